This design comes from an exercise in tuning for small area, a short achievable clock period and few clock cycles per item on the open sky130 flow, not from production work. The RTL was checked by simulation tests, not by an equivalence proof against the original design. Runs are listed by start time; runs that overlapped did not see each other's results, and the first one shown may already differ from the original design. Not every run is shown, and edits may drop behaviour that the tests do not exercise. Power is estimated from default activity; no workload was simulated.

### design/flow/design.v
module fp32_mul (
    input  wire [31:0] a,
    input  wire [31:0] b,
    output reg  [31:0] y
);
    wire       sa = a[31];
    wire       sb = b[31];
    wire [7:0] ea = a[30:23];
    wire [7:0] eb = b[30:23];
    wire [22:0] fa = a[22:0];
    wire [22:0] fb = b[22:0];
    wire a_zero = (ea == 8'd0);
    wire b_zero = (eb == 8'd0);
    wire a_inf  = (ea == 8'hff) && (fa == 23'd0);
    wire b_inf  = (eb == 8'hff) && (fb == 23'd0);
    wire a_nan  = (ea == 8'hff) && (fa != 23'd0);
    wire b_nan  = (eb == 8'hff) && (fb != 23'd0);
    wire sy     = sa ^ sb;
    wire [47:0] prod = {1'b1, fa} * {1'b1, fb};
    reg  [22:0] frac;
    reg         guard;
    reg         sticky;
    reg  [9:0]  exp;       
    reg  [23:0] frac_r;    
    reg  [9:0]  exp_r;
    always @(*) begin
        if (prod[47]) begin
            frac   = prod[46:24];
            guard  = prod[23];
            sticky = |prod[22:0];
            exp    = {2'b00, ea} + {2'b00, eb} - 10'd126;
        end else begin
            frac   = prod[45:23];
            guard  = prod[22];
            sticky = |prod[21:0];
            exp    = {2'b00, ea} + {2'b00, eb} - 10'd127;
        end
        frac_r = {1'b0, frac} + {23'd0, guard & (sticky | frac[0])};
        exp_r  = frac_r[23] ? exp + 10'd1 : exp;
        if (a_nan || b_nan || (a_inf && b_zero) || (b_inf && a_zero))
            y = 32'h7fc00000;
        else if (a_inf || b_inf)
            y = {sy, 8'hff, 23'd0};
        else if (a_zero || b_zero)
            y = {sy, 31'd0};
        else if ($signed(exp_r) >= 10'sd255)
            y = {sy, 8'hff, 23'd0};
        else if ($signed(exp_r) <= 10'sd0)
            y = {sy, 31'd0};
        else
            y = {sy, exp_r[7:0], frac_r[22:0]};
    end
endmodule
module fp32_add (
    input  wire [31:0] a,
    input  wire [31:0] b,
    input  wire        sub,
    output reg  [31:0] y
);
    wire       sa = a[31];
    wire       sb = b[31] ^ sub;
    wire [7:0] ea = a[30:23];
    wire [7:0] eb = b[30:23];
    wire [22:0] fa = a[22:0];
    wire [22:0] fb = b[22:0];
    wire a_zero = (ea == 8'd0);
    wire b_zero = (eb == 8'd0);
    wire a_inf  = (ea == 8'hff) && (fa == 23'd0);
    wire b_inf  = (eb == 8'hff) && (fb == 23'd0);
    wire a_nan  = (ea == 8'hff) && (fa != 23'd0);
    wire b_nan  = (eb == 8'hff) && (fb != 23'd0);
    wire swap = {eb, fb} > {ea, fa};
    wire        s_big = swap ? sb : sa;
    wire        s_sml = swap ? sa : sb;
    wire [7:0]  e_big = swap ? eb : ea;
    wire [7:0]  e_sml = swap ? ea : eb;
    wire [22:0] f_big = swap ? fb : fa;
    wire [22:0] f_sml = swap ? fa : fb;
    wire [7:0]  diff  = e_big - e_sml;
    wire        eff_sub = s_big ^ s_sml;
    reg  [26:0] m_big;     
    reg  [26:0] m_sml;
    reg  [26:0] shifted;
    reg  [27:0] sum;
    reg  [26:0] norm;
    reg  [9:0]  exp;
    reg  [4:0]  lz;
    reg  [24:0] frac_r;
    reg  [9:0]  exp_r;
    reg  [31:0] res;
    integer i;
    always @(*) begin
        m_big = {1'b1, f_big, 3'b000};
        m_sml = {1'b1, f_sml, 3'b000};
        if (diff >= 8'd27)
            shifted = 27'd1;
        else begin
            shifted = m_sml >> diff;
            if ((m_sml & ((27'd1 << diff) - 27'd1)) != 27'd0)
                shifted[0] = 1'b1;
        end
        if (eff_sub)
            sum = {1'b0, m_big} - {1'b0, shifted};
        else
            sum = {1'b0, m_big} + {1'b0, shifted};
        exp = {2'b00, e_big};
        lz  = 5'd0;
        if (sum[27]) begin
            norm = {sum[27:2], sum[1] | sum[0]};
            exp  = exp + 10'd1;
        end else begin
            for (i = 0; i <= 26; i = i + 1)
                if (sum[i])
                    lz = 5'd26 - i[4:0];
            norm = sum[26:0] << lz;
            exp  = exp - {5'd0, lz};
        end
        frac_r = {1'b0, norm[26:3]} + {24'd0, norm[2] & ((|norm[1:0]) | norm[3])};
        exp_r  = frac_r[24] ? exp + 10'd1 : exp;
        if (sum == 28'd0)
            res = 32'd0;
        else if ($signed(exp_r) >= 10'sd255)
            res = {s_big, 8'hff, 23'd0};
        else if ($signed(exp_r) <= 10'sd0)
            res = {s_big, 31'd0};
        else
            res = {s_big, exp_r[7:0], frac_r[22:0]};
        if (a_nan || b_nan || (a_inf && b_inf && (sa != sb)))
            y = 32'h7fc00000;
        else if (a_inf)
            y = {sa, 8'hff, 23'd0};
        else if (b_inf)
            y = {sb, 8'hff, 23'd0};
        else if (a_zero && b_zero)
            y = {sa & sb, 31'd0};
        else if (a_zero)
            y = {sb, b[30:0]};
        else if (b_zero)
            y = a;
        else
            y = res;
    end
endmodule
module pob_fx_tail (
    input  wire        clk,
    input  wire        rst,
    input  wire        cfg_we,
    input  wire [2:0]  cfg_addr,
    input  wire [31:0] cfg_wdata,
    input  wire        in_valid,
    output wire        in_ready,
    input  wire [31:0] in_l,
    input  wire [31:0] in_r,
    output wire        out_valid,
    input  wire        out_ready,
    output reg  [31:0] out_l,
    output reg  [31:0] out_r
);
    localparam [31:0] K_DC    = 32'h3f7eb852;    
    localparam [31:0] GAIN_RST = 32'h3f4ccccd;   
    localparam [1:0] S_IDLE = 2'd0, S_RUN = 2'd1, S_DONE = 2'd2;
    reg [31:0] nb0, nb1, nb2, na1, na2, gain;
    reg        eq_on;
    reg [31:0] z1 [0:1];
    reg [31:0] z2 [0:1];
    reg [31:0] x1 [0:1];
    reg [31:0] y1 [0:1];
    reg [1:0]  state;
    reg        ch;
    reg [3:0]  step;
    reg [31:0] xin [0:1];
    reg [31:0] y, t0, t1, z1n, z2n;
    reg  [31:0] mul_a, mul_b, add_a, add_b;
    reg         add_sub;
    wire [31:0] mul_y, add_y;
    fp32_mul u_mul (.a(mul_a), .b(mul_b), .y(mul_y));
    fp32_add u_add (.a(add_a), .b(add_b), .sub(add_sub), .y(add_y));
    function [31:0] clamp10;
        input [31:0] v;
        begin
            if (v[30:23] == 8'hff && v[22:0] != 23'd0)
                clamp10 = 32'h00000000;
            else if (v[30:0] > 31'h41200000)
                clamp10 = {v[31], 31'h41200000};
            else
                clamp10 = v;
        end
    endfunction
    function [31:0] clamp1;
        input [31:0] v;
        begin
            if (v[30:23] == 8'hff && v[22:0] != 23'd0)
                clamp1 = 32'h00000000;
            else if (v[30:0] > 31'h3f800000)
                clamp1 = {v[31], 31'h3f800000};
            else
                clamp1 = v;
        end
    endfunction
    wire [31:0] x = xin[ch];
    always @(*) begin
        mul_a = 32'd0; mul_b = 32'd0;
        add_a = 32'd0; add_b = 32'd0; add_sub = 1'b0;
        case (step)
            4'd0:  begin mul_a = nb0;    mul_b = x;   end   
            4'd1:  begin add_a = t0;     add_b = z1[ch]; end   
            4'd2:  begin mul_a = nb1;    mul_b = x;   end   
            4'd3:  begin mul_a = na1;    mul_b = y;   end   
            4'd4:  begin add_a = t0;     add_b = t1; add_sub = 1'b1; end   
            4'd5:  begin add_a = t0;     add_b = z2[ch]; end   
            4'd6:  begin mul_a = nb2;    mul_b = x;   end   
            4'd7:  begin mul_a = na2;    mul_b = y;   end   
            4'd8:  begin add_a = t0;     add_b = t1; add_sub = 1'b1; end   
            4'd9:  begin add_a = y;      add_b = x1[ch]; add_sub = 1'b1; end   
            4'd10: begin mul_a = K_DC;   mul_b = y1[ch]; end   
            4'd11: begin add_a = t0;     add_b = t1;  end   
            4'd12: begin mul_a = t0;     mul_b = gain; end   
            default: ;
        endcase
    end
    assign in_ready  = (state == S_IDLE);
    assign out_valid = (state == S_DONE);
    always @(posedge clk) begin
        if (rst) begin
            state <= S_IDLE;
            ch    <= 1'b0;
            step  <= 4'd0;
            nb0   <= 32'd0;
            nb1   <= 32'd0;
            nb2   <= 32'd0;
            na1   <= 32'd0;
            na2   <= 32'd0;
            gain  <= GAIN_RST;
            eq_on <= 1'b0;
            z1[0] <= 32'd0; z1[1] <= 32'd0;
            z2[0] <= 32'd0; z2[1] <= 32'd0;
            x1[0] <= 32'd0; x1[1] <= 32'd0;
            y1[0] <= 32'd0; y1[1] <= 32'd0;
            out_l <= 32'd0;
            out_r <= 32'd0;
        end else begin
            case (state)
                S_IDLE: begin
                    if (cfg_we) begin
                        case (cfg_addr)
                            3'd0: nb0   <= cfg_wdata;
                            3'd1: nb1   <= cfg_wdata;
                            3'd2: nb2   <= cfg_wdata;
                            3'd3: na1   <= cfg_wdata;
                            3'd4: na2   <= cfg_wdata;
                            3'd5: gain  <= cfg_wdata;
                            3'd6: eq_on <= cfg_wdata[0];
                            default: ;
                        endcase
                    end
                    if (in_valid) begin
                        xin[0] <= in_l;
                        xin[1] <= in_r;
                        state  <= S_RUN;
                        ch     <= 1'b0;
                        if (eq_on) begin
                            step <= 4'd0;
                        end else begin
                            y    <= in_l;
                            z1n  <= 32'd0;
                            z2n  <= 32'd0;
                            step <= 4'd9;
                        end
                    end
                end
                S_RUN: begin
                    step <= step + 4'd1;
                    case (step)
                        4'd0:  t0  <= mul_y;
                        4'd1:  y   <= add_y;
                        4'd2:  t0  <= mul_y;
                        4'd3:  t1  <= mul_y;
                        4'd4:  t0  <= add_y;
                        4'd5:  z1n <= clamp10(add_y);
                        4'd6:  t0  <= mul_y;
                        4'd7:  t1  <= mul_y;
                        4'd8:  z2n <= clamp10(add_y);
                        4'd9:  t0  <= add_y;
                        4'd10: t1  <= mul_y;
                        4'd11: t0  <= add_y;
                        4'd12: begin
                            z1[ch] <= z1n;
                            z2[ch] <= z2n;
                            x1[ch] <= clamp10(y);
                            y1[ch] <= clamp10(t0);
                            if (ch == 1'b0) begin
                                out_l <= clamp1(mul_y);
                                ch    <= 1'b1;
                                if (eq_on) begin
                                    step <= 4'd0;
                                end else begin
                                    y    <= xin[1];
                                    z1n  <= 32'd0;
                                    z2n  <= 32'd0;
                                    step <= 4'd9;
                                end
                            end else begin
                                out_r <= clamp1(mul_y);
                                state <= S_DONE;
                            end
                        end
                        default: ;
                    endcase
                end
                S_DONE: begin
                    if (out_ready)
                        state <= S_IDLE;
                end
                default: state <= S_IDLE;
            endcase
        end
    end
endmodule
### design/flow/run.sh
#!/bin/bash
# synth_recipe.tcl (not shown) runs the flow's synth.tcl, then flattens the netlist and writes it again
# the make line also repeats each setting of config.mk as NAME=value (left out here)
make -C /OpenROAD-flow-scripts/flow DESIGN_CONFIG=/design/flow/config.mk WORK_HOME=/design/flow/orfs CLKGATE_MAP_FILE= SYNTH_SCRIPT=/design/flow/synth_recipe.tcl finish
### design/flow/config.mk
export PLATFORM = sky130hd
export DESIGN_NAME = pob_fx_tail
export DESIGN_NICKNAME = pob_fx_tail
export VERILOG_FILES = /design/flow/design.v
export SDC_FILE = /design/flow/constraint.sdc
export NUM_CORES = 4
export LEC_CHECK = 0
export CAP_MARGIN = 20
export CORE_MARGIN = 2
export CORE_UTILIZATION = 40
export SLEW_MARGIN = 20
### design/flow/constraint.sdc
create_clock -name core_clock -period 17.0 [get_ports {clk}]
set_input_delay 3.4000 -clock core_clock [delete_from_list [all_inputs] [get_ports {clk}]]
set_output_delay 3.4000 -clock core_clock [all_outputs]
set_load 0.01 [all_outputs]
==> reports/metrics.yaml, run 1 <==
sta:
  fmax_ghz: 0.0620
  post-route-period-util_pct: 94.8
  rsz0062_at_grt: "false"
  skew_ps: 28.2
  slew-limit-headroom_pct: 23.6
  setup_viol: 0
  tightest_slew_ps: 1150
  fin_setup_tns_ps: 0
  drv_slew: 0
  timing.hold.ws_ps: 454
  finalCriticalPeriod_ps: 16120
  finalHoldViolCount: 0
detailed_routing:
  wl_um: 272000
  vias_per_cell: 6.04
  drt-pass1-iter-count: 7
  initialDrtViolationCount: 7694
  drc_errors: 0
  antenna_left: 0
  vias: 58944
  wl_per_cell_um: 27.9
logic_synthesis:
  synthAdderAreaFrac_pct: 20.4
  syn_inst: 7413
  synth_edf_count: 480
  synth-main-ff-cell: "edfxtp_1"
  synth-xor-area-share_pct: 1.90
  synth_cell_types: 116
  synth_compound_area_share_pct: 16.1
  synthMuxAreaShare_pct: 4.27
  syn_area_um2: 64400
  yosys_warnings: 4
  yosys.area_share.simple_pct: 19.8
  synth.yosys.seq_area_share_pct: 30.6
  async_flop_share_pct: 0
  ys_ff_latch: 745
  synth_comb_area_leader: "adder cells"
  avgSynthCellArea_um2: 8.69
place:
  gp_congestion: 1.05
  io_buffers: 169
  dp_cells: 9617
  dpl_cell_area_um2: 69800
  hpwl_um: 211000
global_route:
  track_usage_pct: 32.6
  grt_pass1_wl_um: 394000
  antenna_found_initial: 11
  grt_start_max_net_pins: 81
  grt_pass1_vias: 56292
  grt-ovfl-total: 0
critical_path:
  rrSetupSlack_ps: 880
  critPathRequiredTime_ps: 17520
  cpPeakStageDelay_ps: 820
  startpoint_type: "flop"
  r2r_cells: 47
  worst-path-max-fanout: 34
  cp_slowest_cell: "nor4_1"
  crit_path_end_kind: "flop"
  cpMostUsedCell: "inv_1"
  crit_arrival_ps: 16640
  timing_worst_setup_path_type: "flop to flop"
final_layout:
  mostFrequentLayoutCell: "nand2_1"
  layout.cells.non_filler: 9760
  multi_input_area_um2: 40700
  layout_common_cells: "nand2_1, inv_1, a21oi_1"
  fillCellCount: 15667
  syn2layout_area_growth_pct: 12.6
  fin_util_pct: 45.3
  ff_latch_area_um2: 19700
  fin_nets: 8403
  final_area_um2: 72500
  drive_gt1_share_pct: 8.84
floorplanning:
  chipWidth_um: 405
  start_util_pct: 40.2
  die-area_um2: 164000
  io_pins: 170
  num_rows: 147
  die_h_um: 405
  design.core.area_um2: 160000
power_and_ir_drop:
  power_density_nw_per_um2: 136
  p_leak_uw: 0.0289
  peakVddDrop_uv: 149
cts:
  clockBufferDepth: 3
  hold_buffers: 0
  clk_latency_ps: 690
  cts_tree: "built"
  root_buffer: "clkbuf_16"
  htreeDepth: 3
  cts_buffers: 76
  clock_sinks: 745
  clk_pin_slew_ps: 70
min_path:
  min_path_type: "flop to flop"
  hold_depth: 2
run:
  drv_cap: 0
run_status:
  outcome: "no timing/DRC/antenna violations"
synthesized netlist by cell type (50+ instances only):
| cell type | number | area share [%] |
|---|---|---|
| xnor2_1 | 93 | 1.3 |
| a22oi_1 | 101 | 1.2 |
| a21o_1 | 56 | 0.65 |
| fa_1 | 485 | 15 |
| mux2_2 | 67 | 1.2 |
| clkbuf_1 | 369 | 2.1 |
| edfxtp_1 | 480 | 22 |
| nor4_1 | 61 | 0.59 |
| a31oi_1 | 84 | 0.82 |
| a21oi_1 | 502 | 3.9 |
| nor3_1 | 122 | 0.95 |
| o21ai_0 | 232 | 1.8 |
| nand3_1 | 175 | 1.4 |
| nand4_1 | 61 | 0.59 |
| nor2_1 | 469 | 2.7 |
| o211ai_1 | 50 | 0.58 |
| a211oi_1 | 54 | 0.63 |
| a221oi_1 | 62 | 0.84 |
| o21ai_1 | 55 | 0.43 |
| dfxtp_1 | 265 | 8.2 |
| and2_1 | 304 | 3.0 |
| inv_1 | 703 | 4.1 |
| ha_1 | 275 | 5.3 |
| mux2i_1 | 166 | 2.6 |
| nand2_1 | 1310 | 7.6 |
registers in the layout (all words and copies together), names as in the netlist, 64 cells and up, named ones only:
signal / cells
y1: 64
x1: 64
xin: 64
z1: 64
z2: 64
power breakdown:
part / total [uW] / internal, uW / switching [uW]
logic: 5970 / 1960 / 4010
clock network: 1760 / 992 / 764
registers: 2130 / 2040 / 90.2
total: 9860 / 4990 / 4870
logic make-up after synthesis:
| group | Yosys count |
|---|---|
| flops | 745 |
| compound gates | 1582 |
| mux | 254 |
| buf+inv | 1157 |
| xor+xnor | 139 |
| simple gates | 2776 |
| fa+ha+maj | 760 |
final timing paths:
check | to | start
worst max-delay path | out_r[6] | step[3]
worst min-delay path | out_r[27] | out_r[27]
worst max register to register | out_r[6] | step[3]
worst min register to register | out_r[27] | out_r[27]
layer usage:
layer	global-route usage (%)	share of wire, %
met5	0	0.017
met1	44.3	40
met4	12.6	4.6
met2	49.6	44
met3	8.69	12
final cells by class:
cell class,instances,share of cell area [%]
multi-input cells,5511,56.0
flip-flops and latches,745,27.2
inverters,711,3.70
clock inverters,31,0.493
diodes,2,0.00690
repair buffers,494,5.84
clock buffers,106,3.00
well taps,2160,3.73
timing repair:
item                                   in CTS  in global routing
setup buffers                               0                  3
endpoints found under the hold margin       0                  0
setup endpoints to repair                   0                143
resized for setup                           0                 36
through the flow:
step           total power (uW)  worst slack [ps]
6_report                   9860               876
4_1_cts                    9640               372
3_3_place_gp               7930               580
2_1_floorplan              5490              1070
5_1_grt                   10200              22.6
3_5_place_dp               7880               565
worst max-delay path, delay by kind of cell, from the launching register on:
kind	cells	cell delay (ps)
AOI/OAI and AO/OA	16	4050
xor gates and xnor gates	1	600
DFF	1	520
and+or+nand+nor	12	5270
buffers and inverters	10	2440
adders and majority gates	8	3010
Testbench counts, summed over its fixed seeds: cycles 96,256, frames 4,096.
==> inputs of run 2 (changes only) <==
==> design/flow/design.v (replaced) <==
module fp32_mul (
    input  wire        clk,
    input  wire [31:0] a,       
    input  wire [31:0] b,
    output reg  [31:0] y
);
    wire       sa = a[31];
    wire       sb = b[31];
    wire [7:0] ea = a[30:23];
    wire [7:0] eb = b[30:23];
    wire [22:0] fa = a[22:0];
    wire [22:0] fb = b[22:0];
    wire a_zero = (ea == 8'd0);
    wire b_zero = (eb == 8'd0);
    wire a_inf  = (ea == 8'hff) && (fa == 23'd0);
    wire b_inf  = (eb == 8'hff) && (fb == 23'd0);
    wire a_nan  = (ea == 8'hff) && (fa != 23'd0);
    wire b_nan  = (eb == 8'hff) && (fb != 23'd0);
    wire [47:0] cs_s, cs_c;
    mul24cs u_cs (.x({1'b1, fb}), .y({1'b1, fa}), .s(cs_s), .c(cs_c));
    reg [47:0] p1_s, p1_c;
    reg [8:0]  p1_esum;
    reg        p1_sy;
    reg [1:0]  p1_spec;    
    always @(posedge clk) begin
        p1_s    <= cs_s;
        p1_c    <= cs_c;
        p1_esum <= {1'b0, ea} + {1'b0, eb};
        p1_sy   <= sa ^ sb;
        if (a_nan || b_nan || (a_inf && b_zero) || (b_inf && a_zero))
            p1_spec <= 2'd1;
        else if (a_inf || b_inf)
            p1_spec <= 2'd2;
        else if (a_zero || b_zero)
            p1_spec <= 2'd3;
        else
            p1_spec <= 2'd0;
    end
    wire [47:0] prod = p1_s + p1_c;
    reg  [22:0] frac;
    reg         guard;
    reg         sticky;
    reg  [9:0]  exp;
    reg  [23:0] frac_r;
    reg  [9:0]  exp_r;
    reg  [31:0] res;
    always @(*) begin
        if (prod[47]) begin
            frac   = prod[46:24];
            guard  = prod[23];
            sticky = |prod[22:0];
            exp    = {1'b0, p1_esum} - 10'd126;
        end else begin
            frac   = prod[45:23];
            guard  = prod[22];
            sticky = |prod[21:0];
            exp    = {1'b0, p1_esum} - 10'd127;
        end
        frac_r = {1'b0, frac} + {23'd0, guard & (sticky | frac[0])};
        exp_r  = frac_r[23] ? exp + 10'd1 : exp;
        case (p1_spec)
            2'd1: res = 32'h7fc00000;
            2'd2: res = {p1_sy, 8'hff, 23'd0};
            2'd3: res = {p1_sy, 31'd0};
            default:
                if ($signed(exp_r) >= 10'sd255)
                    res = {p1_sy, 8'hff, 23'd0};
                else if ($signed(exp_r) <= 10'sd0)
                    res = {p1_sy, 31'd0};
                else
                    res = {p1_sy, exp_r[7:0], frac_r[22:0]};
        endcase
    end
    always @(posedge clk)
        y <= res;
endmodule
module mul24cs (
    input  wire [23:0] x,
    input  wire [23:0] y,
    output wire [47:0] s,
    output wire [47:0] c
);
    wire [25:0] ye = {2'b00, y};
    wire one0 = ye[0] ^ 1'b0;
    wire two0 = (ye[1] & ~ye[0] & ~1'b0) | (~ye[1] & ye[0] & 1'b0);
    wire neg0 = ye[1];
    wire [24:0] r0;
    assign r0[0] = ((one0 & x[0]) | (two0 & 1'b0)) ^ neg0;
    assign r0[1] = ((one0 & x[1]) | (two0 & x[0])) ^ neg0;
    assign r0[2] = ((one0 & x[2]) | (two0 & x[1])) ^ neg0;
    assign r0[3] = ((one0 & x[3]) | (two0 & x[2])) ^ neg0;
    assign r0[4] = ((one0 & x[4]) | (two0 & x[3])) ^ neg0;
    assign r0[5] = ((one0 & x[5]) | (two0 & x[4])) ^ neg0;
    assign r0[6] = ((one0 & x[6]) | (two0 & x[5])) ^ neg0;
    assign r0[7] = ((one0 & x[7]) | (two0 & x[6])) ^ neg0;
    assign r0[8] = ((one0 & x[8]) | (two0 & x[7])) ^ neg0;
    assign r0[9] = ((one0 & x[9]) | (two0 & x[8])) ^ neg0;
    assign r0[10] = ((one0 & x[10]) | (two0 & x[9])) ^ neg0;
    assign r0[11] = ((one0 & x[11]) | (two0 & x[10])) ^ neg0;
    assign r0[12] = ((one0 & x[12]) | (two0 & x[11])) ^ neg0;
    assign r0[13] = ((one0 & x[13]) | (two0 & x[12])) ^ neg0;
    assign r0[14] = ((one0 & x[14]) | (two0 & x[13])) ^ neg0;
    assign r0[15] = ((one0 & x[15]) | (two0 & x[14])) ^ neg0;
    assign r0[16] = ((one0 & x[16]) | (two0 & x[15])) ^ neg0;
    assign r0[17] = ((one0 & x[17]) | (two0 & x[16])) ^ neg0;
    assign r0[18] = ((one0 & x[18]) | (two0 & x[17])) ^ neg0;
    assign r0[19] = ((one0 & x[19]) | (two0 & x[18])) ^ neg0;
    assign r0[20] = ((one0 & x[20]) | (two0 & x[19])) ^ neg0;
    assign r0[21] = ((one0 & x[21]) | (two0 & x[20])) ^ neg0;
    assign r0[22] = ((one0 & x[22]) | (two0 & x[21])) ^ neg0;
    assign r0[23] = ((one0 & x[23]) | (two0 & x[22])) ^ neg0;
    assign r0[24] = ((one0 & 1'b0) | (two0 & x[23])) ^ neg0;
    wire one1 = ye[2] ^ ye[1];
    wire two1 = (ye[3] & ~ye[2] & ~ye[1]) | (~ye[3] & ye[2] & ye[1]);
    wire neg1 = ye[3];
    wire [24:0] r1;
    assign r1[0] = ((one1 & x[0]) | (two1 & 1'b0)) ^ neg1;
    assign r1[1] = ((one1 & x[1]) | (two1 & x[0])) ^ neg1;
    assign r1[2] = ((one1 & x[2]) | (two1 & x[1])) ^ neg1;
    assign r1[3] = ((one1 & x[3]) | (two1 & x[2])) ^ neg1;
    assign r1[4] = ((one1 & x[4]) | (two1 & x[3])) ^ neg1;
    assign r1[5] = ((one1 & x[5]) | (two1 & x[4])) ^ neg1;
    assign r1[6] = ((one1 & x[6]) | (two1 & x[5])) ^ neg1;
    assign r1[7] = ((one1 & x[7]) | (two1 & x[6])) ^ neg1;
    assign r1[8] = ((one1 & x[8]) | (two1 & x[7])) ^ neg1;
    assign r1[9] = ((one1 & x[9]) | (two1 & x[8])) ^ neg1;
    assign r1[10] = ((one1 & x[10]) | (two1 & x[9])) ^ neg1;
    assign r1[11] = ((one1 & x[11]) | (two1 & x[10])) ^ neg1;
    assign r1[12] = ((one1 & x[12]) | (two1 & x[11])) ^ neg1;
    assign r1[13] = ((one1 & x[13]) | (two1 & x[12])) ^ neg1;
    assign r1[14] = ((one1 & x[14]) | (two1 & x[13])) ^ neg1;
    assign r1[15] = ((one1 & x[15]) | (two1 & x[14])) ^ neg1;
    assign r1[16] = ((one1 & x[16]) | (two1 & x[15])) ^ neg1;
    assign r1[17] = ((one1 & x[17]) | (two1 & x[16])) ^ neg1;
    assign r1[18] = ((one1 & x[18]) | (two1 & x[17])) ^ neg1;
    assign r1[19] = ((one1 & x[19]) | (two1 & x[18])) ^ neg1;
    assign r1[20] = ((one1 & x[20]) | (two1 & x[19])) ^ neg1;
    assign r1[21] = ((one1 & x[21]) | (two1 & x[20])) ^ neg1;
    assign r1[22] = ((one1 & x[22]) | (two1 & x[21])) ^ neg1;
    assign r1[23] = ((one1 & x[23]) | (two1 & x[22])) ^ neg1;
    assign r1[24] = ((one1 & 1'b0) | (two1 & x[23])) ^ neg1;
    wire one2 = ye[4] ^ ye[3];
    wire two2 = (ye[5] & ~ye[4] & ~ye[3]) | (~ye[5] & ye[4] & ye[3]);
    wire neg2 = ye[5];
    wire [24:0] r2;
    assign r2[0] = ((one2 & x[0]) | (two2 & 1'b0)) ^ neg2;
    assign r2[1] = ((one2 & x[1]) | (two2 & x[0])) ^ neg2;
    assign r2[2] = ((one2 & x[2]) | (two2 & x[1])) ^ neg2;
    assign r2[3] = ((one2 & x[3]) | (two2 & x[2])) ^ neg2;
    assign r2[4] = ((one2 & x[4]) | (two2 & x[3])) ^ neg2;
    assign r2[5] = ((one2 & x[5]) | (two2 & x[4])) ^ neg2;
    assign r2[6] = ((one2 & x[6]) | (two2 & x[5])) ^ neg2;
    assign r2[7] = ((one2 & x[7]) | (two2 & x[6])) ^ neg2;
    assign r2[8] = ((one2 & x[8]) | (two2 & x[7])) ^ neg2;
    assign r2[9] = ((one2 & x[9]) | (two2 & x[8])) ^ neg2;
    assign r2[10] = ((one2 & x[10]) | (two2 & x[9])) ^ neg2;
    assign r2[11] = ((one2 & x[11]) | (two2 & x[10])) ^ neg2;
    assign r2[12] = ((one2 & x[12]) | (two2 & x[11])) ^ neg2;
    assign r2[13] = ((one2 & x[13]) | (two2 & x[12])) ^ neg2;
    assign r2[14] = ((one2 & x[14]) | (two2 & x[13])) ^ neg2;
    assign r2[15] = ((one2 & x[15]) | (two2 & x[14])) ^ neg2;
    assign r2[16] = ((one2 & x[16]) | (two2 & x[15])) ^ neg2;
    assign r2[17] = ((one2 & x[17]) | (two2 & x[16])) ^ neg2;
    assign r2[18] = ((one2 & x[18]) | (two2 & x[17])) ^ neg2;
    assign r2[19] = ((one2 & x[19]) | (two2 & x[18])) ^ neg2;
    assign r2[20] = ((one2 & x[20]) | (two2 & x[19])) ^ neg2;
    assign r2[21] = ((one2 & x[21]) | (two2 & x[20])) ^ neg2;
    assign r2[22] = ((one2 & x[22]) | (two2 & x[21])) ^ neg2;
    assign r2[23] = ((one2 & x[23]) | (two2 & x[22])) ^ neg2;
    assign r2[24] = ((one2 & 1'b0) | (two2 & x[23])) ^ neg2;
    wire one3 = ye[6] ^ ye[5];
    wire two3 = (ye[7] & ~ye[6] & ~ye[5]) | (~ye[7] & ye[6] & ye[5]);
    wire neg3 = ye[7];
    wire [24:0] r3;
    assign r3[0] = ((one3 & x[0]) | (two3 & 1'b0)) ^ neg3;
    assign r3[1] = ((one3 & x[1]) | (two3 & x[0])) ^ neg3;
    assign r3[2] = ((one3 & x[2]) | (two3 & x[1])) ^ neg3;
    assign r3[3] = ((one3 & x[3]) | (two3 & x[2])) ^ neg3;
    assign r3[4] = ((one3 & x[4]) | (two3 & x[3])) ^ neg3;
    assign r3[5] = ((one3 & x[5]) | (two3 & x[4])) ^ neg3;
    assign r3[6] = ((one3 & x[6]) | (two3 & x[5])) ^ neg3;
    assign r3[7] = ((one3 & x[7]) | (two3 & x[6])) ^ neg3;
    assign r3[8] = ((one3 & x[8]) | (two3 & x[7])) ^ neg3;
    assign r3[9] = ((one3 & x[9]) | (two3 & x[8])) ^ neg3;
    assign r3[10] = ((one3 & x[10]) | (two3 & x[9])) ^ neg3;
    assign r3[11] = ((one3 & x[11]) | (two3 & x[10])) ^ neg3;
    assign r3[12] = ((one3 & x[12]) | (two3 & x[11])) ^ neg3;
    assign r3[13] = ((one3 & x[13]) | (two3 & x[12])) ^ neg3;
    assign r3[14] = ((one3 & x[14]) | (two3 & x[13])) ^ neg3;
    assign r3[15] = ((one3 & x[15]) | (two3 & x[14])) ^ neg3;
    assign r3[16] = ((one3 & x[16]) | (two3 & x[15])) ^ neg3;
    assign r3[17] = ((one3 & x[17]) | (two3 & x[16])) ^ neg3;
    assign r3[18] = ((one3 & x[18]) | (two3 & x[17])) ^ neg3;
    assign r3[19] = ((one3 & x[19]) | (two3 & x[18])) ^ neg3;
    assign r3[20] = ((one3 & x[20]) | (two3 & x[19])) ^ neg3;
    assign r3[21] = ((one3 & x[21]) | (two3 & x[20])) ^ neg3;
    assign r3[22] = ((one3 & x[22]) | (two3 & x[21])) ^ neg3;
    assign r3[23] = ((one3 & x[23]) | (two3 & x[22])) ^ neg3;
    assign r3[24] = ((one3 & 1'b0) | (two3 & x[23])) ^ neg3;
    wire one4 = ye[8] ^ ye[7];
    wire two4 = (ye[9] & ~ye[8] & ~ye[7]) | (~ye[9] & ye[8] & ye[7]);
    wire neg4 = ye[9];
    wire [24:0] r4;
    assign r4[0] = ((one4 & x[0]) | (two4 & 1'b0)) ^ neg4;
    assign r4[1] = ((one4 & x[1]) | (two4 & x[0])) ^ neg4;
    assign r4[2] = ((one4 & x[2]) | (two4 & x[1])) ^ neg4;
    assign r4[3] = ((one4 & x[3]) | (two4 & x[2])) ^ neg4;
    assign r4[4] = ((one4 & x[4]) | (two4 & x[3])) ^ neg4;
    assign r4[5] = ((one4 & x[5]) | (two4 & x[4])) ^ neg4;
    assign r4[6] = ((one4 & x[6]) | (two4 & x[5])) ^ neg4;
    assign r4[7] = ((one4 & x[7]) | (two4 & x[6])) ^ neg4;
    assign r4[8] = ((one4 & x[8]) | (two4 & x[7])) ^ neg4;
    assign r4[9] = ((one4 & x[9]) | (two4 & x[8])) ^ neg4;
    assign r4[10] = ((one4 & x[10]) | (two4 & x[9])) ^ neg4;
    assign r4[11] = ((one4 & x[11]) | (two4 & x[10])) ^ neg4;
    assign r4[12] = ((one4 & x[12]) | (two4 & x[11])) ^ neg4;
    assign r4[13] = ((one4 & x[13]) | (two4 & x[12])) ^ neg4;
    assign r4[14] = ((one4 & x[14]) | (two4 & x[13])) ^ neg4;
    assign r4[15] = ((one4 & x[15]) | (two4 & x[14])) ^ neg4;
    assign r4[16] = ((one4 & x[16]) | (two4 & x[15])) ^ neg4;
    assign r4[17] = ((one4 & x[17]) | (two4 & x[16])) ^ neg4;
    assign r4[18] = ((one4 & x[18]) | (two4 & x[17])) ^ neg4;
    assign r4[19] = ((one4 & x[19]) | (two4 & x[18])) ^ neg4;
    assign r4[20] = ((one4 & x[20]) | (two4 & x[19])) ^ neg4;
    assign r4[21] = ((one4 & x[21]) | (two4 & x[20])) ^ neg4;
    assign r4[22] = ((one4 & x[22]) | (two4 & x[21])) ^ neg4;
    assign r4[23] = ((one4 & x[23]) | (two4 & x[22])) ^ neg4;
    assign r4[24] = ((one4 & 1'b0) | (two4 & x[23])) ^ neg4;
    wire one5 = ye[10] ^ ye[9];
    wire two5 = (ye[11] & ~ye[10] & ~ye[9]) | (~ye[11] & ye[10] & ye[9]);
    wire neg5 = ye[11];
    wire [24:0] r5;
    assign r5[0] = ((one5 & x[0]) | (two5 & 1'b0)) ^ neg5;
    assign r5[1] = ((one5 & x[1]) | (two5 & x[0])) ^ neg5;
    assign r5[2] = ((one5 & x[2]) | (two5 & x[1])) ^ neg5;
    assign r5[3] = ((one5 & x[3]) | (two5 & x[2])) ^ neg5;
    assign r5[4] = ((one5 & x[4]) | (two5 & x[3])) ^ neg5;
    assign r5[5] = ((one5 & x[5]) | (two5 & x[4])) ^ neg5;
    assign r5[6] = ((one5 & x[6]) | (two5 & x[5])) ^ neg5;
    assign r5[7] = ((one5 & x[7]) | (two5 & x[6])) ^ neg5;
    assign r5[8] = ((one5 & x[8]) | (two5 & x[7])) ^ neg5;
    assign r5[9] = ((one5 & x[9]) | (two5 & x[8])) ^ neg5;
    assign r5[10] = ((one5 & x[10]) | (two5 & x[9])) ^ neg5;
    assign r5[11] = ((one5 & x[11]) | (two5 & x[10])) ^ neg5;
    assign r5[12] = ((one5 & x[12]) | (two5 & x[11])) ^ neg5;
    assign r5[13] = ((one5 & x[13]) | (two5 & x[12])) ^ neg5;
    assign r5[14] = ((one5 & x[14]) | (two5 & x[13])) ^ neg5;
    assign r5[15] = ((one5 & x[15]) | (two5 & x[14])) ^ neg5;
    assign r5[16] = ((one5 & x[16]) | (two5 & x[15])) ^ neg5;
    assign r5[17] = ((one5 & x[17]) | (two5 & x[16])) ^ neg5;
    assign r5[18] = ((one5 & x[18]) | (two5 & x[17])) ^ neg5;
    assign r5[19] = ((one5 & x[19]) | (two5 & x[18])) ^ neg5;
    assign r5[20] = ((one5 & x[20]) | (two5 & x[19])) ^ neg5;
    assign r5[21] = ((one5 & x[21]) | (two5 & x[20])) ^ neg5;
    assign r5[22] = ((one5 & x[22]) | (two5 & x[21])) ^ neg5;
    assign r5[23] = ((one5 & x[23]) | (two5 & x[22])) ^ neg5;
    assign r5[24] = ((one5 & 1'b0) | (two5 & x[23])) ^ neg5;
    wire one6 = ye[12] ^ ye[11];
    wire two6 = (ye[13] & ~ye[12] & ~ye[11]) | (~ye[13] & ye[12] & ye[11]);
    wire neg6 = ye[13];
    wire [24:0] r6;
    assign r6[0] = ((one6 & x[0]) | (two6 & 1'b0)) ^ neg6;
    assign r6[1] = ((one6 & x[1]) | (two6 & x[0])) ^ neg6;
    assign r6[2] = ((one6 & x[2]) | (two6 & x[1])) ^ neg6;
    assign r6[3] = ((one6 & x[3]) | (two6 & x[2])) ^ neg6;
    assign r6[4] = ((one6 & x[4]) | (two6 & x[3])) ^ neg6;
    assign r6[5] = ((one6 & x[5]) | (two6 & x[4])) ^ neg6;
    assign r6[6] = ((one6 & x[6]) | (two6 & x[5])) ^ neg6;
    assign r6[7] = ((one6 & x[7]) | (two6 & x[6])) ^ neg6;
    assign r6[8] = ((one6 & x[8]) | (two6 & x[7])) ^ neg6;
    assign r6[9] = ((one6 & x[9]) | (two6 & x[8])) ^ neg6;
    assign r6[10] = ((one6 & x[10]) | (two6 & x[9])) ^ neg6;
    assign r6[11] = ((one6 & x[11]) | (two6 & x[10])) ^ neg6;
    assign r6[12] = ((one6 & x[12]) | (two6 & x[11])) ^ neg6;
    assign r6[13] = ((one6 & x[13]) | (two6 & x[12])) ^ neg6;
    assign r6[14] = ((one6 & x[14]) | (two6 & x[13])) ^ neg6;
    assign r6[15] = ((one6 & x[15]) | (two6 & x[14])) ^ neg6;
    assign r6[16] = ((one6 & x[16]) | (two6 & x[15])) ^ neg6;
    assign r6[17] = ((one6 & x[17]) | (two6 & x[16])) ^ neg6;
    assign r6[18] = ((one6 & x[18]) | (two6 & x[17])) ^ neg6;
    assign r6[19] = ((one6 & x[19]) | (two6 & x[18])) ^ neg6;
    assign r6[20] = ((one6 & x[20]) | (two6 & x[19])) ^ neg6;
    assign r6[21] = ((one6 & x[21]) | (two6 & x[20])) ^ neg6;
    assign r6[22] = ((one6 & x[22]) | (two6 & x[21])) ^ neg6;
    assign r6[23] = ((one6 & x[23]) | (two6 & x[22])) ^ neg6;
    assign r6[24] = ((one6 & 1'b0) | (two6 & x[23])) ^ neg6;
    wire one7 = ye[14] ^ ye[13];
    wire two7 = (ye[15] & ~ye[14] & ~ye[13]) | (~ye[15] & ye[14] & ye[13]);
    wire neg7 = ye[15];
    wire [24:0] r7;
    assign r7[0] = ((one7 & x[0]) | (two7 & 1'b0)) ^ neg7;
    assign r7[1] = ((one7 & x[1]) | (two7 & x[0])) ^ neg7;
    assign r7[2] = ((one7 & x[2]) | (two7 & x[1])) ^ neg7;
    assign r7[3] = ((one7 & x[3]) | (two7 & x[2])) ^ neg7;
    assign r7[4] = ((one7 & x[4]) | (two7 & x[3])) ^ neg7;
    assign r7[5] = ((one7 & x[5]) | (two7 & x[4])) ^ neg7;
    assign r7[6] = ((one7 & x[6]) | (two7 & x[5])) ^ neg7;
    assign r7[7] = ((one7 & x[7]) | (two7 & x[6])) ^ neg7;
    assign r7[8] = ((one7 & x[8]) | (two7 & x[7])) ^ neg7;
    assign r7[9] = ((one7 & x[9]) | (two7 & x[8])) ^ neg7;
    assign r7[10] = ((one7 & x[10]) | (two7 & x[9])) ^ neg7;
    assign r7[11] = ((one7 & x[11]) | (two7 & x[10])) ^ neg7;
    assign r7[12] = ((one7 & x[12]) | (two7 & x[11])) ^ neg7;
    assign r7[13] = ((one7 & x[13]) | (two7 & x[12])) ^ neg7;
    assign r7[14] = ((one7 & x[14]) | (two7 & x[13])) ^ neg7;
    assign r7[15] = ((one7 & x[15]) | (two7 & x[14])) ^ neg7;
    assign r7[16] = ((one7 & x[16]) | (two7 & x[15])) ^ neg7;
    assign r7[17] = ((one7 & x[17]) | (two7 & x[16])) ^ neg7;
    assign r7[18] = ((one7 & x[18]) | (two7 & x[17])) ^ neg7;
    assign r7[19] = ((one7 & x[19]) | (two7 & x[18])) ^ neg7;
    assign r7[20] = ((one7 & x[20]) | (two7 & x[19])) ^ neg7;
    assign r7[21] = ((one7 & x[21]) | (two7 & x[20])) ^ neg7;
    assign r7[22] = ((one7 & x[22]) | (two7 & x[21])) ^ neg7;
    assign r7[23] = ((one7 & x[23]) | (two7 & x[22])) ^ neg7;
    assign r7[24] = ((one7 & 1'b0) | (two7 & x[23])) ^ neg7;
    wire one8 = ye[16] ^ ye[15];
    wire two8 = (ye[17] & ~ye[16] & ~ye[15]) | (~ye[17] & ye[16] & ye[15]);
    wire neg8 = ye[17];
    wire [24:0] r8;
    assign r8[0] = ((one8 & x[0]) | (two8 & 1'b0)) ^ neg8;
    assign r8[1] = ((one8 & x[1]) | (two8 & x[0])) ^ neg8;
    assign r8[2] = ((one8 & x[2]) | (two8 & x[1])) ^ neg8;
    assign r8[3] = ((one8 & x[3]) | (two8 & x[2])) ^ neg8;
    assign r8[4] = ((one8 & x[4]) | (two8 & x[3])) ^ neg8;
    assign r8[5] = ((one8 & x[5]) | (two8 & x[4])) ^ neg8;
    assign r8[6] = ((one8 & x[6]) | (two8 & x[5])) ^ neg8;
    assign r8[7] = ((one8 & x[7]) | (two8 & x[6])) ^ neg8;
    assign r8[8] = ((one8 & x[8]) | (two8 & x[7])) ^ neg8;
    assign r8[9] = ((one8 & x[9]) | (two8 & x[8])) ^ neg8;
    assign r8[10] = ((one8 & x[10]) | (two8 & x[9])) ^ neg8;
    assign r8[11] = ((one8 & x[11]) | (two8 & x[10])) ^ neg8;
    assign r8[12] = ((one8 & x[12]) | (two8 & x[11])) ^ neg8;
    assign r8[13] = ((one8 & x[13]) | (two8 & x[12])) ^ neg8;
    assign r8[14] = ((one8 & x[14]) | (two8 & x[13])) ^ neg8;
    assign r8[15] = ((one8 & x[15]) | (two8 & x[14])) ^ neg8;
    assign r8[16] = ((one8 & x[16]) | (two8 & x[15])) ^ neg8;
    assign r8[17] = ((one8 & x[17]) | (two8 & x[16])) ^ neg8;
    assign r8[18] = ((one8 & x[18]) | (two8 & x[17])) ^ neg8;
    assign r8[19] = ((one8 & x[19]) | (two8 & x[18])) ^ neg8;
    assign r8[20] = ((one8 & x[20]) | (two8 & x[19])) ^ neg8;
    assign r8[21] = ((one8 & x[21]) | (two8 & x[20])) ^ neg8;
    assign r8[22] = ((one8 & x[22]) | (two8 & x[21])) ^ neg8;
    assign r8[23] = ((one8 & x[23]) | (two8 & x[22])) ^ neg8;
    assign r8[24] = ((one8 & 1'b0) | (two8 & x[23])) ^ neg8;
    wire one9 = ye[18] ^ ye[17];
    wire two9 = (ye[19] & ~ye[18] & ~ye[17]) | (~ye[19] & ye[18] & ye[17]);
    wire neg9 = ye[19];
    wire [24:0] r9;
    assign r9[0] = ((one9 & x[0]) | (two9 & 1'b0)) ^ neg9;
    assign r9[1] = ((one9 & x[1]) | (two9 & x[0])) ^ neg9;
    assign r9[2] = ((one9 & x[2]) | (two9 & x[1])) ^ neg9;
    assign r9[3] = ((one9 & x[3]) | (two9 & x[2])) ^ neg9;
    assign r9[4] = ((one9 & x[4]) | (two9 & x[3])) ^ neg9;
    assign r9[5] = ((one9 & x[5]) | (two9 & x[4])) ^ neg9;
    assign r9[6] = ((one9 & x[6]) | (two9 & x[5])) ^ neg9;
    assign r9[7] = ((one9 & x[7]) | (two9 & x[6])) ^ neg9;
    assign r9[8] = ((one9 & x[8]) | (two9 & x[7])) ^ neg9;
    assign r9[9] = ((one9 & x[9]) | (two9 & x[8])) ^ neg9;
    assign r9[10] = ((one9 & x[10]) | (two9 & x[9])) ^ neg9;
    assign r9[11] = ((one9 & x[11]) | (two9 & x[10])) ^ neg9;
    assign r9[12] = ((one9 & x[12]) | (two9 & x[11])) ^ neg9;
    assign r9[13] = ((one9 & x[13]) | (two9 & x[12])) ^ neg9;
    assign r9[14] = ((one9 & x[14]) | (two9 & x[13])) ^ neg9;
    assign r9[15] = ((one9 & x[15]) | (two9 & x[14])) ^ neg9;
    assign r9[16] = ((one9 & x[16]) | (two9 & x[15])) ^ neg9;
    assign r9[17] = ((one9 & x[17]) | (two9 & x[16])) ^ neg9;
    assign r9[18] = ((one9 & x[18]) | (two9 & x[17])) ^ neg9;
    assign r9[19] = ((one9 & x[19]) | (two9 & x[18])) ^ neg9;
    assign r9[20] = ((one9 & x[20]) | (two9 & x[19])) ^ neg9;
    assign r9[21] = ((one9 & x[21]) | (two9 & x[20])) ^ neg9;
    assign r9[22] = ((one9 & x[22]) | (two9 & x[21])) ^ neg9;
    assign r9[23] = ((one9 & x[23]) | (two9 & x[22])) ^ neg9;
    assign r9[24] = ((one9 & 1'b0) | (two9 & x[23])) ^ neg9;
    wire one10 = ye[20] ^ ye[19];
    wire two10 = (ye[21] & ~ye[20] & ~ye[19]) | (~ye[21] & ye[20] & ye[19]);
    wire neg10 = ye[21];
    wire [24:0] r10;
    assign r10[0] = ((one10 & x[0]) | (two10 & 1'b0)) ^ neg10;
    assign r10[1] = ((one10 & x[1]) | (two10 & x[0])) ^ neg10;
    assign r10[2] = ((one10 & x[2]) | (two10 & x[1])) ^ neg10;
    assign r10[3] = ((one10 & x[3]) | (two10 & x[2])) ^ neg10;
    assign r10[4] = ((one10 & x[4]) | (two10 & x[3])) ^ neg10;
    assign r10[5] = ((one10 & x[5]) | (two10 & x[4])) ^ neg10;
    assign r10[6] = ((one10 & x[6]) | (two10 & x[5])) ^ neg10;
    assign r10[7] = ((one10 & x[7]) | (two10 & x[6])) ^ neg10;
    assign r10[8] = ((one10 & x[8]) | (two10 & x[7])) ^ neg10;
    assign r10[9] = ((one10 & x[9]) | (two10 & x[8])) ^ neg10;
    assign r10[10] = ((one10 & x[10]) | (two10 & x[9])) ^ neg10;
    assign r10[11] = ((one10 & x[11]) | (two10 & x[10])) ^ neg10;
    assign r10[12] = ((one10 & x[12]) | (two10 & x[11])) ^ neg10;
    assign r10[13] = ((one10 & x[13]) | (two10 & x[12])) ^ neg10;
    assign r10[14] = ((one10 & x[14]) | (two10 & x[13])) ^ neg10;
    assign r10[15] = ((one10 & x[15]) | (two10 & x[14])) ^ neg10;
    assign r10[16] = ((one10 & x[16]) | (two10 & x[15])) ^ neg10;
    assign r10[17] = ((one10 & x[17]) | (two10 & x[16])) ^ neg10;
    assign r10[18] = ((one10 & x[18]) | (two10 & x[17])) ^ neg10;
    assign r10[19] = ((one10 & x[19]) | (two10 & x[18])) ^ neg10;
    assign r10[20] = ((one10 & x[20]) | (two10 & x[19])) ^ neg10;
    assign r10[21] = ((one10 & x[21]) | (two10 & x[20])) ^ neg10;
    assign r10[22] = ((one10 & x[22]) | (two10 & x[21])) ^ neg10;
    assign r10[23] = ((one10 & x[23]) | (two10 & x[22])) ^ neg10;
    assign r10[24] = ((one10 & 1'b0) | (two10 & x[23])) ^ neg10;
    wire one11 = ye[22] ^ ye[21];
    wire two11 = (ye[23] & ~ye[22] & ~ye[21]) | (~ye[23] & ye[22] & ye[21]);
    wire neg11 = ye[23];
    wire [24:0] r11;
    assign r11[0] = ((one11 & x[0]) | (two11 & 1'b0)) ^ neg11;
    assign r11[1] = ((one11 & x[1]) | (two11 & x[0])) ^ neg11;
    assign r11[2] = ((one11 & x[2]) | (two11 & x[1])) ^ neg11;
    assign r11[3] = ((one11 & x[3]) | (two11 & x[2])) ^ neg11;
    assign r11[4] = ((one11 & x[4]) | (two11 & x[3])) ^ neg11;
    assign r11[5] = ((one11 & x[5]) | (two11 & x[4])) ^ neg11;
    assign r11[6] = ((one11 & x[6]) | (two11 & x[5])) ^ neg11;
    assign r11[7] = ((one11 & x[7]) | (two11 & x[6])) ^ neg11;
    assign r11[8] = ((one11 & x[8]) | (two11 & x[7])) ^ neg11;
    assign r11[9] = ((one11 & x[9]) | (two11 & x[8])) ^ neg11;
    assign r11[10] = ((one11 & x[10]) | (two11 & x[9])) ^ neg11;
    assign r11[11] = ((one11 & x[11]) | (two11 & x[10])) ^ neg11;
    assign r11[12] = ((one11 & x[12]) | (two11 & x[11])) ^ neg11;
    assign r11[13] = ((one11 & x[13]) | (two11 & x[12])) ^ neg11;
    assign r11[14] = ((one11 & x[14]) | (two11 & x[13])) ^ neg11;
    assign r11[15] = ((one11 & x[15]) | (two11 & x[14])) ^ neg11;
    assign r11[16] = ((one11 & x[16]) | (two11 & x[15])) ^ neg11;
    assign r11[17] = ((one11 & x[17]) | (two11 & x[16])) ^ neg11;
    assign r11[18] = ((one11 & x[18]) | (two11 & x[17])) ^ neg11;
    assign r11[19] = ((one11 & x[19]) | (two11 & x[18])) ^ neg11;
    assign r11[20] = ((one11 & x[20]) | (two11 & x[19])) ^ neg11;
    assign r11[21] = ((one11 & x[21]) | (two11 & x[20])) ^ neg11;
    assign r11[22] = ((one11 & x[22]) | (two11 & x[21])) ^ neg11;
    assign r11[23] = ((one11 & x[23]) | (two11 & x[22])) ^ neg11;
    assign r11[24] = ((one11 & 1'b0) | (two11 & x[23])) ^ neg11;
    wire one12 = ye[24] ^ ye[23];
    wire two12 = (ye[25] & ~ye[24] & ~ye[23]) | (~ye[25] & ye[24] & ye[23]);
    wire neg12 = ye[25];
    wire [24:0] r12;
    assign r12[0] = ((one12 & x[0]) | (two12 & 1'b0)) ^ neg12;
    assign r12[1] = ((one12 & x[1]) | (two12 & x[0])) ^ neg12;
    assign r12[2] = ((one12 & x[2]) | (two12 & x[1])) ^ neg12;
    assign r12[3] = ((one12 & x[3]) | (two12 & x[2])) ^ neg12;
    assign r12[4] = ((one12 & x[4]) | (two12 & x[3])) ^ neg12;
    assign r12[5] = ((one12 & x[5]) | (two12 & x[4])) ^ neg12;
    assign r12[6] = ((one12 & x[6]) | (two12 & x[5])) ^ neg12;
    assign r12[7] = ((one12 & x[7]) | (two12 & x[6])) ^ neg12;
    assign r12[8] = ((one12 & x[8]) | (two12 & x[7])) ^ neg12;
    assign r12[9] = ((one12 & x[9]) | (two12 & x[8])) ^ neg12;
    assign r12[10] = ((one12 & x[10]) | (two12 & x[9])) ^ neg12;
    assign r12[11] = ((one12 & x[11]) | (two12 & x[10])) ^ neg12;
    assign r12[12] = ((one12 & x[12]) | (two12 & x[11])) ^ neg12;
    assign r12[13] = ((one12 & x[13]) | (two12 & x[12])) ^ neg12;
    assign r12[14] = ((one12 & x[14]) | (two12 & x[13])) ^ neg12;
    assign r12[15] = ((one12 & x[15]) | (two12 & x[14])) ^ neg12;
    assign r12[16] = ((one12 & x[16]) | (two12 & x[15])) ^ neg12;
    assign r12[17] = ((one12 & x[17]) | (two12 & x[16])) ^ neg12;
    assign r12[18] = ((one12 & x[18]) | (two12 & x[17])) ^ neg12;
    assign r12[19] = ((one12 & x[19]) | (two12 & x[18])) ^ neg12;
    assign r12[20] = ((one12 & x[20]) | (two12 & x[19])) ^ neg12;
    assign r12[21] = ((one12 & x[21]) | (two12 & x[20])) ^ neg12;
    assign r12[22] = ((one12 & x[22]) | (two12 & x[21])) ^ neg12;
    assign r12[23] = ((one12 & x[23]) | (two12 & x[22])) ^ neg12;
    assign r12[24] = ((one12 & 1'b0) | (two12 & x[23])) ^ neg12;
    wire hs1 = r0[24] ^ r1[22];
    wire hc2 = r0[24] & r1[22];
    wire fs3 = ~neg0 ^ r1[23] ^ r2[21];
    wire fc4 = (~neg0 & r1[23]) | (~neg0 & r2[21]) | (r1[23] & r2[21]);
    wire hs5 = r1[24] ^ r2[22];
    wire hc6 = r1[24] & r2[22];
    wire hs7 = r0[16] ^ r1[14];
    wire hc8 = r0[16] & r1[14];
    wire hs9 = r0[17] ^ r1[15];
    wire hc10 = r0[17] & r1[15];
    wire fs11 = r0[18] ^ r1[16] ^ r2[14];
    wire fc12 = (r0[18] & r1[16]) | (r0[18] & r2[14]) | (r1[16] & r2[14]);
    wire hs13 = r3[12] ^ r4[10];
    wire hc14 = r3[12] & r4[10];
    wire fs15 = r0[19] ^ r1[17] ^ r2[15];
    wire fc16 = (r0[19] & r1[17]) | (r0[19] & r2[15]) | (r1[17] & r2[15]);
    wire hs17 = r3[13] ^ r4[11];
    wire hc18 = r3[13] & r4[11];
    wire fs19 = r0[20] ^ r1[18] ^ r2[16];
    wire fc20 = (r0[20] & r1[18]) | (r0[20] & r2[16]) | (r1[18] & r2[16]);
    wire fs21 = r3[14] ^ r4[12] ^ r5[10];
    wire fc22 = (r3[14] & r4[12]) | (r3[14] & r5[10]) | (r4[12] & r5[10]);
    wire hs23 = r6[8] ^ r7[6];
    wire hc24 = r6[8] & r7[6];
    wire fs25 = r0[21] ^ r1[19] ^ r2[17];
    wire fc26 = (r0[21] & r1[19]) | (r0[21] & r2[17]) | (r1[19] & r2[17]);
    wire fs27 = r3[15] ^ r4[13] ^ r5[11];
    wire fc28 = (r3[15] & r4[13]) | (r3[15] & r5[11]) | (r4[13] & r5[11]);
    wire hs29 = r6[9] ^ r7[7];
    wire hc30 = r6[9] & r7[7];
    wire fs31 = r0[22] ^ r1[20] ^ r2[18];
    wire fc32 = (r0[22] & r1[20]) | (r0[22] & r2[18]) | (r1[20] & r2[18]);
    wire fs33 = r3[16] ^ r4[14] ^ r5[12];
    wire fc34 = (r3[16] & r4[14]) | (r3[16] & r5[12]) | (r4[14] & r5[12]);
    wire fs35 = r6[10] ^ r7[8] ^ r8[6];
    wire fc36 = (r6[10] & r7[8]) | (r6[10] & r8[6]) | (r7[8] & r8[6]);
    wire hs37 = r9[4] ^ r10[2];
    wire hc38 = r9[4] & r10[2];
    wire fs39 = r0[23] ^ r1[21] ^ r2[19];
    wire fc40 = (r0[23] & r1[21]) | (r0[23] & r2[19]) | (r1[21] & r2[19]);
    wire fs41 = r3[17] ^ r4[15] ^ r5[13];
    wire fc42 = (r3[17] & r4[15]) | (r3[17] & r5[13]) | (r4[15] & r5[13]);
    wire fs43 = r6[11] ^ r7[9] ^ r8[7];
    wire fc44 = (r6[11] & r7[9]) | (r6[11] & r8[7]) | (r7[9] & r8[7]);
    wire hs45 = r9[5] ^ r10[3];
    wire hc46 = r9[5] & r10[3];
    wire fs47 = hs1 ^ r2[20] ^ r3[18];
    wire fc48 = (hs1 & r2[20]) | (hs1 & r3[18]) | (r2[20] & r3[18]);
    wire fs49 = r4[16] ^ r5[14] ^ r6[12];
    wire fc50 = (r4[16] & r5[14]) | (r4[16] & r6[12]) | (r5[14] & r6[12]);
    wire fs51 = r7[10] ^ r8[8] ^ r9[6];
    wire fc52 = (r7[10] & r8[8]) | (r7[10] & r9[6]) | (r8[8] & r9[6]);
    wire fs53 = r10[4] ^ r11[2] ^ r12[0];
    wire fc54 = (r10[4] & r11[2]) | (r10[4] & r12[0]) | (r11[2] & r12[0]);
    wire fs55 = fs3 ^ r3[19] ^ r4[17];
    wire fc56 = (fs3 & r3[19]) | (fs3 & r4[17]) | (r3[19] & r4[17]);
    wire fs57 = r5[15] ^ r6[13] ^ r7[11];
    wire fc58 = (r5[15] & r6[13]) | (r5[15] & r7[11]) | (r6[13] & r7[11]);
    wire fs59 = r8[9] ^ r9[7] ^ r10[5];
    wire fc60 = (r8[9] & r9[7]) | (r8[9] & r10[5]) | (r9[7] & r10[5]);
    wire fs61 = r11[3] ^ r12[1] ^ 1'b1;
    wire fc62 = (r11[3] & r12[1]) | (r11[3] & 1'b1) | (r12[1] & 1'b1);
    wire fs63 = hs5 ^ r3[20] ^ r4[18];
    wire fc64 = (hs5 & r3[20]) | (hs5 & r4[18]) | (r3[20] & r4[18]);
    wire fs65 = r5[16] ^ r6[14] ^ r7[12];
    wire fc66 = (r5[16] & r6[14]) | (r5[16] & r7[12]) | (r6[14] & r7[12]);
    wire fs67 = r8[10] ^ r9[8] ^ r10[6];
    wire fc68 = (r8[10] & r9[8]) | (r8[10] & r10[6]) | (r9[8] & r10[6]);
    wire fs69 = r11[4] ^ r12[2] ^ 1'b1;
    wire fc70 = (r11[4] & r12[2]) | (r11[4] & 1'b1) | (r12[2] & 1'b1);
    wire fs71 = ~neg1 ^ r2[23] ^ r3[21];
    wire fc72 = (~neg1 & r2[23]) | (~neg1 & r3[21]) | (r2[23] & r3[21]);
    wire fs73 = r4[19] ^ r5[17] ^ r6[15];
    wire fc74 = (r4[19] & r5[17]) | (r4[19] & r6[15]) | (r5[17] & r6[15]);
    wire fs75 = r7[13] ^ r8[11] ^ r9[9];
    wire fc76 = (r7[13] & r8[11]) | (r7[13] & r9[9]) | (r8[11] & r9[9]);
    wire fs77 = r10[7] ^ r11[5] ^ r12[3];
    wire fc78 = (r10[7] & r11[5]) | (r10[7] & r12[3]) | (r11[5] & r12[3]);
    wire fs79 = r2[24] ^ r3[22] ^ r4[20];
    wire fc80 = (r2[24] & r3[22]) | (r2[24] & r4[20]) | (r3[22] & r4[20]);
    wire fs81 = r5[18] ^ r6[16] ^ r7[14];
    wire fc82 = (r5[18] & r6[16]) | (r5[18] & r7[14]) | (r6[16] & r7[14]);
    wire fs83 = r8[12] ^ r9[10] ^ r10[8];
    wire fc84 = (r8[12] & r9[10]) | (r8[12] & r10[8]) | (r9[10] & r10[8]);
    wire hs85 = r11[6] ^ r12[4];
    wire hc86 = r11[6] & r12[4];
    wire fs87 = ~neg2 ^ r3[23] ^ r4[21];
    wire fc88 = (~neg2 & r3[23]) | (~neg2 & r4[21]) | (r3[23] & r4[21]);
    wire fs89 = r5[19] ^ r6[17] ^ r7[15];
    wire fc90 = (r5[19] & r6[17]) | (r5[19] & r7[15]) | (r6[17] & r7[15]);
    wire fs91 = r8[13] ^ r9[11] ^ r10[9];
    wire fc92 = (r8[13] & r9[11]) | (r8[13] & r10[9]) | (r9[11] & r10[9]);
    wire fs93 = r3[24] ^ r4[22] ^ r5[20];
    wire fc94 = (r3[24] & r4[22]) | (r3[24] & r5[20]) | (r4[22] & r5[20]);
    wire fs95 = r6[18] ^ r7[16] ^ r8[14];
    wire fc96 = (r6[18] & r7[16]) | (r6[18] & r8[14]) | (r7[16] & r8[14]);
    wire hs97 = r9[12] ^ r10[10];
    wire hc98 = r9[12] & r10[10];
    wire fs99 = ~neg3 ^ r4[23] ^ r5[21];
    wire fc100 = (~neg3 & r4[23]) | (~neg3 & r5[21]) | (r4[23] & r5[21]);
    wire fs101 = r6[19] ^ r7[17] ^ r8[15];
    wire fc102 = (r6[19] & r7[17]) | (r6[19] & r8[15]) | (r7[17] & r8[15]);
    wire fs103 = r4[24] ^ r5[22] ^ r6[20];
    wire fc104 = (r4[24] & r5[22]) | (r4[24] & r6[20]) | (r5[22] & r6[20]);
    wire hs105 = r7[18] ^ r8[16];
    wire hc106 = r7[18] & r8[16];
    wire fs107 = ~neg4 ^ r5[23] ^ r6[21];
    wire fc108 = (~neg4 & r5[23]) | (~neg4 & r6[21]) | (r5[23] & r6[21]);
    wire hs109 = r5[24] ^ r6[22];
    wire hc110 = r5[24] & r6[22];
    wire hs111 = r0[10] ^ r1[8];
    wire hc112 = r0[10] & r1[8];
    wire hs113 = r0[11] ^ r1[9];
    wire hc114 = r0[11] & r1[9];
    wire fs115 = r0[12] ^ r1[10] ^ r2[8];
    wire fc116 = (r0[12] & r1[10]) | (r0[12] & r2[8]) | (r1[10] & r2[8]);
    wire hs117 = r3[6] ^ r4[4];
    wire hc118 = r3[6] & r4[4];
    wire fs119 = r0[13] ^ r1[11] ^ r2[9];
    wire fc120 = (r0[13] & r1[11]) | (r0[13] & r2[9]) | (r1[11] & r2[9]);
    wire hs121 = r3[7] ^ r4[5];
    wire hc122 = r3[7] & r4[5];
    wire fs123 = r0[14] ^ r1[12] ^ r2[10];
    wire fc124 = (r0[14] & r1[12]) | (r0[14] & r2[10]) | (r1[12] & r2[10]);
    wire fs125 = r3[8] ^ r4[6] ^ r5[4];
    wire fc126 = (r3[8] & r4[6]) | (r3[8] & r5[4]) | (r4[6] & r5[4]);
    wire hs127 = r6[2] ^ r7[0];
    wire hc128 = r6[2] & r7[0];
    wire fs129 = r0[15] ^ r1[13] ^ r2[11];
    wire fc130 = (r0[15] & r1[13]) | (r0[15] & r2[11]) | (r1[13] & r2[11]);
    wire fs131 = r3[9] ^ r4[7] ^ r5[5];
    wire fc132 = (r3[9] & r4[7]) | (r3[9] & r5[5]) | (r4[7] & r5[5]);
    wire hs133 = r6[3] ^ r7[1];
    wire hc134 = r6[3] & r7[1];
    wire fs135 = hs7 ^ r2[12] ^ r3[10];
    wire fc136 = (hs7 & r2[12]) | (hs7 & r3[10]) | (r2[12] & r3[10]);
    wire fs137 = r4[8] ^ r5[6] ^ r6[4];
    wire fc138 = (r4[8] & r5[6]) | (r4[8] & r6[4]) | (r5[6] & r6[4]);
    wire fs139 = r7[2] ^ r8[0] ^ neg8;
    wire fc140 = (r7[2] & r8[0]) | (r7[2] & neg8) | (r8[0] & neg8);
    wire fs141 = hs9 ^ r2[13] ^ r3[11];
    wire fc142 = (hs9 & r2[13]) | (hs9 & r3[11]) | (r2[13] & r3[11]);
    wire fs143 = r4[9] ^ r5[7] ^ r6[5];
    wire fc144 = (r4[9] & r5[7]) | (r4[9] & r6[5]) | (r5[7] & r6[5]);
    wire fs145 = r7[3] ^ r8[1] ^ hc8;
    wire fc146 = (r7[3] & r8[1]) | (r7[3] & hc8) | (r8[1] & hc8);
    wire fs147 = fs11 ^ hs13 ^ r5[8];
    wire fc148 = (fs11 & hs13) | (fs11 & r5[8]) | (hs13 & r5[8]);
    wire fs149 = r6[6] ^ r7[4] ^ r8[2];
    wire fc150 = (r6[6] & r7[4]) | (r6[6] & r8[2]) | (r7[4] & r8[2]);
    wire fs151 = r9[0] ^ neg9 ^ hc10;
    wire fc152 = (r9[0] & neg9) | (r9[0] & hc10) | (neg9 & hc10);
    wire fs153 = fs15 ^ hs17 ^ r5[9];
    wire fc154 = (fs15 & hs17) | (fs15 & r5[9]) | (hs17 & r5[9]);
    wire fs155 = r6[7] ^ r7[5] ^ r8[3];
    wire fc156 = (r6[7] & r7[5]) | (r6[7] & r8[3]) | (r7[5] & r8[3]);
    wire fs157 = r9[1] ^ fc12 ^ hc14;
    wire fc158 = (r9[1] & fc12) | (r9[1] & hc14) | (fc12 & hc14);
    wire fs159 = fs19 ^ fs21 ^ hs23;
    wire fc160 = (fs19 & fs21) | (fs19 & hs23) | (fs21 & hs23);
    wire fs161 = r8[4] ^ r9[2] ^ r10[0];
    wire fc162 = (r8[4] & r9[2]) | (r8[4] & r10[0]) | (r9[2] & r10[0]);
    wire fs163 = neg10 ^ fc16 ^ hc18;
    wire fc164 = (neg10 & fc16) | (neg10 & hc18) | (fc16 & hc18);
    wire fs165 = fs25 ^ fs27 ^ hs29;
    wire fc166 = (fs25 & fs27) | (fs25 & hs29) | (fs27 & hs29);
    wire fs167 = r8[5] ^ r9[3] ^ r10[1];
    wire fc168 = (r8[5] & r9[3]) | (r8[5] & r10[1]) | (r9[3] & r10[1]);
    wire fs169 = fc20 ^ fc22 ^ hc24;
    wire fc170 = (fc20 & fc22) | (fc20 & hc24) | (fc22 & hc24);
    wire fs171 = fs31 ^ fs33 ^ fs35;
    wire fc172 = (fs31 & fs33) | (fs31 & fs35) | (fs33 & fs35);
    wire fs173 = hs37 ^ r11[0] ^ neg11;
    wire fc174 = (hs37 & r11[0]) | (hs37 & neg11) | (r11[0] & neg11);
    wire fs175 = fc26 ^ fc28 ^ hc30;
    wire fc176 = (fc26 & fc28) | (fc26 & hc30) | (fc28 & hc30);
    wire fs177 = fs39 ^ fs41 ^ fs43;
    wire fc178 = (fs39 & fs41) | (fs39 & fs43) | (fs41 & fs43);
    wire fs179 = hs45 ^ r11[1] ^ fc32;
    wire fc180 = (hs45 & r11[1]) | (hs45 & fc32) | (r11[1] & fc32);
    wire fs181 = fc34 ^ fc36 ^ hc38;
    wire fc182 = (fc34 & fc36) | (fc34 & hc38) | (fc36 & hc38);
    wire fs183 = fs47 ^ fs49 ^ fs51;
    wire fc184 = (fs47 & fs49) | (fs47 & fs51) | (fs49 & fs51);
    wire fs185 = fs53 ^ neg12 ^ fc40;
    wire fc186 = (fs53 & neg12) | (fs53 & fc40) | (neg12 & fc40);
    wire fs187 = fc42 ^ fc44 ^ hc46;
    wire fc188 = (fc42 & fc44) | (fc42 & hc46) | (fc44 & hc46);
    wire fs189 = fs55 ^ fs57 ^ fs59;
    wire fc190 = (fs55 & fs57) | (fs55 & fs59) | (fs57 & fs59);
    wire fs191 = fs61 ^ hc2 ^ fc48;
    wire fc192 = (fs61 & hc2) | (fs61 & fc48) | (hc2 & fc48);
    wire fs193 = fc50 ^ fc52 ^ fc54;
    wire fc194 = (fc50 & fc52) | (fc50 & fc54) | (fc52 & fc54);
    wire fs195 = fs63 ^ fs65 ^ fs67;
    wire fc196 = (fs63 & fs65) | (fs63 & fs67) | (fs65 & fs67);
    wire fs197 = fs69 ^ fc4 ^ fc56;
    wire fc198 = (fs69 & fc4) | (fs69 & fc56) | (fc4 & fc56);
    wire fs199 = fc58 ^ fc60 ^ fc62;
    wire fc200 = (fc58 & fc60) | (fc58 & fc62) | (fc60 & fc62);
    wire fs201 = fs71 ^ fs73 ^ fs75;
    wire fc202 = (fs71 & fs73) | (fs71 & fs75) | (fs73 & fs75);
    wire fs203 = fs77 ^ hc6 ^ fc64;
    wire fc204 = (fs77 & hc6) | (fs77 & fc64) | (hc6 & fc64);
    wire fs205 = fc66 ^ fc68 ^ fc70;
    wire fc206 = (fc66 & fc68) | (fc66 & fc70) | (fc68 & fc70);
    wire fs207 = fs79 ^ fs81 ^ fs83;
    wire fc208 = (fs79 & fs81) | (fs79 & fs83) | (fs81 & fs83);
    wire fs209 = hs85 ^ 1'b1 ^ fc72;
    wire fc210 = (hs85 & 1'b1) | (hs85 & fc72) | (1'b1 & fc72);
    wire fs211 = fc74 ^ fc76 ^ fc78;
    wire fc212 = (fc74 & fc76) | (fc74 & fc78) | (fc76 & fc78);
    wire fs213 = fs87 ^ fs89 ^ fs91;
    wire fc214 = (fs87 & fs89) | (fs87 & fs91) | (fs89 & fs91);
    wire fs215 = r11[7] ^ r12[5] ^ fc80;
    wire fc216 = (r11[7] & r12[5]) | (r11[7] & fc80) | (r12[5] & fc80);
    wire fs217 = fc82 ^ fc84 ^ hc86;
    wire fc218 = (fc82 & fc84) | (fc82 & hc86) | (fc84 & hc86);
    wire fs219 = fs93 ^ fs95 ^ hs97;
    wire fc220 = (fs93 & fs95) | (fs93 & hs97) | (fs95 & hs97);
    wire fs221 = r11[8] ^ r12[6] ^ 1'b1;
    wire fc222 = (r11[8] & r12[6]) | (r11[8] & 1'b1) | (r12[6] & 1'b1);
    wire fs223 = fc88 ^ fc90 ^ fc92;
    wire fc224 = (fc88 & fc90) | (fc88 & fc92) | (fc90 & fc92);
    wire fs225 = fs99 ^ fs101 ^ r9[13];
    wire fc226 = (fs99 & fs101) | (fs99 & r9[13]) | (fs101 & r9[13]);
    wire fs227 = r10[11] ^ r11[9] ^ r12[7];
    wire fc228 = (r10[11] & r11[9]) | (r10[11] & r12[7]) | (r11[9] & r12[7]);
    wire fs229 = fc94 ^ fc96 ^ hc98;
    wire fc230 = (fc94 & fc96) | (fc94 & hc98) | (fc96 & hc98);
    wire fs231 = fs103 ^ hs105 ^ r9[14];
    wire fc232 = (fs103 & hs105) | (fs103 & r9[14]) | (hs105 & r9[14]);
    wire fs233 = r10[12] ^ r11[10] ^ r12[8];
    wire fc234 = (r10[12] & r11[10]) | (r10[12] & r12[8]) | (r11[10] & r12[8]);
    wire fs235 = 1'b1 ^ fc100 ^ fc102;
    wire fc236 = (1'b1 & fc100) | (1'b1 & fc102) | (fc100 & fc102);
    wire fs237 = fs107 ^ r7[19] ^ r8[17];
    wire fc238 = (fs107 & r7[19]) | (fs107 & r8[17]) | (r7[19] & r8[17]);
    wire fs239 = r9[15] ^ r10[13] ^ r11[11];
    wire fc240 = (r9[15] & r10[13]) | (r9[15] & r11[11]) | (r10[13] & r11[11]);
    wire fs241 = r12[9] ^ fc104 ^ hc106;
    wire fc242 = (r12[9] & fc104) | (r12[9] & hc106) | (fc104 & hc106);
    wire fs243 = hs109 ^ r7[20] ^ r8[18];
    wire fc244 = (hs109 & r7[20]) | (hs109 & r8[18]) | (r7[20] & r8[18]);
    wire fs245 = r9[16] ^ r10[14] ^ r11[12];
    wire fc246 = (r9[16] & r10[14]) | (r9[16] & r11[12]) | (r10[14] & r11[12]);
    wire fs247 = r12[10] ^ 1'b1 ^ fc108;
    wire fc248 = (r12[10] & 1'b1) | (r12[10] & fc108) | (1'b1 & fc108);
    wire fs249 = ~neg5 ^ r6[23] ^ r7[21];
    wire fc250 = (~neg5 & r6[23]) | (~neg5 & r7[21]) | (r6[23] & r7[21]);
    wire fs251 = r8[19] ^ r9[17] ^ r10[15];
    wire fc252 = (r8[19] & r9[17]) | (r8[19] & r10[15]) | (r9[17] & r10[15]);
    wire fs253 = r11[13] ^ r12[11] ^ hc110;
    wire fc254 = (r11[13] & r12[11]) | (r11[13] & hc110) | (r12[11] & hc110);
    wire fs255 = r6[24] ^ r7[22] ^ r8[20];
    wire fc256 = (r6[24] & r7[22]) | (r6[24] & r8[20]) | (r7[22] & r8[20]);
    wire fs257 = r9[18] ^ r10[16] ^ r11[14];
    wire fc258 = (r9[18] & r10[16]) | (r9[18] & r11[14]) | (r10[16] & r11[14]);
    wire hs259 = r12[12] ^ 1'b1;
    wire hc260 = r12[12] & 1'b1;
    wire fs261 = ~neg6 ^ r7[23] ^ r8[21];
    wire fc262 = (~neg6 & r7[23]) | (~neg6 & r8[21]) | (r7[23] & r8[21]);
    wire fs263 = r9[19] ^ r10[17] ^ r11[15];
    wire fc264 = (r9[19] & r10[17]) | (r9[19] & r11[15]) | (r10[17] & r11[15]);
    wire fs265 = r7[24] ^ r8[22] ^ r9[20];
    wire fc266 = (r7[24] & r8[22]) | (r7[24] & r9[20]) | (r8[22] & r9[20]);
    wire hs267 = r10[18] ^ r11[16];
    wire hc268 = r10[18] & r11[16];
    wire fs269 = ~neg7 ^ r8[23] ^ r9[21];
    wire fc270 = (~neg7 & r8[23]) | (~neg7 & r9[21]) | (r8[23] & r9[21]);
    wire hs271 = r8[24] ^ r9[22];
    wire hc272 = r8[24] & r9[22];
    wire hs273 = r0[6] ^ r1[4];
    wire hc274 = r0[6] & r1[4];
    wire hs275 = r0[7] ^ r1[5];
    wire hc276 = r0[7] & r1[5];
    wire fs277 = r0[8] ^ r1[6] ^ r2[4];
    wire fc278 = (r0[8] & r1[6]) | (r0[8] & r2[4]) | (r1[6] & r2[4]);
    wire hs279 = r3[2] ^ r4[0];
    wire hc280 = r3[2] & r4[0];
    wire fs281 = r0[9] ^ r1[7] ^ r2[5];
    wire fc282 = (r0[9] & r1[7]) | (r0[9] & r2[5]) | (r1[7] & r2[5]);
    wire hs283 = r3[3] ^ r4[1];
    wire hc284 = r3[3] & r4[1];
    wire fs285 = hs111 ^ r2[6] ^ r3[4];
    wire fc286 = (hs111 & r2[6]) | (hs111 & r3[4]) | (r2[6] & r3[4]);
    wire fs287 = r4[2] ^ r5[0] ^ neg5;
    wire fc288 = (r4[2] & r5[0]) | (r4[2] & neg5) | (r5[0] & neg5);
    wire fs289 = hs113 ^ r2[7] ^ r3[5];
    wire fc290 = (hs113 & r2[7]) | (hs113 & r3[5]) | (r2[7] & r3[5]);
    wire fs291 = r4[3] ^ r5[1] ^ hc112;
    wire fc292 = (r4[3] & r5[1]) | (r4[3] & hc112) | (r5[1] & hc112);
    wire fs293 = fs115 ^ hs117 ^ r5[2];
    wire fc294 = (fs115 & hs117) | (fs115 & r5[2]) | (hs117 & r5[2]);
    wire fs295 = r6[0] ^ neg6 ^ hc114;
    wire fc296 = (r6[0] & neg6) | (r6[0] & hc114) | (neg6 & hc114);
    wire fs297 = fs119 ^ hs121 ^ r5[3];
    wire fc298 = (fs119 & hs121) | (fs119 & r5[3]) | (hs121 & r5[3]);
    wire fs299 = r6[1] ^ fc116 ^ hc118;
    wire fc300 = (r6[1] & fc116) | (r6[1] & hc118) | (fc116 & hc118);
    wire fs301 = fs123 ^ fs125 ^ hs127;
    wire fc302 = (fs123 & fs125) | (fs123 & hs127) | (fs125 & hs127);
    wire fs303 = neg7 ^ fc120 ^ hc122;
    wire fc304 = (neg7 & fc120) | (neg7 & hc122) | (fc120 & hc122);
    wire fs305 = fs129 ^ fs131 ^ hs133;
    wire fc306 = (fs129 & fs131) | (fs129 & hs133) | (fs131 & hs133);
    wire fs307 = fc124 ^ fc126 ^ hc128;
    wire fc308 = (fc124 & fc126) | (fc124 & hc128) | (fc126 & hc128);
    wire fs309 = fs135 ^ fs137 ^ fs139;
    wire fc310 = (fs135 & fs137) | (fs135 & fs139) | (fs137 & fs139);
    wire fs311 = fc130 ^ fc132 ^ hc134;
    wire fc312 = (fc130 & fc132) | (fc130 & hc134) | (fc132 & hc134);
    wire fs313 = fs141 ^ fs143 ^ fs145;
    wire fc314 = (fs141 & fs143) | (fs141 & fs145) | (fs143 & fs145);
    wire fs315 = fc136 ^ fc138 ^ fc140;
    wire fc316 = (fc136 & fc138) | (fc136 & fc140) | (fc138 & fc140);
    wire fs317 = fs147 ^ fs149 ^ fs151;
    wire fc318 = (fs147 & fs149) | (fs147 & fs151) | (fs149 & fs151);
    wire fs319 = fc142 ^ fc144 ^ fc146;
    wire fc320 = (fc142 & fc144) | (fc142 & fc146) | (fc144 & fc146);
    wire fs321 = fs153 ^ fs155 ^ fs157;
    wire fc322 = (fs153 & fs155) | (fs153 & fs157) | (fs155 & fs157);
    wire fs323 = fc148 ^ fc150 ^ fc152;
    wire fc324 = (fc148 & fc150) | (fc148 & fc152) | (fc150 & fc152);
    wire fs325 = fs159 ^ fs161 ^ fs163;
    wire fc326 = (fs159 & fs161) | (fs159 & fs163) | (fs161 & fs163);
    wire fs327 = fc154 ^ fc156 ^ fc158;
    wire fc328 = (fc154 & fc156) | (fc154 & fc158) | (fc156 & fc158);
    wire fs329 = fs165 ^ fs167 ^ fs169;
    wire fc330 = (fs165 & fs167) | (fs165 & fs169) | (fs167 & fs169);
    wire fs331 = fc160 ^ fc162 ^ fc164;
    wire fc332 = (fc160 & fc162) | (fc160 & fc164) | (fc162 & fc164);
    wire fs333 = fs171 ^ fs173 ^ fs175;
    wire fc334 = (fs171 & fs173) | (fs171 & fs175) | (fs173 & fs175);
    wire fs335 = fc166 ^ fc168 ^ fc170;
    wire fc336 = (fc166 & fc168) | (fc166 & fc170) | (fc168 & fc170);
    wire fs337 = fs177 ^ fs179 ^ fs181;
    wire fc338 = (fs177 & fs179) | (fs177 & fs181) | (fs179 & fs181);
    wire fs339 = fc172 ^ fc174 ^ fc176;
    wire fc340 = (fc172 & fc174) | (fc172 & fc176) | (fc174 & fc176);
    wire fs341 = fs183 ^ fs185 ^ fs187;
    wire fc342 = (fs183 & fs185) | (fs183 & fs187) | (fs185 & fs187);
    wire fs343 = fc178 ^ fc180 ^ fc182;
    wire fc344 = (fc178 & fc180) | (fc178 & fc182) | (fc180 & fc182);
    wire fs345 = fs189 ^ fs191 ^ fs193;
    wire fc346 = (fs189 & fs191) | (fs189 & fs193) | (fs191 & fs193);
    wire fs347 = fc184 ^ fc186 ^ fc188;
    wire fc348 = (fc184 & fc186) | (fc184 & fc188) | (fc186 & fc188);
    wire fs349 = fs195 ^ fs197 ^ fs199;
    wire fc350 = (fs195 & fs197) | (fs195 & fs199) | (fs197 & fs199);
    wire fs351 = fc190 ^ fc192 ^ fc194;
    wire fc352 = (fc190 & fc192) | (fc190 & fc194) | (fc192 & fc194);
    wire fs353 = fs201 ^ fs203 ^ fs205;
    wire fc354 = (fs201 & fs203) | (fs201 & fs205) | (fs203 & fs205);
    wire fs355 = fc196 ^ fc198 ^ fc200;
    wire fc356 = (fc196 & fc198) | (fc196 & fc200) | (fc198 & fc200);
    wire fs357 = fs207 ^ fs209 ^ fs211;
    wire fc358 = (fs207 & fs209) | (fs207 & fs211) | (fs209 & fs211);
    wire fs359 = fc202 ^ fc204 ^ fc206;
    wire fc360 = (fc202 & fc204) | (fc202 & fc206) | (fc204 & fc206);
    wire fs361 = fs213 ^ fs215 ^ fs217;
    wire fc362 = (fs213 & fs215) | (fs213 & fs217) | (fs215 & fs217);
    wire fs363 = fc208 ^ fc210 ^ fc212;
    wire fc364 = (fc208 & fc210) | (fc208 & fc212) | (fc210 & fc212);
    wire fs365 = fs219 ^ fs221 ^ fs223;
    wire fc366 = (fs219 & fs221) | (fs219 & fs223) | (fs221 & fs223);
    wire fs367 = fc214 ^ fc216 ^ fc218;
    wire fc368 = (fc214 & fc216) | (fc214 & fc218) | (fc216 & fc218);
    wire fs369 = fs225 ^ fs227 ^ fs229;
    wire fc370 = (fs225 & fs227) | (fs225 & fs229) | (fs227 & fs229);
    wire fs371 = fc220 ^ fc222 ^ fc224;
    wire fc372 = (fc220 & fc222) | (fc220 & fc224) | (fc222 & fc224);
    wire fs373 = fs231 ^ fs233 ^ fs235;
    wire fc374 = (fs231 & fs233) | (fs231 & fs235) | (fs233 & fs235);
    wire fs375 = fc226 ^ fc228 ^ fc230;
    wire fc376 = (fc226 & fc228) | (fc226 & fc230) | (fc228 & fc230);
    wire fs377 = fs237 ^ fs239 ^ fs241;
    wire fc378 = (fs237 & fs239) | (fs237 & fs241) | (fs239 & fs241);
    wire fs379 = fc232 ^ fc234 ^ fc236;
    wire fc380 = (fc232 & fc234) | (fc232 & fc236) | (fc234 & fc236);
    wire fs381 = fs243 ^ fs245 ^ fs247;
    wire fc382 = (fs243 & fs245) | (fs243 & fs247) | (fs245 & fs247);
    wire fs383 = fc238 ^ fc240 ^ fc242;
    wire fc384 = (fc238 & fc240) | (fc238 & fc242) | (fc240 & fc242);
    wire fs385 = fs249 ^ fs251 ^ fs253;
    wire fc386 = (fs249 & fs251) | (fs249 & fs253) | (fs251 & fs253);
    wire fs387 = fc244 ^ fc246 ^ fc248;
    wire fc388 = (fc244 & fc246) | (fc244 & fc248) | (fc246 & fc248);
    wire fs389 = fs255 ^ fs257 ^ hs259;
    wire fc390 = (fs255 & fs257) | (fs255 & hs259) | (fs257 & hs259);
    wire fs391 = fc250 ^ fc252 ^ fc254;
    wire fc392 = (fc250 & fc252) | (fc250 & fc254) | (fc252 & fc254);
    wire fs393 = fs261 ^ fs263 ^ r12[13];
    wire fc394 = (fs261 & fs263) | (fs261 & r12[13]) | (fs263 & r12[13]);
    wire fs395 = fc256 ^ fc258 ^ hc260;
    wire fc396 = (fc256 & fc258) | (fc256 & hc260) | (fc258 & hc260);
    wire fs397 = fs265 ^ hs267 ^ r12[14];
    wire fc398 = (fs265 & hs267) | (fs265 & r12[14]) | (hs267 & r12[14]);
    wire fs399 = 1'b1 ^ fc262 ^ fc264;
    wire fc400 = (1'b1 & fc262) | (1'b1 & fc264) | (fc262 & fc264);
    wire fs401 = fs269 ^ r10[19] ^ r11[17];
    wire fc402 = (fs269 & r10[19]) | (fs269 & r11[17]) | (r10[19] & r11[17]);
    wire fs403 = r12[15] ^ fc266 ^ hc268;
    wire fc404 = (r12[15] & fc266) | (r12[15] & hc268) | (fc266 & hc268);
    wire fs405 = hs271 ^ r10[20] ^ r11[18];
    wire fc406 = (hs271 & r10[20]) | (hs271 & r11[18]) | (r10[20] & r11[18]);
    wire fs407 = r12[16] ^ 1'b1 ^ fc270;
    wire fc408 = (r12[16] & 1'b1) | (r12[16] & fc270) | (1'b1 & fc270);
    wire fs409 = ~neg8 ^ r9[23] ^ r10[21];
    wire fc410 = (~neg8 & r9[23]) | (~neg8 & r10[21]) | (r9[23] & r10[21]);
    wire fs411 = r11[19] ^ r12[17] ^ hc272;
    wire fc412 = (r11[19] & r12[17]) | (r11[19] & hc272) | (r12[17] & hc272);
    wire fs413 = r9[24] ^ r10[22] ^ r11[20];
    wire fc414 = (r9[24] & r10[22]) | (r9[24] & r11[20]) | (r10[22] & r11[20]);
    wire hs415 = r12[18] ^ 1'b1;
    wire hc416 = r12[18] & 1'b1;
    wire fs417 = ~neg9 ^ r10[23] ^ r11[21];
    wire fc418 = (~neg9 & r10[23]) | (~neg9 & r11[21]) | (r10[23] & r11[21]);
    wire hs419 = r10[24] ^ r11[22];
    wire hc420 = r10[24] & r11[22];
    wire hs421 = r0[4] ^ r1[2];
    wire hc422 = r0[4] & r1[2];
    wire hs423 = r0[5] ^ r1[3];
    wire hc424 = r0[5] & r1[3];
    wire fs425 = hs273 ^ r2[2] ^ r3[0];
    wire fc426 = (hs273 & r2[2]) | (hs273 & r3[0]) | (r2[2] & r3[0]);
    wire fs427 = hs275 ^ r2[3] ^ r3[1];
    wire fc428 = (hs275 & r2[3]) | (hs275 & r3[1]) | (r2[3] & r3[1]);
    wire fs429 = fs277 ^ hs279 ^ neg4;
    wire fc430 = (fs277 & hs279) | (fs277 & neg4) | (hs279 & neg4);
    wire fs431 = fs281 ^ hs283 ^ fc278;
    wire fc432 = (fs281 & hs283) | (fs281 & fc278) | (hs283 & fc278);
    wire fs433 = fs285 ^ fs287 ^ fc282;
    wire fc434 = (fs285 & fs287) | (fs285 & fc282) | (fs287 & fc282);
    wire fs435 = fs289 ^ fs291 ^ fc286;
    wire fc436 = (fs289 & fs291) | (fs289 & fc286) | (fs291 & fc286);
    wire fs437 = fs293 ^ fs295 ^ fc290;
    wire fc438 = (fs293 & fs295) | (fs293 & fc290) | (fs295 & fc290);
    wire fs439 = fs297 ^ fs299 ^ fc294;
    wire fc440 = (fs297 & fs299) | (fs297 & fc294) | (fs299 & fc294);
    wire fs441 = fs301 ^ fs303 ^ fc298;
    wire fc442 = (fs301 & fs303) | (fs301 & fc298) | (fs303 & fc298);
    wire fs443 = fs305 ^ fs307 ^ fc302;
    wire fc444 = (fs305 & fs307) | (fs305 & fc302) | (fs307 & fc302);
    wire fs445 = fs309 ^ fs311 ^ fc306;
    wire fc446 = (fs309 & fs311) | (fs309 & fc306) | (fs311 & fc306);
    wire fs447 = fs313 ^ fs315 ^ fc310;
    wire fc448 = (fs313 & fs315) | (fs313 & fc310) | (fs315 & fc310);
    wire fs449 = fs317 ^ fs319 ^ fc314;
    wire fc450 = (fs317 & fs319) | (fs317 & fc314) | (fs319 & fc314);
    wire fs451 = fs321 ^ fs323 ^ fc318;
    wire fc452 = (fs321 & fs323) | (fs321 & fc318) | (fs323 & fc318);
    wire fs453 = fs325 ^ fs327 ^ fc322;
    wire fc454 = (fs325 & fs327) | (fs325 & fc322) | (fs327 & fc322);
    wire fs455 = fs329 ^ fs331 ^ fc326;
    wire fc456 = (fs329 & fs331) | (fs329 & fc326) | (fs331 & fc326);
    wire fs457 = fs333 ^ fs335 ^ fc330;
    wire fc458 = (fs333 & fs335) | (fs333 & fc330) | (fs335 & fc330);
    wire fs459 = fs337 ^ fs339 ^ fc334;
    wire fc460 = (fs337 & fs339) | (fs337 & fc334) | (fs339 & fc334);
    wire fs461 = fs341 ^ fs343 ^ fc338;
    wire fc462 = (fs341 & fs343) | (fs341 & fc338) | (fs343 & fc338);
    wire fs463 = fs345 ^ fs347 ^ fc342;
    wire fc464 = (fs345 & fs347) | (fs345 & fc342) | (fs347 & fc342);
    wire fs465 = fs349 ^ fs351 ^ fc346;
    wire fc466 = (fs349 & fs351) | (fs349 & fc346) | (fs351 & fc346);
    wire fs467 = fs353 ^ fs355 ^ fc350;
    wire fc468 = (fs353 & fs355) | (fs353 & fc350) | (fs355 & fc350);
    wire fs469 = fs357 ^ fs359 ^ fc354;
    wire fc470 = (fs357 & fs359) | (fs357 & fc354) | (fs359 & fc354);
    wire fs471 = fs361 ^ fs363 ^ fc358;
    wire fc472 = (fs361 & fs363) | (fs361 & fc358) | (fs363 & fc358);
    wire fs473 = fs365 ^ fs367 ^ fc362;
    wire fc474 = (fs365 & fs367) | (fs365 & fc362) | (fs367 & fc362);
    wire fs475 = fs369 ^ fs371 ^ fc366;
    wire fc476 = (fs369 & fs371) | (fs369 & fc366) | (fs371 & fc366);
    wire fs477 = fs373 ^ fs375 ^ fc370;
    wire fc478 = (fs373 & fs375) | (fs373 & fc370) | (fs375 & fc370);
    wire fs479 = fs377 ^ fs379 ^ fc374;
    wire fc480 = (fs377 & fs379) | (fs377 & fc374) | (fs379 & fc374);
    wire fs481 = fs381 ^ fs383 ^ fc378;
    wire fc482 = (fs381 & fs383) | (fs381 & fc378) | (fs383 & fc378);
    wire fs483 = fs385 ^ fs387 ^ fc382;
    wire fc484 = (fs385 & fs387) | (fs385 & fc382) | (fs387 & fc382);
    wire fs485 = fs389 ^ fs391 ^ fc386;
    wire fc486 = (fs389 & fs391) | (fs389 & fc386) | (fs391 & fc386);
    wire fs487 = fs393 ^ fs395 ^ fc390;
    wire fc488 = (fs393 & fs395) | (fs393 & fc390) | (fs395 & fc390);
    wire fs489 = fs397 ^ fs399 ^ fc394;
    wire fc490 = (fs397 & fs399) | (fs397 & fc394) | (fs399 & fc394);
    wire fs491 = fs401 ^ fs403 ^ fc398;
    wire fc492 = (fs401 & fs403) | (fs401 & fc398) | (fs403 & fc398);
    wire fs493 = fs405 ^ fs407 ^ fc402;
    wire fc494 = (fs405 & fs407) | (fs405 & fc402) | (fs407 & fc402);
    wire fs495 = fs409 ^ fs411 ^ fc406;
    wire fc496 = (fs409 & fs411) | (fs409 & fc406) | (fs411 & fc406);
    wire fs497 = fs413 ^ hs415 ^ fc410;
    wire fc498 = (fs413 & hs415) | (fs413 & fc410) | (hs415 & fc410);
    wire fs499 = fs417 ^ r12[19] ^ fc414;
    wire fc500 = (fs417 & r12[19]) | (fs417 & fc414) | (r12[19] & fc414);
    wire fs501 = hs419 ^ r12[20] ^ 1'b1;
    wire fc502 = (hs419 & r12[20]) | (hs419 & 1'b1) | (r12[20] & 1'b1);
    wire fs503 = ~neg10 ^ r11[23] ^ r12[21];
    wire fc504 = (~neg10 & r11[23]) | (~neg10 & r12[21]) | (r11[23] & r12[21]);
    wire hs505 = r11[24] ^ r12[22];
    wire hc506 = r11[24] & r12[22];
    wire hs507 = r0[2] ^ r1[0];
    wire hc508 = r0[2] & r1[0];
    wire hs509 = r0[3] ^ r1[1];
    wire hc510 = r0[3] & r1[1];
    wire fs511 = hs421 ^ r2[0] ^ neg2;
    wire fc512 = (hs421 & r2[0]) | (hs421 & neg2) | (r2[0] & neg2);
    wire fs513 = hs423 ^ r2[1] ^ hc422;
    wire fc514 = (hs423 & r2[1]) | (hs423 & hc422) | (r2[1] & hc422);
    wire fs515 = fs425 ^ neg3 ^ hc424;
    wire fc516 = (fs425 & neg3) | (fs425 & hc424) | (neg3 & hc424);
    wire fs517 = fs427 ^ hc274 ^ fc426;
    wire fc518 = (fs427 & hc274) | (fs427 & fc426) | (hc274 & fc426);
    wire fs519 = fs429 ^ hc276 ^ fc428;
    wire fc520 = (fs429 & hc276) | (fs429 & fc428) | (hc276 & fc428);
    wire fs521 = fs431 ^ hc280 ^ fc430;
    wire fc522 = (fs431 & hc280) | (fs431 & fc430) | (hc280 & fc430);
    wire fs523 = fs433 ^ hc284 ^ fc432;
    wire fc524 = (fs433 & hc284) | (fs433 & fc432) | (hc284 & fc432);
    wire fs525 = fs435 ^ fc288 ^ fc434;
    wire fc526 = (fs435 & fc288) | (fs435 & fc434) | (fc288 & fc434);
    wire fs527 = fs437 ^ fc292 ^ fc436;
    wire fc528 = (fs437 & fc292) | (fs437 & fc436) | (fc292 & fc436);
    wire fs529 = fs439 ^ fc296 ^ fc438;
    wire fc530 = (fs439 & fc296) | (fs439 & fc438) | (fc296 & fc438);
    wire fs531 = fs441 ^ fc300 ^ fc440;
    wire fc532 = (fs441 & fc300) | (fs441 & fc440) | (fc300 & fc440);
    wire fs533 = fs443 ^ fc304 ^ fc442;
    wire fc534 = (fs443 & fc304) | (fs443 & fc442) | (fc304 & fc442);
    wire fs535 = fs445 ^ fc308 ^ fc444;
    wire fc536 = (fs445 & fc308) | (fs445 & fc444) | (fc308 & fc444);
    wire fs537 = fs447 ^ fc312 ^ fc446;
    wire fc538 = (fs447 & fc312) | (fs447 & fc446) | (fc312 & fc446);
    wire fs539 = fs449 ^ fc316 ^ fc448;
    wire fc540 = (fs449 & fc316) | (fs449 & fc448) | (fc316 & fc448);
    wire fs541 = fs451 ^ fc320 ^ fc450;
    wire fc542 = (fs451 & fc320) | (fs451 & fc450) | (fc320 & fc450);
    wire fs543 = fs453 ^ fc324 ^ fc452;
    wire fc544 = (fs453 & fc324) | (fs453 & fc452) | (fc324 & fc452);
    wire fs545 = fs455 ^ fc328 ^ fc454;
    wire fc546 = (fs455 & fc328) | (fs455 & fc454) | (fc328 & fc454);
    wire fs547 = fs457 ^ fc332 ^ fc456;
    wire fc548 = (fs457 & fc332) | (fs457 & fc456) | (fc332 & fc456);
    wire fs549 = fs459 ^ fc336 ^ fc458;
    wire fc550 = (fs459 & fc336) | (fs459 & fc458) | (fc336 & fc458);
    wire fs551 = fs461 ^ fc340 ^ fc460;
    wire fc552 = (fs461 & fc340) | (fs461 & fc460) | (fc340 & fc460);
    wire fs553 = fs463 ^ fc344 ^ fc462;
    wire fc554 = (fs463 & fc344) | (fs463 & fc462) | (fc344 & fc462);
    wire fs555 = fs465 ^ fc348 ^ fc464;
    wire fc556 = (fs465 & fc348) | (fs465 & fc464) | (fc348 & fc464);
    wire fs557 = fs467 ^ fc352 ^ fc466;
    wire fc558 = (fs467 & fc352) | (fs467 & fc466) | (fc352 & fc466);
    wire fs559 = fs469 ^ fc356 ^ fc468;
    wire fc560 = (fs469 & fc356) | (fs469 & fc468) | (fc356 & fc468);
    wire fs561 = fs471 ^ fc360 ^ fc470;
    wire fc562 = (fs471 & fc360) | (fs471 & fc470) | (fc360 & fc470);
    wire fs563 = fs473 ^ fc364 ^ fc472;
    wire fc564 = (fs473 & fc364) | (fs473 & fc472) | (fc364 & fc472);
    wire fs565 = fs475 ^ fc368 ^ fc474;
    wire fc566 = (fs475 & fc368) | (fs475 & fc474) | (fc368 & fc474);
    wire fs567 = fs477 ^ fc372 ^ fc476;
    wire fc568 = (fs477 & fc372) | (fs477 & fc476) | (fc372 & fc476);
    wire fs569 = fs479 ^ fc376 ^ fc478;
    wire fc570 = (fs479 & fc376) | (fs479 & fc478) | (fc376 & fc478);
    wire fs571 = fs481 ^ fc380 ^ fc480;
    wire fc572 = (fs481 & fc380) | (fs481 & fc480) | (fc380 & fc480);
    wire fs573 = fs483 ^ fc384 ^ fc482;
    wire fc574 = (fs483 & fc384) | (fs483 & fc482) | (fc384 & fc482);
    wire fs575 = fs485 ^ fc388 ^ fc484;
    wire fc576 = (fs485 & fc388) | (fs485 & fc484) | (fc388 & fc484);
    wire fs577 = fs487 ^ fc392 ^ fc486;
    wire fc578 = (fs487 & fc392) | (fs487 & fc486) | (fc392 & fc486);
    wire fs579 = fs489 ^ fc396 ^ fc488;
    wire fc580 = (fs489 & fc396) | (fs489 & fc488) | (fc396 & fc488);
    wire fs581 = fs491 ^ fc400 ^ fc490;
    wire fc582 = (fs491 & fc400) | (fs491 & fc490) | (fc400 & fc490);
    wire fs583 = fs493 ^ fc404 ^ fc492;
    wire fc584 = (fs493 & fc404) | (fs493 & fc492) | (fc404 & fc492);
    wire fs585 = fs495 ^ fc408 ^ fc494;
    wire fc586 = (fs495 & fc408) | (fs495 & fc494) | (fc408 & fc494);
    wire fs587 = fs497 ^ fc412 ^ fc496;
    wire fc588 = (fs497 & fc412) | (fs497 & fc496) | (fc412 & fc496);
    wire fs589 = fs499 ^ hc416 ^ fc498;
    wire fc590 = (fs499 & hc416) | (fs499 & fc498) | (hc416 & fc498);
    wire fs591 = fs501 ^ fc418 ^ fc500;
    wire fc592 = (fs501 & fc418) | (fs501 & fc500) | (fc418 & fc500);
    wire fs593 = fs503 ^ hc420 ^ fc502;
    wire fc594 = (fs503 & hc420) | (fs503 & fc502) | (hc420 & fc502);
    wire fs595 = hs505 ^ 1'b1 ^ fc504;
    wire fc596 = (hs505 & 1'b1) | (hs505 & fc504) | (1'b1 & fc504);
    wire fs597 = ~neg11 ^ r12[23] ^ hc506;
    wire fc598 = (~neg11 & r12[23]) | (~neg11 & hc506) | (r12[23] & hc506);
    assign s[0] = r0[0];
    assign c[0] = neg0;
    assign s[1] = r0[1];
    assign c[1] = 1'b0;
    assign s[2] = hs507;
    assign c[2] = neg1;
    assign s[3] = hs509;
    assign c[3] = hc508;
    assign s[4] = fs511;
    assign c[4] = hc510;
    assign s[5] = fs513;
    assign c[5] = fc512;
    assign s[6] = fs515;
    assign c[6] = fc514;
    assign s[7] = fs517;
    assign c[7] = fc516;
    assign s[8] = fs519;
    assign c[8] = fc518;
    assign s[9] = fs521;
    assign c[9] = fc520;
    assign s[10] = fs523;
    assign c[10] = fc522;
    assign s[11] = fs525;
    assign c[11] = fc524;
    assign s[12] = fs527;
    assign c[12] = fc526;
    assign s[13] = fs529;
    assign c[13] = fc528;
    assign s[14] = fs531;
    assign c[14] = fc530;
    assign s[15] = fs533;
    assign c[15] = fc532;
    assign s[16] = fs535;
    assign c[16] = fc534;
    assign s[17] = fs537;
    assign c[17] = fc536;
    assign s[18] = fs539;
    assign c[18] = fc538;
    assign s[19] = fs541;
    assign c[19] = fc540;
    assign s[20] = fs543;
    assign c[20] = fc542;
    assign s[21] = fs545;
    assign c[21] = fc544;
    assign s[22] = fs547;
    assign c[22] = fc546;
    assign s[23] = fs549;
    assign c[23] = fc548;
    assign s[24] = fs551;
    assign c[24] = fc550;
    assign s[25] = fs553;
    assign c[25] = fc552;
    assign s[26] = fs555;
    assign c[26] = fc554;
    assign s[27] = fs557;
    assign c[27] = fc556;
    assign s[28] = fs559;
    assign c[28] = fc558;
    assign s[29] = fs561;
    assign c[29] = fc560;
    assign s[30] = fs563;
    assign c[30] = fc562;
    assign s[31] = fs565;
    assign c[31] = fc564;
    assign s[32] = fs567;
    assign c[32] = fc566;
    assign s[33] = fs569;
    assign c[33] = fc568;
    assign s[34] = fs571;
    assign c[34] = fc570;
    assign s[35] = fs573;
    assign c[35] = fc572;
    assign s[36] = fs575;
    assign c[36] = fc574;
    assign s[37] = fs577;
    assign c[37] = fc576;
    assign s[38] = fs579;
    assign c[38] = fc578;
    assign s[39] = fs581;
    assign c[39] = fc580;
    assign s[40] = fs583;
    assign c[40] = fc582;
    assign s[41] = fs585;
    assign c[41] = fc584;
    assign s[42] = fs587;
    assign c[42] = fc586;
    assign s[43] = fs589;
    assign c[43] = fc588;
    assign s[44] = fs591;
    assign c[44] = fc590;
    assign s[45] = fs593;
    assign c[45] = fc592;
    assign s[46] = fs595;
    assign c[46] = fc594;
    assign s[47] = fs597;
    assign c[47] = fc596;
endmodule
module fp32_add (
    input  wire        clk,
    input  wire [31:0] a,
    input  wire [31:0] b,
    output reg  [31:0] y
);
    wire       sa = a[31];
    wire       sb = b[31];
    wire [7:0] ea = a[30:23];
    wire [7:0] eb = b[30:23];
    wire [22:0] fa = a[22:0];
    wire [22:0] fb = b[22:0];
    wire a_zero = (ea == 8'd0);
    wire b_zero = (eb == 8'd0);
    wire a_inf  = (ea == 8'hff) && (fa == 23'd0);
    wire b_inf  = (eb == 8'hff) && (fb == 23'd0);
    wire a_nan  = (ea == 8'hff) && (fa != 23'd0);
    wire b_nan  = (eb == 8'hff) && (fb != 23'd0);
    wire        swap  = {eb, fb} > {ea, fa};
    wire        s_big = swap ? sb : sa;
    wire        s_sml = swap ? sa : sb;
    wire [7:0]  e_big = swap ? eb : ea;
    wire [22:0] f_big = swap ? fb : fa;
    wire [22:0] f_sml = swap ? fa : fb;
    wire        z_sml = swap ? a_zero : b_zero;
    wire [7:0]  diff  = swap ? (eb - ea) : (ea - eb);
    wire        eff_sub = s_big ^ s_sml;
    reg  [26:0] m_sml;
    reg  [26:0] shifted;
    always @(*) begin
        m_sml = {1'b1, f_sml, 3'b000};
        if (z_sml)
            shifted = 27'd0;
        else if (diff >= 8'd27)
            shifted = 27'd1;
        else begin
            shifted = m_sml >> diff;
            if ((m_sml & ((27'd1 << diff) - 27'd1)) != 27'd0)
                shifted[0] = 1'b1;
        end
    end
    wire [27:0] m_big = {2'b01, f_big, 3'b000};
    wire [27:0] sum1  = eff_sub ? (m_big - {1'b0, shifted}) : (m_big + {1'b0, shifted});
    reg [27:0] p1_sum;
    reg [7:0]  p1_exp;
    reg        p1_sign;
    reg [1:0]  p1_spec;    
    reg        p1_ssgn;    
    always @(posedge clk) begin
        p1_sum  <= sum1;
        p1_exp  <= e_big;
        p1_sign <= s_big;
        if (a_nan || b_nan || (a_inf && b_inf && (sa != sb))) begin
            p1_spec <= 2'd1;
            p1_ssgn <= 1'b0;
        end else if (a_inf) begin
            p1_spec <= 2'd2;
            p1_ssgn <= sa;
        end else if (b_inf) begin
            p1_spec <= 2'd2;
            p1_ssgn <= sb;
        end else if (a_zero && b_zero) begin
            p1_spec <= 2'd3;
            p1_ssgn <= sa & sb;
        end else begin
            p1_spec <= 2'd0;
            p1_ssgn <= 1'b0;
        end
    end
    reg  [26:0] norm;
    reg  [9:0]  exp;
    reg  [4:0]  lz;
    reg  [24:0] frac_r;
    reg  [9:0]  exp_r;
    reg  [31:0] res;
    integer i;
    always @(*) begin
        exp = {2'b00, p1_exp};
        lz  = 5'd0;
        if (p1_sum[27]) begin
            norm = {p1_sum[27:2], p1_sum[1] | p1_sum[0]};
            exp  = exp + 10'd1;
        end else begin
            for (i = 0; i <= 26; i = i + 1)
                if (p1_sum[i])
                    lz = 5'd26 - i[4:0];
            norm = p1_sum[26:0] << lz;
            exp  = exp - {5'd0, lz};
        end
        frac_r = {1'b0, norm[26:3]} + {24'd0, norm[2] & ((|norm[1:0]) | norm[3])};
        exp_r  = frac_r[24] ? exp + 10'd1 : exp;
        case (p1_spec)
            2'd1: res = 32'h7fc00000;
            2'd2: res = {p1_ssgn, 8'hff, 23'd0};
            2'd3: res = {p1_ssgn, 31'd0};
            default:
                if (p1_sum == 28'd0)
                    res = 32'd0;
                else if ($signed(exp_r) >= 10'sd255)
                    res = {p1_sign, 8'hff, 23'd0};
                else if ($signed(exp_r) <= 10'sd0)
                    res = {p1_sign, 31'd0};
                else
                    res = {p1_sign, exp_r[7:0], frac_r[22:0]};
        endcase
    end
    always @(posedge clk)
        y <= res;
endmodule
module pob_fx_tail (
    input  wire        clk,
    input  wire        rst,
    input  wire        cfg_we,
    input  wire [2:0]  cfg_addr,
    input  wire [31:0] cfg_wdata,
    input  wire        in_valid,
    output reg         in_ready,
    input  wire [31:0] in_l,
    input  wire [31:0] in_r,
    output reg         out_valid,
    input  wire        out_ready,
    output reg  [31:0] out_l,
    output reg  [31:0] out_r
);
    localparam [31:0] K_DC     = 32'h3f7eb852;   
    localparam [31:0] GAIN_RST = 32'h3f4ccccd;   
    reg [31:0] nb0, nb1, nb2, na1, na2, gain;
    reg        eq_on;
    function [31:0] clamp10;
        input [31:0] v;
        begin
            if (v[30:23] == 8'hff && v[22:0] != 23'd0)
                clamp10 = 32'h00000000;
            else if (v[30:0] > 31'h41200000)
                clamp10 = {v[31], 31'h41200000};
            else
                clamp10 = v;
        end
    endfunction
    function [31:0] clamp1;
        input [31:0] v;
        begin
            if (v[30:23] == 8'hff && v[22:0] != 23'd0)
                clamp1 = 32'h00000000;
            else if (v[30:0] > 31'h3f800000)
                clamp1 = {v[31], 31'h3f800000};
            else
                clamp1 = v;
        end
    endfunction
    reg        ph;           
    reg [3:0]  sl;           
    reg        v0, v1;       
    reg        mo, mp;       
    reg [1:0]  pend;         
    wire [3:0] last = mo ? 4'd13 : 4'd5;
    wire       wrap = (sl == last);
    wire       acc  = in_valid & in_ready;
    wire       take = out_valid & out_ready;
    wire [3:0] sl_w   = wrap ? 4'd0 : sl + 4'd1;
    wire       v0_w   = v0 & ~wrap;
    wire       v1_w   = wrap ? v0 : v1;
    wire       last_w = (sl_w == last);
    wire [3:0] sl_n   = acc ? 4'd0 : sl_w;
    wire       v0_n   = acc | v0_w;
    wire       v1_n   = acc ? v0 : v1_w;
    wire       mo_n   = acc ? eq_on : mo;
    wire [1:0] pend_n = pend + {1'b0, acc} - {1'b0, take};
    always @(posedge clk) begin
        if (rst) begin
            ph       <= 1'b0;
            sl       <= 4'd0;
            v0       <= 1'b0;
            v1       <= 1'b0;
            mo       <= 1'b0;
            mp       <= 1'b0;
            pend     <= 2'd0;
            in_ready <= 1'b0;
        end else begin
            ph   <= ~ph;
            sl   <= sl_n;
            v0   <= v0_n;
            v1   <= v1_n;
            mo   <= mo_n;
            if (acc | wrap)
                mp <= mo;
            pend <= pend_n;
            in_ready <= ~acc & ~cfg_we & ~ph & ~(pend[1] & ~take) &
                        ((last_w & (mo == eq_on)) | (~v0_w & ~v1_w));
        end
    end
    wire on0  = v0 &  mo;
    wire off0 = v0 & ~mo;
    wire on1  = v1 &  mp;
    wire off1 = v1 & ~mp;
    always @(posedge clk) begin
        if (rst) begin
            nb0   <= 32'd0;
            nb1   <= 32'd0;
            nb2   <= 32'd0;
            na1   <= 32'd0;
            na2   <= 32'd0;
            gain  <= GAIN_RST;
            eq_on <= 1'b0;
        end else if (cfg_we) begin
            case (cfg_addr)
                3'd0: nb0   <= cfg_wdata;
                3'd1: nb1   <= cfg_wdata;
                3'd2: nb2   <= cfg_wdata;
                3'd3: na1   <= cfg_wdata;
                3'd4: na2   <= cfg_wdata;
                3'd5: gain  <= cfg_wdata;
                3'd6: eq_on <= cfg_wdata[0];
                default: ;
            endcase
        end
    end
    reg  [31:0] mul_a, mul_b, add_a, add_b;
    wire [31:0] mr, ar;      
    fp32_mul u_mul (.clk(clk), .a(mul_a), .b(mul_b), .y(mr));
    fp32_add u_add (.clk(clk), .a(add_a), .b(add_b), .y(ar));
    reg [31:0] x_h, x_t, z1_h, z1_t, z2_h, z2_t, x1_h, x1_t, y1_h, y1_t;
    wire [2:0] sp = sl[3:1];     
    always @(*) begin
        mul_a = K_DC;
        mul_b = y1_h;
        add_a = mr;
        add_b = x1_h;
        if (mo) begin
            case (sp)
                3'd0: begin mul_a = nb0;  mul_b = x_h;  end
                3'd1: begin mul_a = nb1;  mul_b = x_h;  end
                3'd2: begin mul_a = K_DC; mul_b = y1_h; end
                3'd3: begin mul_a = na1;  mul_b = z1_h; end
                3'd4: begin mul_a = gain; mul_b = ar;   end
                3'd5: begin mul_a = na2;  mul_b = z1_h; end
                default: begin mul_a = nb2; mul_b = x_h; end
            endcase
        end else begin
            case (sp)
                3'd2: begin mul_a = gain; mul_b = ar;   end
                default: begin mul_a = K_DC; mul_b = y1_h; end
            endcase
        end
        if (on1 & (sp == 3'd0)) begin
            add_a = mr;   add_b = {~z2_h[31], z2_h[30:0]};       
        end else if (mo) begin
            case (sp)
                3'd1: begin add_a = z1_h; add_b = mr; end                      
                3'd2: begin add_a = ar;   add_b = {~x1_h[31], x1_h[30:0]}; end  
                3'd3: begin add_a = ar;   add_b = mr; end                      
                3'd4: begin add_a = y1_h; add_b = {~mr[31], mr[30:0]}; end    
                default: begin add_a = ar; add_b = z2_h; end                   
            endcase
        end else begin
            case (sp)
                3'd0: begin add_a = x_h; add_b = {~x1_h[31], x1_h[30:0]}; end  
                default: begin add_a = ar; add_b = mr; end                     
            endcase
        end
    end
    wire        off_x1 = off0 & (sp == 3'd0);
    wire [31:0] cl_out = clamp10(off_x1 ? x_h : ar);
    wire w_x1  = (on0 & (sp == 3'd2)) | off_x1;
    wire w_z1y = on0 & (sp == 3'd2);                  
    wire w_z1  = on0 & (sp == 3'd6);                  
    wire w_z0  = off0 & (sp == 3'd0);                 
    wire w_z2m = on0 & (sp == 3'd6);                  
    wire w_z2  = on1 & (sp == 3'd1);                  
    wire w_y1m = on0 & (sp == 3'd2);                  
    wire w_y1  = (on0 & (sp == 3'd4)) | (off0 & (sp == 3'd2));
    always @(posedge clk) begin
        if (rst) begin
            z1_h <= 32'd0; z1_t <= 32'd0;
            z2_h <= 32'd0; z2_t <= 32'd0;
            x1_h <= 32'd0; x1_t <= 32'd0;
            y1_h <= 32'd0; y1_t <= 32'd0;
        end else begin
            z1_h <= z1_t;
            z2_h <= z2_t;
            x1_h <= x1_t;
            y1_h <= y1_t;
            z1_t <= w_z0 ? 32'd0 : w_z1y ? ar : w_z1 ? cl_out : z1_h;
            z2_t <= w_z0 ? 32'd0 : w_z2m ? mr : w_z2 ? cl_out : z2_h;
            x1_t <= w_x1 ? cl_out : x1_h;
            y1_t <= w_y1m ? mr : w_y1 ? cl_out : y1_h;
        end
    end
    always @(posedge clk) begin
        if (in_ready) begin
            x_h <= in_l;
            x_t <= in_r;
        end else begin
            x_h <= x_t;
            x_t <= x_h;
        end
    end
    reg  [31:0] s_l, s_r;
    reg         sfull;
    wire [31:0] cl1 = clamp1(mr);
    wire wr_l = (on0 & (sl == 4'd10)) | (off1 & (sl == 4'd0));
    wire wr_r = (on0 & (sl == 4'd11)) | (off1 & (sl == 4'd1));
    always @(posedge clk) begin
        if (wr_l)
            s_l <= cl1;
        if (wr_r & out_valid & ~out_ready)
            s_r <= cl1;
        if (rst) begin
            out_valid <= 1'b0;
            sfull     <= 1'b0;
        end else if (wr_r) begin
            if (~out_valid | out_ready) begin
                out_l     <= s_l;
                out_r     <= cl1;
                out_valid <= 1'b1;
            end else
                sfull <= 1'b1;
        end else if (take) begin
            if (sfull) begin
                out_l <= s_l;
                out_r <= s_r;
                sfull <= 1'b0;
            end else
                out_valid <= 1'b0;
        end
    end
endmodule
==> run 2 against run 1 <==
  * Still clean on timing, DRC and antenna
  * Sequential share of layout area decreased by 2.0 points
  * Die area increased by 4.5%
  * Via count increased by 14%
  * Area after synthesis increased by 4.5%
  * Clock power increased by 26%
  * First-iteration DRC count increased by 9.9%
  * Maximum frequency increased by 42%
  * Synthesized cell count increased by 15%
  * Wire length increased by 1.3%
  * Sequential power increased by 32%
  * Combinational power increased by 11%
  * Critical endpoint is now u_add.p1_sum[24]
  * Largest cell class unchanged
==> reports/metrics.yaml, run 2 <==
run_status:
  outcome: "no timing/DRC/antenna violations"
global_route:
  top_usage_layer: "met2"
  grt-ovfl-total: 0  # unchanged
  grt.met2_usage_pct: 49.4  # -0.19 points
  grt_use_met1_pct: 39.4  # -4.9 points
  track_usage_pct: 30.7  # -1.9 points
  use_met3_pct: 5.94  # -2.7 points
  antenna_found_initial: 10  # -1
  grt_start_max_net_pins: 149  # +84%
  grt_pass1_vias: 62968  # +12%
  grt_pass1_wl_um: 408000  # +3.7%
final_layout:
  largestRegisters: "u_mul.p1_s: 48 flops, u_mul.p1_c: 47 flops"
  syn2layout_area_growth_pct: 9.79
  drive_gt1_share_pct: 9.20  # +0.36 points
  fin_util_pct: 44.2  # -1.1 points
  fillCellCount: 16547  # +5.6%
  fin_nets: 8799  # +4.7%
  multi_input_area_um2: 44300  # +8.8%
  ff_latch_area_um2: 18600  # -5.5%
  largest_register_ff_count: 48
  layout_common_cells: "nand2_1, a21oi_1, dfxtp_1"
  top_register: "u_mul.p1_s"
  mostFrequentLayoutCell: "nand2_1"
critical_path:
  worst-path-max-fanout: 65  # +91%
  rrSetupSlack_ps: 5640  # +4770 ps
  critPathRequiredTime_ps: 17660  # +140 ps
  crit_arrival_ps: 12020  # -4620 ps
  r2r_cells: 37  # -21%
  rr_startpoint: "sl[3]"
  startpoint_type: "flop"
  cp_slowest_cell: "a222oi_1"
  timing_worst_setup_path_type: "flop to flop"
  cpMostUsedCell: "a21oi_1"
  cpPeakStageDelay_ps: 1000  # +180 ps
  rr_endpoint: "u_add.p1_sum[24]"
  crit_path_end_kind: "flop"
cts:
  hold_buffers: 0  # unchanged
  clk_latency_ps: 740  # +50 ps
  cts.repair.resized: 0  # unchanged
  clockBufferDepth: 3  # unchanged
  root_buffer: "clkbuf_16"
  clk_pin_slew_ps: 60  # about the same
  post_cts_buffers: 0  # unchanged
  cts_tree: "built"
  cts_buffers: 97  # +28%
  htreeDepth: 3  # unchanged
  clock_sinks: 866  # +16%
run:
  drv_cap: 0  # unchanged
detailed_routing:
  drc_errors: 0  # unchanged
  vias: 67193  # +14%
  vias_per_cell: 6.39  # +5.7%
  antenna_left: 0  # unchanged
  wl_per_cell_um: 26.2  # -6.0%
  wl_um: 276000  # +1.3%
  initialDrtViolationCount: 8453  # +9.9%
  drt-pass1-iter-count: 9  # +2
floorplanning:
  start_util_pct: 40.3  # +0.061 points
  io_pins: 170  # unchanged
  num_rows: 150  # +2.0%
  chipWidth_um: 414  # +2.2%
  die-area_um2: 172000  # +4.5%
  die_h_um: 414  # +2.2%
  design.core.area_um2: 167000  # +4.4%
sta:
  post-route-period-util_pct: 66.8  # -28 points
  fin_setup_tns_ps: 0  # unchanged
  fmax_ghz: 0.0880  # +42%
  finalHoldViolCount: 0  # unchanged
  rsz0062_at_grt: "false"
  slew-limit-headroom_pct: 17.2  # -6.4 points
  finalCriticalPeriod_ps: 11360  # -4770 ps
  timing.hold.ws_ps: 396  # -58.1 ps
  skew_ps: 64.0  # +35.8 ps
  setup_viol: 0  # unchanged
  drv_slew: 0  # unchanged
  tightest_slew_ps: 1240  # +92.4 ps
min_path:
  min_to: "y1_h[7]"
  hp-start: "y1_t[7]"
  min_path_type: "flop to flop"
  hold_depth: 1  # -1
logic_synthesis:
  syn_area_um2: 67400  # +4.5%
  ys_ff_latch: 866  # +16%
  synth-xor-area-share_pct: 2.17  # +0.27 points
  synth.top_cells.by_count: "nand2_1, a21oi_1, dfxtp_1"
  synth-main-ff-cell: "dfxtp_1"
  synth_comb_area_leader: "compound AO/OA/AOI/OAI gates"
  synth_compound_area_share_pct: 27.6  # +12 points
  avgSynthCellArea_um2: 7.88  # -9.4%
  yosys.area_share.simple_pct: 17.7  # -2.1 points
  synth_edf_count: 128  # -73%
  synth_top_area_share_pct: 21.9  # -0.44 points
  syn_inst: 8550  # +15%
  synthMuxAreaShare_pct: 6.09  # +1.8 points
  yosys.area.top_type: "dfxtp_1"
  yosys_warnings: 3  # -1
  async_flop_share_pct: 0  # unchanged
  synth_cell_types: 131  # +13%
  synthAdderAreaFrac_pct: 11.5  # -8.9 points
  synth_area_leaders: "dfxtp_1, fa_1, a21oi_1, edfxtp_1, nand2_1"
  synth.yosys.seq_area_share_pct: 27.6  # -3.0 points
  synth.most_common_cell: "nand2_1"
place:
  hpwl_um: 193000  # -8.3%
  io_buffers: 169  # unchanged
  gp_congestion: 0.967  # -8.1%
power_and_ir_drop:
  p_leak_uw: 0.0279  # -3.3%
  totalPowerFinal_uw: 11600  # +18%
  peakVddDrop_uv: 90.2  # -39%
  power_density_nw_per_um2: 157  # +16%
run 2: cell types whose count changed after synthesis, sizes merged, moves of 243 or more:
cell / previous run / this run
a21oi: 505 / 869
dfxtp: 265 / 738
nand2: 1311 / 1023
edfxtp: 480 / 128
inv: 708 / 419
o21ai: 289 / 675
and2: 305 / 62
clkbuf: 369 / 628
run 2: cell families after synthesis:
group	count (synthesis)
buf+inv	1238
mux	347
other cells	1
simple gates	2573
xor+xnor	165
flops	866
fa+ha+maj	470
compound gates	2890
run 2: cell type report:
| type | instances | area share, % |
|---|---|---|
| diodes | 4 | 0.0135 |
| clock buffers | 132 | 3.70 |
| clock inverters | 51 | 0.848 |
| inverters | 436 | 2.21 |
| multi-input cells | 6447 | 59.8 |
| flip-flops and latches | 866 | 25.2 |
| well taps | 2204 | 3.73 |
| repair buffers | 382 | 4.46 |
run 2: how the worst max path moves through the flow:
stage	endpoint	startpoint	depth (start not counted)	slack (ps)
4_1_cts	u_add.p1_sum[27]	sl[3]	40	5870
6_report	u_add.p1_sum[24]	sl[3]	37	5640
2_1_floorplan	out_l[0]	rst	3	7890
3_3_place_gp	u_add.p1_sum[27]	sl[3]	40	5910
5_1_grt	u_add.p1_sum[24]	sl[3]	37	5080
3_5_place_dp	u_add.p1_sum[27]	sl[3]	40	5920
run 2: per-layer routing:
layer / vias to the layer above / share of wire (%)
met4: 12 / 5.5
met2: 3829 / 45
li1: 30118 / -
met5: - / 0.037
met1: 32386 / 40
met3: 848 / 9.4
run 2: power breakdown:
group	switching (uW)	internal (uW)	leakage, uW
clock	944	1270	0.00162
combinational	4230	2370	0.0190
sequential	463	2360	0.00730
run 2: metrics by stage:
stage               std cells  worst slack, ps  cell area [um^2]
floorplan                8551             7890             67400
global placement        10335             5910             70600
detailed placement      10335             5920             70600
CTS                     10518             5870             73900
global route            10518             5080             73900
finish                  10522             5640             74000
run 2: worst max-delay path, delay by kind of cell (launching register included):
family / cells / cell delay (ps)
AOI/OAI and AO/OA: 24 / 6160
muxes: 3 / 1870
adders and majority gates: 2 / 650
and+or+nand+nor: 5 / 530
buffers and inverters: 3 / 1190
DFF: 1 / 820
Testbench counts for the RTL of run 2, summed over its fixed seeds: cycles 49,190, frames 4,096.
==> inputs of run 3 (changes only) <==
--- a/design/flow/design.v
+++ b/design/flow/design.v
@@ -1178,20 +1178,26 @@
     wire [22:0] f_big = swap ? fb : fa;
-    wire [22:0] f_sml = swap ? fa : fb;
-    wire        z_sml = swap ? a_zero : b_zero;
-    wire [7:0]  diff  = swap ? (eb - ea) : (ea - eb);
     wire        eff_sub = s_big ^ s_sml;
-    reg  [26:0] m_sml;
-    reg  [26:0] shifted;
-    always @(*) begin
-        m_sml = {1'b1, f_sml, 3'b000};
-        if (z_sml)
-            shifted = 27'd0;
-        else if (diff >= 8'd27)
-            shifted = 27'd1;
-        else begin
-            shifted = m_sml >> diff;
-            if ((m_sml & ((27'd1 << diff) - 27'd1)) != 27'd0)
-                shifted[0] = 1'b1;
+    wire [8:0]  d_ab  = {1'b0, ea} - {1'b0, eb};    
+    wire [8:0]  d_ba  = {1'b0, eb} - {1'b0, ea};    
+    function [26:0] align;
+        input        zero;
+        input [22:0] f;
+        input [7:0]  d;
+        reg   [26:0] m;
+        begin
+            m = {1'b1, f, 3'b000};
+            if (zero)
+                align = 27'd0;
+            else if (d >= 8'd27)
+                align = 27'd1;
+            else begin
+                align = m >> d;
+                if ((m & ((27'd1 << d) - 27'd1)) != 27'd0)
+                    align[0] = 1'b1;
+            end
         end
-    end
+    endfunction
+    wire [26:0] a_sh = align(a_zero, fa, d_ba[7:0]);
+    wire [26:0] b_sh = align(b_zero, fb, d_ab[7:0]);
+    wire [26:0] shifted = swap ? a_sh : b_sh;
     wire [27:0] m_big = {2'b01, f_big, 3'b000};
@@ -1378,39 +1384,60 @@
     wire [2:0] sp = sl[3:1];     
-    always @(*) begin
-        mul_a = K_DC;
-        mul_b = y1_h;
-        add_a = mr;
-        add_b = x1_h;
-        if (mo) begin
-            case (sp)
-                3'd0: begin mul_a = nb0;  mul_b = x_h;  end
-                3'd1: begin mul_a = nb1;  mul_b = x_h;  end
-                3'd2: begin mul_a = K_DC; mul_b = y1_h; end
-                3'd3: begin mul_a = na1;  mul_b = z1_h; end
-                3'd4: begin mul_a = gain; mul_b = ar;   end
-                3'd5: begin mul_a = na2;  mul_b = z1_h; end
-                default: begin mul_a = nb2; mul_b = x_h; end
-            endcase
-        end else begin
-            case (sp)
-                3'd2: begin mul_a = gain; mul_b = ar;   end
-                default: begin mul_a = K_DC; mul_b = y1_h; end
-            endcase
-        end
-        if (on1 & (sp == 3'd0)) begin
-            add_a = mr;   add_b = {~z2_h[31], z2_h[30:0]};       
-        end else if (mo) begin
-            case (sp)
-                3'd1: begin add_a = z1_h; add_b = mr; end                      
-                3'd2: begin add_a = ar;   add_b = {~x1_h[31], x1_h[30:0]}; end  
-                3'd3: begin add_a = ar;   add_b = mr; end                      
-                3'd4: begin add_a = y1_h; add_b = {~mr[31], mr[30:0]}; end    
-                default: begin add_a = ar; add_b = z2_h; end                   
-            endcase
-        end else begin
-            case (sp)
-                3'd0: begin add_a = x_h; add_b = {~x1_h[31], x1_h[30:0]}; end  
-                default: begin add_a = ar; add_b = mr; end                     
-            endcase
+    function [19:0] dec;
+        input       on;      
+        input [2:0] p;       
+        input       tail;    
+        reg   [6:0] ma;
+        reg   [3:0] mb;
+        reg   [4:0] aa;
+        reg   [2:0] ab;
+        reg         ng;
+        begin
+            if (on) begin
+                case (p)
+                    3'd0: begin ma = 7'b0000001; mb = 4'b0001; end   
+                    3'd1: begin ma = 7'b0000010; mb = 4'b0001; end   
+                    3'd2: begin ma = 7'b0000100; mb = 4'b0010; end   
+                    3'd3: begin ma = 7'b0001000; mb = 4'b0100; end   
+                    3'd4: begin ma = 7'b0010000; mb = 4'b1000; end   
+                    3'd5: begin ma = 7'b0100000; mb = 4'b0100; end   
+                    default: begin ma = 7'b1000000; mb = 4'b0001; end   
+                endcase
+                case (p)
+                    3'd1: begin aa = 5'b00010; ab = 3'b010; ng = 1'b0; end   
+                    3'd2: begin aa = 5'b00100; ab = 3'b001; ng = 1'b1; end   
+                    3'd3: begin aa = 5'b00100; ab = 3'b010; ng = 1'b0; end   
+                    3'd4: begin aa = 5'b01000; ab = 3'b010; ng = 1'b1; end   
+                    default: begin aa = 5'b00100; ab = 3'b100; ng = 1'b0; end   
+                endcase
+            end else begin
+                case (p)
+                    3'd2: begin ma = 7'b0010000; mb = 4'b1000; end   
+                    default: begin ma = 7'b0000100; mb = 4'b0010; end   
+                endcase
+                case (p)
+                    3'd0: begin aa = 5'b10000; ab = 3'b001; ng = 1'b1; end   
+                    default: begin aa = 5'b00100; ab = 3'b010; ng = 1'b0; end   
+                endcase
+            end
+            if (tail) begin aa = 5'b00001; ab = 3'b100; ng = 1'b1; end   
+            dec = {ng, ab, aa, mb, ma};
         end
+    endfunction
+    wire        mp_n = (acc | wrap) ? mo : mp;
+    wire [2:0]  sp_n = sl_n[3:1];
+    reg  [19:0] sel;
+    always @(posedge clk)
+        sel <= dec(mo_n, sp_n, v1_n & mp_n & (sp_n == 3'd0));
+    wire [31:0] x1_neg = {x1_h[31] ^ sel[19], x1_h[30:0]};
+    wire [31:0] mr_neg = {mr[31] ^ sel[19], mr[30:0]};
+    wire [31:0] z2_neg = {z2_h[31] ^ sel[19], z2_h[30:0]};
+    always @(*) begin
+        mul_a = ({32{sel[0]}} & nb0) | ({32{sel[1]}} & nb1) | ({32{sel[2]}} & K_DC) |
+                ({32{sel[3]}} & na1) | ({32{sel[4]}} & gain) | ({32{sel[5]}} & na2) |
+                ({32{sel[6]}} & nb2);
+        mul_b = ({32{sel[7]}} & x_h) | ({32{sel[8]}} & y1_h) | ({32{sel[9]}} & z1_h) |
+                ({32{sel[10]}} & ar);
+        add_a = ({32{sel[11]}} & mr) | ({32{sel[12]}} & z1_h) | ({32{sel[13]}} & ar) |
+                ({32{sel[14]}} & y1_h) | ({32{sel[15]}} & x_h);
+        add_b = ({32{sel[16]}} & x1_neg) | ({32{sel[17]}} & mr_neg) | ({32{sel[18]}} & z2_neg);
     end
==> run 3 against run 2 <==
  * Still clean on timing, DRC and antenna
  * Clock skew grew 16 ps
  * First-iteration DRC count rose by 8.1%
  * Area after synthesis down 5.0%
  * Register-to-register slack gained 2600 ps
  * Cell area down 4.0%
  * Maximum frequency up 30%
  * Synthesized cell count decreased by 6.4%
  * Highest routed layer unchanged
==> reports/metrics.yaml, run 3 <==
run_status:
  outcome: "no timing/DRC/antenna violations"
place:
  hpwl_um: 190000  # -1.8%
  io_buffers: 169  # unchanged
  post-place-ws_ps: 8370  # +2450 ps
  gp_congestion: 0.977  # +1.0%
  dpl_cell_area_um2: 67500  # -4.4%
sta:
  post-route-period-util_pct: 51.3  # -15 points
  drv_slew: 0  # unchanged
  finalCriticalPeriod_ps: 8730  # -2630 ps
  tightest_slew_ps: 1170  # -64.5 ps
  timing.hold.ws_ps: 386  # -10.6 ps
  timing.final.ws_setup_ps: 8270  # +2630 ps
  finalHoldViolCount: 0  # unchanged
  rsz0062_at_grt: "false"
  setup_viol: 0  # unchanged
  fin_setup_tns_ps: 0  # unchanged
  skew_ps: 80.2  # +16.3 ps
  slew-limit-headroom_pct: 21.7  # +4.5 points
  fmax_ghz: 0.115  # +30%
logic_synthesis:
  synth-main-ff-cell: "dfxtp_1"
  syn_inst: 8007  # -6.4%
  synth_area_leaders: "dfxtp_1, fa_1, edfxtp_1, nand2_1, a21oi_1"
  synth.top_cells.by_count: "nand2_1, dfxtp_1, a21oi_1"
  synth.yosys.seq_area_share_pct: 29.7  # +2.1 points
  ys_ff_latch: 886  # +2.3%
  synth_cell_types: 110  # -16%
  yosys.area.top_type: "dfxtp_1"
  avgSynthCellArea_um2: 7.99  # +1.4%
  syn_area_um2: 64000  # -5.0%
  synth_top_area_share_pct: 23.7  # +1.8 points
  async_flop_share_pct: 0  # unchanged
  yosys_warnings: 3  # unchanged
  synth.most_common_cell: "nand2_1"
  synth_edf_count: 128  # unchanged
final_layout:
  layout_common_cells: "nand2_1, dfxtp_1, a21oi_1"
  final_area_um2: 71000  # -4.0%
  largestRegisters: "u_mul.p1_s: 48 flops, u_mul.p1_c: 47 flops"
  mostFrequentLayoutCell: "nand2_1"
  fillCellCount: 15681  # -5.2%
  top_register: "u_mul.p1_s"
  multi_input_area_um2: 40800  # -7.8%
  ff_latch_area_um2: 19000  # +2.1%
  syn2layout_area_growth_pct: 11.0
  drive_gt1_share_pct: 8.15  # -1.0 points
  fin_nets: 8369  # -4.9%
  largest_register_ff_count: 48  # unchanged
critical_path:
  startpoint_type: "flop"
  critPathRequiredTime_ps: 17580  # -80 ps
  crit_arrival_ps: 9300  # -2720 ps
  crit_path_end_kind: "flop"
  timing_worst_setup_path_type: "flop to flop"
  worst-path-max-fanout: 18  # -72%
  rrSetupSlack_ps: 8270  # +2630 ps
cts:
  cts_buffers: 98  # +1.0%
  cts.repair.resized: 0  # unchanged
  clk_pin_slew_ps: 70  # about the same
  post_cts_buffers: 0  # unchanged
  clockBufferDepth: 3  # unchanged
  clk_latency_ps: 740  # about the same
  cts_tree: "built"
  hold_buffers: 0  # unchanged
  clock_sinks: 886  # +2.3%
  root_buffer: "clkbuf_16"
  htreeDepth: 3  # unchanged
floorplanning:
  die-area_um2: 163000  # -5.0%
  design.core.area_um2: 159000  # -5.2%
  chipWidth_um: 404  # -2.5%
  io_pins: 170  # unchanged
  start_util_pct: 40.3  # +0.065 points
  die_h_um: 404  # -2.5%
  num_rows: 146  # -2.7%
global_route:
  grt-ovfl-total: 0  # unchanged
  antenna_found_initial: 9  # -1
  track_usage_pct: 31.6  # +0.87 points
  grt_pass1_wl_um: 394000  # -3.4%
  grt_pass1_vias: 59532  # -5.5%
  grt_start_max_net_pins: 105  # -30%
detailed_routing:
  vias_per_cell: 6.36  # -0.41%
  initialDrtViolationCount: 9136  # +8.1%
  wl_per_cell_um: 26.8  # +2.2%
  wl_um: 267000  # -3.2%
  drt-pass1-iter-count: 10  # +1
  drc_errors: 0  # unchanged
  antenna_left: 0  # unchanged
  vias: 63362  # -5.7%
power_and_ir_drop:
  p_leak_uw: 0.0272  # -2.7%
  power_density_nw_per_um2: 192  # +22%
  power_frac_seq_pct: 20.7  # -3.6 points
  totalPowerFinal_uw: 13600  # +17%
  peakVddDrop_uv: 149  # +65%
  p_sw_uw: 6850  # +22%
  p_int_uw: 6760  # +13%
  switching_share_pct: 50.3  # +1.9 points
  combPwrFrac_pct: 62.5  # +5.8 points
  power.share.clock_pct: 16.9  # -2.1 points
min_path:
  min_path_type: "flop to flop"
run:
  drv_cap: 0  # unchanged
-- run 3: path summary, 6_finish.rpt --
check                              from               end  cells after the start
worst max-delay path            sel[17]  u_add.p1_sum[24]                     22
worst min-delay path            s_l[15]         out_l[15]                      0
worst max register to register  sel[17]  u_add.p1_sum[24]                     22
worst min register to register  s_l[15]         out_l[15]                      0
-- run 3: stage by stage --
step,util (%),std cells
floorplan,-,8008
detailed placement,42.5,9775
global placement,42.5,9775
global route,44.8,9959
finish,44.8,9963
CTS,44.8,9957
-- run 3: cell type report --
cell class                 instances  share of cell area [%]
tap                             2072                    3.65
multi-input combinational       5975                    57.5
sequential                       886                    26.8
inverter                         449                    2.37
clock inverter                    45                   0.946
clock buffer                     137                    4.00
antenna                            4                  0.0141
timing repair buffer             395                    4.78
-- run 3: kinds of logic (layout without fill, tap and decap cells) --
kind of cell	Yosys count	after routing	synth area share, %
xor gates and xnor gates	178	178	2.44
buffers and inverters	1147	1026	6.80
DFF	886	886	29.7
muxes	277	277	4.91
adders and majority gates	464	464	12.0
other	1	6	0.00586
and+or+nand+nor	2423	2423	17.5
AOI/OAI and AO/OA	2631	2631	26.6
-- run 3: worst max-delay path, cell delays in order, from the launching register on --
cell and delay, ps:
dfxtp_1 540, a222oi_1 820, ha_1 640, o22a_1 370, xnor2_1 800, o21ai_0 510, nor3_2 600, a21oi_1 170
a2111oi_0 530, a41o_1 320, o21ai_0 130, inv_1 90, ha_1 180, inv_1 50, o41ai_1 570, a211oi_1 250
o41ai_1 700, a21oi_1 250, o31ai_1 550, a21oi_1 140, nor2_1 110, o31ai_1 80, xnor2_1 140
-- run 3: layer usage --
layer	wire, um	up-vias	global-route usage, %
met5	62	-	0
met4	14500	10	15.2
met3	27100	688	6.95
met2	119000	3562	49.0
met1	107000	30577	41.5
li1	-	28525	-
-- run 3: power groups by stage --
stage                     Combinational (uW)  Clock, uW  Sequential (uW)
after detailed placement                8290          0             2840
final                                   8500       2300             2810
after floorplan                         5720          0             2640
after CTS                               8340       2330             2800
after global placement                  8290          0             2830
after global routing                    9250       2410             2820
Testbench counts for the RTL of run 3, summed over its fixed seeds: cycles 49,190, frames 4,096.
==> inputs of run 4 (changes only) <==
--- a/design/flow/design.v
+++ b/design/flow/design.v
@@ -2,3 +2,10 @@
     input  wire        clk,
-    input  wire [31:0] a,       
+    input  wire [12:0] a_one,
+    input  wire [12:0] a_two,
+    input  wire [12:0] a_neg,
+    input  wire [7:0]  ea,
+    input  wire        sa,
+    input  wire        a_zero,
+    input  wire        a_inf,
+    input  wire        a_nan,
     input  wire [31:0] b,
@@ -6,16 +13,11 @@
 );
-    wire       sa = a[31];
     wire       sb = b[31];
-    wire [7:0] ea = a[30:23];
     wire [7:0] eb = b[30:23];
-    wire [22:0] fa = a[22:0];
     wire [22:0] fb = b[22:0];
-    wire a_zero = (ea == 8'd0);
     wire b_zero = (eb == 8'd0);
-    wire a_inf  = (ea == 8'hff) && (fa == 23'd0);
     wire b_inf  = (eb == 8'hff) && (fb == 23'd0);
-    wire a_nan  = (ea == 8'hff) && (fa != 23'd0);
     wire b_nan  = (eb == 8'hff) && (fb != 23'd0);
     wire [47:0] cs_s, cs_c;
-    mul24cs u_cs (.x({1'b1, fb}), .y({1'b1, fa}), .s(cs_s), .c(cs_c));
+    mul24cs u_cs (.x({1'b1, fb}), .one(a_one), .two(a_two), .neg(a_neg),
+                  .s(cs_s), .c(cs_c));
     reg [47:0] p1_s, p1_c;
@@ -39,2 +41,14 @@
     wire [47:0] prod = p1_s + p1_c;
+    reg [25:0] p2_hi;      
+    reg        p2_lo;      
+    reg [8:0]  p2_esum;
+    reg        p2_sy;
+    reg [1:0]  p2_spec;
+    always @(posedge clk) begin
+        p2_hi   <= prod[47:22];
+        p2_lo   <= |prod[21:0];
+        p2_esum <= p1_esum;
+        p2_sy   <= p1_sy;
+        p2_spec <= p1_spec;
+    end
     reg  [22:0] frac;
@@ -47,12 +61,12 @@
     always @(*) begin
-        if (prod[47]) begin
-            frac   = prod[46:24];
-            guard  = prod[23];
-            sticky = |prod[22:0];
-            exp    = {1'b0, p1_esum} - 10'd126;
+        if (p2_hi[25]) begin
+            frac   = p2_hi[24:2];
+            guard  = p2_hi[1];
+            sticky = p2_hi[0] | p2_lo;
+            exp    = {1'b0, p2_esum} - 10'd126;
         end else begin
-            frac   = prod[45:23];
-            guard  = prod[22];
-            sticky = |prod[21:0];
-            exp    = {1'b0, p1_esum} - 10'd127;
+            frac   = p2_hi[23:1];
+            guard  = p2_hi[0];
+            sticky = p2_lo;
+            exp    = {1'b0, p2_esum} - 10'd127;
         end
@@ -60,13 +74,13 @@
         exp_r  = frac_r[23] ? exp + 10'd1 : exp;
-        case (p1_spec)
+        case (p2_spec)
             2'd1: res = 32'h7fc00000;
-            2'd2: res = {p1_sy, 8'hff, 23'd0};
-            2'd3: res = {p1_sy, 31'd0};
+            2'd2: res = {p2_sy, 8'hff, 23'd0};
+            2'd3: res = {p2_sy, 31'd0};
             default:
                 if ($signed(exp_r) >= 10'sd255)
-                    res = {p1_sy, 8'hff, 23'd0};
+                    res = {p2_sy, 8'hff, 23'd0};
                 else if ($signed(exp_r) <= 10'sd0)
-                    res = {p1_sy, 31'd0};
+                    res = {p2_sy, 31'd0};
                 else
-                    res = {p1_sy, exp_r[7:0], frac_r[22:0]};
+                    res = {p2_sy, exp_r[7:0], frac_r[22:0]};
         endcase
@@ -76,5 +90,72 @@
 endmodule
+module fp32_mul_dec (
+    input  wire [31:0] a,
+    output wire [12:0] one,
+    output wire [12:0] two,
+    output wire [12:0] neg,
+    output wire [7:0]  ea,
+    output wire        sa,
+    output wire        a_zero,
+    output wire        a_inf,
+    output wire        a_nan
+);
+    assign ea     = a[30:23];
+    assign sa     = a[31];
+    assign a_zero = (a[30:23] == 8'd0);
+    assign a_inf  = (a[30:23] == 8'hff) && (a[22:0] == 23'd0);
+    assign a_nan  = (a[30:23] == 8'hff) && (a[22:0] != 23'd0);
+    booth_enc u_enc (.y({1'b1, a[22:0]}), .one(one), .two(two), .neg(neg));
+endmodule
+module booth_enc (
+    input  wire [23:0] y,
+    output wire [12:0] one,
+    output wire [12:0] two,
+    output wire [12:0] neg
+);
+    wire [25:0] ye = {2'b00, y};
+    assign one[0] = ye[0] ^ 1'b0;
+    assign two[0] = (ye[1] & ~ye[0] & ~1'b0) | (~ye[1] & ye[0] & 1'b0);
+    assign neg[0] = ye[1];
+    assign one[1] = ye[2] ^ ye[1];
+    assign two[1] = (ye[3] & ~ye[2] & ~ye[1]) | (~ye[3] & ye[2] & ye[1]);
+    assign neg[1] = ye[3];
+    assign one[2] = ye[4] ^ ye[3];
+    assign two[2] = (ye[5] & ~ye[4] & ~ye[3]) | (~ye[5] & ye[4] & ye[3]);
+    assign neg[2] = ye[5];
+    assign one[3] = ye[6] ^ ye[5];
+    assign two[3] = (ye[7] & ~ye[6] & ~ye[5]) | (~ye[7] & ye[6] & ye[5]);
+    assign neg[3] = ye[7];
+    assign one[4] = ye[8] ^ ye[7];
+    assign two[4] = (ye[9] & ~ye[8] & ~ye[7]) | (~ye[9] & ye[8] & ye[7]);
+    assign neg[4] = ye[9];
+    assign one[5] = ye[10] ^ ye[9];
+    assign two[5] = (ye[11] & ~ye[10] & ~ye[9]) | (~ye[11] & ye[10] & ye[9]);
+    assign neg[5] = ye[11];
+    assign one[6] = ye[12] ^ ye[11];
+    assign two[6] = (ye[13] & ~ye[12] & ~ye[11]) | (~ye[13] & ye[12] & ye[11]);
+    assign neg[6] = ye[13];
+    assign one[7] = ye[14] ^ ye[13];
+    assign two[7] = (ye[15] & ~ye[14] & ~ye[13]) | (~ye[15] & ye[14] & ye[13]);
+    assign neg[7] = ye[15];
+    assign one[8] = ye[16] ^ ye[15];
+    assign two[8] = (ye[17] & ~ye[16] & ~ye[15]) | (~ye[17] & ye[16] & ye[15]);
+    assign neg[8] = ye[17];
+    assign one[9] = ye[18] ^ ye[17];
+    assign two[9] = (ye[19] & ~ye[18] & ~ye[17]) | (~ye[19] & ye[18] & ye[17]);
+    assign neg[9] = ye[19];
+    assign one[10] = ye[20] ^ ye[19];
+    assign two[10] = (ye[21] & ~ye[20] & ~ye[19]) | (~ye[21] & ye[20] & ye[19]);
+    assign neg[10] = ye[21];
+    assign one[11] = ye[22] ^ ye[21];
+    assign two[11] = (ye[23] & ~ye[22] & ~ye[21]) | (~ye[23] & ye[22] & ye[21]);
+    assign neg[11] = ye[23];
+    assign one[12] = ye[24] ^ ye[23];
+    assign two[12] = (ye[25] & ~ye[24] & ~ye[23]) | (~ye[25] & ye[24] & ye[23]);
+    assign neg[12] = ye[25];
+endmodule
 module mul24cs (
     input  wire [23:0] x,
-    input  wire [23:0] y,
+    input  wire [12:0] one,
+    input  wire [12:0] two,
+    input  wire [12:0] neg,
     output wire [47:0] s,
@@ -82,6 +163,5 @@
 );
-    wire [25:0] ye = {2'b00, y};
-    wire one0 = ye[0] ^ 1'b0;
-    wire two0 = (ye[1] & ~ye[0] & ~1'b0) | (~ye[1] & ye[0] & 1'b0);
-    wire neg0 = ye[1];
+    wire one0 = one[0];
+    wire two0 = two[0];
+    wire neg0 = neg[0];
     wire [24:0] r0;
@@ -112,5 +192,5 @@
     assign r0[24] = ((one0 & 1'b0) | (two0 & x[23])) ^ neg0;
-    wire one1 = ye[2] ^ ye[1];
-    wire two1 = (ye[3] & ~ye[2] & ~ye[1]) | (~ye[3] & ye[2] & ye[1]);
-    wire neg1 = ye[3];
+    wire one1 = one[1];
+    wire two1 = two[1];
+    wire neg1 = neg[1];
     wire [24:0] r1;
@@ -141,5 +221,5 @@
     assign r1[24] = ((one1 & 1'b0) | (two1 & x[23])) ^ neg1;
-    wire one2 = ye[4] ^ ye[3];
-    wire two2 = (ye[5] & ~ye[4] & ~ye[3]) | (~ye[5] & ye[4] & ye[3]);
-    wire neg2 = ye[5];
+    wire one2 = one[2];
+    wire two2 = two[2];
+    wire neg2 = neg[2];
     wire [24:0] r2;
@@ -170,5 +250,5 @@
     assign r2[24] = ((one2 & 1'b0) | (two2 & x[23])) ^ neg2;
-    wire one3 = ye[6] ^ ye[5];
-    wire two3 = (ye[7] & ~ye[6] & ~ye[5]) | (~ye[7] & ye[6] & ye[5]);
-    wire neg3 = ye[7];
+    wire one3 = one[3];
+    wire two3 = two[3];
+    wire neg3 = neg[3];
     wire [24:0] r3;
@@ -199,5 +279,5 @@
     assign r3[24] = ((one3 & 1'b0) | (two3 & x[23])) ^ neg3;
-    wire one4 = ye[8] ^ ye[7];
-    wire two4 = (ye[9] & ~ye[8] & ~ye[7]) | (~ye[9] & ye[8] & ye[7]);
-    wire neg4 = ye[9];
+    wire one4 = one[4];
+    wire two4 = two[4];
+    wire neg4 = neg[4];
     wire [24:0] r4;
@@ -228,5 +308,5 @@
     assign r4[24] = ((one4 & 1'b0) | (two4 & x[23])) ^ neg4;
-    wire one5 = ye[10] ^ ye[9];
-    wire two5 = (ye[11] & ~ye[10] & ~ye[9]) | (~ye[11] & ye[10] & ye[9]);
-    wire neg5 = ye[11];
+    wire one5 = one[5];
+    wire two5 = two[5];
+    wire neg5 = neg[5];
     wire [24:0] r5;
@@ -257,5 +337,5 @@
     assign r5[24] = ((one5 & 1'b0) | (two5 & x[23])) ^ neg5;
-    wire one6 = ye[12] ^ ye[11];
-    wire two6 = (ye[13] & ~ye[12] & ~ye[11]) | (~ye[13] & ye[12] & ye[11]);
-    wire neg6 = ye[13];
+    wire one6 = one[6];
+    wire two6 = two[6];
+    wire neg6 = neg[6];
     wire [24:0] r6;
@@ -286,5 +366,5 @@
     assign r6[24] = ((one6 & 1'b0) | (two6 & x[23])) ^ neg6;
-    wire one7 = ye[14] ^ ye[13];
-    wire two7 = (ye[15] & ~ye[14] & ~ye[13]) | (~ye[15] & ye[14] & ye[13]);
-    wire neg7 = ye[15];
+    wire one7 = one[7];
+    wire two7 = two[7];
+    wire neg7 = neg[7];
     wire [24:0] r7;
@@ -315,5 +395,5 @@
     assign r7[24] = ((one7 & 1'b0) | (two7 & x[23])) ^ neg7;
-    wire one8 = ye[16] ^ ye[15];
-    wire two8 = (ye[17] & ~ye[16] & ~ye[15]) | (~ye[17] & ye[16] & ye[15]);
-    wire neg8 = ye[17];
+    wire one8 = one[8];
+    wire two8 = two[8];
+    wire neg8 = neg[8];
     wire [24:0] r8;
@@ -344,5 +424,5 @@
     assign r8[24] = ((one8 & 1'b0) | (two8 & x[23])) ^ neg8;
-    wire one9 = ye[18] ^ ye[17];
-    wire two9 = (ye[19] & ~ye[18] & ~ye[17]) | (~ye[19] & ye[18] & ye[17]);
-    wire neg9 = ye[19];
+    wire one9 = one[9];
+    wire two9 = two[9];
+    wire neg9 = neg[9];
     wire [24:0] r9;
@@ -373,5 +453,5 @@
     assign r9[24] = ((one9 & 1'b0) | (two9 & x[23])) ^ neg9;
-    wire one10 = ye[20] ^ ye[19];
-    wire two10 = (ye[21] & ~ye[20] & ~ye[19]) | (~ye[21] & ye[20] & ye[19]);
-    wire neg10 = ye[21];
+    wire one10 = one[10];
+    wire two10 = two[10];
+    wire neg10 = neg[10];
     wire [24:0] r10;
@@ -402,5 +482,5 @@
     assign r10[24] = ((one10 & 1'b0) | (two10 & x[23])) ^ neg10;
-    wire one11 = ye[22] ^ ye[21];
-    wire two11 = (ye[23] & ~ye[22] & ~ye[21]) | (~ye[23] & ye[22] & ye[21]);
-    wire neg11 = ye[23];
+    wire one11 = one[11];
+    wire two11 = two[11];
+    wire neg11 = neg[11];
     wire [24:0] r11;
@@ -431,5 +511,5 @@
     assign r11[24] = ((one11 & 1'b0) | (two11 & x[23])) ^ neg11;
-    wire one12 = ye[24] ^ ye[23];
-    wire two12 = (ye[25] & ~ye[24] & ~ye[23]) | (~ye[25] & ye[24] & ye[23]);
-    wire neg12 = ye[25];
+    wire one12 = one[12];
+    wire two12 = two[12];
+    wire neg12 = neg[12];
     wire [24:0] r12;
@@ -1173,10 +1253,5 @@
     wire b_nan  = (eb == 8'hff) && (fb != 23'd0);
-    wire        swap  = {eb, fb} > {ea, fa};
-    wire        s_big = swap ? sb : sa;
-    wire        s_sml = swap ? sa : sb;
-    wire [7:0]  e_big = swap ? eb : ea;
-    wire [22:0] f_big = swap ? fb : fa;
-    wire        eff_sub = s_big ^ s_sml;
     wire [8:0]  d_ab  = {1'b0, ea} - {1'b0, eb};    
     wire [8:0]  d_ba  = {1'b0, eb} - {1'b0, ea};    
+    wire        swap  = d_ab[8] | ((ea == eb) & (fb > fa));    
     function [26:0] align;
@@ -1201,8 +1276,7 @@
     wire [26:0] b_sh = align(b_zero, fb, d_ab[7:0]);
-    wire [26:0] shifted = swap ? a_sh : b_sh;
-    wire [27:0] m_big = {2'b01, f_big, 3'b000};
-    wire [27:0] sum1  = eff_sub ? (m_big - {1'b0, shifted}) : (m_big + {1'b0, shifted});
-    reg [27:0] p1_sum;
+    reg [22:0] p1_fbig;
+    reg [26:0] p1_sml;
     reg [7:0]  p1_exp;
     reg        p1_sign;
+    reg        p1_sub;
     reg [1:0]  p1_spec;    
@@ -1210,5 +1284,7 @@
     always @(posedge clk) begin
-        p1_sum  <= sum1;
-        p1_exp  <= e_big;
-        p1_sign <= s_big;
+        p1_fbig <= swap ? fb : fa;
+        p1_sml  <= swap ? a_sh : b_sh;
+        p1_exp  <= swap ? eb : ea;
+        p1_sign <= swap ? sb : sa;
+        p1_sub  <= sa ^ sb;
         if (a_nan || b_nan || (a_inf && b_inf && (sa != sb))) begin
@@ -1230,5 +1306,28 @@
     end
+    wire [27:0] m_big = {2'b01, p1_fbig, 3'b000};
+    wire [27:0] sum   = p1_sub ? (m_big - {1'b0, p1_sml}) : (m_big + {1'b0, p1_sml});
+    reg  [4:0] lz;
+    integer i;
+    always @(*) begin
+        lz = 5'd0;
+        for (i = 0; i <= 26; i = i + 1)
+            if (sum[i])
+                lz = 5'd26 - i[4:0];
+    end
+    reg [27:0] p2_sum;
+    reg [4:0]  p2_lz;
+    reg [7:0]  p2_exp;
+    reg        p2_sign;
+    reg [1:0]  p2_spec;
+    reg        p2_ssgn;
+    always @(posedge clk) begin
+        p2_sum  <= sum;
+        p2_lz   <= lz;
+        p2_exp  <= p1_exp;
+        p2_sign <= p1_sign;
+        p2_spec <= p1_spec;
+        p2_ssgn <= p1_ssgn;
+    end
     reg  [26:0] norm;
     reg  [9:0]  exp;
-    reg  [4:0]  lz;
     reg  [24:0] frac_r;
@@ -1236,15 +1335,9 @@
     reg  [31:0] res;
-    integer i;
     always @(*) begin
-        exp = {2'b00, p1_exp};
-        lz  = 5'd0;
-        if (p1_sum[27]) begin
-            norm = {p1_sum[27:2], p1_sum[1] | p1_sum[0]};
-            exp  = exp + 10'd1;
+        if (p2_sum[27]) begin
+            norm = {p2_sum[27:2], p2_sum[1] | p2_sum[0]};
+            exp  = {2'b00, p2_exp} + 10'd1;
         end else begin
-            for (i = 0; i <= 26; i = i + 1)
-                if (p1_sum[i])
-                    lz = 5'd26 - i[4:0];
-            norm = p1_sum[26:0] << lz;
-            exp  = exp - {5'd0, lz};
+            norm = p2_sum[26:0] << p2_lz;
+            exp  = {2'b00, p2_exp} - {5'd0, p2_lz};
         end
@@ -1252,15 +1345,15 @@
         exp_r  = frac_r[24] ? exp + 10'd1 : exp;
-        case (p1_spec)
+        case (p2_spec)
             2'd1: res = 32'h7fc00000;
-            2'd2: res = {p1_ssgn, 8'hff, 23'd0};
-            2'd3: res = {p1_ssgn, 31'd0};
+            2'd2: res = {p2_ssgn, 8'hff, 23'd0};
+            2'd3: res = {p2_ssgn, 31'd0};
             default:
-                if (p1_sum == 28'd0)
+                if (p2_sum == 28'd0)
                     res = 32'd0;
                 else if ($signed(exp_r) >= 10'sd255)
-                    res = {p1_sign, 8'hff, 23'd0};
+                    res = {p2_sign, 8'hff, 23'd0};
                 else if ($signed(exp_r) <= 10'sd0)
-                    res = {p1_sign, 31'd0};
+                    res = {p2_sign, 31'd0};
                 else
-                    res = {p1_sign, exp_r[7:0], frac_r[22:0]};
+                    res = {p2_sign, exp_r[7:0], frac_r[22:0]};
         endcase
@@ -1311,3 +1404,2 @@
     endfunction
-    reg        ph;           
     reg [3:0]  sl;           
@@ -1316,3 +1408,3 @@
     reg [1:0]  pend;         
-    wire [3:0] last = mo ? 4'd13 : 4'd5;
+    wire [3:0] last = mo ? 4'd13 : 4'd7;
     wire       wrap = (sl == last);
@@ -1323,11 +1415,6 @@
     wire       v1_w   = wrap ? v0 : v1;
+    wire       mp_w   = wrap ? mo : mp;
     wire       last_w = (sl_w == last);
-    wire [3:0] sl_n   = acc ? 4'd0 : sl_w;
-    wire       v0_n   = acc | v0_w;
-    wire       v1_n   = acc ? v0 : v1_w;
-    wire       mo_n   = acc ? eq_on : mo;
-    wire [1:0] pend_n = pend + {1'b0, acc} - {1'b0, take};
     always @(posedge clk) begin
         if (rst) begin
-            ph       <= 1'b0;
             sl       <= 4'd0;
@@ -1340,11 +1427,16 @@
         end else begin
-            ph   <= ~ph;
-            sl   <= sl_n;
-            v0   <= v0_n;
-            v1   <= v1_n;
-            mo   <= mo_n;
-            if (acc | wrap)
+            if (acc) begin
+                sl <= 4'd0;
+                v0 <= 1'b1;
+                v1 <= v0;
+                mo <= eq_on;
                 mp <= mo;
-            pend <= pend_n;
-            in_ready <= ~acc & ~cfg_we & ~ph & ~(pend[1] & ~take) &
+            end else begin
+                sl <= sl_w;
+                v0 <= v0_w;
+                v1 <= v1_w;
+                mp <= mp_w;
+            end
+            pend <= pend + {1'b0, acc} - {1'b0, take};
+            in_ready <= ~acc & ~cfg_we & ~(pend[1] & ~take) &
                         ((last_w & (mo == eq_on)) | (~v0_w & ~v1_w));
@@ -1378,92 +1470,171 @@
     end
-    reg  [31:0] mul_a, mul_b, add_a, add_b;
-    wire [31:0] mr, ar;      
-    fp32_mul u_mul (.clk(clk), .a(mul_a), .b(mul_b), .y(mr));
-    fp32_add u_add (.clk(clk), .a(add_a), .b(add_b), .y(ar));
-    reg [31:0] x_h, x_t, z1_h, z1_t, z2_h, z2_t, x1_h, x1_t, y1_h, y1_t;
-    wire [2:0] sp = sl[3:1];     
-    function [19:0] dec;
+    localparam [6:0] P_NB0 = 7'h01, P_NB1 = 7'h02, P_K = 7'h04, P_NA1 = 7'h08,
+                     P_GAIN = 7'h10, P_NA2 = 7'h20, P_NB2 = 7'h40;
+    localparam [6:0] D_XL = 7'h40, D_XR = 7'h20, D_AR = 7'h10, D_Z1L = 7'h08,
+                     D_Z1R = 7'h04, D_Y1L = 7'h02, D_Y1R = 7'h01;
+    localparam [8:0] A_Z1L = 9'h100, A_Z1R = 9'h080, A_TL = 9'h040, A_TR = 9'h020,
+                     A_AR = 9'h010, A_X1L = 9'h008, A_X1R = 9'h004, A_XL = 9'h002,
+                     A_XR = 9'h001;
+    localparam [4:0] B_MR = 5'h10, B_X1L = 5'h08, B_X1R = 5'h04, B_Z2L = 5'h02,
+                     B_Z2R = 5'h01;
+    function [28:0] sel_of;
         input       on;      
-        input [2:0] p;       
-        input       tail;    
-        reg   [6:0] ma;
-        reg   [3:0] mb;
-        reg   [4:0] aa;
-        reg   [2:0] ab;
+        input [3:0] s;       
+        reg   [6:0] mp_, md;
+        reg   [8:0] aa;
+        reg   [4:0] ab;
         reg         ng;
         begin
+            ng = 1'b0;
             if (on) begin
-                case (p)
-                    3'd0: begin ma = 7'b0000001; mb = 4'b0001; end   
-                    3'd1: begin ma = 7'b0000010; mb = 4'b0001; end   
-                    3'd2: begin ma = 7'b0000100; mb = 4'b0010; end   
-                    3'd3: begin ma = 7'b0001000; mb = 4'b0100; end   
-                    3'd4: begin ma = 7'b0010000; mb = 4'b1000; end   
-                    3'd5: begin ma = 7'b0100000; mb = 4'b0100; end   
-                    default: begin ma = 7'b1000000; mb = 4'b0001; end   
+                case (s)
+                    4'd0:  begin mp_ = P_NB0;  md = D_XL;  end
+                    4'd1:  begin mp_ = P_NB0;  md = D_XR;  end
+                    4'd2:  begin mp_ = P_NB1;  md = D_XL;  end
+                    4'd3:  begin mp_ = P_NB1;  md = D_XR;  end
+                    4'd4:  begin mp_ = P_GAIN; md = D_AR;  end
+                    4'd5:  begin mp_ = P_GAIN; md = D_AR;  end
+                    4'd6:  begin mp_ = P_NA1;  md = D_AR;  end
+                    4'd7:  begin mp_ = P_NA1;  md = D_AR;  end
+                    4'd8:  begin mp_ = P_NB2;  md = D_XL;  end
+                    4'd9:  begin mp_ = P_NB2;  md = D_XR;  end
+                    4'd10: begin mp_ = P_NA2;  md = D_Z1L; end
+                    4'd11: begin mp_ = P_NA2;  md = D_Z1R; end
+                    4'd12: begin mp_ = P_K;    md = D_Y1L; end
+                    default: begin mp_ = P_K;  md = D_Y1R; end
                 endcase
-                case (p)
-                    3'd1: begin aa = 5'b00010; ab = 3'b010; ng = 1'b0; end   
-                    3'd2: begin aa = 5'b00100; ab = 3'b001; ng = 1'b1; end   
-                    3'd3: begin aa = 5'b00100; ab = 3'b010; ng = 1'b0; end   
-                    3'd4: begin aa = 5'b01000; ab = 3'b010; ng = 1'b1; end   
-                    default: begin aa = 5'b00100; ab = 3'b100; ng = 1'b0; end   
+                case (s)
+                    4'd1:  begin aa = A_X1L; ab = B_MR;  end              
+                    4'd2:  begin aa = A_X1R; ab = B_MR;  end
+                    4'd3:  begin aa = A_Z1L; ab = B_MR;  end              
+                    4'd4:  begin aa = A_Z1R; ab = B_MR;  end
+                    4'd5:  begin aa = A_TL;  ab = B_Z2L; ng = 1'b1; end   
+                    4'd6:  begin aa = A_TR;  ab = B_Z2R; ng = 1'b1; end
+                    4'd7:  begin aa = A_Z1L; ab = B_X1L; ng = 1'b1; end   
+                    4'd8:  begin aa = A_Z1R; ab = B_X1R; ng = 1'b1; end
+                    4'd9:  begin aa = A_TL;  ab = B_MR;  ng = 1'b1; end   
+                    4'd10: begin aa = A_TR;  ab = B_MR;  ng = 1'b1; end
+                    4'd12: begin aa = A_AR;  ab = B_Z2L; end              
+                    4'd13: begin aa = A_AR;  ab = B_Z2R; end
+                    default: begin aa = A_AR; ab = B_MR; end              
                 endcase
             end else begin
-                case (p)
-                    3'd2: begin ma = 7'b0010000; mb = 4'b1000; end   
-                    default: begin ma = 7'b0000100; mb = 4'b0010; end   
+                case (s[2:0])
+                    3'd0:  begin mp_ = P_K;    md = D_Y1L; end
+                    3'd1:  begin mp_ = P_K;    md = D_Y1R; end
+                    3'd6:  begin mp_ = P_GAIN; md = D_AR;  end
+                    3'd7:  begin mp_ = P_GAIN; md = D_AR;  end
+                    default: begin mp_ = P_K;  md = D_Y1L; end            
                 endcase
-                case (p)
-                    3'd0: begin aa = 5'b10000; ab = 3'b001; ng = 1'b1; end   
-                    default: begin aa = 5'b00100; ab = 3'b010; ng = 1'b0; end   
+                case (s[2:0])
+                    3'd0:  begin aa = A_XL;  ab = B_X1L; ng = 1'b1; end   
+                    3'd1:  begin aa = A_XR;  ab = B_X1R; ng = 1'b1; end
+                    default: begin aa = A_AR; ab = B_MR; end              
                 endcase
             end
-            if (tail) begin aa = 5'b00001; ab = 3'b100; ng = 1'b1; end   
-            dec = {ng, ab, aa, mb, ma};
+            sel_of = {ng, ab, aa, md, mp_};
         end
     endfunction
-    wire        mp_n = (acc | wrap) ? mo : mp;
-    wire [2:0]  sp_n = sl_n[3:1];
-    reg  [19:0] sel;
+    reg  [28:0] sel;
+    always @(posedge clk)
+        sel <= acc ? sel_of(eq_on, 4'd0) : sel_of(mo, sl_w);
+    wire [28:0] sn_w = sel_of(mo, sl_w);
+    wire [31:0] pa_w = ({32{sn_w[0]}} & nb0) | ({32{sn_w[1]}} & nb1) | ({32{sn_w[2]}} & K_DC) |
+                       ({32{sn_w[3]}} & na1) | ({32{sn_w[4]}} & gain) | ({32{sn_w[5]}} & na2) |
+                       ({32{sn_w[6]}} & nb2);
+    wire [31:0] pa_a = eq_on ? nb0 : K_DC;
+    wire [50:0] pd_w, pd_a;
+    fp32_mul_dec u_dec_w (.a(pa_w), .one(pd_w[12:0]), .two(pd_w[25:13]), .neg(pd_w[38:26]),
+                          .ea(pd_w[46:39]), .sa(pd_w[47]), .a_zero(pd_w[48]),
+                          .a_inf(pd_w[49]), .a_nan(pd_w[50]));
+    fp32_mul_dec u_dec_a (.a(pa_a), .one(pd_a[12:0]), .two(pd_a[25:13]), .neg(pd_a[38:26]),
+                          .ea(pd_a[46:39]), .sa(pd_a[47]), .a_zero(pd_a[48]),
+                          .a_inf(pd_a[49]), .a_nan(pd_a[50]));
+    reg  [50:0] pd;
     always @(posedge clk)
-        sel <= dec(mo_n, sp_n, v1_n & mp_n & (sp_n == 3'd0));
-    wire [31:0] x1_neg = {x1_h[31] ^ sel[19], x1_h[30:0]};
-    wire [31:0] mr_neg = {mr[31] ^ sel[19], mr[30:0]};
-    wire [31:0] z2_neg = {z2_h[31] ^ sel[19], z2_h[30:0]};
+        pd <= acc ? pd_a : pd_w;
+    reg  [31:0] mul_b, add_a, add_b;
+    wire [31:0] mr, ar;      
+    fp32_mul u_mul (.clk(clk), .a_one(pd[12:0]), .a_two(pd[25:13]), .a_neg(pd[38:26]),
+                    .ea(pd[46:39]), .sa(pd[47]), .a_zero(pd[48]), .a_inf(pd[49]),
+                    .a_nan(pd[50]), .b(mul_b), .y(mr));
+    fp32_add u_add (.clk(clk), .a(add_a), .b(add_b), .y(ar));
+    reg [31:0] x_l, x_r, z1_l, z1_r, z2_l, z2_r, x1_l, x1_r, y1_l, y1_r, t_l, t_r;
+    wire        ng = sel[28];
     always @(*) begin
-        mul_a = ({32{sel[0]}} & nb0) | ({32{sel[1]}} & nb1) | ({32{sel[2]}} & K_DC) |
-                ({32{sel[3]}} & na1) | ({32{sel[4]}} & gain) | ({32{sel[5]}} & na2) |
-                ({32{sel[6]}} & nb2);
-        mul_b = ({32{sel[7]}} & x_h) | ({32{sel[8]}} & y1_h) | ({32{sel[9]}} & z1_h) |
-                ({32{sel[10]}} & ar);
-        add_a = ({32{sel[11]}} & mr) | ({32{sel[12]}} & z1_h) | ({32{sel[13]}} & ar) |
-                ({32{sel[14]}} & y1_h) | ({32{sel[15]}} & x_h);
-        add_b = ({32{sel[16]}} & x1_neg) | ({32{sel[17]}} & mr_neg) | ({32{sel[18]}} & z2_neg);
+        mul_b = ({32{sel[13]}} & x_l)  | ({32{sel[12]}} & x_r)  | ({32{sel[11]}} & ar) |
+                ({32{sel[10]}} & z1_l) | ({32{sel[9]}}  & z1_r) |
+                ({32{sel[8]}}  & y1_l) | ({32{sel[7]}}  & y1_r);
+        add_a = ({32{sel[22]}} & z1_l) | ({32{sel[21]}} & z1_r) |
+                ({32{sel[20]}} & t_l)  | ({32{sel[19]}} & t_r)  | ({32{sel[18]}} & ar) |
+                ({32{sel[17]}} & x1_l) | ({32{sel[16]}} & x1_r) |
+                ({32{sel[15]}} & x_l)  | ({32{sel[14]}} & x_r);
+        add_b = ({32{sel[27]}} & {mr[31] ^ ng, mr[30:0]}) |
+                ({32{sel[26]}} & {x1_l[31] ^ ng, x1_l[30:0]}) |
+                ({32{sel[25]}} & {x1_r[31] ^ ng, x1_r[30:0]}) |
+                ({32{sel[24]}} & {z2_l[31] ^ ng, z2_l[30:0]}) |
+                ({32{sel[23]}} & {z2_r[31] ^ ng, z2_r[30:0]});
+    end
+    reg [1:0] w_t;                       
+    reg [1:0] w_z1, w_z1y, w_z10;        
+    reg [1:0] w_z2, w_z2m, w_z20;        
+    reg [1:0] w_x1, w_x1d, w_x1x;        
+    reg [1:0] w_y1;                      
+    localparam [1:0] WL = 2'b01, WR = 2'b10;
+    always @(*) begin
+        w_t = 2'b00; w_z1 = 2'b00; w_z1y = 2'b00; w_z10 = 2'b00;
+        w_z2 = 2'b00; w_z2m = 2'b00; w_z20 = 2'b00;
+        w_x1 = 2'b00; w_x1d = 2'b00; w_x1x = 2'b00; w_y1 = 2'b00;
+        if (on0) begin
+            case (sl)
+                4'd5:  w_t   = WL;                       
+                4'd6:  begin w_t = WR; w_z1y = WL; end   
+                4'd7:  w_z1y = WR;
+                4'd10: w_x1d = WL;                       
+                4'd11: begin w_x1d = WR; w_t = WL; end   
+                4'd12: w_t   = WR;
+                4'd13: w_z2m = WL;                       
+                default: ;
+            endcase
+        end
+        if (on1) begin
+            case (sl)
+                4'd0:  w_z2m = WR;
+                4'd1:  begin w_z1 = WL; w_x1 = WL; end   
+                4'd2:  begin w_z1 = WR; w_x1 = WR; end
+                4'd4:  w_y1  = WL;                       
+                4'd5:  w_y1  = WR;
+                4'd8:  w_z2  = WL;                       
+                4'd9:  w_z2  = WR;
+                default: ;
+            endcase
+        end
+        if (off0) begin
+            case (sl)
+                4'd0:  begin w_x1x = WL; w_z10 = WL; w_z20 = WL; end   
+                4'd1:  begin w_x1x = WR; w_z10 = WR; w_z20 = WR; end
+                4'd6:  w_y1  = WL;                       
+                4'd7:  w_y1  = WR;
+                default: ;
+            endcase
+        end
     end
-    wire        off_x1 = off0 & (sp == 3'd0);
-    wire [31:0] cl_out = clamp10(off_x1 ? x_h : ar);
-    wire w_x1  = (on0 & (sp == 3'd2)) | off_x1;
-    wire w_z1y = on0 & (sp == 3'd2);                  
-    wire w_z1  = on0 & (sp == 3'd6);                  
-    wire w_z0  = off0 & (sp == 3'd0);                 
-    wire w_z2m = on0 & (sp == 3'd6);                  
-    wire w_z2  = on1 & (sp == 3'd1);                  
-    wire w_y1m = on0 & (sp == 3'd2);                  
-    wire w_y1  = (on0 & (sp == 3'd4)) | (off0 & (sp == 3'd2));
+    wire [31:0] cl_ar = clamp10(ar);
+    wire [31:0] cl_z1 = clamp10(w_x1[0] ? z1_l : z1_r);
+    wire [31:0] cl_x  = clamp10(w_x1x[0] ? x_l : x_r);
     always @(posedge clk) begin
         if (rst) begin
-            z1_h <= 32'd0; z1_t <= 32'd0;
-            z2_h <= 32'd0; z2_t <= 32'd0;
-            x1_h <= 32'd0; x1_t <= 32'd0;
-            y1_h <= 32'd0; y1_t <= 32'd0;
+            z1_l <= 32'd0; z1_r <= 32'd0;
+            z2_l <= 32'd0; z2_r <= 32'd0;
+            x1_l <= 32'd0; x1_r <= 32'd0;
+            y1_l <= 32'd0; y1_r <= 32'd0;
         end else begin
-            z1_h <= z1_t;
-            z2_h <= z2_t;
-            x1_h <= x1_t;
-            y1_h <= y1_t;
-            z1_t <= w_z0 ? 32'd0 : w_z1y ? ar : w_z1 ? cl_out : z1_h;
-            z2_t <= w_z0 ? 32'd0 : w_z2m ? mr : w_z2 ? cl_out : z2_h;
-            x1_t <= w_x1 ? cl_out : x1_h;
-            y1_t <= w_y1m ? mr : w_y1 ? cl_out : y1_h;
+            if (w_z1[0] | w_z1y[0] | w_z10[0]) z1_l <= w_z10[0] ? 32'd0 : w_z1y[0] ? ar : cl_ar;
+            if (w_z1[1] | w_z1y[1] | w_z10[1]) z1_r <= w_z10[1] ? 32'd0 : w_z1y[1] ? ar : cl_ar;
+            if (w_z2[0] | w_z2m[0] | w_z20[0]) z2_l <= w_z20[0] ? 32'd0 : w_z2m[0] ? mr : cl_ar;
+            if (w_z2[1] | w_z2m[1] | w_z20[1]) z2_r <= w_z20[1] ? 32'd0 : w_z2m[1] ? mr : cl_ar;
+            if (w_x1[0] | w_x1d[0] | w_x1x[0]) x1_l <= w_x1d[0] ? ar : w_x1x[0] ? cl_x : cl_z1;
+            if (w_x1[1] | w_x1d[1] | w_x1x[1]) x1_r <= w_x1d[1] ? ar : w_x1x[1] ? cl_x : cl_z1;
+            if (w_y1[0]) y1_l <= cl_ar;
+            if (w_y1[1]) y1_r <= cl_ar;
         end
@@ -1471,8 +1642,9 @@
     always @(posedge clk) begin
+        if (w_t[0]) t_l <= mr;
+        if (w_t[1]) t_r <= mr;
+    end
+    always @(posedge clk) begin
         if (in_ready) begin
-            x_h <= in_l;
-            x_t <= in_r;
-        end else begin
-            x_h <= x_t;
-            x_t <= x_h;
+            x_l <= in_l;
+            x_r <= in_r;
         end
@@ -1482,4 +1654,4 @@
     wire [31:0] cl1 = clamp1(mr);
-    wire wr_l = (on0 & (sl == 4'd10)) | (off1 & (sl == 4'd0));
-    wire wr_r = (on0 & (sl == 4'd11)) | (off1 & (sl == 4'd1));
+    wire wr_l = (on1 & (sl == 4'd7)) | (off1 & (sl == 4'd1));
+    wire wr_r = (on1 & (sl == 4'd8)) | (off1 & (sl == 4'd2));
     always @(posedge clk) begin
==> run 4 against run 3 <==
  * Still clean on timing, DRC and antenna
  * First-iteration DRC count decreased by 2.6%
  * Register-to-register slack better by 2500 ps
  * Sequential power increased by 25%
  * Sequential cell count up 219
  * Via count grew 0.34%
  * Critical path type is now input pin to flop
==> reports/metrics.yaml, run 4 <==
floorplanning:
  design.core.area_um2: 172000  # +8.2%
  die-area_um2: 176000  # +7.7%
  chipWidth_um: 419  # +3.8%
  io_pins: 170  # unchanged
  start_util_pct: 40.2  # -0.14 points
  num_rows: 152  # +4.1%
  die_h_um: 419  # +3.8%
cts:
  clock_sinks: 1105  # +25%
  cts_tree: "built"
  clockBufferDepth: 3  # unchanged
  cts.repair.resized: 0  # unchanged
  htreeDepth: 4  # +1
  cts_buffers: 130  # +33%
  clk_pin_slew_ps: 60  # about the same
  hold_buffers: 0  # unchanged
  clk_latency_ps: 800  # +60 ps
  root_buffer: "clkbuf_16"
  post_cts_buffers: 0  # unchanged
power_and_ir_drop:
  power_frac_seq_pct: 28.8  # +8.1 points
  p_leak_uw: 0.0286  # +5.1%
  peakVddDrop_uv: 181  # +21%
  power_density_nw_per_um2: 157  # -18%
  combPwrFrac_pct: 47.3  # -15 points
  switching_share_pct: 43.8  # -6.5 points
  power.share.clock_pct: 23.8  # +6.9 points
  p_sw_uw: 5360  # -22%
  p_int_uw: 6860  # +1.6%
  totalPowerFinal_uw: 12200  # -10%
logic_synthesis:
  synth_cell_types: 100  # -9.1%
  yosys.area.top_type: "dfxtp_1"
  avgSynthCellArea_um2: 8.84  # +11%
  synth_area_leaders: "dfxtp_1, edfxtp_1, fa_1, a22oi_1, nand2_1"
  syn_inst: 7807  # -2.5%
  async_flop_share_pct: 0  # unchanged
  synth_edf_count: 256  # +100%
  ys_ff_latch: 1105  # +25%
  synth-main-ff-cell: "dfxtp_1"
  synth.yosys.seq_area_share_pct: 35.8  # +6.1 points
  yosys_warnings: 3  # unchanged
  syn_area_um2: 69000  # +7.8%
  synth.top_cells.by_count: "nand2_1, dfxtp_1, a21oi_1"
  synth_top_area_share_pct: 24.6  # +0.92 points
  synth.most_common_cell: "nand2_1"
place:
  post-place-ws_ps: 10130  # +1760 ps
  gp_congestion: 1.01  # +3.7%
  hpwl_um: 183000  # -3.3%
  io_buffers: 169  # unchanged
critical_path:
  crit_arrival_ps: 6840  # -2460 ps
  endpoint: "x1_r[3]"
  worst-path-max-fanout: 131  # +113
  r2r_cells: 12  # -45%
  rrSetupSlack_ps: 10810  # +2540 ps
  crit_path_end_kind: "flop"
  timing_worst_setup_path_type: "input pin to flop"
  crit_path_start: "rst"
  critPathRequiredTime_ps: 17630  # +50 ps
  rr_endpoint: "x1_r[15]"
  startpoint_type: "input pin"
  rr_startpoint: "sl[3]"
final_layout:
  fillCellCount: 16606  # +5.9%
  largest_register_ff_count: 48  # unchanged
  fin_nets: 8297  # -0.86%
  top_register: "u_mul.p1_s"
  mostFrequentLayoutCell: "nand2_1"
  largestRegisters: "u_mul.p1_s: 48 flops, pd: 47 flops, u_mul.p1_c: 47 flops"
  layout_common_cells: "nand2_1, dfxtp_1, a21oi_1"
  syn2layout_area_growth_pct: 12.6
  drive_gt1_share_pct: 8.72  # +0.57 points
sta:
  drv_slew: 0  # unchanged
  post-route-period-util_pct: 36.6  # -15 points
  fmax_ghz: 0.161  # +40%
  timing.final.ws_setup_ps: 10780  # +2510 ps
  tightest_slew_ps: 1290  # +119 ps
  rsz0062_at_grt: "false"
  finalCriticalPeriod_ps: 6220  # -2510 ps
  setup_viol: 0  # unchanged
  slew-limit-headroom_pct: 13.7  # -8.0 points
  fin_setup_tns_ps: 0  # unchanged
  skew_ps: 53.0  # -27.3 ps
  finalHoldViolCount: 0  # unchanged
detailed_routing:
  wl_um: 273000  # +2.3%
  initialDrtViolationCount: 8897  # -2.6%
  wl_per_cell_um: 26.9  # +0.39%
  drt-pass1-iter-count: 10  # unchanged
  antenna_left: 0  # unchanged
  vias_per_cell: 6.27  # -1.5%
  vias: 63580  # +0.34%
  drc_errors: 0  # unchanged
run:
  drv_cap: 0  # unchanged
global_route:
  antenna_found_initial: 8  # -1
  grt_start_max_net_pins: 132  # +26%
  track_usage_pct: 30.2  # -1.4 points
  grt_pass1_wl_um: 402000  # +1.9%
  grt-ovfl-total: 0  # unchanged
  grt_pass1_vias: 61551  # +3.4%
run_status:
  outcome: "no timing/DRC/antenna violations"
min_path:
  min_path_type: "flop to flop"
[run 4: power groups by stage]
stage | Clock [uW] | Combinational, uW | Sequential, uW
after floorplan | 0 | 4090 | 3270
after global placement | 0 | 5570 | 3540
after detailed placement | 0 | 5620 | 3540
after CTS | 2950 | 5660 | 3490
after global routing | 3050 | 6280 | 3540
final | 2910 | 5780 | 3520
[run 4: metrics by stage]
| step | cells | hold WS (ps) | util, % | area [um^2] |
|---|---|---|---|---|
| after floorplan | 7808 | 310 | - | 69000 |
| after global placement | 9899 | 311 | 42.7 | 73200 |
| after detailed placement | 9900 | 312 | 42.7 | 73200 |
| after CTS | 10139 | 321 | 45.2 | 77600 |
| after global routing | 10142 | 330 | 45.3 | 77700 |
| final | 10148 | 322 | 45.3 | 77700 |
[run 4: cells by family (layout without fill, tap and decap cells)]
family	Yosys count	in the layout	share of synthesized area, %
simple gates	2390	2390	16.0
compound gates	2086	2086	20.5
flops	1105	1105	35.8
buf+inv	1019	1042	5.69
fa+ha+maj	470	470	11.3
xor+xnor	448	448	5.69
mux	288	288	5.04
other cells	1	9	0.00544
[run 4: worst max-delay path: stages]
cell and delay (ps):
buf_8 620, buf_4 810, buf_4 820, buf_4 820, nor4_1 150
[run 4: worst min path at each step]
stage / startpoint / endpoint / slack [ps] / depth (start not counted)
after detailed placement: u_mul.p1_esum[0] / u_mul.p2_esum[0] / 310 / 0
after floorplan: u_add.p1_exp[0] / u_add.p2_exp[0] / 310 / 0
after global routing: u_mul.p1_esum[4] / u_mul.p2_esum[4] / 330 / 0
final: u_add.p1_exp[6] / u_add.p2_exp[6] / 320 / 0
after CTS: u_add.p1_exp[6] / u_add.p2_exp[6] / 320 / 0
after global placement: u_mul.p1_esum[4] / u_mul.p2_esum[4] / 310 / 0
[run 4: routing by layer]
metal | part of all wire, % | track usage (%) | wire length (um)
met1 | 38 | 37.4 | 104000
met4 | 7.2 | 19.6 | 19700
met2 | 45 | 47.6 | 122000
met3 | 9.7 | 6.52 | 26500
met5 | 0.014 | 0 | 37
[run 4: area by class of cell]
class                           instances  area, um^2  share of cell area [%]
Multi-Input combinational cell       5684       40800                    52.5
Sequential cell                      1105       24700                    31.8
Clock buffer                          186        3740                    4.82
Timing Repair Buffer                  372        3240                    4.17
Tap cell                             2310        2890                    3.72
Inverter                              431        1620                    2.08
Clock inverter                         53         694                   0.894
Antenna cell                            7        17.5                  0.0226
Testbench counts for the RTL of run 4, summed over its fixed seeds: cycles 51,328, frames 4,096.
==> inputs of run 5 (changes only) <==
--- a/design/flow/design.v
+++ b/design/flow/design.v
@@ -1448,23 +1448,22 @@
     wire off1 = v1 & ~mp;
+    reg rst_q;
+    always @(posedge clk)
+        rst_q <= rst;
+    wire       cfg_w = cfg_we & ~rst;
+    wire [7:0] cfg_a = cfg_w ? (8'd1 << cfg_addr) : 8'd0;
     always @(posedge clk) begin
-        if (rst) begin
-            nb0   <= 32'd0;
-            nb1   <= 32'd0;
-            nb2   <= 32'd0;
-            na1   <= 32'd0;
-            na2   <= 32'd0;
-            gain  <= GAIN_RST;
-            eq_on <= 1'b0;
-        end else if (cfg_we) begin
-            case (cfg_addr)
-                3'd0: nb0   <= cfg_wdata;
-                3'd1: nb1   <= cfg_wdata;
-                3'd2: nb2   <= cfg_wdata;
-                3'd3: na1   <= cfg_wdata;
-                3'd4: na2   <= cfg_wdata;
-                3'd5: gain  <= cfg_wdata;
-                3'd6: eq_on <= cfg_wdata[0];
-                default: ;
-            endcase
-        end
+        if (cfg_a[0])   nb0   <= cfg_wdata;
+        else if (rst_q) nb0   <= 32'd0;
+        if (cfg_a[1])   nb1   <= cfg_wdata;
+        else if (rst_q) nb1   <= 32'd0;
+        if (cfg_a[2])   nb2   <= cfg_wdata;
+        else if (rst_q) nb2   <= 32'd0;
+        if (cfg_a[3])   na1   <= cfg_wdata;
+        else if (rst_q) na1   <= 32'd0;
+        if (cfg_a[4])   na2   <= cfg_wdata;
+        else if (rst_q) na2   <= 32'd0;
+        if (cfg_a[5])   gain  <= cfg_wdata;
+        else if (rst_q) gain  <= GAIN_RST;
+        if (cfg_a[6])   eq_on <= cfg_wdata[0];
+        else if (rst_q) eq_on <= 1'b0;
     end
@@ -1625,3 +1624,3 @@
     always @(posedge clk) begin
-        if (rst) begin
+        if (rst_q) begin
             z1_l <= 32'd0; z1_r <= 32'd0;
==> run 5 against run 4 <==
  * Combinational power fell by 3%
  * Via count fell by 3.8%
  * Count of clock-buffer cells in the layout is 30 lower
  * Area after synthesis up 0.98%
  * Die area grew 0.97%
  * Worst hold slack got worse by 28 ps
  * Non-clock buffer count grew 6
  * Critical path type unchanged
==> reports/metrics.yaml, run 5 <==
cts:
  hold_buffers: 0  # unchanged
  clk_latency_ps: 810  # about the same
  root_buffer: "clkbuf_16"
  cts_buffers: 121  # -6.9%
  cts.repair.resized: 0  # unchanged
  cts_tree: "built"
  clock_sinks: 1106  # +0.090%
  post_cts_buffers: 0  # unchanged
  htreeDepth: 3  # -1
  clockBufferDepth: 3  # unchanged
  clk_pin_slew_ps: 70  # about the same
critical_path:
  startpoint_type: "input pin"
  worst-path-max-fanout: 32  # -76%
  rr_endpoint: "x1_r[8]"
  critPathRequiredTime_ps: 17430  # -200 ps
  crit_path_end_kind: "flop"
  cpPeakStageDelay_ps: 840  # +20 ps
  cp_top_family: "simple AND/OR/NAND/NOR gates"
  cp_slowest_cell: "nand3b_1"
  timing_worst_setup_path_type: "input pin to flop"
  r2r_cells: 12  # unchanged
  crit_arrival_ps: 6570  # -270 ps
  rr_startpoint: "sl[0]"
  worst-path-buf-inv: 1  # -3
  rrSetupSlack_ps: 10880  # +70 ps
  crit_chain: "clkdlybuf4s50_1 -> nand3b_1 -> nor2_1 -> or2_2"
sta:
  setup_viol: 0  # unchanged
  rsz0062_at_grt: "false"
  fin_setup_tns_ps: 0  # unchanged
  finalCriticalPeriod_ps: 6140  # -80.5 ps
  finalHoldViolCount: 0  # unchanged
  skew_ps: 68.9  # +15.9 ps
  drv_slew: 0  # unchanged
  fmax_ghz: 0.163  # +1.3%
  post-route-period-util_pct: 36.1  # -0.47 points
  tightest_slew_ps: 1210  # -80.6 ps
  slew-limit-headroom_pct: 18.9  # +5.2 points
global_route:
  grt_start_max_net_pins: 79  # -40%
  antenna_found_initial: 4  # -4
  grt_pass1_wl_um: 398000  # -1.1%
  track_usage_pct: 29.4  # -0.81 points
  grt_pass1_vias: 59348  # -3.6%
  grt-ovfl-total: 0  # unchanged
final_layout:
  drive_gt1_share_pct: 8.35  # -0.37 points
  mostFrequentLayoutCell: "dfxtp_1"
  layout_common_cells: "dfxtp_1, nand2_1, a22oi_1"
  largest_register_ff_count: 48  # unchanged
  layout.cells.non_filler: 9800  # -3.4%
  diodes: 0  # -7
  top_register: "u_mul.p1_s"
  fin_nets: 7945  # -4.2%
  syn2layout_area_growth_pct: 12.1
  largestRegisters: "u_mul.p1_s: 48 flops, pd: 47 flops, u_mul.p1_c: 47 flops"
detailed_routing:
  vias: 61158  # -3.8%
  wl_per_cell_um: 27.7  # +2.8%
  antenna_left: 0  # unchanged
  wl_um: 271000  # -0.68%
  drt-pass1-iter-count: 12  # +2
  initialDrtViolationCount: 8160  # -8.3%
  vias_per_cell: 6.24  # -0.39%
  drc_errors: 0  # unchanged
logic_synthesis:
  synth_compound_area_share_pct: 20.3  # -0.21 points
  synth_top_area_share_pct: 19.4  # -5.3 points
  yosys.area_share.simple_pct: 15.2  # -0.78 points
  synthMuxAreaShare_pct: 4.05  # -0.98 points
  syn_area_um2: 69700  # +0.98%
  synth.top_cells.by_count: "dfxtp_1, nand2_1, a22oi_1"
  yosys_warnings: 3  # unchanged
  syn_inst: 7425  # -4.9%
  synth-xor-area-share_pct: 5.62  # -0.073 points
  async_flop_share_pct: 0  # unchanged
  synth-main-ff-cell: "dfxtp_1"
  yosys.area.top_type: "edfxtp_1"
  synth_comb_area_leader: "compound AO/OA/AOI/OAI gates"
  ys_ff_latch: 1106  # +0.090%
  synth.most_common_cell: "dfxtp_1"
  avgSynthCellArea_um2: 9.38  # +6.2%
  synth.yosys.seq_area_share_pct: 38.2  # +2.5 points
  synthAdderAreaFrac_pct: 11.2  # -0.11 points
  synth_cell_types: 109  # +9.0%
  synth_edf_count: 449  # +75%
  synth_area_leaders: "edfxtp_1, dfxtp_1, fa_1, a22oi_1, ha_1"
floorplanning:
  die_h_um: 421  # +0.48%
  die-area_um2: 177000  # +0.97%
  chipWidth_um: 421  # +0.48%
  num_rows: 153  # +0.66%
  start_util_pct: 40.2  # -0.051 points
  design.core.area_um2: 173000  # +1.1%
  io_pins: 170  # unchanged
min_path:
  min_to: "u_add.p2_exp[4]"
  min_path_type: "flop to flop"
  hp-start: "u_add.p1_exp[4]"
  hold_depth: 0  # unchanged
power_and_ir_drop:
  power_density_nw_per_um2: 152  # -3.6%
  peakVddDrop_uv: 125  # -31%
  p_leak_uw: 0.0288  # +0.76%
place:
  gp_congestion: 1.01  # -0.32%
  io_buffers: 169  # unchanged
  dp_cells: 9573  # -3.3%
  hpwl_um: 189000  # +3.3%
run:
  drv_cap: 0  # unchanged
run_status:
  outcome: "no timing/DRC/antenna violations"
## run 5: layout make-up
class                           count  area [um^2]
Tap cell                         2325         2910
Sequential cell                  1106        26600
Timing Repair Buffer              378         3260
Fill cell                       16635        95300
Clock inverter                     70          847
Clock buffer                      156         3320
Multi-Input combinational cell   5346        39500
Inverter                          419         1570
## run 5: through the flow
step           util (%)  setup slack (ps)  area [um^2]  total power (uW)  hold slack (ps)
2_1_floorplan         -              8080        69700              7120              310
3_3_place_gp       42.6             10140        73900              8940              311
3_5_place_dp       42.6             10040        73900              8950              312
4_1_cts            45.0             10900        78100             11700              290
5_1_grt            45.0             10520        78100             12400              311
6_report           45.0             10860        78100             11800              294
## run 5: worst max-delay path by stage
stage | start | to | slack, ps | cells after the start
after floorplan | rst | out_l[0] | 8080 | 2
after global placement | rst | gain[17] | 10140 | 4
after detailed placement | rst | gain[17] | 10040 | 4
after CTS | rst | gain[16] | 10900 | 4
after global routing | rst | gain[16] | 10520 | 4
final | rst | gain[27] | 10860 | 4
## run 5: power breakdown
group	internal (uW)	switching [uW]	leakage, uW
Clock	1600	1170	0.00201
Sequential	3110	382	0.00997
Combinational	1950	3640	0.0168
Total	6660	5190	0.0288
## run 5: cells by family (layout without fill, tap and decap cells)
kind of cell / Yosys count / after routing
other: 1 / 2
muxes: 232 / 232
DFF: 1106 / 1106
AOI/OAI and AO/OA: 2022 / 2022
buffers and inverters: 974 / 1023
xor gates and xnor gates: 445 / 445
adders and majority gates: 470 / 470
and+or+nand+nor: 2175 / 2175
## run 5: per-layer routing
metal	track usage [%]	routed length [um]
met1	36.1	103000
met2	47.2	123000
met3	6.18	24800
met4	18.3	19600
met5	0	20
## run 5: worst register-to-register path, cell delays in order, from the launching register on
cell      delay [ps]
dfxtp_1          630
ha_1             370
nand3_1          460
nor2_4           750
buf_4            450
mux2i_1          560
nor4bb_1         490
nand4_1          220
a211oi_1         840
o21ai_4          510
o221ai_1         440
o211ai_1         140
a21oi_1          170
Testbench counts for the RTL of run 5, summed over its fixed seeds: cycles 51,328, frames 4,096.
==> inputs of run 6 (changes only) <==
--- a/design/flow/design.v
+++ b/design/flow/design.v
@@ -1412,3 +1412,2 @@
     wire       take = out_valid & out_ready;
-    wire [3:0] sl_w   = wrap ? 4'd0 : sl + 4'd1;
     wire       v0_w   = v0 & ~wrap;
@@ -1416,2 +1415,5 @@
     wire       mp_w   = wrap ? mo : mp;
+    wire       idle_w = ~v0_w & ~v1_w;
+    wire [3:0] sl_w   = (wrap | idle_w) ? 4'd0 : sl + 4'd1;
+    wire       mo_w   = idle_w ? eq_on : mo;
     wire       last_w = (sl_w == last);
@@ -1427,17 +1429,10 @@
         end else begin
-            if (acc) begin
-                sl <= 4'd0;
-                v0 <= 1'b1;
-                v1 <= v0;
-                mo <= eq_on;
-                mp <= mo;
-            end else begin
-                sl <= sl_w;
-                v0 <= v0_w;
-                v1 <= v1_w;
-                mp <= mp_w;
-            end
+            sl <= sl_w;
+            mo <= mo_w;
+            mp <= mp_w;
+            v0 <= acc | v0_w;
+            v1 <= v1_w;
             pend <= pend + {1'b0, acc} - {1'b0, take};
-            in_ready <= ~acc & ~cfg_we & ~(pend[1] & ~take) &
-                        ((last_w & (mo == eq_on)) | (~v0_w & ~v1_w));
+            in_ready <= ~acc & ~cfg_we & ~cfg_wq & ~(pend[1] & ~take) &
+                        ((last_w & (mo == eq_on)) | idle_w);
         end
@@ -1448,21 +1443,27 @@
     wire off1 = v1 & ~mp;
-    reg rst_q;
-    always @(posedge clk)
-        rst_q <= rst;
-    wire       cfg_w = cfg_we & ~rst;
-    wire [7:0] cfg_a = cfg_w ? (8'd1 << cfg_addr) : 8'd0;
+    reg        rst_q;
+    reg        cfg_wq;
+    reg [2:0]  cfg_aq;
+    reg [31:0] cfg_dq;
     always @(posedge clk) begin
-        if (cfg_a[0])   nb0   <= cfg_wdata;
+        rst_q  <= rst;
+        cfg_wq <= cfg_we & ~rst;
+        cfg_aq <= cfg_addr;
+        cfg_dq <= cfg_wdata;
+    end
+    wire [7:0] cfg_a = cfg_wq ? (8'd1 << cfg_aq) : 8'd0;
+    always @(posedge clk) begin
+        if (cfg_a[0])   nb0   <= cfg_dq;
         else if (rst_q) nb0   <= 32'd0;
-        if (cfg_a[1])   nb1   <= cfg_wdata;
+        if (cfg_a[1])   nb1   <= cfg_dq;
         else if (rst_q) nb1   <= 32'd0;
-        if (cfg_a[2])   nb2   <= cfg_wdata;
+        if (cfg_a[2])   nb2   <= cfg_dq;
         else if (rst_q) nb2   <= 32'd0;
-        if (cfg_a[3])   na1   <= cfg_wdata;
+        if (cfg_a[3])   na1   <= cfg_dq;
         else if (rst_q) na1   <= 32'd0;
-        if (cfg_a[4])   na2   <= cfg_wdata;
+        if (cfg_a[4])   na2   <= cfg_dq;
         else if (rst_q) na2   <= 32'd0;
-        if (cfg_a[5])   gain  <= cfg_wdata;
+        if (cfg_a[5])   gain  <= cfg_dq;
         else if (rst_q) gain  <= GAIN_RST;
-        if (cfg_a[6])   eq_on <= cfg_wdata[0];
+        if (cfg_a[6])   eq_on <= cfg_dq[0];
         else if (rst_q) eq_on <= 1'b0;
@@ -1536,6 +1537,6 @@
     endfunction
+    wire [28:0] sn_w = sel_of(mo_w, sl_w);
     reg  [28:0] sel;
     always @(posedge clk)
-        sel <= acc ? sel_of(eq_on, 4'd0) : sel_of(mo, sl_w);
-    wire [28:0] sn_w = sel_of(mo, sl_w);
+        sel <= sn_w;
     wire [31:0] pa_w = ({32{sn_w[0]}} & nb0) | ({32{sn_w[1]}} & nb1) | ({32{sn_w[2]}} & K_DC) |
@@ -1543,13 +1544,9 @@
                        ({32{sn_w[6]}} & nb2);
-    wire [31:0] pa_a = eq_on ? nb0 : K_DC;
-    wire [50:0] pd_w, pd_a;
-    fp32_mul_dec u_dec_w (.a(pa_w), .one(pd_w[12:0]), .two(pd_w[25:13]), .neg(pd_w[38:26]),
-                          .ea(pd_w[46:39]), .sa(pd_w[47]), .a_zero(pd_w[48]),
-                          .a_inf(pd_w[49]), .a_nan(pd_w[50]));
-    fp32_mul_dec u_dec_a (.a(pa_a), .one(pd_a[12:0]), .two(pd_a[25:13]), .neg(pd_a[38:26]),
-                          .ea(pd_a[46:39]), .sa(pd_a[47]), .a_zero(pd_a[48]),
-                          .a_inf(pd_a[49]), .a_nan(pd_a[50]));
+    wire [50:0] pd_w;
+    fp32_mul_dec u_dec (.a(pa_w), .one(pd_w[12:0]), .two(pd_w[25:13]), .neg(pd_w[38:26]),
+                        .ea(pd_w[46:39]), .sa(pd_w[47]), .a_zero(pd_w[48]),
+                        .a_inf(pd_w[49]), .a_nan(pd_w[50]));
     reg  [50:0] pd;
     always @(posedge clk)
-        pd <= acc ? pd_a : pd_w;
+        pd <= pd_w;
     reg  [31:0] mul_b, add_a, add_b;
@@ -1621,4 +1618,8 @@
     wire [31:0] cl_ar = clamp10(ar);
-    wire [31:0] cl_z1 = clamp10(w_x1[0] ? z1_l : z1_r);
-    wire [31:0] cl_x  = clamp10(w_x1x[0] ? x_l : x_r);
+    reg  [3:0]  cx;      
+    always @(posedge clk)
+        cx <= mo_w ? {2'b00, sl_w == 4'd2, sl_w == 4'd1} :
+                     {sl_w == 4'd1, sl_w == 4'd0, 2'b00};
+    wire [31:0] cl_x1 = clamp10(({32{cx[0]}} & z1_l) | ({32{cx[1]}} & z1_r) |
+                                ({32{cx[2]}} & x_l)  | ({32{cx[3]}} & x_r));
     always @(posedge clk) begin
@@ -1634,4 +1635,4 @@
             if (w_z2[1] | w_z2m[1] | w_z20[1]) z2_r <= w_z20[1] ? 32'd0 : w_z2m[1] ? mr : cl_ar;
-            if (w_x1[0] | w_x1d[0] | w_x1x[0]) x1_l <= w_x1d[0] ? ar : w_x1x[0] ? cl_x : cl_z1;
-            if (w_x1[1] | w_x1d[1] | w_x1x[1]) x1_r <= w_x1d[1] ? ar : w_x1x[1] ? cl_x : cl_z1;
+            if (w_x1[0] | w_x1d[0] | w_x1x[0]) x1_l <= w_x1d[0] ? ar : cl_x1;
+            if (w_x1[1] | w_x1d[1] | w_x1x[1]) x1_r <= w_x1d[1] ? ar : cl_x1;
             if (w_y1[0]) y1_l <= cl_ar;
@@ -1645,3 +1646,3 @@
     always @(posedge clk) begin
-        if (in_ready) begin
+        if (wrap | (~v0 & ~v1)) begin
             x_l <= in_l;
==> run 6 against run 5 <==
  * Still clean
  * First-iteration DRC count grew 6.6%
  * Clock skew down 8.0 ps
  * Maximum frequency increased by 1.5%
  * Critical path type is now flop to flop
  * Critical endpoint is now u_add.p1_sml[0]
  * Highest routed layer unchanged
==> reports/metrics.yaml, run 6 <==
cts:
  clk_pin_slew_ps: 60  # about the same
  cts_buffers: 131  # +8.3%
  hold_buffers: 0  # unchanged
  root_buffer: "clkbuf_16"
  cts.repair.resized: 0  # unchanged
  post_cts_buffers: 0  # unchanged
  cts_tree: "built"
  clk_latency_ps: 810  # about the same
  clock_sinks: 1146  # +3.6%
  clockBufferDepth: 3  # unchanged
  htreeDepth: 4  # +1
critical_path:
  critPathRequiredTime_ps: 17620  # +190 ps
  cpPeakStageDelay_ps: 880  # +40 ps
  crit_arrival_ps: 6670  # +100 ps
  worst-path-max-fanout: 32  # unchanged
  crit_chain: "buf_4 -> a222oi_1 -> nand3_1 -> a221oi_1 -> inv_1 -> fa_1 -> nand3b_1 -> a21oi_1 -> nand3_1 -> o211a_1 -> nor4_1 -> o21ai_0 -> o21ai_0 -> a21oi_1 -> nor3_1 -> a31o_2 -> o21ai_0"
  worst-path-buf-inv: 2  # +1
  startpoint_type: "flop"
  timing_worst_setup_path_type: "flop to flop"
  cpMostUsedCell: "o21ai_0"
  crit_path_end_kind: "flop"
  cp_slowest_cell: "a221oi_1"
  cp_top_family: "compound AO/OA/AOI/OAI gates"
sta:
  skew_ps: 60.8  # -8.05 ps
  fin_setup_tns_ps: 0  # unchanged
  timing.hold.ws_ps: 325  # +31.0 ps
  finalCriticalPeriod_ps: 6050  # -90.7 ps
  rsz0062_at_grt: "false"
  tightest_slew_ps: 1240  # +25.3 ps
  drv_slew: 0  # unchanged
  finalHoldViolCount: 0  # unchanged
  setup_viol: 0  # unchanged
  fmax_ghz: 0.165  # +1.5%
  slew-limit-headroom_pct: 17.4  # -1.5 points
  post-route-period-util_pct: 35.6  # -0.53 points
power_and_ir_drop:
  combPwrFrac_pct: 54.1  # +6.9 points
  power.share.clock_pct: 19.6  # -3.8 points
  power_frac_seq_pct: 26.2  # -3.3 points
  switching_share_pct: 45.7  # +1.9 points
  totalPowerFinal_uw: 14700  # +25%
  peakVddDrop_uv: 198  # +59%
  p_sw_uw: 6730  # +30%
  p_int_uw: 8010  # +20%
  p_leak_uw: 0.0287  # -0.31%
  power_density_nw_per_um2: 192  # +26%
detailed_routing:
  wl_um: 260000  # -4.3%
  antenna_left: 0  # unchanged
  vias: 59214  # -3.2%
  initialDrtViolationCount: 8701  # +6.6%
  vias_per_cell: 6.24  # about the same
  drc_errors: 0  # unchanged
  drt-pass1-iter-count: 10  # -2
  wl_per_cell_um: 27.3  # -1.2%
logic_synthesis:
  syn_area_um2: 68200  # -2.1%
  synth.most_common_cell: "dfxtp_1"
  async_flop_share_pct: 0  # unchanged
  synth.top_cells.by_count: "dfxtp_1, a22oi_1, nand2_1"
  avgSynthCellArea_um2: 9.50  # +1.3%
  synth_area_leaders: "dfxtp_1, edfxtp_1, fa_1, a22oi_1, ha_1"
  syn_inst: 7174  # -3.4%
  synth.yosys.seq_area_share_pct: 40.2  # +2.0 points
  ys_ff_latch: 1146  # +3.6%
  yosys.area.top_type: "dfxtp_1"
  synth_cell_types: 102  # -6.4%
  synth_top_area_share_pct: 20.5  # +1.1 points
  yosys_warnings: 3  # unchanged
  synth-main-ff-cell: "dfxtp_1"
  synth_edf_count: 449  # unchanged
min_path:
  min_path_type: "flop to flop"
place:
  gp_congestion: 0.978  # -3.1%
  hpwl_um: 172000  # -9.3%
  io_buffers: 169  # unchanged
global_route:
  grt_pass1_vias: 58101  # -2.1%
  track_usage_pct: 29.0  # -0.37 points
  grt_pass1_wl_um: 381000  # -4.2%
  grt-ovfl-total: 0  # unchanged
  grt_start_max_net_pins: 223  # +180%
  antenna_found_initial: 4  # unchanged
floorplanning:
  die-area_um2: 174000  # -2.1%
  chipWidth_um: 417  # -1.1%
  start_util_pct: 40.3  # +0.11 points
  die_h_um: 417  # -1.1%
  design.core.area_um2: 169000  # -2.4%
  num_rows: 151  # -1.3%
  io_pins: 170  # unchanged
final_layout:
  top_register: "u_mul.p1_s"
  fin_util_pct: 45.5  # +0.42 points
  largestRegisters: "u_mul.p1_s: 48 flops, pd: 47 flops, u_mul.p1_c: 47 flops"
  syn2layout_area_growth_pct: 12.9
  layout_common_cells: "dfxtp_1, a22oi_1, nand2_1"
  drive_gt1_share_pct: 8.26  # -0.089 points
  mostFrequentLayoutCell: "dfxtp_1"
  largest_register_ff_count: 48  # unchanged
  fin_nets: 7738  # -2.6%
run:
  drv_cap: 0  # unchanged
run_status:
  outcome: "no timing/DRC/antenna violations"
-- run 6: final timing paths --
| kind | depth (start not counted) | from | to | slack [ps] |
|---|---|---|---|---|
| worst min register to register | 0 | u_mul.p1_esum[5] | u_mul.p2_esum[5] | 320 |
| worst max register to register | 17 | sel[22] | u_add.p1_sml[0] | 10950 |
| worst min-delay path | 0 | u_mul.p1_esum[5] | u_mul.p2_esum[5] | 320 |
| worst max-delay path | 17 | sel[22] | u_add.p1_sml[0] | 10950 |
-- run 6: metrics by stage --
| stage | cell area [um^2] | setup slack [ps] | std cells |
|---|---|---|---|
| detailed placement | 72500 | 11190 | 9252 |
| global route | 76900 | 10600 | 9495 |
| CTS | 76900 | 11150 | 9493 |
| finish | 77000 | 10950 | 9496 |
| floorplan | 68200 | 8170 | 7175 |
| global placement | 72500 | 11200 | 9252 |
-- run 6: cell type report --
type | count | area [um^2]
Clock inverter | 63 | 843
Antenna cell | 1 | 2.50
Multi-Input combinational cell | 5080 | 37400
Fill cell | 16076 | 92300
Inverter | 428 | 1610
Timing Repair Buffer | 382 | 3320
Clock buffer | 178 | 3580
Sequential cell | 1146 | 27400
Tap cell | 2218 | 2780
-- run 6: power groups by stage --
stage / sequential [uW] / clock [uW] / combinational (uW)
5_1_grt: 3890 / 3050 / 8820
4_1_cts: 3840 / 2940 / 7880
6_report: 3870 / 2900 / 7980
3_5_place_dp: 3900 / 0 / 7820
2_1_floorplan: 3640 / 0 / 5420
3_3_place_gp: 3900 / 0 / 7750
-- run 6: per-layer routing --
layer	part of all wire (%)	GRT usage, %	vias to the layer above
met5	0.010	0	-
met4	6.7	17.5	4
met3	9.9	6.70	892
met2	45	46.2	3591
met1	38	35.9	28783
li1	-	-	25944
-- run 6: logic make-up (layout without fill, tap and decap cells) --
| family | Yosys count | after routing | synth area share (%) |
|---|---|---|---|
| AOI/OAI and AO/OA | 1868 | 1868 | 19.2 |
| and+or+nand+nor | 2110 | 2110 | 14.7 |
| adders and majority gates | 466 | 466 | 11.3 |
| DFF | 1146 | 1146 | 40.2 |
| muxes | 190 | 190 | 3.48 |
| xor gates and xnor gates | 444 | 444 | 5.70 |
| buffers and inverters | 949 | 1051 | 5.30 |
| other | 1 | 3 | 0.00550 |
-- run 6: worst reg2reg max path, cell delays in order (launching register included) --
cell and delay [ps]:
dfxtp_1 300, buf_4 300, a222oi_1 440, nand3_1 100, a221oi_1 880, inv_1 280
fa_1 550, nand3b_1 230, a21oi_1 270, nand3_1 140, o211a_1 510, nor4_1 780
o21ai_0 140, o21ai_0 190, a21oi_1 110, nor3_1 290, a31o_2 260, o21ai_0 100
Testbench counts for the RTL of run 6, summed over its fixed seeds: cycles 51,344, frames 4,096.
==> inputs of run 7 (changes only) <==
--- a/design/flow/config.mk
+++ b/design/flow/config.mk
@@ -9,3 +9,3 @@
 export CORE_MARGIN = 2
-export CORE_UTILIZATION = 40
+export CORE_UTILIZATION = 60
 export SLEW_MARGIN = 20
==> run 7 against run 6 <==
  * Synthesized cell count unchanged
  * Area after synthesis stayed put
  * Wire length decreased by 3.2%
  * Largest power group unchanged
  * Highest routed layer unchanged
==> reports/metrics.yaml, run 7 <==
run_status:
  outcome: "no timing/DRC/antenna violations"
global_route:
  antenna_found_initial: 7  # +3
  grt_pass1_vias: 59010  # +1.6%
  grt_pass1_wl_um: 373000  # -2.2%
  grt-ovfl-total: 0  # unchanged
  track_usage_pct: 42.4  # +13 points
  grt_start_max_net_pins: 197  # -12%
final_layout:
  fin_util_pct: 67.4  # +22 points
  drive_gt1_share_pct: 8.40  # +0.14 points
  fin_nets: 7715  # -0.30%
  syn2layout_area_growth_pct: 11.3
  mostFrequentLayoutCell: "dfxtp_1"
  top_register: "u_mul.p1_s"
  largestRegisters: "u_mul.p1_s: 48 flops, pd: 47 flops, u_mul.p1_c: 47 flops"
  fillCellCount: 8873  # -45%
  largest_register_ff_count: 48  # unchanged
  layout_common_cells: "dfxtp_1, a22oi_1, nand2_1"
power_and_ir_drop:
  peakVddDrop_uv: 321  # +62%
  p_leak_uw: 0.0286  # -0.27%
  power_density_nw_per_um2: 194  # +1.2%
sta:
  rsz0062_at_grt: "false"
  fmax_ghz: 0.174  # +5.4%
  drv_slew: 0  # unchanged
  fin_setup_tns_ps: 0  # unchanged
  slew-limit-headroom_pct: 12.6  # -4.8 points
  tightest_slew_ps: 1310  # +73.3 ps
  finalHoldViolCount: 0  # unchanged
  finalCriticalPeriod_ps: 5740  # -308 ps
  timing.hold.ws_ps: 314  # -10.4 ps
  post-route-period-util_pct: 33.8  # -1.8 points
  timing.final.ws_setup_ps: 11260  # +308 ps
  setup_viol: 0  # unchanged
  skew_ps: 90.5  # +29.7 ps
place:
  hpwl_um: 165000  # -4.0%
  post-place-ws_ps: 11330  # +138 ps
  gp_congestion: 1.02  # +4.2%
  io_buffers: 169  # unchanged
logic_synthesis:
  syn_inst: 7174  # unchanged
  synth_comb_area_leader: "compound AO/OA/AOI/OAI gates"
  synth_cell_types: 102  # unchanged
  synthMuxAreaShare_pct: 3.48  # unchanged
  async_flop_share_pct: 0  # unchanged
  synthAdderAreaFrac_pct: 11.3  # unchanged
  synth_edf_count: 449  # unchanged
  ys_ff_latch: 1146  # unchanged
  avgSynthCellArea_um2: 9.50  # unchanged
  synth.most_common_cell: "dfxtp_1"
  synth.top_cells.by_count: "dfxtp_1, a22oi_1, nand2_1"
  synth_area_leaders: "dfxtp_1, edfxtp_1, fa_1, a22oi_1, ha_1"
  yosys.area.top_type: "dfxtp_1"
  synth_compound_area_share_pct: 19.2  # unchanged
  yosys_warnings: 3  # unchanged
  yosys.area_share.simple_pct: 14.7  # unchanged
  synth.yosys.seq_area_share_pct: 40.2  # unchanged
  synth-xor-area-share_pct: 5.70  # unchanged
  synth_top_area_share_pct: 20.5  # unchanged
  syn_area_um2: 68200  # unchanged
  synth-main-ff-cell: "dfxtp_1"
detailed_routing:
  drt-pass1-iter-count: 12  # +2
  vias_per_cell: 6.94  # +11%
  vias: 60783  # +2.6%
  wl_per_cell_um: 28.7  # +4.9%
  wl_um: 251000  # -3.2%
  antenna_left: 0  # unchanged
  initialDrtViolationCount: 9697  # +11%
  drc_errors: 0  # unchanged
critical_path:
  critPathRequiredTime_ps: 17590  # -30 ps
  crit_path_end_kind: "flop"
  worst-path-max-fanout: 37  # +16%
  r2r_cells: 14  # -3
  crit_path_start: "u_add.p2_lz[0]"
  endpoint: "u_add.y[16]"
  timing_worst_setup_path_type: "flop to flop"
  rr_startpoint: "u_add.p2_lz[0]"
  rr_endpoint: "u_add.y[16]"
  rrSetupSlack_ps: 11260  # +310 ps
  startpoint_type: "flop"
  crit_arrival_ps: 6330  # -340 ps
cts:
  clk_pin_slew_ps: 60  # about the same
  cts.repair.resized: 0  # unchanged
  cts_buffers: 116  # -11%
  clock_sinks: 1146  # unchanged
  clockBufferDepth: 3  # unchanged
  clk_latency_ps: 770  # -40 ps
  cts_tree: "built"
  root_buffer: "clkbuf_16"
  hold_buffers: 0  # unchanged
  htreeDepth: 3  # -1
  post_cts_buffers: 0  # unchanged
floorplanning:
  io_pins: 170  # unchanged
  die-area_um2: 116000  # -33%
  start_util_pct: 60.5  # +20 points
  die_h_um: 341  # -18%
  design.core.area_um2: 113000  # -33%
  chipWidth_um: 341  # -18%
  num_rows: 123  # -19%
min_path:
  min_path_type: "flop to flop"
run:
  drv_cap: 0  # unchanged
## run 7: kinds of logic (layout without fill, tap and decap cells)
kind of cell             count (synthesis)  count (layout)
adder cells (fa/ha/maj)                466             466
AO/OA/AOI/OAI                         1868            1868
buffers and inverters                  949            1024
other                                    1              12
flip-flops                            1146            1146
AND/OR/NAND/NOR                       2110            2110
XOR/XNOR                               444             444
multiplexers                           190             190
## run 7: area by class of cell
type / instances / area (um^2) / share of cell area [%]
Clock inverter: 56 / 792 / 1.04
Timing Repair Buffer: 374 / 3260 / 4.30
Antenna cell: 10 / 25.0 / 0.0330
Multi-Input combinational cell: 5080 / 37400 / 49.3
Inverter: 428 / 1610 / 2.12
Clock buffer: 166 / 3460 / 4.56
Sequential cell: 1146 / 27500 / 36.2
Tap cell: 1500 / 1880 / 2.47
## run 7: routing by layer
layer  track usage [%]  up-vias  wire, um
met3              12.8     1141     34100
met4              25.3        6     17900
met5             0.123        -        70
met2              63.5     4724    108000
met1              54.2    29028     91700
li1                  -    25884         -
## run 7: worst max-delay path: stages (launching register included)
cell and delay, ps:
dfxtp_2 990, ha_1 300, inv_1 50, fa_1 410, a21o_1 190, a21oi_1 210, xnor2_1 90, mux2i_1 710
nand4b_1 230, nor4bb_1 500, nand3_1 200, mux2_2 330, o211ai_1 230, nand4b_1 780, nor2_1 390
## run 7: how the worst min path moves through the flow
stage / cells after the start / start / end
floorplan: 0 / u_add.p1_exp[0] / u_add.p2_exp[0]
global placement: 0 / u_add.p1_sign / u_add.p2_sign
detailed placement: 0 / u_add.p1_exp[1] / u_add.p2_exp[1]
CTS: 0 / u_add.p1_sign / u_add.p2_sign
global route: 0 / u_add.p1_exp[1] / u_add.p2_exp[1]
finish: 0 / u_add.p1_sign / u_add.p2_sign
## run 7: report_power, final
group | internal, uW | total, uW | switching (uW)
sequential | 3400 | 3890 | 494
combinational | 2970 | 8020 | 5050
clock | 1620 | 2800 | 1180
total | 7990 | 14700 | 6720
## run 7: per-stage QoR
stage	total power, uW	std cells	instance area, um^2
final	14700	8760	75900
after global routing	15600	8750	75900
after global placement	11500	8526	71600
after floorplan	9070	7175	68200
after detailed placement	11600	8526	71600
after CTS	14500	8748	75800
==> inputs of run 8 (changes only) <==
--- a/design/flow/design.v
+++ b/design/flow/design.v
@@ -1411,3 +1411,4 @@
     wire       acc  = in_valid & in_ready;
-    wire       take = out_valid & out_ready;
+    reg        ov_n;         
+    wire       take = ~ov_n & out_ready;
     wire       v0_w   = v0 & ~wrap;
@@ -1659,3 +1660,3 @@
             s_l <= cl1;
-        if (wr_r & out_valid & ~out_ready)
+        if (wr_r & ~ov_n & ~out_ready)
             s_r <= cl1;
@@ -1663,5 +1664,6 @@
             out_valid <= 1'b0;
+            ov_n      <= 1'b1;
             sfull     <= 1'b0;
         end else if (wr_r) begin
-            if (~out_valid | out_ready) begin
+            if (ov_n | out_ready) begin
                 out_l     <= s_l;
@@ -1669,2 +1671,3 @@
                 out_valid <= 1'b1;
+                ov_n      <= 1'b0;
             end else
@@ -1676,4 +1679,6 @@
                 sfull <= 1'b0;
-            end else
+            end else begin
                 out_valid <= 1'b0;
+                ov_n      <= 1'b1;
+            end
         end
--- a/design/flow/config.mk
+++ b/design/flow/config.mk
@@ -9,3 +9,3 @@
 export CORE_MARGIN = 2
-export CORE_UTILIZATION = 60
+export CORE_UTILIZATION = 40
 export SLEW_MARGIN = 20
==> run 8 against run 7 <==
  * Clock power grew 5%
  * Worst hold slack improved by 11 ps
  * Sequential power barely moved
  * Synthesized cell count up 0.60%
  * Highest routed layer unchanged
  * Largest power group unchanged
  * Combinational power down 0.6%
  * Sequential share of layout area fell by 0.61 points
  * Power rose by 0.49%
  * First-iteration DRC count decreased by 14%
  * Still clean
  * Maximum frequency down 2.2%
  * Critical endpoint is now u_add.p1_sml[0]
==> reports/metrics.yaml, run 8 <==
final_layout:
  layout.cells.non_filler: 9518  # +8.7%
  syn2layout_area_growth_pct: 12.9
  mostFrequentLayoutCell: "dfxtp_1"
  layout_common_cells: "dfxtp_1, a22oi_1, nand2_1"
  fin_nets: 7759  # +0.57%
  final_area_um2: 77200  # +1.8%
  largestRegisters: "u_mul.p1_s: 48 flops, pd: 47 flops, u_mul.p1_c: 47 flops"
  largest_register_ff_count: 48  # unchanged
  top_register: "u_mul.p1_s"
  drive_gt1_share_pct: 8.59  # +0.19 points
sta:
  fin_setup_tns_ps: 0  # unchanged
  post-route-period-util_pct: 34.5  # +0.75 points
  slew-limit-headroom_pct: 15.6  # +3.0 points
  drv_slew: 0  # unchanged
  setup_viol: 0  # unchanged
  tightest_slew_ps: 1270  # -44.8 ps
  finalCriticalPeriod_ps: 5870  # +127 ps
  rsz0062_at_grt: "false"
  timing.final.ws_setup_ps: 11130  # -127 ps
  finalHoldViolCount: 0  # unchanged
  fmax_ghz: 0.170  # -2.2%
  skew_ps: 69.1  # -21.4 ps
logic_synthesis:
  synth_top_area_share_pct: 20.4  # -0.047 points
  synth_edf_count: 449  # unchanged
  async_flop_share_pct: 0  # unchanged
  syn_area_um2: 68400  # +0.37%
  yosys.area_share.simple_pct: 15.1  # +0.35 points
  yosys_warnings: 3  # unchanged
  ys_ff_latch: 1147  # +0.087%
  synth.top_cells.by_count: "dfxtp_1, a22oi_1, nand2_1"
  synth-xor-area-share_pct: 5.61  # -0.098 points
  synth_area_leaders: "dfxtp_1, edfxtp_1, fa_1, a22oi_1, ha_1"
  synth_compound_area_share_pct: 19.2  # about the same
  synth-main-ff-cell: "dfxtp_1"
  synth.most_common_cell: "dfxtp_1"
  synth.yosys.seq_area_share_pct: 40.1  # -0.12 points
  avgSynthCellArea_um2: 9.48  # -0.22%
  syn_inst: 7217  # +0.60%
  synth_comb_area_leader: "compound AO/OA/AOI/OAI gates"
  synth_cell_types: 113  # +11%
  synthMuxAreaShare_pct: 3.28  # -0.20 points
  synthAdderAreaFrac_pct: 11.3  # -0.042 points
  yosys.area.top_type: "dfxtp_1"
floorplanning:
  num_rows: 151  # +23%
  design.core.area_um2: 170000  # +51%
  die-area_um2: 174000  # +50%
  io_pins: 170  # unchanged
  die_h_um: 418  # +22%
  start_util_pct: 40.3  # -20 points
  chipWidth_um: 418  # +22%
cts:
  clock_sinks: 1147  # +0.087%
  hold_buffers: 0  # unchanged
  cts_tree: "built"
  post_cts_buffers: 0  # unchanged
  htreeDepth: 4  # +1
  clockBufferDepth: 3  # unchanged
  cts_buffers: 132  # +14%
  cts.repair.resized: 0  # unchanged
  root_buffer: "clkbuf_16"
  clk_pin_slew_ps: 60  # about the same
  clk_latency_ps: 800  # +30 ps
min_path:
  min_to: "u_mul.p2_spec[1]"
  hold_depth: 0  # unchanged
  min_path_type: "flop to flop"
  hp-start: "u_mul.p1_spec[1]"
place:
  post-place-ws_ps: 11350  # +23.0 ps
  hpwl_um: 171000  # +3.4%
  dp_cells: 9271  # +8.7%
  io_buffers: 169  # unchanged
  gp_congestion: 0.969  # -4.9%
  dpl_cell_area_um2: 72600  # +1.4%
critical_path:
  rr_startpoint: "sel[21]"
  crit_path_start: "sel[21]"
  worst-path-max-fanout: 32  # -14%
  crit_arrival_ps: 6490  # +160 ps
  startpoint_type: "flop"
  rrSetupSlack_ps: 11130  # -130 ps
  r2r_cells: 17  # +3
  critPathRequiredTime_ps: 17630  # +40 ps
  crit_chain: "buf_4 -> a222oi_1 -> nand3_1 -> a221oi_1 -> inv_1 -> ha_1 -> a21oi_1 -> o21ai_0 -> a221o_1 -> a2111oi_0 -> o21ai_0 -> o21a_1 -> nor4_1 -> a21oi_1 -> o31ai_1 -> nand3_1 -> a221o_1"
  cpPeakStageDelay_ps: 700  # -290 ps
  rr_endpoint: "u_add.p1_sml[0]"
  timing_worst_setup_path_type: "flop to flop"
  crit_path_end_kind: "flop"
  cp_slowest_cell: "nor4_1"
global_route:
  grt_start_max_net_pins: 87  # -56%
  grt-ovfl-total: 0  # unchanged
  grt_pass1_vias: 57576  # -2.4%
  antenna_found_initial: 8  # +1
  grt_pass1_wl_um: 375000  # +0.54%
  track_usage_pct: 28.3  # -14 points
detailed_routing:
  drt-pass1-iter-count: 11  # -1
  initialDrtViolationCount: 8337  # -14%
  vias_per_cell: 6.18  # -11%
  wl_um: 253000  # +0.57%
  antenna_left: 0  # unchanged
  drc_errors: 0  # unchanged
  wl_per_cell_um: 26.6  # -7.4%
  vias: 58801  # -3.3%
power_and_ir_drop:
  peakVddDrop_uv: 155  # -52%
  power_density_nw_per_um2: 191  # -1.3%
  p_leak_uw: 0.0288  # +0.63%
run_status:
  outcome: "no timing/DRC/antenna violations"
run:
  drv_cap: 0  # unchanged
run 8: changes by cell type after synthesis, moves of 12 or more:
cell | previous run | this run
a22oi_1 | 599 | 640
nand2_1 | 591 | 624
a21oi_1 | 363 | 334
mux2i_1 | 96 | 72
nand2b_1 | 53 | 35
nand4_1 | 75 | 57
clkbuf_1 | 451 | 468
nor2_1 | 571 | 588
a31oi_1 | 87 | 102
buf_1 | 51 | 39
o211ai_1 | 37 | 25
run 8: power by group:
part / switching (uW) / total (uW) / internal [uW]
logic: 4990 / 7970 / 2990
clock network: 1240 / 2950 / 1710
registers: 453 / 3860 / 3400
total: 6680 / 14800 / 8100
run 8: stage by stage:
step	power [uW]	hold slack, ps	util (%)
2_1_floorplan	9140	310	-
3_3_place_gp	11600	310	42.8
3_5_place_dp	11700	312	42.8
4_1_cts	14700	326	45.5
5_1_grt	15800	332	45.5
6_report	14800	325	45.5
run 8: cells by family after synthesis:
kind of cell | Yosys count
compound gates | 1872
xor+xnor | 438
fa+ha+maj | 466
buf+inv | 956
flops | 1147
mux | 173
other cells | 1
simple gates | 2164
run 8: layer usage:
| layer | up-vias | track usage [%] | wire, um |
|---|---|---|---|
| met4 | 2 | 16.8 | 16900 |
| met1 | 28486 | 35.0 | 95600 |
| li1 | 26029 | - | - |
| met5 | - | 0 | 13 |
| met3 | 834 | 6.24 | 24400 |
| met2 | 3450 | 45.3 | 116000 |
run 8: critical path, delay by kind of cell, from the launching register on:
| family | cells | cell delay, ps |
|---|---|---|
| AO/OA/AOI/OAI | 11 | 3670 |
| AND/OR/NAND/NOR | 3 | 950 |
| buffers and inverters | 2 | 520 |
| flip-flops | 1 | 300 |
| adder cells (fa/ha/maj) | 1 | 240 |
run 8: final cells by class:
| cell class | instances | area (um^2) |
|---|---|---|
| timing repair buffer | 378 | 3310 |
| antenna | 3 | 7.51 |
| clock inverter | 58 | 856 |
| multi-input combinational | 5115 | 37500 |
| fill | 16099 | 92400 |
| inverter | 416 | 1560 |
| tap | 2218 | 2780 |
| sequential | 1147 | 27500 |
| clock buffer | 183 | 3700 |
run 8: how the worst max path moves through the flow:
stage	to	slack [ps]	cells past startpoint
floorplan	out_l[0]	8090	2
global placement	out_l[6]	11380	3
detailed placement	out_l[4]	11350	3
CTS	u_add.p1_sml[0]	11350	17
global route	u_add.p1_sml[0]	10860	18
finish	u_add.p1_sml[0]	11130	17
Testbench counts for the RTL of run 8, summed over its fixed seeds: cycles 51,344, frames 4,096.
==> inputs of run 9 (changes only) <==
--- a/design/flow/design.v
+++ b/design/flow/design.v
@@ -1277,3 +1277,4 @@
     reg [22:0] p1_fbig;
-    reg [26:0] p1_sml;
+    reg [26:0] p1_ash, p1_bsh;
+    reg        p1_swap;
     reg [7:0]  p1_exp;
@@ -1285,3 +1286,5 @@
         p1_fbig <= swap ? fb : fa;
-        p1_sml  <= swap ? a_sh : b_sh;
+        p1_ash  <= a_sh;
+        p1_bsh  <= b_sh;
+        p1_swap <= swap;
         p1_exp  <= swap ? eb : ea;
@@ -1306,2 +1309,3 @@
     end
+    wire [26:0] p1_sml = p1_swap ? p1_ash : p1_bsh;
     wire [27:0] m_big = {2'b01, p1_fbig, 3'b000};
@@ -1530,4 +1534,4 @@
                 case (s[2:0])
-                    3'd0:  begin aa = A_XL;  ab = B_X1L; ng = 1'b1; end   
-                    3'd1:  begin aa = A_XR;  ab = B_X1R; ng = 1'b1; end
+                    3'd0:  begin aa = A_Z1L; ab = B_X1L; ng = 1'b1; end   
+                    3'd1:  begin aa = A_Z1R; ab = B_X1R; ng = 1'b1; end
                     default: begin aa = A_AR; ab = B_MR; end              
@@ -1566,4 +1570,3 @@
                 ({32{sel[20]}} & t_l)  | ({32{sel[19]}} & t_r)  | ({32{sel[18]}} & ar) |
-                ({32{sel[17]}} & x1_l) | ({32{sel[16]}} & x1_r) |
-                ({32{sel[15]}} & x_l)  | ({32{sel[14]}} & x_r);
+                ({32{sel[17]}} & x1_l) | ({32{sel[16]}} & x1_r);
         add_b = ({32{sel[27]}} & {mr[31] ^ ng, mr[30:0]}) |
@@ -1622,5 +1625,4 @@
         cx <= mo_w ? {2'b00, sl_w == 4'd2, sl_w == 4'd1} :
-                     {sl_w == 4'd1, sl_w == 4'd0, 2'b00};
-    wire [31:0] cl_x1 = clamp10(({32{cx[0]}} & z1_l) | ({32{cx[1]}} & z1_r) |
-                                ({32{cx[2]}} & x_l)  | ({32{cx[3]}} & x_r));
+                     {2'b00, sl_w == 4'd1, sl_w == 4'd0};
+    wire [31:0] cl_x1 = clamp10(({32{cx[0]}} & z1_l) | ({32{cx[1]}} & z1_r));
     always @(posedge clk) begin
@@ -1632,4 +1634,9 @@
         end else begin
-            if (w_z1[0] | w_z1y[0] | w_z10[0]) z1_l <= w_z10[0] ? 32'd0 : w_z1y[0] ? ar : cl_ar;
-            if (w_z1[1] | w_z1y[1] | w_z10[1]) z1_r <= w_z10[1] ? 32'd0 : w_z1y[1] ? ar : cl_ar;
+            if (acc & ~eq_on) begin
+                z1_l <= in_l;
+                z1_r <= in_r;
+            end else begin
+                if (w_z1[0] | w_z1y[0] | w_z10[0]) z1_l <= w_z10[0] ? 32'd0 : w_z1y[0] ? ar : cl_ar;
+                if (w_z1[1] | w_z1y[1] | w_z10[1]) z1_r <= w_z10[1] ? 32'd0 : w_z1y[1] ? ar : cl_ar;
+            end
             if (w_z2[0] | w_z2m[0] | w_z20[0]) z2_l <= w_z20[0] ? 32'd0 : w_z2m[0] ? mr : cl_ar;
==> run 9 against run 8 <==
  * Via count is 2.1% higher
  * Largest power group unchanged
  * Setup slack better by 520 ps
  * Sequential cell count is 24 higher
  * Critical path type unchanged
  * Sequential share of layout area is 0.25 points lower
  * Wire length is 0.69% higher
==> reports/metrics.yaml, run 9 <==
logic_synthesis:
  syn_inst: 7413  # +2.7%
  ys_ff_latch: 1171  # +2.1%
  synth_area_leaders: "dfxtp_1, edfxtp_1, fa_1, a22oi_1, ha_1"
  avgSynthCellArea_um2: 9.53  # +0.54%
  synth_edf_count: 449  # unchanged
  syn_area_um2: 70700  # +3.3%
  synth.top_cells.by_count: "dfxtp_1, a22oi_1, nor2_1"
  synth-main-ff-cell: "dfxtp_1"
  synth_cell_types: 118  # +4.4%
  synth.yosys.seq_area_share_pct: 39.5  # -0.59 points
  async_flop_share_pct: 0  # unchanged
  yosys_warnings: 3  # unchanged
  synth.most_common_cell: "dfxtp_1"
  yosys.area.top_type: "dfxtp_1"
  synth_top_area_share_pct: 20.5  # +0.034 points
sta:
  setup_viol: 0  # unchanged
  fmax_ghz: 0.187  # +9.7%
  post-route-period-util_pct: 31.5  # -3.1 points
  skew_ps: 37.2  # -31.9 ps
  rsz0062_at_grt: "false"
  fin_setup_tns_ps: 0  # unchanged
  timing.hold.ws_ps: 322  # -3.51 ps
  finalHoldViolCount: 0  # unchanged
  drv_slew: 0  # unchanged
  slew-limit-headroom_pct: 17.8  # +2.2 points
  finalCriticalPeriod_ps: 5350  # -521 ps
  tightest_slew_ps: 1230  # -35.1 ps
floorplanning:
  die_h_um: 424  # +1.6%
  start_util_pct: 40.2  # -0.16 points
  die-area_um2: 180000  # +3.2%
  design.core.area_um2: 176000  # +3.7%
  chipWidth_um: 424  # +1.6%
  num_rows: 154  # +2.0%
  io_pins: 170  # unchanged
detailed_routing:
  drt-pass1-iter-count: 9  # -2
  antenna_left: 0  # unchanged
  wl_um: 255000  # +0.69%
  wl_per_cell_um: 26.1  # -1.7%
  vias: 60016  # +2.1%
  initialDrtViolationCount: 7721  # -7.4%
  vias_per_cell: 6.15  # -0.40%
  drc_errors: 0  # unchanged
cts:
  cts_buffers: 131  # -0.76%
  htreeDepth: 4  # unchanged
  cts.repair.resized: 0  # unchanged
  post_cts_buffers: 0  # unchanged
  clk_latency_ps: 790  # about the same
  cts_tree: "built"
  hold_buffers: 0  # unchanged
  root_buffer: "clkbuf_16"
  clockBufferDepth: 3  # unchanged
  clk_pin_slew_ps: 60  # about the same
  clock_sinks: 1171  # +2.1%
global_route:
  track_usage_pct: 27.5  # -0.86 points
  grt_start_max_net_pins: 88  # +1.1%
  grt_pass1_wl_um: 378000  # +0.79%
  antenna_found_initial: 4  # -4
  grt_pass1_vias: 58675  # +1.9%
  grt-ovfl-total: 0  # unchanged
place:
  hpwl_um: 171000  # +0.20%
  gp_congestion: 0.952  # -1.8%
  io_buffers: 169  # unchanged
final_layout:
  fillCellCount: 16622  # +3.2%
  diodes: 0  # -3
  drive_gt1_share_pct: 8.78  # +0.19 points
  layout_common_cells: "dfxtp_1, a22oi_1, nand2_1"
  largestRegisters: "u_mul.p1_s: 48 flops, pd: 47 flops, u_mul.p1_c: 47 flops"
  largest_register_ff_count: 48  # unchanged
  mostFrequentLayoutCell: "dfxtp_1"
  fin_nets: 7875  # +1.5%
  syn2layout_area_growth_pct: 12.0
  top_register: "u_mul.p1_s"
critical_path:
  cp_slowest_cell: "nand3_1"
  cpMostUsedCell: "nand3_1"
  cp_top_family: "simple AND/OR/NAND/NOR gates"
  startpoint_type: "flop"
  r2r_cells: 16  # -1
  timing_worst_setup_path_type: "flop to flop"
  crit_chain: "buf_4 -> a22oi_1 -> nand3_1 -> inv_1 -> ha_2 -> fa_1 -> nor2b_1 -> o21ai_0 -> a21oi_1 -> or4bb_1 -> nand3_1 -> nand3_1 -> or2_2 -> nand2b_1 -> nand2b_1 -> nor2_1"
  worst-path-max-fanout: 32  # unchanged
  cpPeakStageDelay_ps: 690  # about the same
  critPathRequiredTime_ps: 17700  # +70 ps
  worst-path-buf-inv: 2  # unchanged
  crit_arrival_ps: 6050  # -440 ps
  cp.depth: 16  # -1
  crit_path_end_kind: "flop"
power_and_ir_drop:
  p_leak_uw: 0.0294  # +2.2%
  power_density_nw_per_um2: 194  # +1.3%
  peakVddDrop_uv: 209  # +35%
min_path:
  hold_depth: 0  # unchanged
  min_path_type: "flop to flop"
run:
  drv_cap: 0  # unchanged
run_status:
  outcome: "no timing/DRC/antenna violations"
-- run 9: final timing paths --
kind,from,end,slack (ps)
worst max-delay path,sel[22],u_add.p1_bsh[21],11650
worst min-delay path,u_mul.p1_esum[6],u_mul.p2_esum[6],320
worst max register to register,sel[22],u_add.p1_bsh[21],11650
worst min register to register,u_mul.p1_esum[6],u_mul.p2_esum[6],320
-- run 9: cells by family (layout without fill, tap and decap cells) --
family | count (synthesis) | in the layout | synth area share (%)
AO/OA/AOI/OAI | 1894 | 1894 | 19.1
XOR/XNOR | 438 | 438 | 5.43
adder cells (fa/ha/maj) | 468 | 468 | 11.0
buffers and inverters | 1060 | 1060 | 5.77
flip-flops | 1171 | 1171 | 39.5
multiplexers | 240 | 240 | 4.19
other | 1 | 2 | 0.00531
AND/OR/NAND/NOR | 2141 | 2141 | 15.0
-- run 9: report_power, final --
group          internal (uW)  switching [uW]  total [uW]  leakage (uW)
Combinational           3190            5240        8430        0.0171
Sequential              3450             517        3970        0.0102
Clock                   1690            1260        2940       0.00217
Total                   8330            7010       15300        0.0294
-- run 9: area by class of cell --
cell class              count  area [um^2]  area share (%)
clock inverters            57          795            1.00
well taps                2340         2930            3.70
repair buffers            344         3030            3.83
clock buffers             185         3730            4.71
inverters                 474         1780            2.25
flip-flops and latches   1171        27900            35.3
multi-input cells        5183        38900            49.2
-- run 9: per-layer routing --
metal  wire length (um)  GRT usage, %  up-vias
met5                 13             0        -
met4              17500          17.2        2
li1                   -             -    26653
met3              22600          5.09      820
met2             116000          43.4     3331
met1              98600          34.6    29210
-- run 9: stage by stage --
| step | worst slack, ps | area [um^2] | total power, uW | cells | util (%) |
|---|---|---|---|---|---|
| 3_5_place_dp | 10660 | 74600 | 12300 | 9510 | 42.4 |
| 3_3_place_gp | 10730 | 74600 | 12100 | 9510 | 42.4 |
| 4_1_cts | 11500 | 79100 | 15300 | 9752 | 45.0 |
| 2_1_floorplan | 8090 | 70700 | 9640 | 7414 | - |
| 5_1_grt | 11350 | 79100 | 16400 | 9754 | 45.0 |
| 6_report | 11650 | 79100 | 15300 | 9754 | 45.0 |
-- run 9: worst register-to-register path, delay by kind of cell (launching register included) --
| family | cells | cell delay [ps] |
|---|---|---|
| DFF | 1 | 310 |
| AOI/OAI and AO/OA | 3 | 620 |
| adders and majority gates | 2 | 730 |
| buffers and inverters | 2 | 560 |
| and+or+nand+nor | 9 | 3040 |
Testbench counts for the RTL of run 9, summed over its fixed seeds: cycles 51,344, frames 4,096.
==> inputs of run 10 (changes only) <==
--- a/design/flow/config.mk
+++ b/design/flow/config.mk
@@ -9,3 +9,3 @@
 export CORE_MARGIN = 2
-export CORE_UTILIZATION = 40
+export CORE_UTILIZATION = 60
 export SLEW_MARGIN = 20
==> run 10 against run 9 <==
  * Still clean
  * Final cell count is 8.5% lower
  * First-iteration DRC count up 19%
  * Clock skew grew 63 ps
  * Sequential share of layout area is 0.57 points higher
  * Critical path depth fell by 1
  * Sequential cell count unchanged
==> reports/metrics.yaml, run 10 <==
logic_synthesis:
  avgSynthCellArea_um2: 9.53  # unchanged
  synth.top_cells.by_count: "dfxtp_1, a22oi_1, nor2_1"
  synth_edf_count: 449  # unchanged
  syn_area_um2: 70700  # unchanged
  synth_top_area_share_pct: 20.5  # unchanged
  yosys_warnings: 3  # unchanged
  async_flop_share_pct: 0  # unchanged
  synth.most_common_cell: "dfxtp_1"
  synth_area_leaders: "dfxtp_1, edfxtp_1, fa_1, a22oi_1, ha_1"
  yosys.area.top_type: "dfxtp_1"
  synth_cell_types: 118  # unchanged
  synth.yosys.seq_area_share_pct: 39.5  # unchanged
  syn_inst: 7413  # unchanged
  ys_ff_latch: 1171  # unchanged
  synth-main-ff-cell: "dfxtp_1"
power_and_ir_drop:
  power.share.clock_pct: 18.5  # -0.7 points
  peakVddDrop_uv: 211  # +0.83%
  combPwrFrac_pct: 55.5  # +0.5 points
  totalPowerFinal_uw: 15100  # -1.5%
  power_frac_seq_pct: 26.0  # about the same
  power_density_nw_per_um2: 194  # +0.13%
  p_int_uw: 8180  # -1.8%
  switching_share_pct: 45.9  # +0.16 points
  p_leak_uw: 0.0294  # -0.20%
  p_sw_uw: 6930  # -1.1%
cts:
  cts_buffers: 121  # -7.6%
  root_buffer: "clkbuf_16"
  clk_pin_slew_ps: 70  # about the same
  cts_tree: "built"
  htreeDepth: 3  # -1
  post_cts_buffers: 0  # unchanged
  clk_latency_ps: 800  # about the same
  clockBufferDepth: 3  # unchanged
  clock_sinks: 1171  # unchanged
  hold_buffers: 0  # unchanged
  cts.repair.resized: 0  # unchanged
detailed_routing:
  drc_errors: 0  # unchanged
  initialDrtViolationCount: 9161  # +19%
  wl_per_cell_um: 27.6  # +5.9%
  vias: 61001  # +1.6%
  drt-pass1-iter-count: 12  # +3
  wl_um: 247000  # -3.1%
  antenna_left: 0  # unchanged
  vias_per_cell: 6.83  # +11%
sta:
  rsz0062_at_grt: "false"
  setup_viol: 0  # unchanged
  drv_slew: 0  # unchanged
  fin_setup_tns_ps: 0  # unchanged
  finalCriticalPeriod_ps: 5600  # +252 ps
  skew_ps: 100  # +63.1 ps
  tightest_slew_ps: 1250  # +19.3 ps
  fmax_ghz: 0.179  # -4.5%
  slew-limit-headroom_pct: 15.9  # -1.9 points
  finalHoldViolCount: 0  # unchanged
  post-route-period-util_pct: 32.9  # +1.5 points
critical_path:
  cpPeakStageDelay_ps: 890  # +200 ps
  timing_worst_setup_path_type: "flop to flop"
  crit_path_end_kind: "flop"
  startpoint_type: "flop"
  cpMostUsedCell: "nand3_1"
  cp_top_family: "simple AND/OR/NAND/NOR gates"
  cp_slowest_cell: "dfxtp_2"
  worst-path-buf-inv: 1  # -1
  crit_chain: "a22oi_1 -> nand3_1 -> inv_1 -> ha_2 -> fa_1 -> nor2b_1 -> o21ai_0 -> a21oi_1 -> or4bb_1 -> nand3_1 -> nand3_1 -> or2_2 -> nand2b_1 -> nand2b_1 -> nor2_1"
  critPathRequiredTime_ps: 17690  # about the same
  crit_arrival_ps: 6290  # +240 ps
  worst-path-max-fanout: 32  # unchanged
run_status:
  outcome: "no timing/DRC/antenna violations"
global_route:
  grt_pass1_wl_um: 367000  # -2.7%
  grt-ovfl-total: 0  # unchanged
  antenna_found_initial: 6  # +2
  grt_pass1_vias: 59600  # +1.6%
  track_usage_pct: 39.9  # +12 points
  grt_start_max_net_pins: 209  # +140%
final_layout:
  syn2layout_area_growth_pct: 10.2
  layout_common_cells: "dfxtp_1, a22oi_1, nand2_1"
  fillCellCount: 9352  # -44%
  mostFrequentLayoutCell: "dfxtp_1"
  drive_gt1_share_pct: 8.85  # +0.068 points
  final_area_um2: 77900  # -1.6%
  largestRegisters: "u_mul.p1_s: 48 flops, pd: 47 flops, u_mul.p1_c: 47 flops"
  ff_latch_area_um2: 27900  # about the same
  multi_input_area_um2: 38900  # about the same
  layout.cells.non_filler: 8926  # -8.5%
  top_register: "u_mul.p1_s"
  fin_nets: 7865  # -0.13%
  diodes: 0  # unchanged
  largest_register_ff_count: 48  # unchanged
place:
  gp_congestion: 0.978  # +2.7%
  dpl_cell_area_um2: 73600  # -1.3%
  dp_cells: 8696  # -8.6%
  hpwl_um: 164000  # -3.9%
  io_buffers: 169  # unchanged
floorplanning:
  die_h_um: 347  # -18%
  die-area_um2: 121000  # -33%
  chipWidth_um: 347  # -18%
  io_pins: 170  # unchanged
  start_util_pct: 60.6  # +20 points
  design.core.area_um2: 117000  # -34%
  num_rows: 125  # -19%
min_path:
  min_path_type: "flop to flop"
run:
  drv_cap: 0  # unchanged
==> run 10: cell counts after synthesis <==
No cell type changed its count.
==> run 10: worst paths after layout <==
kind	startpoint	slack [ps]	depth (start not counted)	endpoint
hold reg to reg	u_add.p1_exp[6]	280	0	u_add.p2_exp[6]
hold / removal	u_add.p1_exp[6]	280	0	u_add.p2_exp[6]
setup / recovery	sel[21]	11400	15	u_add.p1_bsh[21]
setup reg to reg	sel[21]	11400	15	u_add.p1_bsh[21]
==> run 10: cell type report <==
cell class | count | area share [%]
timing repair buffer | 344 | 3.88
tap | 1524 | 2.45
inverter | 474 | 2.29
clock buffer | 171 | 4.64
clock inverter | 59 | 0.850
sequential | 1171 | 35.9
multi-input combinational | 5183 | 50.0
==> run 10: logic make-up (layout without fill, tap and decap cells) <==
kind of cell	count (synthesis)	after routing	synth area share (%)
xor gates and xnor gates	438	438	5.43
muxes	240	240	4.19
other	1	2	0.00531
and+or+nand+nor	2141	2141	15.0
buffers and inverters	1060	1048	5.77
AOI/OAI and AO/OA	1894	1894	19.1
adders and majority gates	468	468	11.0
DFF	1171	1171	39.5
==> run 10: per-stage QoR <==
| stage | setup WS (ps) | util, % | hold slack [ps] |
|---|---|---|---|
| 3_5_place_dp | 10700 | 63.1 | 312 |
| 6_report | 11400 | 66.8 | 276 |
| 3_3_place_gp | 10710 | 63.1 | 311 |
| 5_1_grt | 11100 | 66.8 | 289 |
| 2_1_floorplan | 8090 | - | 310 |
| 4_1_cts | 11460 | 66.8 | 269 |
==> run 10: power by group through the flow <==
stage / clock network [uW] / logic (uW) / registers, uW
floorplan: 0 / 5930 / 3710
global placement: 0 / 8020 / 3950
detailed placement: 0 / 8160 / 3950
CTS: 2810 / 8210 / 3890
global route: 2920 / 9240 / 3950
finish: 2800 / 8390 / 3930
==> run 10: worst reg2reg max path, cell delays in order, from the launching register on <==
cell      delay [ps]
dfxtp_2          890
a22oi_1          190
nand3_1          320
inv_1            110
ha_2             200
fa_1             540
nor2b_1          140
o21ai_0          100
a21oi_1          260
or4bb_1          540
nand3_1          740
nand3_1          190
or2_2            440
nand2b_1         320
nand2b_1         370
nor2_1           170
==> run 10: routing by layer <==
layer | up-vias | GRT usage [%] | wire length [um]
met3 | 1025 | 11.9 | 31700
met4 | 10 | 24.3 | 16900
met2 | 4025 | 61.0 | 108000
li1 | 26600 | - | -
met5 | - | 0.440 | 122
met1 | 29341 | 49.7 | 90000

separate check: timing with driven ports:
In the flow no input, the clock included, has a driving cell. The finished layouts below were timed again as built, in two steps.
Step 1 sets driving cells, clkbuf_16 on the clock port and buf_2 on the other inputs (assumed; they add their load-dependent delay and slew).
Step 2 moves the port delays by t, midway between the first and last clock arrival at a register: inputs arrive t later, outputs are due t later. That takes back most of the time a late clock gives input paths.
a / b / c = no drivers / after step 1 / after step 2; a / b = the first two.
run | shift t [ns] | slack for setup (ns) | worst data-port slew with drivers (ns)
run 1 | 0.739 | 0.876 / 0.876 / 0.876 | 0.10
run 2 | 0.786 | 5.642 / 5.642 / 5.642 | 0.10
run 3 | 0.784 | 8.272 / 8.272 / 8.272 | 0.09
run 4 | 0.869 | 10.781 / 10.810 / 9.954 | 0.10
run 5 | 0.854 | 10.861 / 10.876 / 10.065 | 0.07
run 6 | 0.871 | 10.952 / 10.952 / 10.952 | 0.05
run 7 | 0.802 | 11.259 / 11.259 / 11.259 | 0.09
run 8 | 0.865 | 11.132 / 11.132 / 11.132 | 0.07
run 9 | 0.864 | 11.653 / 11.653 / 10.868 | 0.07
run 10 | 0.836 | 11.401 / 11.401 / 10.878 | 0.06
After both steps setup and hold are still met in every run listed. For run 4, which loses most, drivers alone change the setup slack by +0.029 ns; drivers and shift together by -0.827 ns.
